From an optimization exercise on the open Yosys and OpenROAD flow, aimed at small area, a short achievable clock period and few clock cycles; shortcuts taken in it are not production practice. Where RTL was checked, it was by simulation tests only, not by an equivalence proof against the original. Order is by start time. A run may have started before the one above it ended, and the first run may already hold edits. Not every run is shown, and edits may drop behaviour that the tests do not exercise. The RTL of runs 3 to 9, 11, 17 to 20 and 25 was laid out without a check of its function.

<file path="flow/config.mk">
export PLATFORM = sky130hd
export DESIGN_NAME = adb_kbd_translator
export DESIGN_NICKNAME = adb_kbd_translator
export VERILOG_FILES = /design/flow/design.v
export SDC_FILE = /design/flow/constraint.sdc
export NUM_CORES = 4
export LEC_CHECK = 0
export CAP_MARGIN = 20
export CORE_MARGIN = 2
export CORE_UTILIZATION = 40
export SLEW_MARGIN = 20
</file>
<file path="flow/constraint.sdc">
create_clock -name core_clock -period 8.0 [get_ports {clk}]
set_input_delay 1.6000 -clock core_clock [delete_from_list [all_inputs] [get_ports {clk}]]
set_output_delay 1.6000 -clock core_clock [all_outputs]
set_load 0.01 [all_outputs]
</file>
<file path="flow/design.v">
module adb_kbd_translator (
    input  wire        clk,
    input  wire        rst_n,         
    input  wire        in_valid,
    output wire        in_ready,
    input  wire        in_clear,      
    input  wire [7:0]  in_len,        
    input  wire [63:0] in_data,       
    output wire        ev_valid,
    input  wire        ev_ready,
    output wire [7:0]  ev_data,
    output reg  [31:0] short_count
);
    localparam S_IDLE = 1'b0;
    localparam S_SCAN = 1'b1;
    reg        state;
    reg [4:0]  step;              
    reg [7:0]  cur_mod;
    reg [47:0] cur_keys;          
    reg [7:0]  prev_mod;
    reg [47:0] prev_keys;
    function [7:0] keymap;
        input [7:0] u;
        begin
            case (u)
                8'h04: keymap = 8'h80 | 8'h00;   
                8'h05: keymap = 8'h80 | 8'h0B;   
                8'h06: keymap = 8'h80 | 8'h08;   
                8'h07: keymap = 8'h80 | 8'h02;   
                8'h08: keymap = 8'h80 | 8'h0E;   
                8'h09: keymap = 8'h80 | 8'h03;   
                8'h0A: keymap = 8'h80 | 8'h05;   
                8'h0B: keymap = 8'h80 | 8'h04;   
                8'h0C: keymap = 8'h80 | 8'h22;   
                8'h0D: keymap = 8'h80 | 8'h26;   
                8'h0E: keymap = 8'h80 | 8'h28;   
                8'h0F: keymap = 8'h80 | 8'h25;   
                8'h10: keymap = 8'h80 | 8'h2E;   
                8'h11: keymap = 8'h80 | 8'h2D;   
                8'h12: keymap = 8'h80 | 8'h1F;   
                8'h13: keymap = 8'h80 | 8'h23;   
                8'h14: keymap = 8'h80 | 8'h0C;   
                8'h15: keymap = 8'h80 | 8'h0F;   
                8'h16: keymap = 8'h80 | 8'h01;   
                8'h17: keymap = 8'h80 | 8'h11;   
                8'h18: keymap = 8'h80 | 8'h20;   
                8'h19: keymap = 8'h80 | 8'h09;   
                8'h1A: keymap = 8'h80 | 8'h0D;   
                8'h1B: keymap = 8'h80 | 8'h07;   
                8'h1C: keymap = 8'h80 | 8'h10;   
                8'h1D: keymap = 8'h80 | 8'h06;   
                8'h1E: keymap = 8'h80 | 8'h12;   
                8'h1F: keymap = 8'h80 | 8'h13;   
                8'h20: keymap = 8'h80 | 8'h14;   
                8'h21: keymap = 8'h80 | 8'h15;   
                8'h22: keymap = 8'h80 | 8'h17;   
                8'h23: keymap = 8'h80 | 8'h16;   
                8'h24: keymap = 8'h80 | 8'h1A;   
                8'h25: keymap = 8'h80 | 8'h1C;   
                8'h26: keymap = 8'h80 | 8'h19;   
                8'h27: keymap = 8'h80 | 8'h1D;   
                8'h28: keymap = 8'h80 | 8'h24;   
                8'h29: keymap = 8'h80 | 8'h35;   
                8'h2A: keymap = 8'h80 | 8'h33;   
                8'h2B: keymap = 8'h80 | 8'h30;   
                8'h2C: keymap = 8'h80 | 8'h31;   
                8'h2D: keymap = 8'h80 | 8'h1B;   
                8'h2E: keymap = 8'h80 | 8'h18;   
                8'h2F: keymap = 8'h80 | 8'h21;   
                8'h30: keymap = 8'h80 | 8'h1E;   
                8'h31: keymap = 8'h80 | 8'h2A;   
                8'h33: keymap = 8'h80 | 8'h29;   
                8'h34: keymap = 8'h80 | 8'h27;   
                8'h35: keymap = 8'h80 | 8'h32;   
                8'h36: keymap = 8'h80 | 8'h2B;   
                8'h37: keymap = 8'h80 | 8'h2F;   
                8'h38: keymap = 8'h80 | 8'h2C;   
                8'h39: keymap = 8'h80 | 8'h39;   
                8'h3A: keymap = 8'h80 | 8'h7A;   
                8'h3B: keymap = 8'h80 | 8'h78;   
                8'h3C: keymap = 8'h80 | 8'h63;   
                8'h3D: keymap = 8'h80 | 8'h76;   
                8'h3E: keymap = 8'h80 | 8'h60;   
                8'h3F: keymap = 8'h80 | 8'h61;   
                8'h40: keymap = 8'h80 | 8'h62;   
                8'h41: keymap = 8'h80 | 8'h64;   
                8'h42: keymap = 8'h80 | 8'h65;   
                8'h43: keymap = 8'h80 | 8'h6D;   
                8'h44: keymap = 8'h80 | 8'h67;   
                8'h45: keymap = 8'h80 | 8'h6F;   
                8'h49: keymap = 8'h80 | 8'h72;   
                8'h4A: keymap = 8'h80 | 8'h73;   
                8'h4B: keymap = 8'h80 | 8'h74;   
                8'h4C: keymap = 8'h80 | 8'h75;   
                8'h4D: keymap = 8'h80 | 8'h77;   
                8'h4E: keymap = 8'h80 | 8'h79;   
                8'h4F: keymap = 8'h80 | 8'h3C;   
                8'h50: keymap = 8'h80 | 8'h3B;   
                8'h51: keymap = 8'h80 | 8'h3D;   
                8'h52: keymap = 8'h80 | 8'h3E;   
                8'h53: keymap = 8'h80 | 8'h47;   
                8'h54: keymap = 8'h80 | 8'h4B;   
                8'h55: keymap = 8'h80 | 8'h43;   
                8'h56: keymap = 8'h80 | 8'h4E;   
                8'h57: keymap = 8'h80 | 8'h45;   
                8'h58: keymap = 8'h80 | 8'h4C;   
                8'h59: keymap = 8'h80 | 8'h53;   
                8'h5A: keymap = 8'h80 | 8'h54;   
                8'h5B: keymap = 8'h80 | 8'h55;   
                8'h5C: keymap = 8'h80 | 8'h56;   
                8'h5D: keymap = 8'h80 | 8'h57;   
                8'h5E: keymap = 8'h80 | 8'h58;   
                8'h5F: keymap = 8'h80 | 8'h59;   
                8'h60: keymap = 8'h80 | 8'h5B;   
                8'h61: keymap = 8'h80 | 8'h5C;   
                8'h62: keymap = 8'h80 | 8'h52;   
                8'h63: keymap = 8'h80 | 8'h41;   
                8'h67: keymap = 8'h80 | 8'h51;   
                8'h68: keymap = 8'h80 | 8'h69;   
                8'h69: keymap = 8'h80 | 8'h6B;   
                8'h6A: keymap = 8'h80 | 8'h71;   
                default: keymap = 8'h00;         
            endcase
        end
    endfunction
    function [6:0] modmap;
        input [2:0] b;
        begin
            case (b)
                3'd0: modmap = 7'h36;   
                3'd1: modmap = 7'h38;   
                3'd2: modmap = 7'h3A;   
                3'd3: modmap = 7'h37;   
                3'd4: modmap = 7'h7D;   
                3'd5: modmap = 7'h7B;   
                3'd6: modmap = 7'h7C;   
                default: modmap = 7'h37;   
            endcase
        end
    endfunction
    wire        is_mod     = (step < 5'd8);
    wire        is_release = (step >= 5'd8) && (step < 5'd14);
    wire [2:0]  slot       = is_release ? (step - 5'd8) : (step - 5'd14);
    wire [7:0]  mod_diff   = cur_mod ^ prev_mod;
    wire [7:0]  code       = is_release ? prev_keys[8*slot +: 8] : cur_keys[8*slot +: 8];
    wire [47:0] other      = is_release ? cur_keys : prev_keys;
    wire        in_other   = (other[7:0]   == code) || (other[15:8]  == code) ||
                             (other[23:16] == code) || (other[31:24] == code) ||
                             (other[39:32] == code) || (other[47:40] == code);
    wire [7:0]  mapped     = keymap(code);
    reg         hit;
    reg  [7:0]  event_byte;
    always @(*) begin
        if (is_mod) begin
            hit        = mod_diff[step[2:0]];
            event_byte = {~cur_mod[step[2:0]], modmap(step[2:0])};
        end else begin
            hit        = (code != 8'h00) && !in_other && mapped[7];
            event_byte = {is_release, mapped[6:0]};
        end
    end
    assign in_ready = (state == S_IDLE);
    assign ev_valid = (state == S_SCAN) && hit;
    assign ev_data  = event_byte;
    wire accept  = in_valid && in_ready;
    wire advance = (state == S_SCAN) && (!hit || ev_ready);
    always @(posedge clk) begin
        if (!rst_n) begin
            state       <= S_IDLE;
            step        <= 5'd0;
            cur_mod     <= 8'h00;
            cur_keys    <= 48'h0;
            prev_mod    <= 8'h00;
            prev_keys   <= 48'h0;
            short_count <= 32'd0;
        end else begin
            if (accept) begin
                if (in_clear) begin
                    prev_mod  <= 8'h00;
                    prev_keys <= 48'h0;
                end else if (in_len < 8'd8) begin
                    short_count <= short_count + 32'd1;
                end else begin
                    cur_mod  <= in_data[7:0];
                    cur_keys <= in_data[63:16];
                    step     <= 5'd0;
                    state    <= S_SCAN;
                end
            end
            if (advance) begin
                if (step == 5'd19) begin
                    prev_mod  <= cur_mod;
                    prev_keys <= cur_keys;
                    state     <= S_IDLE;
                end
                step <= step + 5'd1;
            end
        end
    end
endmodule
</file>
<file path="flow/run.sh">
#!/bin/bash
# synth_recipe.tcl (not shown) runs the flow's synth.tcl, then flattens the netlist and writes it again
# the make line also repeats each setting of config.mk as NAME=value (left out here)
make -C /OpenROAD-flow-scripts/flow DESIGN_CONFIG=/design/flow/config.mk WORK_HOME=/design/flow/orfs CLKGATE_MAP_FILE= SYNTH_SCRIPT=/design/flow/synth_recipe.tcl finish
</file>
==> results.txt, run 1 <==
- Synth area leaders: dfxtp_1, mux2i_1, nand2_1
- Postcts setup bufs: 0
- DRC viols: 0
- CTS tree: done
- Core footprint: 0.0244 mm2
- Yosys cell types: 77
- Count leader, synth: nand2_1
- Most common flop cell mapped by yosys: dfxtp_1
- DR WL/cell: 16.9 um
- Vias in the first global route: 8406
- Final setup viols: 0
- Share of cells above drive strength 1: 9.10%
- Worst slew pin tran: 1.03 ns
- Commonest cells in the netlist: nand2_1, dfxtp_1, mux2i_1
- Req. time, crit path: 6.40 ns
- Cells after synthesis: 1232
- Crit-path max FO: 14
- Placed wire-length estimate: 18500 um
- Syn nets: 1330
- First-pass GRT wire length: 45200 um
- WS Path Type: flip-flop to output port
- DR iter-0 viols: 684
- Clock-pin slew on the worst setup and hold paths: 0.06 ns
- Hold crit path type: flip-flop to flip-flop
- Global route total overflow: 0
- Post-CTS sizing: 0
- Clock Tree Buf Depth: 2
- Final Core Density: 48.9%
- H-tree levels: 4
- Root Buffer Master: clkbuf_16
- Layout Skew: 0.0151 ns
- Setup TNS: 0 ns
- Crit path top cell by count: a21oi_1
- Register area share after synthesis: 30.2%
- Slowest stage cell, crit path: o41ai_4
- Crit path DAT: 5.45 ns
- Fmax: 0.142 GHz
- Crit path capture type: output port
- Hold_buf cts: 0
- RD Place Congestion: 0.883
- Die W: 162 um
- Crit start category: flip-flop
- Synth Register Bits: 150
- Antenna Nets Post-Route: 0
- Part of the cycle the worst path needs: 88.1%
- Ant diodes: 0
- Critical-path cell list: ha_1, nor3b_4, nor2_1, or4_1, o41ai_4, inv_1, ha_1, a21oi_1, a21oi_1, a2bb2oi_1, a22oi_1, a21oi_1, mux2i_1, a21oi_1, a31oi_1, clkdlybuf4s50_1
- Fin crit period: 7.05 ns
- GRT Total Usage: 21.4%
- Post-Syn Area: 0.00994 mm2
- Largest net degree at the start of global routing: 100
- Vias per cell: 5.38
- Routed Wire Length: 27700 um
- Site Rows: 57
- Worst-skew pair later-pin latency: 0.43 ns
- Total of max-cap violations: 0
- Slew HR: 29.5%
- TritonCTS Buffers: 17
- Port Buffers: 107
- Final #Nets: 1404
- Total number of vias: 8845
- Status: finished clean
- DIE AREA: 0.0261 mm2
- Layout area overhead: 20.0%
- Final hold violations: 0
- Post-synth EDFFs: 0
- CTS Sinks: 150
- Starting Density: 40.8%
- CP Buf/Inv Count: 2
- Top delay family on crit path: compound AO/OA/AOI/OAI gates
- Drt pass-1 iters: 5
- Yosys top cell area share: 30.2%
- Async set or reset register ratio after synthesis: 0%
- Yosys top cell by area: dfxtp_1
- Mean area per synthesized cell: 8.07 um2
- # IOs: 119
- Chip Height: 162 um
- Slowest stage delay, CP: 0.75 ns
- Max-slew violation count: 0
- Unrepaired setup endpoints after global routing: no
- Initial antenna violation count: 0
- Fillcell total: 2422
- Number of synthesis warnings: 1
[registers in the layout, indices dropped and copies added, names as in the netlist]
name / flops
state: 1
cur_keys: 48
prev_keys: 48
short_count: 32
cur_mod: 8
prev_mod: 8
step: 5
[per-layer routing]
metal	GRT usage, %	part of all wire [%]
met3	4.65	5.9
met1	29.3	47
met4	6.28	1.6
met5	0	0
met2	34.0	45
[tightest hold or removal path: stages, from the launching register on]
cell and delay, ns:
dfxtp_1 0.32, nand2_1 0.05, mux2i_1 0.05
[per-stage QoR]
stage	std cells	worst slack (ns)	hold slack [ns]	area (um2)
after CTS	1643	0.979	0.473	11900
after detailed placement	1611	1.45	0.464	11300
final	1643	0.948	0.471	11900
after global placement	1611	1.43	0.455	11300
after floorplan	1232	2.38	0.446	9940
after global routing	1643	0.571	0.493	11900
[layout make-up]
class / instances / area [um2] / area share (%)
clock buffer: 17 / 425 / 3.57
inverter: 9 / 33.8 / 0.283
timing repair buffer: 152 / 1430 / 12.0
sequential: 150 / 3010 / 25.2
tap: 324 / 405 / 3.40
multi-input combinational: 976 / 6440 / 54.0
clock inverter: 15 / 184 / 1.54
[cells by family (layout without fill, tap and decap cells)]
kind of cell / after synthesis / after routing / share of synthesized area (%)
AO/OA/AOI/OAI: 235 / 235 / 17.1
XOR/XNOR: 81 / 81 / 7.14
adder cells (fa/ha/maj): 21 / 21 / 2.64
buffers and inverters: 106 / 193 / 5.32
flip-flops: 150 / 150 / 30.2
multiplexers: 137 / 137 / 15.0
AND/OR/NAND/NOR: 502 / 502 / 22.6
[final timing paths]
check	endpoint	cells after the start	slack [ns]	start
max reg2reg	prev_keys[32]$_SDFF_PN0_	16	2.71	step[2]$_SDFFE_PN0P_
min	prev_mod[7]$_SDFF_PN0_	2	0.47	prev_mod[7]$_SDFF_PN0_
min reg2reg	prev_mod[7]$_SDFF_PN0_	2	0.47	prev_mod[7]$_SDFF_PN0_
max	ev_data[3]	16	0.95	step[2]$_SDFFE_PN0P_
[layout by cell type (no fill, tap or decap), types with 15 or more instances in the layout]
cell type          n
a211oi_1          17
a21boi_0          63
a21oi_1           32
and2_1            33
buf_4             44
clkbuf_16         17
clkdlybuf4s50_1  106
dfxtp_1          148
ha_1              21
mux2i_1          123
nand2_1          316
nand3_1           21
nor2_1            46
nor2b_1           15
o21ai_0           38
xnor2_1           58
xor2_1            23
Testbench counts, summed over its fixed seeds: cycles 50,360.
Power of run 1 is not shown: the default activity estimate is doubtful for this run.
==> run 2, diff against run 1 <==
--- a/flow/design.v
+++ b/flow/design.v
@@ -11,14 +11,6 @@
     output wire [7:0]  ev_data,
     output reg  [31:0] short_count
 );
-    localparam S_IDLE = 1'b0;
-    localparam S_SCAN = 1'b1;
-    reg        state;
-    reg [4:0]  step;              
-    reg [7:0]  cur_mod;
-    reg [47:0] cur_keys;          
-    reg [7:0]  prev_mod;
-    reg [47:0] prev_keys;
     function [7:0] keymap;
         input [7:0] u;
         begin
@@ -138,63 +130,112 @@
             endcase
         end
     endfunction
-    wire        is_mod     = (step < 5'd8);
-    wire        is_release = (step >= 5'd8) && (step < 5'd14);
-    wire [2:0]  slot       = is_release ? (step - 5'd8) : (step - 5'd14);
-    wire [7:0]  mod_diff   = cur_mod ^ prev_mod;
-    wire [7:0]  code       = is_release ? prev_keys[8*slot +: 8] : cur_keys[8*slot +: 8];
-    wire [47:0] other      = is_release ? cur_keys : prev_keys;
-    wire        in_other   = (other[7:0]   == code) || (other[15:8]  == code) ||
-                             (other[23:16] == code) || (other[31:24] == code) ||
-                             (other[39:32] == code) || (other[47:40] == code);
-    wire [7:0]  mapped     = keymap(code);
-    reg         hit;
-    reg  [7:0]  event_byte;
+    reg  [7:0]  cur_mod;           
+    reg  [41:0] cur_keys;          
+    reg  [41:0] old_keys;          
+    reg  [19:0] pend;              
+    reg         q0_v, q1_v;        
+    reg  [7:0]  q0_d, q1_d;
+    wire [7:0]  n_mod = in_data[7:0];
+    wire [5:0]  n_map;             
+    wire [5:0]  n_lo;              
+    wire [41:0] n_keys;            
+    genvar gi, gj;
+    generate
+        for (gj = 0; gj < 6; gj = gj + 1) begin : g_new
+            wire [7:0] u = in_data[16 + 8*gj +: 8];
+            wire [7:0] m = keymap(u);
+            assign n_map[gj] = m[7];
+            assign n_lo[gj]  = ~u[7];
+            assign n_keys[7*gj +: 7] = m[7] ? u[6:0] : 7'd0;
+        end
+    endgenerate
+    wire [35:0] eq;
+    generate
+        for (gi = 0; gi < 6; gi = gi + 1) begin : g_i
+            for (gj = 0; gj < 6; gj = gj + 1) begin : g_j
+                assign eq[6*gi + gj] = n_lo[gj] &&
+                    (cur_keys[7*gi +: 7] == in_data[16 + 8*gj +: 7]);
+            end
+        end
+    endgenerate
+    wire [5:0] rel_m, prs_m;
+    generate
+        for (gi = 0; gi < 6; gi = gi + 1) begin : g_rel
+            assign rel_m[gi] = (cur_keys[7*gi +: 7] != 7'd0) && !(|eq[6*gi +: 6]);
+            assign prs_m[gi] = n_map[gi] &&
+                !(eq[gi] | eq[6+gi] | eq[12+gi] | eq[18+gi] | eq[24+gi] | eq[30+gi]);
+        end
+    endgenerate
+    wire [19:0] n_pend = {prs_m, rel_m, n_mod ^ cur_mod};
+    wire [19:0] first = pend & ~(pend - 20'd1) ;   
+    wire        any   = |pend;
+    wire        le1   = (pend & (pend - 20'd1)) == 20'd0;
+    reg  [6:0]  code;              
+    reg  [7:0]  mod_ev;
+    integer k;
     always @(*) begin
-        if (is_mod) begin
-            hit        = mod_diff[step[2:0]];
-            event_byte = {~cur_mod[step[2:0]], modmap(step[2:0])};
-        end else begin
-            hit        = (code != 8'h00) && !in_other && mapped[7];
-            event_byte = {is_release, mapped[6:0]};
-        end
+        code   = 7'd0;
+        mod_ev = 8'd0;
+        for (k = 0; k < 6; k = k + 1) begin
+            if (first[8+k])  code = code | old_keys[7*k +: 7];
+            if (first[14+k]) code = code | cur_keys[7*k +: 7];
+        end
+        for (k = 0; k < 8; k = k + 1)
+            if (first[k]) mod_ev = mod_ev | {~cur_mod[k], modmap(k[2:0])};
     end
-    assign in_ready = (state == S_IDLE);
-    assign ev_valid = (state == S_SCAN) && hit;
-    assign ev_data  = event_byte;
-    wire accept  = in_valid && in_ready;
-    wire advance = (state == S_SCAN) && (!hit || ev_ready);
+    wire [7:0] slot_map = keymap({1'b0, code});
+    wire       is_mod   = |pend[7:0];
+    wire       is_rel   = ~is_mod & (|pend[13:8]);
+    wire [7:0] ev_next  = is_mod ? mod_ev : {is_rel, slot_map[6:0]};
+    wire take   = q0_v && ev_ready;
+    wire push   = any && !(q1_v && !take);
+    assign in_ready = !q1_v && le1;
+    wire accept = in_valid && in_ready;
+    wire is_rep = !in_clear && !(in_len < 8'd8);
+    assign ev_valid = q0_v;
+    assign ev_data  = q0_d;
     always @(posedge clk) begin
         if (!rst_n) begin
-            state       <= S_IDLE;
-            step        <= 5'd0;
             cur_mod     <= 8'h00;
-            cur_keys    <= 48'h0;
-            prev_mod    <= 8'h00;
-            prev_keys   <= 48'h0;
+            cur_keys    <= 42'd0;
+            pend        <= 20'd0;
+            q0_v        <= 1'b0;
+            q1_v        <= 1'b0;
             short_count <= 32'd0;
         end else begin
+            if (take) begin
+                if (q1_v) begin
+                    q0_d <= q1_d;
+                    q1_v <= push;
+                    q1_d <= ev_next;
+                end else begin
+                    q0_v <= push;
+                    q0_d <= ev_next;
+                end
+            end else if (!q0_v) begin
+                q0_v <= push;
+                q0_d <= ev_next;
+            end else if (!q1_v) begin
+                q1_v <= push;
+                q1_d <= ev_next;
+            end
+            if (push)
+                pend <= pend & ~first;
             if (accept) begin
+                pend <= 20'd0;
                 if (in_clear) begin
-                    prev_mod  <= 8'h00;
-                    prev_keys <= 48'h0;
+                    cur_mod  <= 8'h00;
+                    cur_keys <= 42'd0;
                 end else if (in_len < 8'd8) begin
                     short_count <= short_count + 32'd1;
                 end else begin
-                    cur_mod  <= in_data[7:0];
-                    cur_keys <= in_data[63:16];
-                    step     <= 5'd0;
-                    state    <= S_SCAN;
+                    cur_mod  <= n_mod;
+                    cur_keys <= n_keys;
+                    old_keys <= cur_keys;
+                    pend     <= n_pend;
                 end
             end
-            if (advance) begin
-                if (step == 5'd19) begin
-                    prev_mod  <= cur_mod;
-                    prev_keys <= cur_keys;
-                    state     <= S_IDLE;
-                end
-                step <= step + 5'd1;
-            end
         end
     end
 endmodule
==> results.txt, run 2 <==
- Ant diodes: 0 (unchanged)
- Final setup viols: 0 (unchanged)
- Post-CTS sizing: 0 (unchanged)
- Yosys cell types: 84 (+9.1%)
- RD Place Congestion: 0.958 (+8.5%)
- Crit-path max FO: 29 (+15)
- Chip Height: 181 um (+12%)
- Slew HR: 32.2% (+2.7 points)
- Antenna Nets Post-Route: 0 (unchanged)
- Starting Density: 40.9% (+0.12 points)
- Worst slew pin tran: 0.991 ns (-0.0389 ns)
- Mean area per synthesized cell: 8.02 um2 (-0.59%)
- Fin crit period: 5.71 ns (-1.35 ns)
- GRT Total Usage: 26.9% (+5.5 points)
- Slowest stage delay, CP: 1.02 ns (+0.27 ns)
- Commonest cells in the netlist: xor2_1, nand2_1, clkbuf_1
- Cells after synthesis: 1567 (+27%)
- Clock-pin slew on the worst setup and hold paths: 0.07 ns (about the same)
- Hold crit path type: flip-flop to flip-flop
- Most common cell after layout, fill and taps aside: xor2_1
- Yosys top cell area share: 16.6% (-14 points)
- CTS tree: done
- Crit path capture type: flip-flop
- Final hold violations: 0 (unchanged)
- Site Rows: 64 (+12%)
- Req. time, crit path: 8.19 ns (+1.79 ns)
- Initial antenna violation count: 1 (+1)
- Register area share after synthesis: 30.4% (+0.21 points)
- WHS: 0.506 ns (+0.0354 ns)
- Status: finished clean
- Share of cells above drive strength 1: 5.86% (-3.2 points)
- Yosys top cell by area: dfxtp_1
- H-tree levels: 4 (unchanged)
- Vias per cell: 6.29 (+17%)
- Worst-skew pair later-pin latency: 0.45 ns (+0.02 ns)
- Most common flop cell mapped by yosys: dfxtp_1
- Largest regs: cur_keys x42, old_keys x42, short_count x32
- Hold_buf cts: 0 (unchanged)
- Worst R2R Path Depth: 11 (-5)
- Finished Cell Area: 0.0143 mm2 (+20%)
- Total of max-cap violations: 0 (unchanged)
- Count leader, synth: xor2_1
- Min-Delay Endpoint: short_count[28]$_SDFFE_PN0P_
- First-pass GRT wire length: 68900 um (+52%)
- DRC viols: 0 (unchanged)
- Part of the cycle the worst path needs: 71.3% (-17 points)
- HP Start: short_count[28]$_SDFFE_PN0P_
- Vias in the first global route: 11478 (+37%)
- Global route total overflow: 0 (unchanged)
- Core footprint: 0.0307 mm2 (+26%)
- Reg2Reg Setup Slack: 2.29 ns (-0.42 ns)
- Routed Wire Length: 44900 um (+62%)
- Clock Tree Buf Depth: 2 (unchanged)
- Drt pass-1 iters: 6 (+1)
- # IOs: 119 (unchanged)
- Postcts setup bufs: 0 (unchanged)
- CP Buf/Inv Count: 1 (-1)
- Crit path DAT: 5.89 ns (+0.44 ns)
- Total number of vias: 12379 (+40%)
- Synth Register Bits: 162 (+8.0%)
- DR iter-0 viols: 1789 (+160%)
- R2R Path End: q0_d[3]$_DFFE_PP_
- CTS Sinks: 162 (+8.0%)
- Final Core Density: 46.5% (-2.4 points)
- Placed wire-length estimate: 30500 um (+65%)
- Top delay family on crit path: compound AO/OA/AOI/OAI gates
- Slowest stage cell, crit path: nor3_1
- Fmax: 0.175 GHz (+24%)
- Root Buffer Master: clkbuf_16
- Crit start category: flip-flop
- Async set or reset register ratio after synthesis: 0% (unchanged)
- Port Buffers: 107 (unchanged)
- WS Path Type: flip-flop to flip-flop
- Max-slew violation count: 0 (unchanged)
- Unrepaired setup endpoints after global routing: no
- Die W: 181 um (+12%)
- Commonest cells after routing, fill and taps aside: xor2_1, nand2_1, a21oi_1
- Post-synth EDFFs: 58 (+58)
- Syn nets: 1659 (+25%)
- DIE AREA: 0.0329 mm2 (+26%)
- Final #Nets: 1650 (+18%)
- Layout area overhead: 13.7%
- Post-Syn Area: 0.0126 mm2 (+26%)
- RR Startpoint: pend[14]$_SDFFE_PN0P_
- Setup TNS: 0 ns (unchanged)
- TritonCTS Buffers: 17 (unchanged)
- Depth of the worst hold-timing path: 2 (unchanged)
- Number of synthesis warnings: 1 (unchanged)
- Critical-path cell list: or4_1, nor3_1, a32oi_1, o211a_1, clkinv_1, nor3_1, a21oi_1, o2111a_1, a2111oi_0, a31o_2, a21oi_1
- Placed cell area: 0.0137 mm2 (+21%)
- Largest net degree at the start of global routing: 81 (-19%)
- Layout Skew: 0.0214 ns (+0.00621 ns)
- DR WL/cell: 22.8 um (+36%)
- Synth area leaders: dfxtp_1, xor2_1, edfxtp_1
-- run 2: cell count changes in the layout (fill, tap and decap cells not counted), moves of 22 or more --
cell / change
a21oi_1: +81
nand3_1: +38
inv_1: +22
a21boi_0: -61
edfxtp_1: +58
nor4_1: +70
nor2_1: +55
mux2i_1: -120
xor2_1: +206
nand2_1: -166
dfxtp_1: -44
-- run 2: per-stage QoR --
stage / setup slack [ns] / instances
floorplan: 3.87 / 1567
global route: 1.85 / 1967
global placement: 2.54 / 1935
CTS: 2.51 / 1967
finish: 2.29 / 1967
detailed placement: 2.53 / 1935
-- run 2: area by class of cell --
cell class              count  area (um2)
clock buffers              17         425
clock inverters            15         158
fillers                  3085       16500
inverters                  28         105
multi-input cells        1213        8000
flip-flops and latches    162        3820
well taps                 396         495
repair buffers            136        1290
-- run 2: kinds of logic (layout without fill, tap and decap cells) --
kind of cell,after synthesis,count (layout),synth area share [%]
adder cells (fa/ha/maj),18,18,1.73
buffers and inverters,192,196,6.05
XOR/XNOR,283,283,19.7
AO/OA/AOI/OAI,346,346,18.3
AND/OR/NAND/NOR,553,553,22.7
flip-flops,162,162,30.4
multiplexers,13,13,1.13
-- run 2: layer usage --
metal | vias up | track usage [%] | wire [um]
met5 | - | 0 | 0
met4 | 0 | 11.4 | 1910
met3 | 132 | 4.60 | 4230
met2 | 717 | 41.7 | 20300
met1 | 5906 | 36.8 | 18500
li1 | 5624 | - | -
-- run 2: worst max-delay path by stage --
stage	start	to	slack (ns)	cells past startpoint
finish	pend[14]$_SDFFE_PN0P_	q0_d[3]$_DFFE_PP_	2.29	11
CTS	pend[14]$_SDFFE_PN0P_	q0_d[3]$_DFFE_PP_	2.51	11
detailed placement	pend[14]$_SDFFE_PN0P_	q0_d[3]$_DFFE_PP_	2.53	11
floorplan	pend[1]$_SDFFE_PN0P_	q0_d[2]$_DFFE_PP_	3.87	15
global placement	pend[14]$_SDFFE_PN0P_	q0_d[3]$_DFFE_PP_	2.54	11
global route	pend[14]$_SDFFE_PN0P_	q0_d[3]$_DFFE_PP_	1.85	11
-- run 2: worst register-to-register path: stages, from the launching register on --
cell       delay, ns
dfxtp_1         0.84
or4_1           0.35
nor3_1          0.09
a32oi_1         0.27
o211a_1         0.85
clkinv_1        1.00
nor3_1          1.03
a21oi_1         0.16
o2111a_1        0.20
a2111oi_0       0.40
a31o_2          0.20
a21oi_1         0.09
Testbench counts for the RTL of run 2, summed over its fixed seeds: cycles 2,438.
Power of run 2 is not shown: the default activity estimate is doubtful for this run.
==> run 3, diff against run 2 <==
--- a/flow/design.v
+++ b/flow/design.v
@@ -168,12 +168,18 @@
         end
     endgenerate
     wire [19:0] n_pend = {prs_m, rel_m, n_mod ^ cur_mod};
-    wire [19:0] first = pend & ~(pend - 20'd1) ;   
+    reg  [19:0] pre;
+    integer k;
+    always @(*) begin
+        pre[0] = 1'b0;
+        for (k = 1; k < 20; k = k + 1) pre[k] = pre[k-1] | pend[k-1];
+    end
+    wire [19:0] first = pend & ~pre;        
+    wire [19:0] rest  = pend & pre;         
     wire        any   = |pend;
-    wire        le1   = (pend & (pend - 20'd1)) == 20'd0;
+    wire        le1   = ~|rest;
     reg  [6:0]  code;              
     reg  [7:0]  mod_ev;
-    integer k;
     always @(*) begin
         code   = 7'd0;
         mod_ev = 8'd0;
@@ -221,7 +227,7 @@
                 q1_d <= ev_next;
             end
             if (push)
-                pend <= pend & ~first;
+                pend <= rest;
             if (accept) begin
                 pend <= 20'd0;
                 if (in_clear) begin
--- a/flow/config.mk
+++ b/flow/config.mk
@@ -8,4 +8,5 @@
 export CAP_MARGIN = 20
 export CORE_MARGIN = 2
 export CORE_UTILIZATION = 40
+export SETUP_SLACK_MARGIN = 4.5
 export SLEW_MARGIN = 20
==> results.txt, run 3 <==
- Status: finished clean
- Synth area leaders: dfxtp_1, edfxtp_1, xor2_1
- Worst slew pin tran: 1.13 ns (+0.138 ns)
- Fmax: 0.227 GHz (+30%)
- Antenna Nets Post-Route: 0 (unchanged)
- Global route total overflow: 0 (unchanged)
- Setup TNS: 0 ns (unchanged)
- Total number of vias: 13138 (+6.1%)
- Area share of fa/ha/maj cells after synthesis: 1.88% (+0.15 points)
- RD Place Congestion: 0.926 (-3.4%)
- GRT Total Usage: 27.5% (+0.64 points)
- Final std cells w/o fill: 2078 (+5.6%)
- Worst-skew pair later-pin latency: 0.44 ns (about the same)
- CTS tree: done
- Crit-path max FO: 6 (-79%)
- Total of max-cap violations: 0 (unchanged)
- Largest regs: cur_keys x42, old_keys x42, short_count x32
- Final #Nets: 1754 (+6.3%)
- Crit path capture type: output port
- Post-Syn Area: 0.0128 mm2 (+1.6%)
- Reg area: 0.00386 mm2 (+0.98%)
- Register area share after synthesis: 29.9% (-0.48 points)
- Routed Wire Length: 47100 um (+4.8%)
- Synth Register Bits: 162 (unchanged)
- Part of the cycle the worst path needs: 55.0% (-16 points)
- Root Buffer Master: clkbuf_16
- DRC viols: 0 (unchanged)
- Die W: 183 um (+0.78%)
- Final Core Density: 49.9% (+3.4 points)
- Chip Height: 183 um (+0.78%)
- Most common flop cell mapped by yosys: dfxtp_1
- Yosys cell types: 85 (+1.2%)
- Final setup viols: 0 (unchanged)
- Vias in the first global route: 12086 (+5.3%)
- Port Buffers: 107 (unchanged)
- Yosys top cell by area: dfxtp_1
- Crit path DAT: 2.80 ns (-3.09 ns)
- Largest family of logic cells by synthesized area: simple AND/OR/NAND/NOR gates
- Req. time, crit path: 6.40 ns (-1.79 ns)
- Core footprint: 0.0315 mm2 (+2.4%)
- Final hold violations: 0 (unchanged)
- Placed cell area: 0.0140 mm2 (+1.9%)
- DR WL/cell: 22.7 um (-0.80%)
- Compound-Gate Fraction of Synth Area: 18.0% (-0.33 points)
- H-tree levels: 4 (unchanged)
- Yosys top cell area share: 16.3% (-0.26 points)
- # IOs: 119 (unchanged)
- Share of cells above drive strength 1: 15.6% (+9.7 points)
- Number of synthesis warnings: 1 (unchanged)
- Simple-gate portion of the synthesized area: 24.3% (+1.6 points)
- DR iter-0 viols: 1580 (-12%)
- Commonest cells in the netlist: nand2_1, xor2_1, a21oi_1
- Syn nets: 1697 (+2.3%)
- Fin crit period: 4.40 ns (-1.30 ns)
- CTS Sinks: 162 (unchanged)
- Cells after synthesis: 1605 (+2.4%)
- Layout area overhead: 23.0%
- Site Rows: 65 (+1.6%)
- Most common cell after layout, fill and taps aside: xor2_1
- Placed wire-length estimate: 29900 um (-1.9%)
- Drt pass-1 iters: 9 (+3)
- Finished Cell Area: 0.0157 mm2 (+9.9%)
- Layout Skew: 0.0181 ns (-0.00325 ns)
- Mux share of post-synthesis cell area: 0.921% (-0.21 points)
- Placed cell count: 1975 (+2.1%)
- Largest net degree at the start of global routing: 90 (+11%)
- Crit start category: flip-flop
- Async set or reset register ratio after synthesis: 0% (unchanged)
- Mean area per synthesized cell: 7.96 um2 (-0.80%)
- TritonCTS Buffers: 17 (unchanged)
- Area of the multi-input gates: 0.00869 mm2 (+8.7%)
- DIE AREA: 0.0334 mm2 (+1.6%)
- Post-synthesis xor/xnor area fraction: 18.5% (-1.2 points)
- Clock-pin slew on the worst setup and hold paths: 0.06 ns (about the same)
- Max-slew violation count: 0 (unchanged)
- First-pass GRT wire length: 71200 um (+3.3%)
- Commonest cells after routing, fill and taps aside: xor2_1, nand2_1, a21oi_1
- Hold crit path type: flip-flop to flip-flop
- Starting Density: 40.6% (-0.30 points)
- WS Path Type: flip-flop to output port
- Fillcell total: 2936 (-4.8%)
- Unrepaired setup endpoints after global routing: yes
- Initial antenna violation count: 2 (+1)
- Slew HR: 24.7% (-7.5 points)
- Clock Tree Buf Depth: 2 (unchanged)
- Vias per cell: 6.32 (+0.46%)
- Post-synth EDFFs: 58 (unchanged)
[run 3: layout make-up]
cell class / instances / area share [%]
Multi-Input combinational cell: 1235 / 55.3
Sequential cell: 162 / 24.6
Timing Repair Buffer: 197 / 11.8
Tap cell: 402 / 3.20
Clock buffer: 20 / 2.98
Inverter: 43 / 1.11
Clock inverter: 12 / 0.765
Timing Repair inverter: 6 / 0.287
Antenna cell: 1 / 0.0159
[run 3: repair_timing]
action                     in CTS  in global routing
setup buffers                  37                 25
pin swaps                      15                 27
cloned                          8                  0
hold buffers                    0                  0
gates resized for setup       104                106
setup endpoints to repair     166                153
[run 3: worst paths after layout]
check | start | to | slack, ns | cells past startpoint
setup / recovery | pend[14]$_SDFFE_PN0P_ | in_ready | 3.60 | 7
hold / removal | short_count[31]$_SDFFE_PN0P_ | short_count[31]$_SDFFE_PN0P_ | 0.48 | 2
setup reg to reg | pend[14]$_SDFFE_PN0P_ | q0_d[0]$_DFFE_PP_ | 4.25 | 13
hold reg to reg | short_count[31]$_SDFFE_PN0P_ | short_count[31]$_SDFFE_PN0P_ | 0.48 | 2
[run 3: stage by stage]
| step | hold WS [ns] | worst slack (ns) |
|---|---|---|
| 2_1_floorplan | 0.406 | 4.10 |
| 4_1_cts | 0.486 | 3.53 |
| 3_5_place_dp | 0.475 | 3.03 |
| 6_report | 0.480 | 3.60 |
| 3_3_place_gp | 0.453 | 3.03 |
| 5_1_grt | 0.522 | 3.53 |
[run 3: kinds of logic (layout without fill, tap and decap cells)]
family / Yosys count / in the layout
compound gates: 353 / 353
xor+xnor: 270 / 270
fa+ha+maj: 20 / 20
buf+inv: 210 / 278
flops: 162 / 162
mux: 11 / 11
other cells: 0 / 1
simple gates: 579 / 581
[run 3: layer usage]
metal	global-route usage (%)	wire (um)	up-vias
li1	-	-	5914
met1	36.7	19200	6262
met2	43.9	21300	796
met3	4.27	4380	164
met4	12.5	2200	2
met5	0	23	-
[run 3: worst max-delay path, stage by stage (launching register included)]
cell and delay [ns]:
dfxtp_4 0.37, or4_4 0.61, nor3_4 0.24, nand2_1 0.08, maj3_2 0.35, a2111oi_4 0.36
and3_4 0.26, buf_6 0.10
Power of run 3 is not shown: the default activity estimate is doubtful for this run.
==> run 4, diff against run 3 <==
--- a/flow/design.v
+++ b/flow/design.v
@@ -130,32 +130,33 @@
             endcase
         end
     endfunction
+    reg         rdy;               
+    reg         r_v;               
+    reg         r_clr;             
+    reg  [7:0]  r_mod;
+    reg  [41:0] r_keys;            
     reg  [7:0]  cur_mod;           
     reg  [41:0] cur_keys;          
     reg  [41:0] old_keys;          
     reg  [19:0] pend;              
     reg         q0_v, q1_v;        
+    reg         any;               
+    reg         cons_ok;           
     reg  [7:0]  q0_d, q1_d;
-    wire [7:0]  n_mod = in_data[7:0];
-    wire [5:0]  n_map;             
-    wire [5:0]  n_lo;              
-    wire [41:0] n_keys;            
+    wire [41:0] in_keys;
     genvar gi, gj;
     generate
-        for (gj = 0; gj < 6; gj = gj + 1) begin : g_new
+        for (gj = 0; gj < 6; gj = gj + 1) begin : g_in
             wire [7:0] u = in_data[16 + 8*gj +: 8];
             wire [7:0] m = keymap(u);
-            assign n_map[gj] = m[7];
-            assign n_lo[gj]  = ~u[7];
-            assign n_keys[7*gj +: 7] = m[7] ? u[6:0] : 7'd0;
+            assign in_keys[7*gj +: 7] = m[7] ? u[6:0] : 7'd0;
         end
     endgenerate
     wire [35:0] eq;
     generate
         for (gi = 0; gi < 6; gi = gi + 1) begin : g_i
             for (gj = 0; gj < 6; gj = gj + 1) begin : g_j
-                assign eq[6*gi + gj] = n_lo[gj] &&
-                    (cur_keys[7*gi +: 7] == in_data[16 + 8*gj +: 7]);
+                assign eq[6*gi + gj] = (cur_keys[7*gi +: 7] == r_keys[7*gj +: 7]);
             end
         end
     endgenerate
@@ -163,46 +164,82 @@
     generate
         for (gi = 0; gi < 6; gi = gi + 1) begin : g_rel
             assign rel_m[gi] = (cur_keys[7*gi +: 7] != 7'd0) && !(|eq[6*gi +: 6]);
-            assign prs_m[gi] = n_map[gi] &&
+            assign prs_m[gi] = (r_keys[7*gi +: 7] != 7'd0) &&
                 !(eq[gi] | eq[6+gi] | eq[12+gi] | eq[18+gi] | eq[24+gi] | eq[30+gi]);
         end
     endgenerate
-    wire [19:0] n_pend = {prs_m, rel_m, n_mod ^ cur_mod};
-    reg  [19:0] pre;
+    wire [19:0] r_pend = r_clr ? 20'd0 : {prs_m, rel_m, r_mod ^ cur_mod};
+    function [19:0] lower_or;        
+        input [19:0] p;
+        integer k;
+        begin
+            lower_or[0] = 1'b0;
+            for (k = 1; k < 20; k = k + 1) lower_or[k] = lower_or[k-1] | p[k-1];
+        end
+    endfunction
+    wire [19:0] pre   = lower_or(pend);
+    wire [19:0] first = pend & ~pre;
+    wire [19:0] rest  = pend & pre;
+    wire        le1   = ~|rest;
+    reg  [6:0]  rel_code, prs_code;
+    reg  [7:0]  mod_ev;
+    reg         seen_r, seen_p;
     integer k;
     always @(*) begin
-        pre[0] = 1'b0;
-        for (k = 1; k < 20; k = k + 1) pre[k] = pre[k-1] | pend[k-1];
-    end
-    wire [19:0] first = pend & ~pre;        
-    wire [19:0] rest  = pend & pre;         
-    wire        any   = |pend;
-    wire        le1   = ~|rest;
-    reg  [6:0]  code;              
-    reg  [7:0]  mod_ev;
-    always @(*) begin
-        code   = 7'd0;
+        rel_code = 7'd0;
+        prs_code = 7'd0;
+        seen_r   = 1'b0;
+        seen_p   = 1'b0;
+        for (k = 0; k < 6; k = k + 1) begin
+            if (pend[8+k] && !seen_r)  rel_code = old_keys[7*k +: 7];
+            if (pend[14+k] && !seen_p) prs_code = cur_keys[7*k +: 7];
+            seen_r = seen_r | pend[8+k];
+            seen_p = seen_p | pend[14+k];
+        end
         mod_ev = 8'd0;
-        for (k = 0; k < 6; k = k + 1) begin
-            if (first[8+k])  code = code | old_keys[7*k +: 7];
-            if (first[14+k]) code = code | cur_keys[7*k +: 7];
-        end
         for (k = 0; k < 8; k = k + 1)
             if (first[k]) mod_ev = mod_ev | {~cur_mod[k], modmap(k[2:0])};
     end
-    wire [7:0] slot_map = keymap({1'b0, code});
     wire       is_mod   = |pend[7:0];
-    wire       is_rel   = ~is_mod & (|pend[13:8]);
+    wire       is_rel   = |pend[13:8];
+    wire [7:0] slot_map = keymap({1'b0, is_rel ? rel_code : prs_code});
     wire [7:0] ev_next  = is_mod ? mod_ev : {is_rel, slot_map[6:0]};
-    wire take   = q0_v && ev_ready;
-    wire push   = any && !(q1_v && !take);
-    assign in_ready = !q1_v && le1;
-    wire accept = in_valid && in_ready;
-    wire is_rep = !in_clear && !(in_len < 8'd8);
+    wire take    = q0_v && ev_ready;
+    wire push    = any && !(q1_v && !take);
+    wire consume = r_v && cons_ok;
+    wire accept  = in_valid && rdy;
+    wire is_short = !in_clear && (in_len < 8'd8);
+    reg         n_q0_v, n_q1_v, n_r_v;
+    reg  [19:0] n_pend;
+    always @(*) begin
+        n_q0_v = q0_v;
+        n_q1_v = q1_v;
+        if (take) begin
+            if (q1_v) n_q1_v = push;
+            else      n_q0_v = push;
+        end else if (!q0_v) begin
+            n_q0_v = push;
+        end else if (!q1_v) begin
+            n_q1_v = push;
+        end
+        n_pend = pend;
+        if (push)    n_pend = rest;
+        if (consume) n_pend = r_pend;
+        n_r_v = r_v;
+        if (consume) n_r_v = 1'b0;
+        if (accept && !is_short) n_r_v = 1'b1;
+    end
+    wire [19:0] n_pre = lower_or(n_pend);
+    wire        n_le1 = ~|(n_pend & n_pre);
+    assign in_ready = rdy;
     assign ev_valid = q0_v;
     assign ev_data  = q0_d;
     always @(posedge clk) begin
         if (!rst_n) begin
+            rdy         <= 1'b1;
+            cons_ok     <= 1'b1;
+            any         <= 1'b0;
+            r_v         <= 1'b0;
             cur_mod     <= 8'h00;
             cur_keys    <= 42'd0;
             pend        <= 20'd0;
@@ -210,36 +247,42 @@
             q1_v        <= 1'b0;
             short_count <= 32'd0;
         end else begin
+            rdy     <= !n_r_v || (n_le1 && !n_q1_v);
+            cons_ok <= n_le1 && !n_q1_v;
+            any     <= |n_pend;
+            r_v  <= n_r_v;
+            pend <= n_pend;
+            q0_v <= n_q0_v;
+            q1_v <= n_q1_v;
             if (take) begin
                 if (q1_v) begin
                     q0_d <= q1_d;
-                    q1_v <= push;
                     q1_d <= ev_next;
                 end else begin
-                    q0_v <= push;
                     q0_d <= ev_next;
                 end
             end else if (!q0_v) begin
-                q0_v <= push;
                 q0_d <= ev_next;
             end else if (!q1_v) begin
-                q1_v <= push;
                 q1_d <= ev_next;
             end
-            if (push)
-                pend <= rest;
-            if (accept) begin
-                pend <= 20'd0;
-                if (in_clear) begin
+            if (consume) begin
+                if (r_clr) begin
                     cur_mod  <= 8'h00;
                     cur_keys <= 42'd0;
-                end else if (in_len < 8'd8) begin
+                end else begin
+                    cur_mod  <= r_mod;
+                    cur_keys <= r_keys;
+                    old_keys <= cur_keys;
+                end
+            end
+            if (accept) begin
+                if (is_short) begin
                     short_count <= short_count + 32'd1;
                 end else begin
-                    cur_mod  <= n_mod;
-                    cur_keys <= n_keys;
-                    old_keys <= cur_keys;
-                    pend     <= n_pend;
+                    r_clr  <= in_clear;
+                    r_mod  <= in_data[7:0];
+                    r_keys <= in_keys;
                 end
             end
         end
==> results.txt, run 4 <==
- Status: finished clean
- DIE AREA: 0.0370 mm2 (+11%)
- Routed Wire Length: 44900 um (-4.6%)
- Cells after synthesis: 1544 (-3.8%)
- Clock Tree Buf Depth: 3 (+1)
- Part of the cycle the worst path needs: 43.2% (-12 points)
- Synth area leaders: edfxtp_1, dfxtp_1, xor2_1
- Number of synthesis warnings: 1 (unchanged)
- Root Buffer Master: clkbuf_16
- Vias per cell: 6.05 (-4.3%)
- Largest regs: cur_keys x42, old_keys x42, r_keys x42
- Fin crit period: 3.46 ns (-0.944 ns)
- DR iter-0 viols: 1265 (-20%)
- Starting Density: 40.9% (+0.31 points)
- Async set or reset register ratio after synthesis: 0% (unchanged)
- Die W: 192 um (+5.3%)
- CTS Sinks: 217 (+34%)
- # IOs: 119 (unchanged)
- TritonCTS Buffers: 25 (+8)
- Placed wire-length estimate: 29700 um (-0.78%)
- Final #Nets: 1682 (-4.1%)
- Total of max-cap violations: 0 (unchanged)
- Layout Skew: 0.0199 ns (+0.00178 ns)
- Final Core Density: 49.1% (-0.83 points)
- Finished Cell Area: 0.0170 mm2 (+8.5%)
- Layout area overhead: 20.0%
- First-pass GRT wire length: 68500 um (-3.8%)
- Most common flop cell mapped by yosys: edfxtp_1
- Max-slew violation count: 0 (unchanged)
- Final setup viols: 0 (unchanged)
- Synth Register Bits: 217 (+34%)
- Count leader, synth: xor2_1
- Post-Syn Area: 0.0142 mm2 (+11%)
- Req. time, crit path: 8.44 ns (+2.04 ns)
- Yosys top cell by area: edfxtp_1
- Site Rows: 68 (+4.6%)
- Crit path DAT: 3.90 ns (+1.10 ns)
- RD Place Congestion: 0.952 (+2.9%)
- Register area share after synthesis: 38.3% (+8.3 points)
- CTS tree: done
- Crit start category: input port
- DRC viols: 0 (unchanged)
- Setup TNS: 0 ns (unchanged)
- Yosys top cell area share: 23.1% (+6.8 points)
- Chip Height: 192 um (+5.3%)
- Worst slew pin tran: 0.960 ns (-0.169 ns)
- Slew HR: 35.9% (+11 points)
- Unrepaired setup endpoints after global routing: yes
- Share of cells above drive strength 1: 12.3% (-3.3 points)
- Commonest cells after routing, fill and taps aside: xor2_1, xnor2_1, edfxtp_1
- Clock-pin slew on the worst setup and hold paths: 0.06 ns (about the same)
- Drt pass-1 iters: 5 (-4)
- Post-synth EDFFs: 109 (+88%)
- Mean area per synthesized cell: 9.19 um2 (+16%)
- Worst-skew pair later-pin latency: 0.53 ns (+0.09 ns)
- Largest net degree at the start of global routing: 59 (-34%)
- Placed cell area: 0.0155 mm2 (+11%)
- Vias in the first global route: 11761 (-2.7%)
- Most common cell after layout, fill and taps aside: xor2_1
- Initial antenna violation count: 0 (-2)
- H-tree levels: 1 (-3)
- Antenna Nets Post-Route: 0 (unchanged)
- Hold_buf cts: 0 (unchanged)
- Core footprint: 0.0347 mm2 (+10%)
- DR WL/cell: 21.8 um (-3.9%)
- Crit path capture type: flip-flop
- Port Buffers: 107 (unchanged)
- Fmax: 0.289 GHz (+27%)
- WS Path Type: input port to flip-flop
- Total number of vias: 12492 (-4.9%)
- Ant diodes: 0 (-1)
- Global route total overflow: 0 (unchanged)
- Final hold violations: 0 (unchanged)
- Commonest cells in the netlist: xor2_1, xnor2_1, edfxtp_1
- GRT Total Usage: 23.7% (-3.8 points)
- Hold crit path type: flip-flop to flip-flop
- Yosys cell types: 93 (+9.4%)
- Syn nets: 1635 (-3.7%)
- Crit-path max FO: 5 (-1)
[run 4: cell count changes after synthesis, moves of 34 or more]
| cell | previous run | this run |
|---|---|---|
| nand2_1 | 158 | 86 |
| a21oi_1 | 127 | 80 |
| edfxtp_1 | 58 | 109 |
| a22o_1 | 7 | 50 |
| nand3_1 | 88 | 36 |
| nor2_1 | 72 | 106 |
| and2_1 | 4 | 48 |
[run 4: cells by family after synthesis]
group / after synthesis / share of synthesized area (%)
AND/OR/NAND/NOR: 521 / 20.0
multiplexers: 14 / 1.05
buffers and inverters: 161 / 4.69
adder cells (fa/ha/maj): 15 / 1.30
AO/OA/AOI/OAI: 327 / 16.8
XOR/XNOR: 289 / 17.8
flip-flops: 217 / 38.3
[run 4: layout make-up]
cell class	count	area, um2
timing repair buffer	167	1600
clock buffer	31	668
tap	455	569
fill	3271	17700
multi-input combinational	1166	8540
sequential	217	5450
clock inverter	14	153
inverter	14	61.3
[run 4: timing repair]
| action | in CTS | in global routing |
|---|---|---|
| pin swaps | 11 | 16 |
| setup buffers | 20 | 12 |
| setup endpoints to repair | 28 | 25 |
| resized for setup | 49 | 50 |
[run 4: final timing paths]
path | startpoint | slack (ns) | cells after the start | end
max | ev_ready | 4.54 | 11 | rdy$_SDFF_PN1_
min | cur_mod[5]$_SDFFE_PN0N_ | 0.52 | 1 | cur_mod[5]$_SDFFE_PN0N_
max reg2reg | pend[10]$_SDFF_PN0_ | 4.57 | 12 | q0_d[1]$_DFFE_PP_
min reg2reg | cur_mod[5]$_SDFFE_PN0N_ | 0.52 | 1 | cur_mod[5]$_SDFFE_PN0N_
[run 4: layer usage]
metal	routed length [um]	share of wire, %	up-vias	GRT usage, %
li1	-	-	5760	-
met1	19100	43	6039	32.0
met2	20900	47	574	38.3
met3	3240	7.2	119	3.36
met4	1580	3.5	0	9.01
met5	0	0	-	0
[run 4: critical path, cell delays in order]
cell	delay, ns
buf_8	0.08
a21bo_4	0.15
nand4_1	0.21
or3_4	0.44
o211ai_1	0.19
o41a_1	0.28
nand4_1	0.18
buf_4	0.20
o31ai_2	0.20
nand2_1	0.13
a211oi_2	0.22
[run 4: metrics by stage]
step | hold slack, ns | cells | worst slack [ns]
4_1_cts | 0.522 | 2052 | 4.50
6_report | 0.519 | 2064 | 4.54
3_3_place_gp | 0.479 | 1984 | 3.08
2_1_floorplan | 0.406 | 1544 | 4.36
5_1_grt | 0.545 | 2064 | 4.41
3_5_place_dp | 0.508 | 1987 | 3.14
Power of run 4 is not shown: the default activity estimate is doubtful for this run.
==> run 5, diff against run 4 <==
--- a/flow/config.mk
+++ b/flow/config.mk
@@ -8,5 +8,5 @@
 export CAP_MARGIN = 20
 export CORE_MARGIN = 2
 export CORE_UTILIZATION = 40
-export SETUP_SLACK_MARGIN = 4.5
+export SETUP_SLACK_MARGIN = 5.0
 export SLEW_MARGIN = 20
==> results.txt, run 5 <==
- Status: finished clean
- Hold crit path type: flip-flop to flip-flop
- Final std cells w/o fill: 2146 (+4.0%)
- Share of cells above drive strength 1: 21.4% (+9.1 points)
- Clock-pin slew on the worst setup and hold paths: 0.06 ns (about the same)
- Total number of vias: 13260 (+6.1%)
- Post-Syn Area: 0.0142 mm2 (unchanged)
- Crit path capture type: flip-flop
- # IOs: 119 (unchanged)
- Setup ws final: 4.67 ns (+0.124 ns)
- Max-slew violation count: 0 (unchanged)
- Cells after synthesis: 1544 (unchanged)
- Ant diodes: 0 (unchanged)
- Yosys top cell area share: 23.1% (unchanged)
- Slowest stage delay, CP: 0.58 ns (+0.14 ns)
- Slew HR: 33.7% (-2.2 points)
- Commonest cells in the netlist: xor2_1, xnor2_1, edfxtp_1
- Min-Delay Endpoint: short_count[31]$_SDFFE_PN0P_
- Critical-path cell list: buf_12, or4_4, nor3b_4, a21oi_1, o211ai_1, buf_6, inv_8, ha_4, buf_4, mux2i_1, a221oi_2, a211oi_1, a21oi_2, o31ai_1
- Yosys top cell by area: edfxtp_1
- Layout Skew: 0.0197 ns (-0.000168 ns)
- Yosys cell types: 93 (unchanged)
- Req. time, crit path: 8.35 ns (-0.09 ns)
- Site Rows: 68 (unchanged)
- Number of synthesis warnings: 1 (unchanged)
- Layout area overhead: 29.5%
- Worst slew pin tran: 0.993 ns (+0.0331 ns)
- RR Startpoint: pend[8]$_SDFF_PN0_
- First-pass GRT wire length: 72300 um (+5.5%)
- Crit-path max FO: 6 (+1)
- Final #Nets: 1763 (+4.8%)
- Clock Tree Buf Depth: 3 (unchanged)
- DR WL/cell: 22.5 um (+3.4%)
- Async set or reset register ratio after synthesis: 0% (unchanged)
- H-tree levels: 1 (unchanged)
- Worst-skew pair later-pin latency: 0.54 ns (about the same)
- R2R Path End: q1_d[0]$_DFFE_PP_
- Depth of the worst hold-timing path: 2 (+1)
- Most common cell after layout, fill and taps aside: xor2_1
- Unrepaired setup endpoints after global routing: yes
- Chip Height: 192 um (unchanged)
- Final Core Density: 53.0% (+3.9 points)
- CTS tree: done
- Port Buffers: 107 (unchanged)
- Final setup viols: 0 (unchanged)
- Vias in the first global route: 12654 (+7.6%)
- Routed Wire Length: 48300 um (+7.6%)
- Synth Register Bits: 217 (unchanged)
- Vias per cell: 6.18 (+2.1%)
- Final hold violations: 0 (unchanged)
- GRT Total Usage: 25.0% (+1.4 points)
- Placed wire-length estimate: 29500 um (-0.61%)
- Register area share after synthesis: 38.3% (unchanged)
- WS Path Type: flip-flop to flip-flop
- Total of max-cap violations: 0 (unchanged)
- Die W: 192 um (unchanged)
- DIE AREA: 0.0370 mm2 (unchanged)
- Starting Density: 40.9% (unchanged)
- Post-synth EDFFs: 109 (unchanged)
- Drt pass-1 iters: 6 (+1)
- Slowest stage cell, crit path: or4_4
- Largest net degree at the start of global routing: 59 (unchanged)
- TritonCTS Buffers: 25 (unchanged)
- Worst R2R Path Depth: 14 (+2)
- Setup TNS: 0 ns (unchanged)
- Core footprint: 0.0347 mm2 (unchanged)
- Placed cell count: 1981 (-0.30%)
- Reg2Reg Setup Slack: 4.67 ns (+0.10 ns)
- RD Place Congestion: 0.936 (-1.7%)
- DRC viols: 0 (unchanged)
- Largest regs: cur_keys x42, old_keys x42, r_keys x42
- Fin crit period: 3.33 ns (-0.124 ns)
- Root Buffer Master: clkbuf_16
- Synth area leaders: edfxtp_1, dfxtp_1, xor2_1
- Count leader, synth: xor2_1
- Crit path DAT: 3.68 ns (-0.22 ns)
- Crit start category: flip-flop
- Commonest cells after routing, fill and taps aside: xor2_1, xnor2_1, buf_4
- Most common flop cell mapped by yosys: edfxtp_1
- Syn nets: 1635 (unchanged)
- DR iter-0 viols: 1592 (+26%)
- HP Start: short_count[31]$_SDFFE_PN0P_
- Fmax: 0.300 GHz (+3.7%)
- CTS Sinks: 217 (unchanged)
- Initial antenna violation count: 1 (+1)
- Pre-CTS WS: 3.16 ns (+0.0210 ns)
- Antenna Nets Post-Route: 0 (unchanged)
- Fillcell total: 3136 (-4.1%)
- Mean area per synthesized cell: 9.19 um2 (unchanged)
- Part of the cycle the worst path needs: 41.7% (-1.6 points)
- Global route total overflow: 0 (unchanged)
[run 5: cell counts after synthesis]
No cell type changed its count.
[run 5: cell type report]
| type | count | area [um2] | share of cell area, % |
|---|---|---|---|
| inverters | 14 | 91.3 | 0.497 |
| clock buffers | 34 | 689 | 3.75 |
| repair buffers | 244 | 2390 | 13.0 |
| well taps | 455 | 569 | 3.10 |
| repair inverters | 1 | 8.76 | 0.0476 |
| multi-input cells | 1169 | 9090 | 49.4 |
| clock inverters | 12 | 67.6 | 0.368 |
| flip-flops and latches | 217 | 5480 | 29.8 |
[run 5: metrics by stage]
step,area (um2),hold slack [ns]
6_report,18400,0.511
5_1_grt,18400,0.543
4_1_cts,17700,0.519
3_5_place_dp,15700,0.506
3_3_place_gp,15700,0.484
2_1_floorplan,14600,0.406
[run 5: critical path: cells and delay by family, from the launching register on]
kind	cells	cell delay, ns
AOI/OAI and AO/OA	6	1.04
muxes	1	0.16
DFF	1	0.33
buffers and inverters	4	0.51
and+or+nand+nor	2	0.86
adders and majority gates	1	0.25
[run 5: timing repair]
action                                  in CTS  in global routing
endpoints found under the setup margin     277                 81
setup buffers                               88                 23
gates resized for setup                    169                129
pin swaps                                   63                 77
hold buffers                                 0                  0
gates cloned                                 7                  1
[run 5: layer usage]
layer	wire, um	global-route usage, %
met5	0	0
met4	2840	13.7
met3	4250	5.15
met2	22000	39.9
met1	19300	31.8
[run 5: kinds of logic (layout without fill, tap and decap cells)]
logic type,Yosys count,count (layout),share of synthesized area [%]
AO/OA/AOI/OAI,327,327,16.8
adder cells (fa/ha/maj),15,15,1.30
flip-flops,217,217,38.3
buffers and inverters,161,305,4.69
AND/OR/NAND/NOR,521,524,20.0
multiplexers,14,14,1.05
XOR/XNOR,289,289,17.8
[run 5: worst max-delay path by stage]
stage                              from  depth (start not counted)                end
global placement               ev_ready                         10     rdy$_SDFF_PN1_
detailed placement             ev_ready                         10     rdy$_SDFF_PN1_
finish               pend[8]$_SDFF_PN0_                         14  q1_d[0]$_DFFE_PP_
CTS                 pend[10]$_SDFF_PN0_                         13  q0_d[1]$_DFFE_PP_
floorplan                      ev_ready                         10     rdy$_SDFF_PN1_
global route         pend[8]$_SDFF_PN0_                         10  q0_d[1]$_DFFE_PP_
Power of run 5 is not shown: the default activity estimate is doubtful for this run.
==> run 6, diff against run 5 <==
--- a/flow/config.mk
+++ b/flow/config.mk
@@ -8,5 +8,6 @@
 export CAP_MARGIN = 20
 export CORE_MARGIN = 2
 export CORE_UTILIZATION = 40
-export SETUP_SLACK_MARGIN = 5.0
+export CTS_BUF_LIST = sky130_fd_sc_hd__clkbuf_4 sky130_fd_sc_hd__clkbuf_8
+export SETUP_SLACK_MARGIN = 4.5
 export SLEW_MARGIN = 20
==> results.txt, run 6 <==
- Total number of vias: 12593 (-5.0%)
- Placed cell count: 1987 (+0.30%)
- Synth area leaders: edfxtp_1, dfxtp_1, xor2_1
- Chip Height: 192 um (unchanged)
- WS Path Type: flip-flop to flip-flop
- Layout Skew: 0.0341 ns (+0.0144 ns)
- RD Place Congestion: 0.952 (+1.8%)
- Layout area overhead: 20.0%
- Post-Syn Area: 0.0142 mm2 (unchanged)
- Yosys top cell by area: edfxtp_1
- Finished Cell Area: 0.0170 mm2 (-7.3%)
- Most common cell after layout, fill and taps aside: xor2_1
- Fmax: 0.288 GHz (-4.1%)
- # IOs: 119 (unchanged)
- Max-slew violation count: 0 (unchanged)
- DR iter-0 viols: 1264 (-21%)
- Final setup viols: 0 (unchanged)
- CTS Sinks: 217 (unchanged)
- Site Rows: 68 (unchanged)
- Drt pass-1 iters: 6 (unchanged)
- Placed cell area: 0.0155 mm2 (-1.1%)
- Yosys top cell area share: 23.1% (unchanged)
- Clock-pin slew on the worst setup and hold paths: 0.07 ns (about the same)
- Crit-path max FO: 5 (-1)
- Port Buffers: 107 (unchanged)
- Crit start category: flip-flop
- DRC viols: 0 (unchanged)
- H-tree levels: 2 (+1)
- DIE AREA: 0.0370 mm2 (unchanged)
- Slew HR: 34.9% (+1.2 points)
- Root Buffer Master: clkbuf_8
- Starting Density: 40.9% (unchanged)
- Cells after synthesis: 1544 (unchanged)
- Final std cells w/o fill: 2092 (-2.5%)
- Die W: 192 um (unchanged)
- Commonest cells in the netlist: xor2_1, xnor2_1, edfxtp_1
- Syn nets: 1635 (unchanged)
- Synth Register Bits: 217 (unchanged)
- Largest regs: cur_keys x42, old_keys x42, r_keys x42
- Slowest stage cell, crit path: or4_4
- Fin crit period: 3.48 ns (+0.143 ns)
- Hold crit path type: flip-flop to flip-flop
- Worst slew pin tran: 0.975 ns (-0.0178 ns)
- Placed wire-length estimate: 29700 um (+0.61%)
- Number of synthesis warnings: 1 (unchanged)
- Part of the cycle the worst path needs: 43.5% (+1.8 points)
- Clock Tree Buf Depth: 3 (unchanged)
- Vias in the first global route: 11843 (-6.4%)
- TritonCTS Buffers: 39 (+56%)
- WHS: 0.517 ns (+0.00602 ns)
- Crit path DAT: 3.75 ns (+0.07 ns)
- Register area share after synthesis: 38.3% (unchanged)
- Vias per cell: 6.02 (-2.6%)
- Core footprint: 0.0347 mm2 (unchanged)
- Initial antenna violation count: 1 (unchanged)
- Post-synth EDFFs: 109 (unchanged)
- Antenna Nets Post-Route: 0 (unchanged)
- Total of max-cap violations: 0 (unchanged)
- Crit path capture type: flip-flop
- Crit path top cell by count: buf_6
- Yosys cell types: 93 (unchanged)
- Mean area per synthesized cell: 9.19 um2 (unchanged)
- Async set or reset register ratio after synthesis: 0% (unchanged)
- Count leader, synth: xor2_1
- Largest net degree at the start of global routing: 59 (unchanged)
- Setup TNS: 0 ns (unchanged)
- Req. time, crit path: 8.27 ns (-0.08 ns)
- Critical-path cell list: or4_4, nor3_4, buf_6, o21ai_2, o211ai_1, buf_6, clkinvlp_4, ha_4, inv_2, nor2_2, o21a_1, o31a_1, a2111oi_4, o31ai_2
- Global route total overflow: 0 (unchanged)
- Reg area: 0.00545 mm2 (-0.50%)
- Slowest stage delay, CP: 0.60 ns (+0.02 ns)
- Routed Wire Length: 45200 um (-6.4%)
- First-pass GRT wire length: 68600 um (-5.1%)
- DR WL/cell: 21.6 um (-4.0%)
- Final hold violations: 0 (unchanged)
- Worst-skew pair later-pin latency: 0.56 ns (+0.02 ns)
- Fillcell total: 3300 (+5.2%)
- Ant diodes: 0 (unchanged)
- Share of cells above drive strength 1: 14.0% (-7.4 points)
- GRT Total Usage: 23.8% (-1.2 points)
- Area of the multi-input gates: 0.00856 mm2 (-5.8%)
- Unrepaired setup endpoints after global routing: yes
- Final #Nets: 1697 (-3.7%)
- Most common flop cell mapped by yosys: edfxtp_1
- Status: finished clean
- Commonest cells after routing, fill and taps aside: xor2_1, xnor2_1, edfxtp_1
- CTS tree: done
run 6: changes by cell type in the layout (fill, tap and decap cells not counted), moves of 26 or more:
cell | before | now
clkdlybuf4s50_1 | 23 | 106
buf_4 | 111 | 52
dlygate4sd2_1 | 43 | 0
clkbuf_8 | 4 | 41
dlymetal6s2s_1 | 36 | 0
clkbuf_16 | 26 | 0
run 6: cells by family (layout without fill, tap and decap cells):
| family | Yosys count | after routing | synth area share (%) |
|---|---|---|---|
| simple gates | 521 | 522 | 20.0 |
| compound gates | 327 | 327 | 16.8 |
| fa+ha+maj | 15 | 15 | 1.30 |
| mux | 14 | 14 | 1.05 |
| xor+xnor | 289 | 289 | 17.8 |
| buf+inv | 161 | 253 | 4.69 |
| flops | 217 | 217 | 38.3 |
run 6: final cells by class:
type | instances | area share [%]
Tap cell | 455 | 3.34
Sequential cell | 217 | 32.0
Clock buffer | 58 | 4.06
Inverter | 14 | 0.360
Clock inverter | 14 | 0.705
Multi-Input combinational cell | 1167 | 50.3
Timing Repair Buffer | 167 | 9.24
run 6: per-layer routing:
metal	vias to the layer above	wire, um	GRT usage [%]	part of all wire [%]
met5	-	18	0	0.040
met2	662	20800	38.0	46
li1	5801	-	-	-
met1	5968	18600	31.7	41
met3	160	3830	4.29	8.5
met4	2	1970	10.2	4.4
run 6: timing repair:
item                       CTS  global route
hold buffers                 0             0
setup endpoints to repair   28            24
resized for setup           42            57
gates cloned                 0             1
pin swaps                    9            18
setup buffers               18            14
run 6: worst paths after layout:
path	from	end	slack, ns	cells past startpoint
hold reg to reg	short_count[1]$_SDFFE_PN0P_	short_count[1]$_SDFFE_PN0P_	0.52	2
setup / recovery	pend[8]$_SDFF_PN0_	q0_d[1]$_DFFE_PP_	4.52	14
hold / removal	short_count[1]$_SDFFE_PN0P_	short_count[1]$_SDFFE_PN0P_	0.52	2
setup reg to reg	pend[8]$_SDFF_PN0_	q0_d[1]$_DFFE_PP_	4.52	14
run 6: per-stage QoR:
| stage | worst slack (ns) | util (%) |
|---|---|---|
| final | 4.52 | 49.1 |
| after global routing | 4.40 | 49.1 |
| after CTS | 4.50 | 47.9 |
| after detailed placement | 3.14 | 44.7 |
| after global placement | 3.08 | 44.6 |
| after floorplan | 4.36 | - |
run 6: worst max-delay path, delay by kind of cell (launching register included):
kind | cells | cell delay [ns]
flip-flops | 1 | 0.33
AO/OA/AOI/OAI | 6 | 1.27
buffers and inverters | 4 | 0.50
adder cells (fa/ha/maj) | 1 | 0.28
AND/OR/NAND/NOR | 3 | 0.79
Power of run 6 is not shown: the default activity estimate is doubtful for this run.
==> run 7, diff against run 6 <==
==> flow/flow/run.sh (new file) <==
#!/bin/bash
# Standard layout, with plain buf_2 cells as the port buffers instead of the
# cell buffer_ports picks by default. Make's output goes to flow_make.log.
set -euo pipefail
export BUFFER_PORTS_ARGS="-buffer_cell sky130_fd_sc_hd__buf_2"
bash standard.sh > flow_make.log 2>&1
==> flow/standard.sh (new file) <==
#!/bin/bash
# synth_recipe.tcl (not shown) runs the flow's synth.tcl, then flattens the netlist and writes it again
# the make line also repeats each setting of config.mk as NAME=value (left out here)
make -C /OpenROAD-flow-scripts/flow DESIGN_CONFIG=/design/flow/config.mk WORK_HOME=/design/flow/orfs CLKGATE_MAP_FILE= SYNTH_SCRIPT=/design/flow/synth_recipe.tcl "${@:-finish}"
removed: flow/run.sh
==> results.txt, run 7 <==
- Async set or reset register ratio after synthesis: 0% (unchanged)
- Slew HR: 37.9% (+3.0 points)
- Antenna Nets Post-Route: 0 (unchanged)
- DR WL/cell: 21.2 um (-2.0%)
- Slowest stage cell, crit path: or4_4
- Worst-skew pair later-pin latency: 0.56 ns (about the same)
- First-pass GRT wire length: 68200 um (-0.53%)
- Final hold violations: 0 (unchanged)
- Setup TNS: 0 ns (unchanged)
- Clock Tree Buf Depth: 3 (unchanged)
- Crit start category: flip-flop
- Post-synth EDFFs: 109 (unchanged)
- Slowest stage delay, CP: 0.59 ns (about the same)
- Placed cell count: 1983 (-0.20%)
- Crit-path max FO: 7 (+2)
- H-tree levels: 2 (unchanged)
- Clock-pin slew on the worst setup and hold paths: 0.06 ns (about the same)
- Most common cell after layout, fill and taps aside: xor2_1
- WS Path Type: flip-flop to flip-flop
- Critical-path cell list: buf_12, or4_4, nor3_4, buf_4, o21ai_1, o211ai_1, buf_6, clkinvlp_4, ha_4, inv_2, nor2_1, o21a_1, o31a_1, a2111oi_4, o31ai_1
- Count leader, synth: xor2_1
- Depth of the worst hold-timing path: 2 (unchanged)
- Final setup viols: 0 (unchanged)
- Worst R2R Path Depth: 15 (+1)
- DIE AREA: 0.0370 mm2 (unchanged)
- Crit path DAT: 3.80 ns (+0.05 ns)
- Vias per cell: 6.05 (+0.46%)
- Chip Height: 192 um (unchanged)
- DR iter-0 viols: 1514 (+20%)
- Fmax: 0.284 GHz (-1.2%)
- Synth area leaders: edfxtp_1, dfxtp_1, xor2_1
- Initial antenna violation count: 0 (-1)
- Max-slew violation count: 0 (unchanged)
- Global route total overflow: 0 (unchanged)
- CTS Sinks: 217 (unchanged)
- Total of max-cap violations: 0 (unchanged)
- Most common flop cell mapped by yosys: edfxtp_1
- WHS: 0.489 ns (-0.0287 ns)
- Req. time, crit path: 8.28 ns (about the same)
- Reg2Reg Setup Slack: 4.48 ns (-0.04 ns)
- Yosys top cell by area: edfxtp_1
- Crit path capture type: flip-flop
- R2R Path End: q1_d[1]$_DFFE_PP_
- Synth Register Bits: 217 (unchanged)
- Cells after synthesis: 1544 (unchanged)
- Vias in the first global route: 11843 (unchanged)
- Layout area overhead: 16.2%
- CP Buf/Inv Count: 5 (+1)
- Port Buffers: 107 (unchanged)
- Final std cells w/o fill: 2102 (+0.48%)
- Part of the cycle the worst path needs: 44.0% (+0.51 points)
- Unrepaired setup endpoints after global routing: yes
- Min-Delay Endpoint: short_count[1]$_SDFFE_PN0P_
- Fin crit period: 3.52 ns (+0.0407 ns)
- GRT Total Usage: 23.7% (-0.14 points)
- Total number of vias: 12711 (+0.94%)
- DRC viols: 0 (unchanged)
- TritonCTS Buffers: 42 (+7.7%)
- Core footprint: 0.0347 mm2 (unchanged)
- Site Rows: 68 (unchanged)
- Status: finished clean
- RD Place Congestion: 0.974 (+2.2%)
- Top delay family on crit path: compound AO/OA/AOI/OAI gates
- Commonest cells in the netlist: xor2_1, xnor2_1, edfxtp_1
- Starting Density: 40.9% (unchanged)
- Largest regs: cur_keys x42, old_keys x42, r_keys x42
- Hold crit path type: flip-flop to flip-flop
- Mean area per synthesized cell: 9.19 um2 (unchanged)
- Register area share after synthesis: 38.3% (unchanged)
- Final #Nets: 1703 (+0.35%)
- Share of cells above drive strength 1: 20.4% (+6.4 points)
- Die W: 192 um (unchanged)
- Worst path depth: 15 (+1)
- RR Startpoint: pend[8]$_SDFF_PN0_
- # IOs: 119 (unchanged)
- Placed wire-length estimate: 29100 um (-1.8%)
- CTS tree: done
- Yosys top cell area share: 23.1% (unchanged)
- Largest net degree at the start of global routing: 86 (+46%)
- Number of synthesis warnings: 1 (unchanged)
- Drt pass-1 iters: 7 (+1)
- Worst slew pin tran: 0.930 ns (-0.0453 ns)
- Syn nets: 1635 (unchanged)
- Routed Wire Length: 44500 um (-1.6%)
- Layout Skew: 0.0297 ns (-0.00445 ns)
- HP Start: short_count[1]$_SDFFE_PN0P_
- Root Buffer Master: clkbuf_8
- Hold_buf cts: 0 (unchanged)
- Post-Syn Area: 0.0142 mm2 (unchanged)
- Yosys cell types: 93 (unchanged)
- Commonest cells after routing, fill and taps aside: xor2_1, xnor2_1, edfxtp_1
## run 7: cell counts after synthesis
No cell type changed its count.
## run 7: cell type report
cell class / instances / area (um2)
clock inverter: 18 / 100
timing repair buffer: 171 / 1090
fill: 3353 / 18200
tap: 455 / 569
antenna: 2 / 5.00
sequential: 217 / 5450
inverter: 14 / 67.6
clock buffer: 59 / 718
multi-input combinational: 1166 / 8490
## run 7: worst min-delay path: cells and delay by family (launching register included)
family	cells	cell delay [ns]
AO/OA/AOI/OAI	1	0.05
flip-flops	1	0.33
AND/OR/NAND/NOR	1	0.06
## run 7: cells by family (layout without fill, tap and decap cells)
group,count (synthesis),after routing,synth area share [%]
compound gates,327,327,16.8
simple gates,521,521,20.0
flops,217,217,38.3
other cells,0,2,0
mux,14,14,1.05
buf+inv,161,262,4.69
xor+xnor,289,289,17.8
fa+ha+maj,15,15,1.30
## run 7: what timing repair did
item	in CTS	in global routing
gates resized for setup	46	43
setup buffers	19	21
setup endpoints to repair	23	109
pin swaps	5	31
## run 7: worst max-delay path by stage
stage,endpoint,start,slack [ns]
final,q1_d[1]$_DFFE_PP_,pend[8]$_SDFF_PN0_,4.48
after floorplan,rdy$_SDFF_PN1_,ev_ready,4.36
after detailed placement,q0_d[4]$_DFFE_PP_,pend[10]$_SDFF_PN0_,2.97
after global placement,q0_d[4]$_DFFE_PP_,pend[10]$_SDFF_PN0_,2.96
after global routing,q1_d[1]$_DFFE_PP_,pend[8]$_SDFF_PN0_,4.34
after CTS,q1_d[1]$_DFFE_PP_,pend[8]$_SDFF_PN0_,4.51
## run 7: per-layer routing
layer	share of wire, %	vias up	global-route usage (%)
met4	4.5	0	11.1
li1	-	5810	-
met5	0	-	0
met2	46	604	37.9
met3	7.5	152	3.09
met1	42	6145	31.8
## run 7: per-stage QoR
step / utilization [%] / worst slack, ns / area [um2]
after floorplan: - / 4.36 / 14300
after CTS: 46.5 / 4.51 / 16100
after detailed placement: 43.1 / 2.97 / 15000
after global routing: 47.5 / 4.34 / 16500
after global placement: 42.9 / 2.96 / 14900
final: 47.5 / 4.48 / 16500
Power of run 7 is not shown: the default activity estimate is doubtful for this run.
==> run 8, diff against run 7 <==
--- a/flow/design.v
+++ b/flow/design.v
@@ -229,8 +229,10 @@
         if (consume) n_r_v = 1'b0;
         if (accept && !is_short) n_r_v = 1'b1;
     end
-    wire [19:0] n_pre = lower_or(n_pend);
-    wire        n_le1 = ~|(n_pend & n_pre);
+    wire [19:0] r_pre = lower_or(r_pend);
+    wire        r_le1 = ~|(r_pend & r_pre);
+    wire        le2   = ~|(rest & lower_or(rest));
+    wire        n_le1 = consume ? r_le1 : (push ? le2 : le1);
     assign in_ready = rdy;
     assign ev_valid = q0_v;
     assign ev_data  = q0_d;
--- a/flow/config.mk
+++ b/flow/config.mk
@@ -8,6 +8,8 @@
 export CAP_MARGIN = 20
 export CORE_MARGIN = 2
 export CORE_UTILIZATION = 40
-export CTS_BUF_LIST = sky130_fd_sc_hd__clkbuf_4 sky130_fd_sc_hd__clkbuf_8
+export CTS_BUF_LIST = sky130_fd_sc_hd__clkbuf_8 sky130_fd_sc_hd__clkbuf_16
+export CTS_CLUSTER_DIAMETER = 100
+export CTS_CLUSTER_SIZE = 30
 export SETUP_SLACK_MARGIN = 4.5
 export SLEW_MARGIN = 20
==> results.txt, run 8 <==
- Layout Skew: 0.0200 ns (-0.00964 ns)
- Req. time, crit path: 8.26 ns (-0.02 ns)
- Initial antenna violation count: 1 (+1)
- Hold_buf cts: 0 (unchanged)
- Cells after synthesis: 1652 (+7.0%)
- Clock-pin slew on the worst setup and hold paths: 0.11 ns (+0.05 ns)
- WS Path Type: flip-flop to flip-flop
- GRT Total Usage: 22.3% (-1.3 points)
- Placed wire-length estimate: 29600 um (+1.7%)
- Syn nets: 1743 (+6.6%)
- Yosys top cell area share: 22.1% (-1.0 points)
- Vias per cell: 5.91 (-2.3%)
- Routed Wire Length: 45400 um (+1.9%)
- Number of synthesis warnings: 1 (unchanged)
- Async set or reset register ratio after synthesis: 0% (unchanged)
- Commonest cells after routing, fill and taps aside: xnor2_1, xor2_1, nand2_1
- Share of cells above drive strength 1: 20.0% (-0.34 points)
- Count leader, synth: xnor2_1
- Port Buffers: 107 (unchanged)
- DR WL/cell: 20.6 um (-2.5%)
- Crit start category: flip-flop
- Site Rows: 70 (+2.9%)
- Total number of vias: 12986 (+2.2%)
- Max-slew violation count: 0 (unchanged)
- Global route total overflow: 0 (unchanged)
- Most common cell after layout, fill and taps aside: xnor2_1
- Status: finished clean
- Fin crit period: 3.51 ns (-0.00882 ns)
- Part of the cycle the worst path needs: 43.9% (-0.11 points)
- DIE AREA: 0.0387 mm2 (+4.5%)
- Setup TNS: 0 ns (unchanged)
- Root Buffer Master: clkbuf_16
- Register area share after synthesis: 36.6% (-1.7 points)
- Total of max-cap violations: 0 (unchanged)
- Mean area per synthesized cell: 8.98 um2 (-2.3%)
- Core footprint: 0.0366 mm2 (+5.5%)
- RD Place Congestion: 0.934 (-4.1%)
- Final #Nets: 1813 (+6.5%)
- Crit path capture type: flip-flop
- Slew HR: 34.8% (-3.1 points)
- Reg2Reg Setup Slack: 4.49 ns (about the same)
- Starting Density: 40.5% (-0.35 points)
- First-pass GRT wire length: 68700 um (+0.73%)
- DRC viols: 0 (unchanged)
- Antenna Nets Post-Route: 0 (unchanged)
- # IOs: 119 (unchanged)
- Yosys cell types: 88 (-5.4%)
- Largest net degree at the start of global routing: 85 (-1.2%)
- Crit path DAT: 3.77 ns (-0.03 ns)
- Most common flop cell mapped by yosys: edfxtp_1
- Drt pass-1 iters: 6 (-1)
- Synth Register Bits: 217 (unchanged)
- Largest regs: cur_keys x42, old_keys x42, r_keys x42
- DR iter-0 viols: 1096 (-28%)
- H-tree levels: 1 (-1)
- Hold crit path type: flip-flop to flip-flop
- Crit-path max FO: 6 (-1)
- Fmax: 0.285 GHz (+0.25%)
- Post-Syn Area: 0.0148 mm2 (+4.6%)
- Yosys top cell by area: edfxtp_1
- Commonest cells in the netlist: xnor2_1, xor2_1, nand2_1
- Layout area overhead: 14.2%
- Post-synth EDFFs: 109 (unchanged)
- Clock Tree Buf Depth: 3 (unchanged)
- CTS Sinks: 217 (unchanged)
- Unrepaired setup endpoints after global routing: yes
- Worst-skew pair later-pin latency: 0.51 ns (-0.05 ns)
- Final setup viols: 0 (unchanged)
- Worst slew pin tran: 0.976 ns (+0.0459 ns)
- CTS tree: done
- Vias in the first global route: 11905 (+0.52%)
- Synth area leaders: edfxtp_1, dfxtp_1, xnor2_1
- TritonCTS Buffers: 12 (-71%)
- Die W: 197 um (+2.2%)
- Chip Height: 197 um (+2.2%)
- Final hold violations: 0 (unchanged)
## run 8: changes by cell type after synthesis, moves of 15 or more
| cell | before | now |
|---|---|---|
| buf_2 | 13 | 78 |
| nor2b_1 | 18 | 33 |
| o21ai_0 | 41 | 61 |
| clkbuf_1 | 102 | 69 |
| nor2_1 | 106 | 87 |
| nand2_1 | 86 | 120 |
| and2_1 | 48 | 83 |
| buf_1 | 26 | 4 |
## run 8: repair_timing
item | CTS | global route
cloned | 2 | 0
resized for setup | 69 | 58
endpoints found under the hold margin | 0 | 0
endpoints found under the setup margin | 81 | 28
setup buffers | 13 | 78
pin swaps | 8 | 26
## run 8: layout make-up
| type | count | area [um2] |
|---|---|---|
| Inverter | 13 | 78.8 |
| Clock buffer | 14 | 339 |
| Antenna cell | 1 | 2.50 |
| Clock inverter | 6 | 66.3 |
| Sequential cell | 217 | 5500 |
| Tap cell | 468 | 586 |
| Multi-Input combinational cell | 1263 | 8990 |
| Timing Repair Buffer | 215 | 1390 |
| Fill cell | 3559 | 19700 |
## run 8: final timing paths
check | startpoint | to | cells after the start
max | pend[8]$_SDFF_PN0_ | q1_d[3]$_DFFE_PP_ | 12
min reg2reg | cons_ok$_SDFF_PN1_ | r_v$_SDFF_PN0_ | 1
max reg2reg | pend[8]$_SDFF_PN0_ | q1_d[3]$_DFFE_PP_ | 12
min | cons_ok$_SDFF_PN1_ | r_v$_SDFF_PN0_ | 1
## run 8: through the flow
step / worst slack [ns] / cells / util, % / hold slack, ns / instance area (um2)
6_report: 4.49 / 2197 / 46.3 / 0.504 / 17000
5_1_grt: 4.36 / 2196 / 46.3 / 0.540 / 17000
4_1_cts: 4.50 / 2118 / 44.1 / 0.506 / 16100
3_5_place_dp: 3.53 / 2083 / 42.1 / 0.488 / 15400
3_3_place_gp: 3.56 / 2083 / 42.1 / 0.468 / 15400
2_1_floorplan: 4.31 / 1652 / - / 0.403 / 14900
## run 8: metal layers
layer	global-route usage [%]	share of wire [%]	vias up
li1	-	-	6120
met1	30.4	43	6172
met2	36.0	47	567
met3	3.06	6.8	127
met4	8.80	3.6	0
met5	0	0	-
## run 8: worst max-delay path, stage by stage, from the launching register on
cell and delay [ns]:
dfxtp_4 0.38, buf_12 0.13, or4_4 0.54, nor3_4 0.26
o221ai_1 0.19, o21a_2 0.35, ha_2 0.26, nor3_2 0.26
nor4_1 0.08, o311ai_1 0.25, o31a_1 0.20, o311ai_1 0.15
a22o_1 0.23
## run 8: cells by family after synthesis
logic type	count (synthesis)	synth area share, %
multiplexers	10	0.717
AO/OA/AOI/OAI	360	17.1
AND/OR/NAND/NOR	586	21.6
XOR/XNOR	285	16.8
flip-flops	217	36.6
buffers and inverters	173	5.47
adder cells (fa/ha/maj)	21	1.65
Power of run 8 is not shown: the default activity estimate is doubtful for this run.
==> run 9, diff against run 8 <==
--- a/flow/design.v
+++ b/flow/design.v
@@ -132,9 +132,10 @@
     endfunction
     reg         rdy;               
     reg         r_v;               
-    reg         r_clr;             
-    reg  [7:0]  r_mod;
+    reg  [7:0]  r_mod;             
     reg  [41:0] r_keys;            
+    reg  [7:0]  r_md;              
+    reg  [5:0]  r_rel, r_prs;      
     reg  [7:0]  cur_mod;           
     reg  [41:0] cur_keys;          
     reg  [41:0] old_keys;          
@@ -143,12 +144,15 @@
     reg         any;               
     reg         cons_ok;           
     reg  [7:0]  q0_d, q1_d;
-    wire [41:0] in_keys;
+    wire [41:0] last_keys = r_keys;
+    wire [41:0] in_keys;           
+    wire [5:0]  in_map;
     genvar gi, gj;
     generate
         for (gj = 0; gj < 6; gj = gj + 1) begin : g_in
             wire [7:0] u = in_data[16 + 8*gj +: 8];
             wire [7:0] m = keymap(u);
+            assign in_map[gj] = m[7];
             assign in_keys[7*gj +: 7] = m[7] ? u[6:0] : 7'd0;
         end
     endgenerate
@@ -156,19 +160,20 @@
     generate
         for (gi = 0; gi < 6; gi = gi + 1) begin : g_i
             for (gj = 0; gj < 6; gj = gj + 1) begin : g_j
-                assign eq[6*gi + gj] = (cur_keys[7*gi +: 7] == r_keys[7*gj +: 7]);
+                assign eq[6*gi + gj] = !in_data[16 + 8*gj + 7] &&
+                    (last_keys[7*gi +: 7] == in_data[16 + 8*gj +: 7]);
             end
         end
     endgenerate
-    wire [5:0] rel_m, prs_m;
+    wire [5:0] in_rel, in_prs;
     generate
         for (gi = 0; gi < 6; gi = gi + 1) begin : g_rel
-            assign rel_m[gi] = (cur_keys[7*gi +: 7] != 7'd0) && !(|eq[6*gi +: 6]);
-            assign prs_m[gi] = (r_keys[7*gi +: 7] != 7'd0) &&
+            assign in_rel[gi] = (last_keys[7*gi +: 7] != 7'd0) && !(|eq[6*gi +: 6]);
+            assign in_prs[gi] = in_map[gi] &&
                 !(eq[gi] | eq[6+gi] | eq[12+gi] | eq[18+gi] | eq[24+gi] | eq[30+gi]);
         end
     endgenerate
-    wire [19:0] r_pend = r_clr ? 20'd0 : {prs_m, rel_m, r_mod ^ cur_mod};
+    wire [19:0] r_pend = {r_prs, r_rel, r_md};
     function [19:0] lower_or;        
         input [19:0] p;
         integer k;
@@ -242,8 +247,8 @@
             cons_ok     <= 1'b1;
             any         <= 1'b0;
             r_v         <= 1'b0;
-            cur_mod     <= 8'h00;
-            cur_keys    <= 42'd0;
+            r_mod       <= 8'h00;
+            r_keys      <= 42'd0;
             pend        <= 20'd0;
             q0_v        <= 1'b0;
             q1_v        <= 1'b0;
@@ -269,22 +274,25 @@
                 q1_d <= ev_next;
             end
             if (consume) begin
-                if (r_clr) begin
-                    cur_mod  <= 8'h00;
-                    cur_keys <= 42'd0;
-                end else begin
-                    cur_mod  <= r_mod;
-                    cur_keys <= r_keys;
-                    old_keys <= cur_keys;
-                end
+                cur_mod  <= r_mod;
+                cur_keys <= r_keys;
+                old_keys <= cur_keys;
             end
             if (accept) begin
                 if (is_short) begin
                     short_count <= short_count + 32'd1;
+                end else if (in_clear) begin
+                    r_mod  <= 8'h00;
+                    r_keys <= 42'd0;
+                    r_md   <= 8'h00;
+                    r_rel  <= 6'd0;
+                    r_prs  <= 6'd0;
                 end else begin
-                    r_clr  <= in_clear;
                     r_mod  <= in_data[7:0];
                     r_keys <= in_keys;
+                    r_md   <= in_data[7:0] ^ r_mod;
+                    r_rel  <= in_rel;
+                    r_prs  <= in_prs;
                 end
             end
         end
==> results.txt, run 9 <==
- Cells after synthesis: 1715 (+3.8%)
- Crit start category: flip-flop
- Register area share after synthesis: 39.2% (+2.5 points)
- Req. time, crit path: 8.20 ns (-0.06 ns)
- Port Buffers: 107 (unchanged)
- Clock Tree Buf Depth: 3 (unchanged)
- Antenna Nets Post-Route: 0 (unchanged)
- Fin crit period: 3.48 ns (-0.0295 ns)
- Max-slew violation count: 0 (unchanged)
- Chip Height: 200 um (+1.6%)
- First-pass GRT wire length: 74300 um (+8.1%)
- Total number of vias: 13423 (+3.4%)
- Part of the cycle the worst path needs: 43.5% (-0.37 points)
- DR WL/cell: 21.8 um (+5.8%)
- Starting Density: 40.6% (+0.076 points)
- Finished Cell Area: 0.0171 mm2 (+0.75%)
- Fmax: 0.287 GHz (+0.85%)
- RR Startpoint: pend[9]$_SDFF_PN0_
- Worst slew pin tran: 0.986 ns (+0.00985 ns)
- RD Place Congestion: 0.944 (+1.1%)
- Vias per cell: 5.96 (+0.89%)
- Syn nets: 1806 (+3.6%)
- Crit path DAT: 3.68 ns (-0.09 ns)
- Mean area per synthesized cell: 8.94 um2 (-0.47%)
- Vias in the first global route: 12282 (+3.2%)
- Setup TNS: 0 ns (unchanged)
- Commonest cells after routing, fill and taps aside: xor2_1, nor2_1, nand2_1
- GRT Total Usage: 24.1% (+1.7 points)
- # IOs: 119 (unchanged)
- CTS tree: done
- Async set or reset register ratio after synthesis: 0% (unchanged)
- Routed Wire Length: 49200 um (+8.4%)
- DR iter-0 viols: 1348 (+23%)
- Depth of the worst hold-timing path: 0 (-1)
- Commonest cells in the netlist: xor2_1, nor2_1, nand2_1
- Hold crit path type: flip-flop to flip-flop
- Core footprint: 0.0378 mm2 (+3.1%)
- Yosys top cell area share: 25.1% (+3.0 points)
- Total of max-cap violations: 0 (unchanged)
- Site Rows: 71 (+1.4%)
- Layout Skew: 0.0397 ns (+0.0197 ns)
- Share of cells above drive strength 1: 16.1% (-3.9 points)
- Post-synth EDFFs: 128 (+17%)
- R2R Path End: q0_d[4]$_DFFE_PP_
- Layout area overhead: 11.4%
- Synth Register Bits: 236 (+8.8%)
- Unrepaired setup endpoints after global routing: yes
- Min-Delay Endpoint: old_keys[14]$_DFFE_PP_
- Die W: 200 um (+1.6%)
- Worst R2R Path Depth: 13 (+1)
- Initial antenna violation count: 1 (unchanged)
- H-tree levels: 1 (unchanged)
- CTS Sinks: 236 (+8.8%)
- Largest regs: cur_keys x42, old_keys x42, r_keys x42
- Synth area leaders: edfxtp_1, dfxtp_1, xor2_1
- Root Buffer Master: clkbuf_16
- Most common flop cell mapped by yosys: edfxtp_1
- Clock-pin slew on the worst setup and hold paths: 0.12 ns (about the same)
- Final hold violations: 0 (unchanged)
- DIE AREA: 0.0399 mm2 (+3.3%)
- WS Path Type: flip-flop to flip-flop
- Largest net degree at the start of global routing: 106 (+25%)
- HP Start: cur_keys[14]$_DFFE_PP_
- Drt pass-1 iters: 6 (unchanged)
- DRC viols: 0 (unchanged)
- Hold_buf cts: 0 (unchanged)
- Status: finished clean
- TritonCTS Buffers: 13 (+1)
- Post-Syn Area: 0.0153 mm2 (+3.3%)
- Yosys cell types: 92 (+4.5%)
- WHS: 0.465 ns (-0.0395 ns)
- Global route total overflow: 0 (unchanged)
- Count leader, synth: xor2_1
- Placed wire-length estimate: 32800 um (+11%)
- Final setup viols: 0 (unchanged)
- Final #Nets: 1824 (+0.61%)
- Worst-skew pair later-pin latency: 0.51 ns (about the same)
- Number of synthesis warnings: 1 (unchanged)
- Ant diodes: 0 (-1)
- Yosys top cell by area: edfxtp_1
- Crit path capture type: flip-flop
- Crit-path max FO: 9 (+3)
- Placed cell area: 0.0159 mm2 (+3.4%)
- Most common cell after layout, fill and taps aside: xor2_1
- Slew HR: 34.3% (-0.50 points)
- Reg2Reg Setup Slack: 4.52 ns (+0.03 ns)
-- run 9: cell types whose count changed in the layout (fill, tap and decap cells not counted), sizes merged, moves of 27 or more --
cell,previous run,this run
buf,215,163
xor2,140,215
xnor2,145,72
and2,84,16
nor2,88,164
a21oi,76,103
a22oi,3,48
a22o,52,1
-- run 9: final cells by class --
class / instances / area (um2)
Multi-Input combinational cell: 1296 / 8870
Fill cell: 3658 / 20700
Clock buffer: 13 / 325
Tap cell: 511 / 639
Sequential cell: 236 / 6040
Timing Repair Buffer: 165 / 998
Inverter: 21 / 113
Clock inverter: 9 / 95.1
-- run 9: worst max-delay path by stage --
| stage | slack (ns) | depth (start not counted) | endpoint | start |
|---|---|---|---|---|
| 4_1_cts | 4.46 | 11 | q1_d[2]$_DFFE_PP_ | pend[10]$_SDFF_PN0_ |
| 6_report | 4.52 | 13 | q0_d[4]$_DFFE_PP_ | pend[9]$_SDFF_PN0_ |
| 3_3_place_gp | 3.37 | 12 | q0_d[2]$_DFFE_PP_ | pend[15]$_SDFF_PN0_ |
| 3_5_place_dp | 3.34 | 12 | q1_d[6]$_DFFE_PP_ | pend[15]$_SDFF_PN0_ |
| 2_1_floorplan | 4.34 | 4 | cur_keys[0]$_DFFE_PP_ | rst_n |
| 5_1_grt | 4.38 | 13 | q0_d[4]$_DFFE_PP_ | pend[9]$_SDFF_PN0_ |
-- run 9: per-stage QoR --
stage	utilization [%]	instances	setup slack [ns]
after global placement	42.2	2175	3.37
final	45.2	2251	4.52
after CTS	44.1	2222	4.46
after detailed placement	42.2	2175	3.34
after floorplan	-	1715	4.34
after global routing	45.2	2251	4.38
-- run 9: repair_timing --
action	CTS	global route
setup buffers	24	28
cloned	1	1
endpoints found under the setup margin	114	74
resized for setup	43	48
pin swaps	8	13
-- run 9: cells by family after synthesis --
| kind of cell | share of synthesized area [%] |
|---|---|
| compound gates | 17.3 |
| xor+xnor | 16.4 |
| fa+ha+maj | 1.73 |
| buf+inv | 5.11 |
| flops | 39.2 |
| mux | 0.889 |
| simple gates | 19.5 |
-- run 9: critical path, stage by stage (launching register included) --
cell	delay [ns]
dfxtp_4	0.39
or4_4	0.57
nor3_4	0.24
o21a_1	0.22
a221oi_4	0.09
buf_4	0.17
inv_1	0.19
ha_2	0.37
inv_1	0.12
nand3_1	0.12
a221o_1	0.15
o21ai_0	0.09
a21oi_1	0.27
a41oi_1	0.18
-- run 9: layer usage --
layer,routed length (um),vias to the layer above,global-route usage (%),share of wire [%]
li1,-,6234,-,-
met1,22000,6504,34.9,45
met3,3370,111,2.62,6.8
met4,1700,0,8.72,3.5
met5,0,-,0,0
met2,22100,574,37.2,45
Power of run 9 is not shown: the default activity estimate is doubtful for this run.
==> run 10, diff against run 9 <==
--- a/flow/design.v
+++ b/flow/design.v
@@ -131,29 +131,23 @@
         end
     endfunction
     reg         rdy;               
-    reg         r_v;               
-    reg  [7:0]  r_mod;             
-    reg  [41:0] r_keys;            
-    reg  [7:0]  r_md;              
-    reg  [5:0]  r_rel, r_prs;      
     reg  [7:0]  cur_mod;           
     reg  [41:0] cur_keys;          
     reg  [41:0] old_keys;          
     reg  [19:0] pend;              
+    reg         any;               
     reg         q0_v, q1_v;        
-    reg         any;               
-    reg         cons_ok;           
     reg  [7:0]  q0_d, q1_d;
-    wire [41:0] last_keys = r_keys;
-    wire [41:0] in_keys;           
-    wire [5:0]  in_map;
+    wire [7:0]  n_mod = in_data[7:0];
+    wire [5:0]  n_map;             
+    wire [41:0] n_keys;            
     genvar gi, gj;
     generate
-        for (gj = 0; gj < 6; gj = gj + 1) begin : g_in
+        for (gj = 0; gj < 6; gj = gj + 1) begin : g_new
             wire [7:0] u = in_data[16 + 8*gj +: 8];
             wire [7:0] m = keymap(u);
-            assign in_map[gj] = m[7];
-            assign in_keys[7*gj +: 7] = m[7] ? u[6:0] : 7'd0;
+            assign n_map[gj] = m[7];
+            assign n_keys[7*gj +: 7] = m[7] ? u[6:0] : 7'd0;
         end
     endgenerate
     wire [35:0] eq;
@@ -161,20 +155,20 @@
         for (gi = 0; gi < 6; gi = gi + 1) begin : g_i
             for (gj = 0; gj < 6; gj = gj + 1) begin : g_j
                 assign eq[6*gi + gj] = !in_data[16 + 8*gj + 7] &&
-                    (last_keys[7*gi +: 7] == in_data[16 + 8*gj +: 7]);
+                    (cur_keys[7*gi +: 7] == in_data[16 + 8*gj +: 7]);
             end
         end
     endgenerate
-    wire [5:0] in_rel, in_prs;
+    wire [5:0] rel_m, prs_m;
     generate
         for (gi = 0; gi < 6; gi = gi + 1) begin : g_rel
-            assign in_rel[gi] = (last_keys[7*gi +: 7] != 7'd0) && !(|eq[6*gi +: 6]);
-            assign in_prs[gi] = in_map[gi] &&
+            assign rel_m[gi] = (cur_keys[7*gi +: 7] != 7'd0) && !(|eq[6*gi +: 6]);
+            assign prs_m[gi] = n_map[gi] &&
                 !(eq[gi] | eq[6+gi] | eq[12+gi] | eq[18+gi] | eq[24+gi] | eq[30+gi]);
         end
     endgenerate
-    wire [19:0] r_pend = {r_prs, r_rel, r_md};
-    function [19:0] lower_or;        
+    wire [19:0] in_pend = {prs_m, rel_m, n_mod ^ cur_mod};
+    function [19:0] lower_or;      
         input [19:0] p;
         integer k;
         begin
@@ -209,13 +203,12 @@
     wire       is_rel   = |pend[13:8];
     wire [7:0] slot_map = keymap({1'b0, is_rel ? rel_code : prs_code});
     wire [7:0] ev_next  = is_mod ? mod_ev : {is_rel, slot_map[6:0]};
-    wire take    = q0_v && ev_ready;
-    wire push    = any && !(q1_v && !take);
-    wire consume = r_v && cons_ok;
-    wire accept  = in_valid && rdy;
+    wire take     = q0_v && ev_ready;
+    wire push     = any && !(q1_v && !take);
+    wire accept   = in_valid && rdy;
     wire is_short = !in_clear && (in_len < 8'd8);
-    reg         n_q0_v, n_q1_v, n_r_v;
-    reg  [19:0] n_pend;
+    wire is_rep   = !in_clear && !is_short;
+    reg         n_q0_v, n_q1_v;
     always @(*) begin
         n_q0_v = q0_v;
         n_q1_v = q1_v;
@@ -227,38 +220,24 @@
         end else if (!q1_v) begin
             n_q1_v = push;
         end
-        n_pend = pend;
-        if (push)    n_pend = rest;
-        if (consume) n_pend = r_pend;
-        n_r_v = r_v;
-        if (consume) n_r_v = 1'b0;
-        if (accept && !is_short) n_r_v = 1'b1;
     end
-    wire [19:0] r_pre = lower_or(r_pend);
-    wire        r_le1 = ~|(r_pend & r_pre);
-    wire        le2   = ~|(rest & lower_or(rest));
-    wire        n_le1 = consume ? r_le1 : (push ? le2 : le1);
+    wire        in_le1 = ~|(in_pend & lower_or(in_pend));
+    wire        n_le1  = accept ? (!is_rep || in_le1) : le1;
     assign in_ready = rdy;
     assign ev_valid = q0_v;
     assign ev_data  = q0_d;
     always @(posedge clk) begin
         if (!rst_n) begin
             rdy         <= 1'b1;
-            cons_ok     <= 1'b1;
             any         <= 1'b0;
-            r_v         <= 1'b0;
-            r_mod       <= 8'h00;
-            r_keys      <= 42'd0;
+            cur_mod     <= 8'h00;
+            cur_keys    <= 42'd0;
             pend        <= 20'd0;
             q0_v        <= 1'b0;
             q1_v        <= 1'b0;
             short_count <= 32'd0;
         end else begin
-            rdy     <= !n_r_v || (n_le1 && !n_q1_v);
-            cons_ok <= n_le1 && !n_q1_v;
-            any     <= |n_pend;
-            r_v  <= n_r_v;
-            pend <= n_pend;
+            rdy  <= n_le1 && !n_q1_v;
             q0_v <= n_q0_v;
             q1_v <= n_q1_v;
             if (take) begin
@@ -273,26 +252,24 @@
             end else if (!q1_v) begin
                 q1_d <= ev_next;
             end
-            if (consume) begin
-                cur_mod  <= r_mod;
-                cur_keys <= r_keys;
-                old_keys <= cur_keys;
+            if (push) begin
+                pend <= rest;
+                any  <= !le1;
             end
             if (accept) begin
-                if (is_short) begin
+                pend <= 20'd0;
+                any  <= 1'b0;
+                if (in_clear) begin
+                    cur_mod  <= 8'h00;
+                    cur_keys <= 42'd0;
+                end else if (is_short) begin
                     short_count <= short_count + 32'd1;
-                end else if (in_clear) begin
-                    r_mod  <= 8'h00;
-                    r_keys <= 42'd0;
-                    r_md   <= 8'h00;
-                    r_rel  <= 6'd0;
-                    r_prs  <= 6'd0;
                 end else begin
-                    r_mod  <= in_data[7:0];
-                    r_keys <= in_keys;
-                    r_md   <= in_data[7:0] ^ r_mod;
-                    r_rel  <= in_rel;
-                    r_prs  <= in_prs;
+                    cur_mod  <= n_mod;
+                    cur_keys <= n_keys;
+                    old_keys <= cur_keys;
+                    pend     <= in_pend;
+                    any      <= |in_pend;
                 end
             end
         end
--- a/flow/config.mk
+++ b/flow/config.mk
@@ -8,8 +8,6 @@
 export CAP_MARGIN = 20
 export CORE_MARGIN = 2
 export CORE_UTILIZATION = 40
-export CTS_BUF_LIST = sky130_fd_sc_hd__clkbuf_8 sky130_fd_sc_hd__clkbuf_16
-export CTS_CLUSTER_DIAMETER = 100
-export CTS_CLUSTER_SIZE = 30
+export CTS_BUF_LIST = sky130_fd_sc_hd__clkbuf_4 sky130_fd_sc_hd__clkbuf_8
 export SETUP_SLACK_MARGIN = 4.5
 export SLEW_MARGIN = 20
==> results.txt, run 10 <==
- Area of the multi-input gates: 0.00869 mm2 (-2.0%)
- RD Place Congestion: 0.941 (-0.32%)
- Vias in the first global route: 11527 (-6.1%)
- Crit start category: flip-flop
- Port Buffers: 107 (unchanged)
- DR iter-0 viols: 1436 (+6.5%)
- Placed cell area: 0.0137 mm2 (-14%)
- Register area share after synthesis: 29.8% (-9.4 points)
- Reg2Reg Setup Slack: 4.36 ns (-0.16 ns)
- Synth Register Bits: 164 (-31%)
- Crit path capture type: flip-flop
- Chip Height: 184 um (-7.8%)
- Fillcell total: 3142 (-14%)
- Pre-CTS WS: 3.52 ns (+0.175 ns)
- WHS: 0.518 ns (+0.0532 ns)
- Largest net degree at the start of global routing: 57 (-46%)
- Number of synthesis warnings: 1 (unchanged)
- Cells after synthesis: 1581 (-7.8%)
- Max-slew violation count: 0 (unchanged)
- Site Rows: 65 (-8.5%)
- Min-Delay Endpoint: short_count[27]$_SDFFE_PN0P_
- Ant diodes: 0 (unchanged)
- Final setup viols: 0 (unchanged)
- Core footprint: 0.0318 mm2 (-16%)
- First-pass GRT wire length: 67800 um (-8.7%)
- Synth area leaders: xor2_1, dfxtp_1, edfxtp_1
- Slew HR: 32.7% (-1.6 points)
- Largest regs: cur_keys x42, old_keys x42, short_count x32
- Total of max-cap violations: 0 (unchanged)
- CTS Sinks: 164 (-31%)
- TritonCTS Buffers: 17 (+4)
- Finished Cell Area: 0.0147 mm2 (-14%)
- Placed wire-length estimate: 29200 um (-11%)
- Post-Syn Area: 0.0130 mm2 (-15%)
- Part of the cycle the worst path needs: 45.5% (+2.0 points)
- Routed metal-1 wirelength: 18900 um (-14%)
- Most common flop cell mapped by yosys: dfxtp_1
- Antenna Nets Post-Route: 0 (unchanged)
- Depth of the worst hold-timing path: 2 (+2)
- Root Buffer Master: clkbuf_8
- Global route total overflow: 0 (unchanged)
- Vias per cell: 6.05 (+1.5%)
- GRT Total Usage: 25.9% (+1.8 points)
- Hold_buf cts: 0 (unchanged)
- Yosys top cell by area: xor2_1
- Hold crit path type: flip-flop to flip-flop
- Crit-path max FO: 5 (-4)
- Commonest cells after routing, fill and taps aside: xor2_1, nand2_1, buf_2
- Setup TNS: 0 ns (unchanged)
- Yosys cell types: 78 (-15%)
- Count leader, synth: xor2_1
- Worst slew pin tran: 1.01 ns (+0.0219 ns)
- Clock Tree Buf Depth: 2 (-1)
- Fmax: 0.275 GHz (-4.4%)
- Reg area: 0.00390 mm2 (-35%)
- Total number of vias: 12471 (-7.1%)
- Final #Nets: 1703 (-6.6%)
- Post-synth EDFFs: 58 (-55%)
- DIE AREA: 0.0339 mm2 (-15%)
- Crit path DAT: 4.00 ns (+0.32 ns)
- Top Metal Used: met4
- Routed Wire Length: 44200 um (-10%)
- Layout Skew: 0.0200 ns (-0.0197 ns)
- # IOs: 119 (unchanged)
- Die W: 184 um (-7.8%)
- Worst-skew pair later-pin latency: 0.48 ns (-0.03 ns)
- Wire length on met2: 19900 um (-9.8%)
- Fin crit period: 3.64 ns (+0.158 ns)
- RR Startpoint: pend[16]$_SDFFE_PN0P_
- Worst R2R Path Depth: 11 (-2)
- DRC viols: 0 (unchanged)
- Syn nets: 1672 (-7.4%)
- R2R Path End: q0_d[1]$_DFFE_PP_
- Yosys top cell area share: 17.6% (-7.5 points)
- Share of cells above drive strength 1: 18.2% (+2.1 points)
- WS Path Type: flip-flop to flip-flop
- HP Start: short_count[27]$_SDFFE_PN0P_
- Async set or reset register ratio after synthesis: 0% (unchanged)
- Mean area per synthesized cell: 8.21 um2 (-8.1%)
- Req. time, crit path: 8.36 ns (+0.16 ns)
- Unrepaired setup endpoints after global routing: yes
- Setup ws final: 4.36 ns (-0.158 ns)
- Final hold violations: 0 (unchanged)
- DR WL/cell: 21.5 um (-1.8%)
- Most common cell after layout, fill and taps aside: xor2_1
- Initial antenna violation count: 0 (-1)
- Clock-pin slew on the worst setup and hold paths: 0.10 ns (-0.02 ns)
- Starting Density: 40.8% (+0.22 points)
- H-tree levels: 4 (+3)
- Layout area overhead: 13.5%
- Met3 WL post-DR: 3720 um (+10%)
- Commonest cells in the netlist: xor2_1, nand2_1, clkbuf_1
- Drt pass-1 iters: 6 (unchanged)
- CTS tree: done
- Status: finished clean
[run 10: cell families (layout without fill, tap and decap cells)]
logic type	Yosys count	after routing	share of synthesized area, %
and+or+nand+nor	571	571	24.4
AOI/OAI and AO/OA	327	327	17.5
xor gates and xnor gates	287	287	19.4
buffers and inverters	196	240	5.83
DFF	164	164	29.8
adders and majority gates	22	22	1.97
muxes	14	14	1.20
[run 10: worst max-delay path by stage]
stage	from	to	slack, ns	depth (start not counted)
2_1_floorplan	in_data[19]	rdy$_SDFF_PN1_	4.50	10
3_3_place_gp	pend[8]$_SDFFE_PN0P_	q0_d[4]$_DFFE_PP_	3.55	12
3_5_place_dp	pend[8]$_SDFFE_PN0P_	q1_d[4]$_DFFE_PP_	3.52	11
4_1_cts	pend[14]$_SDFFE_PN0P_	q0_d[1]$_DFFE_PP_	4.35	11
5_1_grt	pend[16]$_SDFFE_PN0P_	q0_d[1]$_DFFE_PP_	4.33	11
6_report	pend[16]$_SDFFE_PN0P_	q0_d[1]$_DFFE_PP_	4.36	11
[run 10: stage by stage]
step / util (%) / instances
3_5_place_dp: 43.1 / 1981
5_1_grt: 46.4 / 2060
2_1_floorplan: - / 1581
4_1_cts: 45.6 / 2045
3_3_place_gp: 43.1 / 1981
6_report: 46.4 / 2060
[run 10: layout make-up]
cell class                      count  share of cell area (%)
Tap cell                          435                    3.69
Clock inverter                     10                   0.679
Clock buffer                       22                    1.88
Multi-Input combinational cell   1221                    59.0
Timing Repair Buffer              178                    7.44
Sequential cell                   164                    26.5
Inverter                           30                   0.866
[run 10: timing repair]
| item | CTS | global route |
|---|---|---|
| setup buffers | 32 | 15 |
| pin swaps | 13 | 14 |
| gates resized for setup | 53 | 39 |
| endpoints found under the setup margin | 111 | 66 |
| gates cloned | 0 | 0 |
[run 10: worst max-delay path, stage by stage (launching register included)]
cell and delay (ns):
dfxtp_4 0.37, or4_4 0.58, or2_4 0.28, o221ai_4 0.17, and4b_4 0.35, inv_6 0.07, ha_4 0.16, mux4_2 0.46
or3_1 0.34, a221o_1 0.38, a31oi_2 0.18, mux2_4 0.18
[run 10: routing by layer]
metal  vias up  GRT usage (%)
met3       114           3.79
met1      6013           35.7
met2       600           40.9
met5         -              0
li1       5744              -
met4         0           10.4
Testbench counts for the RTL of run 10, summed over its fixed seeds: cycles 2,446.
Power of run 10 is not shown: the default activity estimate is doubtful for this run.
==> run 11, diff against run 10 <==
--- a/flow/design.v
+++ b/flow/design.v
@@ -136,6 +136,7 @@
     reg  [41:0] old_keys;          
     reg  [19:0] pend;              
     reg         any;               
+    reg  [5:0]  fr, fp;            
     reg         q0_v, q1_v;        
     reg  [7:0]  q0_d, q1_d;
     wire [7:0]  n_mod = in_data[7:0];
@@ -180,20 +181,22 @@
     wire [19:0] first = pend & ~pre;
     wire [19:0] rest  = pend & pre;
     wire        le1   = ~|rest;
+    function [5:0] first6;
+        input [5:0] p;
+        begin
+            first6 = p & ~{p[4:0] | {p[3:0], 1'b0} | {p[2:0], 2'b0} |
+                           {p[1:0], 3'b0} | {p[0], 4'b0}, 1'b0};
+        end
+    endfunction
     reg  [6:0]  rel_code, prs_code;
     reg  [7:0]  mod_ev;
-    reg         seen_r, seen_p;
     integer k;
     always @(*) begin
         rel_code = 7'd0;
         prs_code = 7'd0;
-        seen_r   = 1'b0;
-        seen_p   = 1'b0;
         for (k = 0; k < 6; k = k + 1) begin
-            if (pend[8+k] && !seen_r)  rel_code = old_keys[7*k +: 7];
-            if (pend[14+k] && !seen_p) prs_code = cur_keys[7*k +: 7];
-            seen_r = seen_r | pend[8+k];
-            seen_p = seen_p | pend[14+k];
+            rel_code = rel_code | ({7{fr[k]}} & old_keys[7*k +: 7]);
+            prs_code = prs_code | ({7{fp[k]}} & cur_keys[7*k +: 7]);
         end
         mod_ev = 8'd0;
         for (k = 0; k < 8; k = k + 1)
@@ -255,6 +258,10 @@
             if (push) begin
                 pend <= rest;
                 any  <= !le1;
+                if (!is_mod) begin
+                    if (is_rel) fr <= first6(pend[13:8] & ~fr);
+                    else        fp <= first6(pend[19:14] & ~fp);
+                end
             end
             if (accept) begin
                 pend <= 20'd0;
@@ -269,6 +276,8 @@
                     cur_keys <= n_keys;
                     old_keys <= cur_keys;
                     pend     <= in_pend;
+                    fr       <= first6(in_pend[13:8]);
+                    fp       <= first6(in_pend[19:14]);
                     any      <= |in_pend;
                 end
             end
==> results.txt, run 11 <==
- Max-slew violation count: 0 (unchanged)
- Drt pass-1 iters: 6 (unchanged)
- Final std cells w/o fill: 2089 (+1.4%)
- Yosys top cell area share: 17.1% (-0.46 points)
- Largest net degree at the start of global routing: 66 (+16%)
- Setup TNS: 0 ns (unchanged)
- Crit start category: input port
- DIE AREA: 0.0346 mm2 (+1.9%)
- Slowest stage cell, crit path: or4b_4
- Fillcell total: 3209 (+2.1%)
- Slew HR: 42.7% (+10 points)
- Mean area per synthesized cell: 8.31 um2 (+1.2%)
- Starting Density: 40.7% (-0.16 points)
- Worst slew pin tran: 0.858 ns (-0.150 ns)
- Final #Nets: 1725 (+1.3%)
- Total of max-cap violations: 0 (unchanged)
- Root Buffer Master: clkbuf_8
- Number of synthesis warnings: 1 (unchanged)
- Vias per cell: 6.10 (+0.72%)
- Chip Height: 186 um (+0.93%)
- Setup ws final: 4.50 ns (+0.142 ns)
- Synth Register Bits: 176 (+7.3%)
- Top delay family on crit path: simple AND/OR/NAND/NOR gates
- Global route total overflow: 0 (unchanged)
- CTS Sinks: 176 (+7.3%)
- Share of cells above drive strength 1: 18.3% (+0.12 points)
- Commonest cells after routing, fill and taps aside: xor2_1, nand2_1, dfxtp_1
- Async set or reset register ratio after synthesis: 0% (unchanged)
- Ant diodes: 0 (unchanged)
- Req. time, crit path: 8.41 ns (+0.05 ns)
- Initial antenna violation count: 0 (unchanged)
- Post-Syn Area: 0.0132 mm2 (+1.9%)
- Crit path DAT: 3.91 ns (-0.09 ns)
- Clock-pin slew on the worst setup and hold paths: 0.11 ns (about the same)
- Part of the cycle the worst path needs: 43.7% (-1.8 points)
- CP Buf/Inv Count: 1 (unchanged)
- # IOs: 119 (unchanged)
- Slowest stage delay, CP: 0.51 ns (-0.07 ns)
- Layout area overhead: 15.3%
- Commonest cells in the netlist: xor2_1, nand2_1, clkbuf_1
- Critical-path cell list: clkbuf_4, xor2_1, nor4_1, nand2_1, nand3_1, nor2_1, a211oi_1, o21ai_0, o41ai_1, or4b_4, o221ai_4
- Layout Skew: 0.0290 ns (+0.00894 ns)
- Site Rows: 66 (+1.5%)
- Antenna Nets Post-Route: 0 (unchanged)
- TritonCTS Buffers: 17 (unchanged)
- Area of the multi-input gates: 0.00888 mm2 (+2.1%)
- Cells after synthesis: 1592 (+0.70%)
- Fmax: 0.286 GHz (+4.1%)
- Final setup viols: 0 (unchanged)
- Vias in the first global route: 11719 (+1.7%)
- Register area share after synthesis: 31.9% (+2.2 points)
- Yosys top cell by area: xor2_1
- Placed wire-length estimate: 29000 um (-0.82%)
- Most common cell after layout, fill and taps aside: xor2_1
- DR iter-0 viols: 1517 (+5.6%)
- Final hold violations: 0 (unchanged)
- Clock Tree Buf Depth: 2 (unchanged)
- Port Buffers: 107 (unchanged)
- Syn nets: 1683 (+0.66%)
- Routed Wire Length: 44500 um (+0.75%)
- Hold crit path type: flip-flop to flip-flop
- Reg area: 0.00423 mm2 (+8.5%)
- Placed cell area: 0.0140 mm2 (+2.5%)
- CTS tree: done
- DR WL/cell: 21.3 um (-0.65%)
- DRC viols: 0 (unchanged)
- Worst-skew pair later-pin latency: 0.51 ns (+0.03 ns)
- Most common flop cell mapped by yosys: dfxtp_1
- Core footprint: 0.0325 mm2 (+2.3%)
- Count leader, synth: xor2_1
- Crit path capture type: flip-flop
- Finished Cell Area: 0.0153 mm2 (+3.5%)
- Status: finished clean
- Placed cell count: 2008 (+1.4%)
- Synth area leaders: xor2_1, dfxtp_1, edfxtp_1
- WS Path Type: input port to flip-flop
- Total number of vias: 12738 (+2.1%)
- Largest regs: cur_keys x42, old_keys x42, short_count x32
- Hold_buf cts: 0 (unchanged)
- RD Place Congestion: 0.977 (+3.8%)
- Pre-CTS WS: 3.49 ns (-0.0239 ns)
- Unrepaired setup endpoints after global routing: yes
- Yosys cell types: 76 (-2.6%)
- GRT Total Usage: 25.7% (-0.21 points)
- First-pass GRT wire length: 68800 um (+1.4%)
- Post-synth EDFFs: 70 (+21%)
- Fin crit period: 3.50 ns (-0.142 ns)
- Die W: 186 um (+0.93%)
- Crit-path max FO: 12 (+7)
- H-tree levels: 4 (unchanged)
-- run 11: changes by cell type after synthesis, moves of 7 or more --
cell | previous run | this run
o21ai_0 | 69 | 55
a21oi_1 | 46 | 57
a221oi_1 | 8 | 1
inv_1 | 28 | 12
and2_1 | 52 | 42
clkbuf_1 | 129 | 119
a22oi_1 | 58 | 98
nand3_1 | 30 | 50
nor3_1 | 34 | 43
o211ai_1 | 26 | 18
edfxtp_1 | 58 | 70
nor2_1 | 47 | 77
-- run 11: metal layers --
layer  track usage [%]  vias to the layer above  routed length [um]
met4              10.6                        0                1680
met1              35.9                     6105               19700
met3              3.93                      140                3360
met2              39.5                      658               19800
li1                  -                     5835                   -
met5                 0                        -                   0
-- run 11: cell families after synthesis --
kind of cell    after synthesis  share of synthesized area (%)
simple gates                592                           24.0
buf+inv                     167                           4.90
flops                       176                           31.9
mux                          10                          0.822
compound gates              338                           17.5
fa+ha+maj                    18                           1.63
xor+xnor                    291                           19.3
-- run 11: worst reg2reg max path: stages, from the launching register on --
cell and delay (ns):
dfxtp_2 0.35, or4_4 0.54, or3_4 0.41, mux2i_1 0.14, buf_4 0.18, buf_4 0.14, buf_12 0.13, ha_4 0.31
o21ai_1 0.10, a32oi_1 0.21, nand2_1 0.11, a31oi_1 0.19, o22a_1 0.22, nor2_4 0.06, o31ai_2 0.20
-- run 11: stage by stage --
| stage | utilization [%] | hold slack [ns] |
|---|---|---|
| finish | 46.9 | 0.538 |
| global route | 46.9 | 0.581 |
| CTS | 45.4 | 0.552 |
| detailed placement | 43.2 | 0.542 |
| global placement | 43.2 | 0.517 |
| floorplan | - | 0.406 |
-- run 11: path summary, 6_finish.rpt --
kind / startpoint / to / slack (ns) / cells after the start
hold reg to reg: pend[11]$_SDFFE_PN0P_ / pend[11]$_SDFFE_PN0P_ / 0.54 / 2
hold / removal: pend[11]$_SDFFE_PN0P_ / pend[11]$_SDFFE_PN0P_ / 0.54 / 2
setup reg to reg: pend[11]$_SDFFE_PN0P_ / q0_d[0]$_DFFE_PP_ / 4.53 / 14
setup / recovery: in_data[36] / rdy$_SDFF_PN1_ / 4.50 / 11
-- run 11: cell type report --
| cell class | instances | area share (%) |
|---|---|---|
| repair inverters | 2 | 0.0984 |
| clock buffers | 17 | 1.53 |
| clock inverters | 15 | 0.967 |
| repair buffers | 175 | 7.50 |
| multi-input cells | 1250 | 58.2 |
| well taps | 442 | 3.62 |
| inverters | 12 | 0.369 |
| flip-flops and latches | 176 | 27.7 |
-- run 11: repair_timing --
item | in CTS | in global routing
setup buffers | 23 | 22
gates cloned | 3 | 0
endpoints found under the setup margin | 21 | 37
gates resized for setup | 30 | 78
pin swaps | 11 | 42
Power of run 11 is not shown: the default activity estimate is doubtful for this run.
==> run 12, diff against run 11 <==
--- a/flow/design.v
+++ b/flow/design.v
@@ -136,7 +136,6 @@
     reg  [41:0] old_keys;          
     reg  [19:0] pend;              
     reg         any;               
-    reg  [5:0]  fr, fp;            
     reg         q0_v, q1_v;        
     reg  [7:0]  q0_d, q1_d;
     wire [7:0]  n_mod = in_data[7:0];
@@ -181,22 +180,20 @@
     wire [19:0] first = pend & ~pre;
     wire [19:0] rest  = pend & pre;
     wire        le1   = ~|rest;
-    function [5:0] first6;
-        input [5:0] p;
-        begin
-            first6 = p & ~{p[4:0] | {p[3:0], 1'b0} | {p[2:0], 2'b0} |
-                           {p[1:0], 3'b0} | {p[0], 4'b0}, 1'b0};
-        end
-    endfunction
     reg  [6:0]  rel_code, prs_code;
     reg  [7:0]  mod_ev;
+    reg         seen_r, seen_p;
     integer k;
     always @(*) begin
         rel_code = 7'd0;
         prs_code = 7'd0;
+        seen_r   = 1'b0;
+        seen_p   = 1'b0;
         for (k = 0; k < 6; k = k + 1) begin
-            rel_code = rel_code | ({7{fr[k]}} & old_keys[7*k +: 7]);
-            prs_code = prs_code | ({7{fp[k]}} & cur_keys[7*k +: 7]);
+            if (pend[8+k] && !seen_r)  rel_code = old_keys[7*k +: 7];
+            if (pend[14+k] && !seen_p) prs_code = cur_keys[7*k +: 7];
+            seen_r = seen_r | pend[8+k];
+            seen_p = seen_p | pend[14+k];
         end
         mod_ev = 8'd0;
         for (k = 0; k < 8; k = k + 1)
@@ -258,10 +255,6 @@
             if (push) begin
                 pend <= rest;
                 any  <= !le1;
-                if (!is_mod) begin
-                    if (is_rel) fr <= first6(pend[13:8] & ~fr);
-                    else        fp <= first6(pend[19:14] & ~fp);
-                end
             end
             if (accept) begin
                 pend <= 20'd0;
@@ -276,8 +269,6 @@
                     cur_keys <= n_keys;
                     old_keys <= cur_keys;
                     pend     <= in_pend;
-                    fr       <= first6(in_pend[13:8]);
-                    fp       <= first6(in_pend[19:14]);
                     any      <= |in_pend;
                 end
             end
==> flow/flow/run.sh (replaced) <==
#!/bin/bash
# Standard layout, with plain buf_1 cells as the port buffers instead of the
# cell buffer_ports picks by default. Make's output goes to flow_make.log.
set -euo pipefail
export BUFFER_PORTS_ARGS="-buffer_cell sky130_fd_sc_hd__buf_1"
bash standard.sh > flow_make.log 2>&1
==> results.txt, run 12 <==
- Status: finished clean
- TritonCTS Buffers: 17 (unchanged)
- Total of max-cap violations: 0 (unchanged)
- DIE AREA: 0.0339 mm2 (-1.8%)
- Yosys top cell by area: xor2_1
- Register area share after synthesis: 29.8% (-2.2 points)
- Port Buffers: 107 (unchanged)
- Layout area overhead: 14.1%
- Share of cells above drive strength 1: 15.1% (-3.3 points)
- DR iter-0 viols: 1307 (-14%)
- Crit path DAT: 3.95 ns (+0.04 ns)
- WS Path Type: flip-flop to flip-flop
- Fillcell total: 3110 (-3.1%)
- Commonest cells in the netlist: xor2_1, nand2_1, clkbuf_1
- Hold crit path type: flip-flop to flip-flop
- Number of synthesis warnings: 1 (unchanged)
- Crit start category: flip-flop
- CTS tree: done
- Commonest cells after routing, fill and taps aside: xor2_1, nand2_1, dfxtp_1
- DR WL/cell: 21.9 um (+2.8%)
- Slew HR: 32.2% (-11 points)
- CTS Sinks: 164 (-6.8%)
- First-pass GRT wire length: 69000 um (+0.32%)
- Fin crit period: 3.61 ns (+0.115 ns)
- RD Place Congestion: 0.972 (-0.51%)
- Vias per cell: 6.09 (-0.13%)
- Post-synth EDFFs: 58 (-17%)
- Cells after synthesis: 1581 (-0.69%)
- Fmax: 0.277 GHz (-3.2%)
- Yosys cell types: 78 (+2.6%)
- Unrepaired setup endpoints after global routing: yes
- Antenna Nets Post-Route: 0 (unchanged)
- Crit-path max FO: 5 (-7)
- # IOs: 119 (unchanged)
- Routed Wire Length: 45000 um (+1.1%)
- H-tree levels: 4 (unchanged)
- Synth area leaders: xor2_1, dfxtp_1, edfxtp_1
- Max-slew violation count: 0 (unchanged)
- Die W: 184 um (-0.93%)
- Starting Density: 40.8% (+0.16 points)
- Post-Syn Area: 0.0130 mm2 (-1.9%)
- Synth Register Bits: 164 (-6.8%)
- WHS: 0.523 ns (-0.0154 ns)
- Final std cells w/o fill: 2055 (-1.6%)
- Initial antenna violation count: 1 (+1)
- Final #Nets: 1698 (-1.6%)
- Chip Height: 184 um (-0.93%)
- Site Rows: 65 (-1.5%)
- Most common cell after layout, fill and taps aside: xor2_1
- Placed cell count: 1984 (-1.2%)
- Placed wire-length estimate: 29300 um (+1.0%)
- Mean area per synthesized cell: 8.21 um2 (-1.2%)
- Worst slew pin tran: 1.01 ns (+0.156 ns)
- GRT Total Usage: 26.3% (+0.60 points)
- Largest regs: cur_keys x42, old_keys x42, short_count x32
- Async set or reset register ratio after synthesis: 0% (unchanged)
- Crit path capture type: flip-flop
- Ant diodes: 0 (unchanged)
- Clock-pin slew on the worst setup and hold paths: 0.09 ns (-0.02 ns)
- Part of the cycle the worst path needs: 45.1% (+1.4 points)
- Clock Tree Buf Depth: 2 (unchanged)
- Placed cell area: 0.0136 mm2 (-3.2%)
- Worst-skew pair later-pin latency: 0.47 ns (-0.04 ns)
- Core footprint: 0.0318 mm2 (-2.3%)
- Total number of vias: 12514 (-1.8%)
- Largest net degree at the start of global routing: 89 (+35%)
- Setup TNS: 0 ns (unchanged)
- Layout Skew: 0.0154 ns (-0.0136 ns)
- Finished Cell Area: 0.0148 mm2 (-2.9%)
- Final setup viols: 0 (unchanged)
- Root Buffer Master: clkbuf_8
- Vias in the first global route: 11349 (-3.2%)
- Req. time, crit path: 8.34 ns (-0.07 ns)
- Hold_buf cts: 0 (unchanged)
- Final hold violations: 0 (unchanged)
- Yosys top cell area share: 17.6% (+0.46 points)
- Most common flop cell mapped by yosys: dfxtp_1
- Count leader, synth: xor2_1
- Syn nets: 1672 (-0.65%)
- DRC viols: 0 (unchanged)
- Drt pass-1 iters: 5 (-1)
- Global route total overflow: 0 (unchanged)
[run 12: cell families (layout without fill, tap and decap cells)]
kind of cell | after synthesis | in the layout | synth area share, %
buffers and inverters | 196 | 235 | 5.83
multiplexers | 14 | 14 | 1.20
XOR/XNOR | 287 | 287 | 19.4
adder cells (fa/ha/maj) | 22 | 22 | 1.97
flip-flops | 164 | 164 | 29.8
AND/OR/NAND/NOR | 571 | 571 | 24.4
AO/OA/AOI/OAI | 327 | 327 | 17.5
[run 12: worst max-delay path: stages, from the launching register on]
cell and delay, ns:
dfxtp_4 0.38, or4_4 0.57, or2_4 0.28, o221ai_4 0.21
and4b_4 0.34, inv_6 0.07, ha_4 0.16, mux4_2 0.45
or3_1 0.31, a221o_1 0.37, a31oi_2 0.17, mux2_4 0.17
[run 12: what timing repair did]
action / 4_1_cts / 5_1_grt
pin swaps: 16 / 20
resized for setup: 98 / 84
endpoints found under the setup margin: 71 / 33
cloned: 0 / 2
setup buffers: 25 / 12
[run 12: worst paths after layout]
kind | start | to | slack [ns] | cells past startpoint
worst min-delay path | short_count[27]$_SDFFE_PN0P_ | short_count[27]$_SDFFE_PN0P_ | 0.52 | 2
worst max register to register | pend[15]$_SDFFE_PN0P_ | q0_d[1]$_DFFE_PP_ | 4.39 | 11
worst max-delay path | pend[15]$_SDFFE_PN0P_ | q0_d[1]$_DFFE_PP_ | 4.39 | 11
worst min register to register | short_count[27]$_SDFFE_PN0P_ | short_count[27]$_SDFFE_PN0P_ | 0.52 | 2
[run 12: layout make-up]
type	instances	area (um2)	area share (%)
multi-input cells	1221	8830	59.6
clock buffers	19	249	1.68
clock inverters	13	144	0.971
flip-flops and latches	164	3900	26.3
repair buffers	173	1010	6.83
inverters	30	138	0.929
well taps	435	544	3.67
[run 12: layer usage]
layer	GRT usage, %	wire, um	vias to the layer above
li1	-	-	5724
met1	36.0	19200	6050
met2	41.7	20500	626
met3	4.09	3690	114
met4	10.0	1640	0
met5	0	0	-
[run 12: stage by stage]
step           util [%]  worst slack, ns
3_5_place_dp       42.7             3.51
4_1_cts            45.3             4.36
6_report           46.6             4.39
5_1_grt            46.6             4.26
2_1_floorplan         -             4.50
3_3_place_gp       42.7             3.52
Testbench counts for the RTL of run 12, summed over its fixed seeds: cycles 2,446.
Power of run 12 is not shown: the default activity estimate is doubtful for this run.
==> run 13, diff against run 12 <==
==> flow/flow/run.sh (replaced) <==
#!/bin/bash
# Standard layout, with plain buf_2 cells as the port buffers instead of the
# cell buffer_ports picks by default. Make's output goes to flow_make.log.
set -euo pipefail
export BUFFER_PORTS_ARGS="-buffer_cell sky130_fd_sc_hd__buf_2"
bash standard.sh > flow_make.log 2>&1
--- a/flow/config.mk
+++ b/flow/config.mk
@@ -9,5 +9,5 @@
 export CORE_MARGIN = 2
 export CORE_UTILIZATION = 40
 export CTS_BUF_LIST = sky130_fd_sc_hd__clkbuf_4 sky130_fd_sc_hd__clkbuf_8
-export SETUP_SLACK_MARGIN = 4.5
+export SETUP_SLACK_MARGIN = 4.3
 export SLEW_MARGIN = 20
==> results.txt, run 13 <==
- Status: finished clean
- Largest regs: cur_keys x42, old_keys x42, short_count x32
- Post-synth EDFFs: 58 (unchanged)
- Reg2Reg Setup Slack: 4.30 ns (-0.09 ns)
- Unrepaired setup endpoints after global routing: yes
- Vias in the first global route: 11546 (+1.7%)
- Layout area overhead: 12.7%
- Yosys top cell by area: xor2_1
- Final setup viols: 0 (unchanged)
- Part of the cycle the worst path needs: 46.3% (+1.1 points)
- CTS Sinks: 164 (unchanged)
- Simple-gate portion of the synthesized area: 24.4% (unchanged)
- Routed Wire Length: 44400 um (-1.3%)
- Die W: 184 um (unchanged)
- Reg area: 0.00390 mm2 (about the same)
- Port Buffers: 107 (unchanged)
- Initial antenna violation count: 0 (-1)
- Setup TNS: 0 ns (unchanged)
- Total number of vias: 12353 (-1.3%)
- # IOs: 119 (unchanged)
- Final hold violations: 0 (unchanged)
- Synth area leaders: xor2_1, dfxtp_1, edfxtp_1
- Core footprint: 0.0318 mm2 (unchanged)
- Root Buffer Master: clkbuf_8
- Hold_buf cts: 0 (unchanged)
- Area share of fa/ha/maj cells after synthesis: 1.97% (unchanged)
- Crit path capture type: flip-flop
- CTS tree: done
- Yosys top cell area share: 17.6% (unchanged)
- Req. time, crit path: 8.36 ns (+0.02 ns)
- WS Path Type: flip-flop to flip-flop
- DRC viols: 0 (unchanged)
- Largest net degree at the start of global routing: 79 (-11%)
- Most common cell after layout, fill and taps aside: xor2_1
- Count leader, synth: xor2_1
- Mux share of post-synthesis cell area: 1.20% (unchanged)
- Share of cells above drive strength 1: 16.8% (+1.8 points)
- Clock-pin slew on the worst setup and hold paths: 0.09 ns (about the same)
- GRT Total Usage: 26.1% (-0.20 points)
- Number of synthesis warnings: 1 (unchanged)
- Worst-skew pair later-pin latency: 0.50 ns (+0.03 ns)
- Global route total overflow: 0 (unchanged)
- DIE AREA: 0.0339 mm2 (unchanged)
- Clock Tree Buf Depth: 2 (unchanged)
- DR WL/cell: 21.6 um (-1.2%)
- Total of max-cap violations: 0 (unchanged)
- First-pass GRT wire length: 67900 um (-1.5%)
- Finished Cell Area: 0.0146 mm2 (-1.2%)
- Async set or reset register ratio after synthesis: 0% (unchanged)
- Site Rows: 65 (unchanged)
- Syn nets: 1672 (unchanged)
- RD Place Congestion: 0.949 (-2.4%)
- Mean area per synthesized cell: 8.21 um2 (unchanged)
- Chip Height: 184 um (unchanged)
- Drt pass-1 iters: 5 (unchanged)
- Largest family of logic cells by synthesized area: simple AND/OR/NAND/NOR gates
- Placed cell area: 0.0137 mm2 (+0.71%)
- H-tree levels: 4 (unchanged)
- Fin crit period: 3.70 ns (+0.0918 ns)
- Final #Nets: 1696 (-0.12%)
- Crit-path max FO: 10 (+5)
- Layout Skew: 0.0242 ns (+0.00876 ns)
- Crit path DAT: 4.06 ns (+0.11 ns)
- Vias per cell: 6.02 (-1.1%)
- DR iter-0 viols: 1280 (-2.1%)
- Max-slew violation count: 0 (unchanged)
- Commonest cells after routing, fill and taps aside: xor2_1, nand2_1, buf_2
- Placed wire-length estimate: 29400 um (+0.43%)
- Most common flop cell mapped by yosys: dfxtp_1
- Compound-Gate Fraction of Synth Area: 17.5% (unchanged)
- Fillcell total: 3151 (+1.3%)
- Post-synthesis xor/xnor area fraction: 19.4% (unchanged)
- Ant diodes: 0 (unchanged)
- Slew HR: 35.3% (+3.1 points)
- Post-Syn Area: 0.0130 mm2 (unchanged)
- Register area share after synthesis: 29.8% (unchanged)
- Yosys cell types: 78 (unchanged)
- Crit start category: flip-flop
- Fmax: 0.270 GHz (-2.5%)
- Hold crit path type: flip-flop to flip-flop
- Cells after synthesis: 1581 (unchanged)
- Commonest cells in the netlist: xor2_1, nand2_1, clkbuf_1
- Area of the multi-input gates: 0.00861 mm2 (-2.5%)
- TritonCTS Buffers: 17 (unchanged)
- Starting Density: 40.8% (unchanged)
- Worst slew pin tran: 0.970 ns (-0.0440 ns)
- Synth Register Bits: 164 (unchanged)
- Antenna Nets Post-Route: 0 (unchanged)
==> run 13: cell counts after synthesis <==
Identical to the previous run, type by type.
==> run 13: cell families (layout without fill, tap and decap cells) <==
logic type,count (synthesis),count (layout)
mux,14,14
xor+xnor,287,287
flops,164,164
fa+ha+maj,22,22
simple gates,571,571
buf+inv,196,232
compound gates,327,327
==> run 13: layout make-up <==
class / count / area share, %
repair buffers: 171 / 6.99
inverters: 30 / 0.915
clock inverters: 14 / 1.31
flip-flops and latches: 164 / 26.6
well taps: 435 / 3.72
multi-input cells: 1221 / 58.8
clock buffers: 17 / 1.60
==> run 13: repair_timing <==
| action | in CTS | in global routing |
|---|---|---|
| resized for setup | 43 | 41 |
| setup endpoints to repair | 24 | 24 |
| cloned | 0 | 0 |
| pin swaps | 10 | 16 |
| endpoints found under the hold margin | 0 | 0 |
| setup buffers | 23 | 9 |
==> run 13: path summary, 6_finish.rpt <==
kind,to,from,cells after the start
worst min register to register,short_count[27]$_SDFFE_PN0P_,short_count[27]$_SDFFE_PN0P_,2
worst max-delay path,q0_d[1]$_DFFE_PP_,cur_keys[29]$_SDFFE_PN0P_,12
worst min-delay path,short_count[27]$_SDFFE_PN0P_,short_count[27]$_SDFFE_PN0P_,2
worst max register to register,q0_d[1]$_DFFE_PP_,cur_keys[29]$_SDFFE_PN0P_,12
==> run 13: worst max-delay path, cell delays in order (launching register included) <==
cell      delay (ns)
dfxtp_1         0.80
nand3b_1        0.16
a21oi_1         0.19
nor3_1          0.08
o31a_2          0.36
buf_4           0.18
buf_4           0.14
ha_4            0.17
mux4_2          0.45
or3_1           0.32
a221o_1         0.36
a31oi_2         0.17
mux2_4          0.17
==> run 13: routing by layer <==
metal	routed length [um]	vias up	GRT usage, %	part of all wire, %
met3	3820	106	4.88	8.6
li1	-	5717	-	-
met1	18900	5932	35.1	43
met2	20300	598	41.6	46
met5	0	-	0	0
met4	1410	0	9.89	3.2
==> run 13: per-stage QoR <==
stage / std cells / util (%) / setup WS (ns) / hold WS, ns
6_report: 2052 / 46.0 / 4.30 / 0.513
5_1_grt: 2052 / 46.0 / 4.19 / 0.563
4_1_cts: 2043 / 45.3 / 4.26 / 0.523
3_5_place_dp: 1989 / 43.0 / 3.43 / 0.502
3_3_place_gp: 1989 / 43.0 / 3.47 / 0.487
2_1_floorplan: 1581 / - / 4.31 / 0.406
Power of run 13 is not shown: the default activity estimate is doubtful for this run.
==> run 14, diff against run 13 <==
--- a/flow/design.v
+++ b/flow/design.v
@@ -115,6 +115,49 @@
             endcase
         end
     endfunction
+    function [6:0] adb_code;
+        input [6:0] u;
+        begin
+            adb_code[0] = (~u[6] & ~u[5] & ~u[3] & ~u[1] & u[0]) | (~u[6] & ~u[4] & ~u[2] & ~u[1] & u[0]) | (~u[6] & ~u[5] & ~u[2] & u[1] & ~u[0]) |
+                          (~u[6] & ~u[4] & ~u[2] & u[1] & ~u[0]) | (~u[6] & u[3] & ~u[2] & ~u[1] & u[0]) | (~u[4] & u[3] & ~u[2] & u[1] & ~u[0]) |
+                          (~u[6] & u[3] & u[2] & u[1] & u[0]) | (~u[5] & u[4] & ~u[2] & u[0]) | (~u[6] & u[4] & ~u[3] & u[1]) |
+                          (u[5] & ~u[3] & u[2] & u[1]) | (u[5] & ~u[4] & u[3] & ~u[1] & u[0]) | (u[5] & u[3] & u[2] & ~u[1] & ~u[0]) |
+                          (u[5] & u[4] & ~u[3] & u[2] & ~u[0]) | (u[6] & ~u[5] & ~u[4] & u[1] & ~u[0]) | (u[6] & ~u[3] & u[1] & u[0]) |
+                          (u[6] & ~u[4] & u[2] & ~u[1]) | (u[6] & u[4] & ~u[3] & ~u[1]) | (u[6] & u[4] & u[0]) |
+                          (u[6] & u[5] & ~u[1] & ~u[0]);
+            adb_code[1] = (~u[6] & ~u[5] & ~u[4] & ~u[3] & u[0]) | (~u[6] & ~u[4] & ~u[3] & ~u[2] & u[1]) | (~u[5] & u[2] & ~u[1] & u[0]) |
+                          (~u[6] & ~u[5] & ~u[4] & u[3] & ~u[1]) | (u[3] & u[2] & ~u[1] & u[0]) | (u[4] & ~u[3] & ~u[2] & ~u[0]) |
+                          (~u[5] & u[4] & ~u[3] & ~u[2] & u[1]) | (~u[6] & ~u[5] & u[4] & ~u[2] & u[1] & u[0]) | (~u[6] & ~u[5] & u[4] & u[3] & u[2] & u[1]) |
+                          (~u[6] & u[5] & ~u[2] & u[1] & ~u[0]) | (u[5] & ~u[3] & u[2] & ~u[1] & ~u[0]) | (u[5] & u[4] & ~u[3] & ~u[1]) |
+                          (u[5] & u[4] & ~u[3] & u[2]) | (u[5] & u[4] & u[2] & ~u[1]) | (u[6] & ~u[3] & ~u[1] & ~u[0]) |
+                          (u[6] & ~u[3] & u[2] & ~u[0]) | (u[6] & ~u[5] & ~u[4] & u[3] & ~u[2] & ~u[0]) | (u[6] & u[3] & ~u[1] & u[0]) |
+                          (u[6] & u[4] & u[2] & ~u[1]) | (u[6] & u[5] & ~u[3] & ~u[0]);
+            adb_code[2] = (~u[6] & ~u[5] & ~u[4] & ~u[2] & ~u[0]) | (~u[6] & ~u[3] & ~u[2] & ~u[0]) | (~u[5] & ~u[3] & ~u[2] & ~u[1] & u[0]) |
+                          (~u[4] & ~u[3] & ~u[2] & ~u[1] & u[0]) | (~u[6] & ~u[5] & u[3] & ~u[2] & u[1]) | (~u[5] & ~u[4] & u[3] & u[1] & u[0]) |
+                          (~u[5] & ~u[4] & u[3] & u[2] & u[0]) | (~u[6] & ~u[5] & u[4] & ~u[3] & ~u[1]) | (~u[6] & u[4] & ~u[3] & ~u[1] & ~u[0]) |
+                          (u[4] & u[3] & u[2] & ~u[1] & u[0]) | (~u[6] & u[5] & ~u[4] & ~u[2] & ~u[1]) | (~u[6] & u[5] & ~u[2] & ~u[1] & ~u[0]) |
+                          (~u[6] & u[5] & ~u[4] & ~u[3] & u[0]) | (~u[6] & u[5] & ~u[3] & u[2] & u[1] & u[0]) | (u[6] & ~u[5] & ~u[3] & u[1]) |
+                          (u[6] & ~u[4] & u[2] & ~u[1]) | (u[6] & ~u[5] & u[3] & ~u[1] & ~u[0]) | (u[6] & u[4] & ~u[2] & u[1]);
+            adb_code[3] = (~u[6] & ~u[5] & ~u[4] & ~u[2] & ~u[1] & ~u[0]) | (~u[6] & ~u[5] & ~u[3] & ~u[1] & u[0]) | (~u[5] & ~u[4] & ~u[3] & ~u[2] & u[1] & u[0]) |
+                          (~u[4] & ~u[3] & u[2] & ~u[1] & u[0]) | (~u[4] & u[2] & u[1] & ~u[0]) | (~u[6] & ~u[5] & u[4] & ~u[3] & ~u[1]) |
+                          (u[4] & ~u[3] & ~u[2] & ~u[1]) | (~u[6] & u[4] & ~u[2] & ~u[1] & u[0]) | (~u[6] & u[4] & ~u[2] & u[1] & ~u[0]) |
+                          (~u[6] & u[5] & ~u[4] & ~u[3] & u[2]) | (u[5] & ~u[4] & u[2] & ~u[1] & u[0]) | (~u[6] & u[5] & ~u[3] & u[2] & u[1]) |
+                          (u[5] & u[4] & ~u[2]) | (u[6] & u[3] & ~u[2] & ~u[1] & ~u[0]) | (u[6] & u[3] & u[2] & u[1]) |
+                          (u[6] & u[4] & ~u[3] & ~u[0]) | (u[6] & u[5] & ~u[1]);
+            adb_code[4] = (u[4] & ~u[3] & ~u[2] & u[1] & ~u[0]) | (~u[6] & ~u[5] & u[4] & u[2] & u[1] & u[0]) | (~u[5] & u[4] & u[3] & u[2] & ~u[0]) |
+                          (~u[6] & u[5] & ~u[4] & ~u[3]) | (u[5] & ~u[4] & ~u[3] & ~u[1]) | (u[5] & ~u[3] & ~u[2] & ~u[0]) |
+                          (u[5] & ~u[4] & u[2] & ~u[0]) | (u[5] & u[2] & ~u[1] & u[0]) | (~u[6] & u[5] & u[3] & ~u[2] & u[0]) |
+                          (u[5] & u[3] & ~u[2] & u[1]) | (u[6] & ~u[5] & u[3] & u[0]) | (u[6] & u[3] & u[1]) |
+                          (u[6] & u[3] & u[2]) | (u[6] & u[4] & ~u[3] & ~u[2] & ~u[1]) | (u[6] & u[5] & u[2]);
+            adb_code[5] = (~u[5] & ~u[3] & ~u[2] & ~u[1]) | (~u[5] & ~u[4] & u[3] & u[2]) | (~u[6] & ~u[5] & u[4] & ~u[2] & ~u[1] & ~u[0]) |
+                          (~u[6] & u[4] & ~u[3] & ~u[2] & u[0]) | (u[5] & u[3] & ~u[2]) | (u[5] & u[3] & ~u[1] & ~u[0]) |
+                          (u[5] & u[3] & u[1] & u[0]) | (u[5] & u[4] & u[2]) | (u[6] & ~u[5] & ~u[4]) |
+                          (u[6] & ~u[5] & ~u[3] & ~u[2] & ~u[0]);
+            adb_code[6] = (u[5] & u[4] & u[3] & u[1]) | (u[5] & u[4] & u[3] & u[2]) | (u[6] & ~u[4] & ~u[2]) |
+                          (u[6] & ~u[4] & ~u[0]) | (u[6] & ~u[3] & u[1] & u[0]) | (u[6] & ~u[3] & u[2]) |
+                          (u[6] & u[2] & ~u[1]) | (u[6] & u[4] & u[3]);
+        end
+    endfunction
     function [6:0] modmap;
         input [2:0] b;
         begin
@@ -201,7 +244,7 @@
     end
     wire       is_mod   = |pend[7:0];
     wire       is_rel   = |pend[13:8];
-    wire [7:0] slot_map = keymap({1'b0, is_rel ? rel_code : prs_code});
+    wire [6:0] slot_map = adb_code(is_rel ? rel_code : prs_code);
     wire [7:0] ev_next  = is_mod ? mod_ev : {is_rel, slot_map[6:0]};
     wire take     = q0_v && ev_ready;
     wire push     = any && !(q1_v && !take);
--- a/flow/config.mk
+++ b/flow/config.mk
@@ -8,6 +8,6 @@
 export CAP_MARGIN = 20
 export CORE_MARGIN = 2
 export CORE_UTILIZATION = 40
-export CTS_BUF_LIST = sky130_fd_sc_hd__clkbuf_4 sky130_fd_sc_hd__clkbuf_8
-export SETUP_SLACK_MARGIN = 4.3
+export CTS_BUF_LIST = sky130_fd_sc_hd__clkbuf_8
+export SETUP_SLACK_MARGIN = 4.5
 export SLEW_MARGIN = 20
==> results.txt, run 14 <==
- Status: finished clean
- Placed cell count: 1896 (-4.7%)
- Routed Wire Length: 42300 um (-4.8%)
- Count leader, synth: xor2_1
- Hold crit path type: flip-flop to flip-flop
- Placed cell area: 0.0133 mm2 (-2.9%)
- Most common cell after layout, fill and taps aside: xor2_1
- Clock Tree Buf Depth: 2 (unchanged)
- Beginning of the critical path: in_data[0]
- Max-slew violation count: 0 (unchanged)
- CTS Sinks: 164 (unchanged)
- Port Buffers: 107 (unchanged)
- Post-Syn Area: 0.0126 mm2 (-3.1%)
- Compound-Gate Fraction of Synth Area: 17.5% (-0.041 points)
- GRT Total Usage: 24.9% (-1.2 points)
- Worst slew pin tran: 0.881 ns (-0.0889 ns)
- RR Startpoint: cur_keys[34]$_SDFFE_PN0P_
- Layout area overhead: 12.6% (about the same)
- Total of max-cap violations: 0 (unchanged)
- Antenna Nets Post-Route: 0 (unchanged)
- WS Path Type: input port to flip-flop
- Share of cells above drive strength 1: 17.7% (+0.92 points)
- Unrepaired setup endpoints after global routing: yes
- Synth Register Bits: 164 (unchanged)
- Finished Cell Area: 0.0142 mm2 (-3.2%)
- Register area share after synthesis: 30.7% (+0.96 points)
- Chip Height: 181 um (-1.5%)
- Commonest cells after routing, fill and taps aside: xor2_1, nand2_1, buf_2
- Placed wire-length estimate: 28000 um (-4.7%)
- Core footprint: 0.0307 mm2 (-3.3%)
- TritonCTS Buffers: 17 (unchanged)
- CTS tree: done
- Total number of vias: 11972 (-3.1%)
- Slew HR: 41.2% (+5.9 points)
- Vias per cell: 6.11 (+1.6%)
- Worst-skew pair later-pin latency: 0.47 ns (-0.03 ns)
- Post-synth EDFFs: 58 (unchanged)
- Largest net degree at the start of global routing: 67 (-15%)
- # IOs: 119 (unchanged)
- Part of the cycle the worst path needs: 44.8% (-1.5 points)
- Commonest cells in the netlist: xor2_1, nand2_1, clkbuf_1
- Largest regs: cur_keys x42, old_keys x42, short_count x32
- Crit path DAT: 3.98 ns (-0.08 ns)
- Yosys top cell by area: xor2_1
- Drt pass-1 iters: 6 (+1)
- Post-synthesis xor/xnor area fraction: 20.2% (+0.83 points)
- Clock-pin slew on the worst setup and hold paths: 0.10 ns (about the same)
- DR iter-0 viols: 1471 (+15%)
- Mean area per synthesized cell: 8.25 um2 (+0.49%)
- Final setup viols: 0 (unchanged)
- Simple-gate portion of the synthesized area: 25.4% (+1.0 points)
- Crit-path max FO: 5 (-5)
- Mux share of post-synthesis cell area: 0.408% (-0.80 points)
- Setup TNS: 0 ns (unchanged)
- Yosys top cell area share: 17.7% (+0.082 points)
- DR WL/cell: 21.6 um (-0.19%)
- Area share of fa/ha/maj cells after synthesis: 0.497% (-1.5 points)
- Syn nets: 1602 (-4.2%)
- Req. time, crit path: 8.40 ns (+0.04 ns)
- Final #Nets: 1626 (-4.1%)
- Async set or reset register ratio after synthesis: 0% (unchanged)
- Crit start category: input port
- Yosys cell types: 80 (+2.6%)
- Number of synthesis warnings: 1 (unchanged)
- Starting Density: 40.9% (+0.072 points)
- Global route total overflow: 0 (unchanged)
- Fin crit period: 3.58 ns (-0.118 ns)
- DIE AREA: 0.0329 mm2 (-3.1%)
- Final Core Density: 46.1% (about the same)
- First-pass GRT wire length: 64500 um (-5.0%)
- Layout Skew: 0.0280 ns (+0.00378 ns)
- Site Rows: 64 (-1.5%)
- Final std cells w/o fill: 1958 (-4.6%)
- Crit path capture type: flip-flop
- Initial antenna violation count: 1 (+1)
- Hold_buf cts: 0 (unchanged)
- Die W: 181 um (-1.5%)
- Synth area leaders: xor2_1, dfxtp_1, edfxtp_1
- Vias in the first global route: 11133 (-3.6%)
- Final hold violations: 0 (unchanged)
- Largest family of logic cells by synthesized area: simple AND/OR/NAND/NOR gates
- DRC viols: 0 (unchanged)
- Root Buffer Master: clkbuf_8
- Cells after synthesis: 1524 (-3.6%)
- H-tree levels: 4 (unchanged)
- Fmax: 0.279 GHz (+3.3%)
- RD Place Congestion: 0.956 (+0.74%)
- Most common flop cell mapped by yosys: dfxtp_1
- HP Start: short_count[21]$_SDFFE_PN0P_
-- run 14: cell types whose count changed after synthesis, sizes merged, moves of 8 or more --
cell / delta
clkbuf: -12
o21a: +8
nand3: +9
a31oi: +13
o211ai: -10
and2: -10
nand2: +8
inv: -15
ha: -13
nor2: +9
o21ai: -27
xnor2: +10
-- run 14: cell type report --
type	instances	area, um2
Clock inverter	15	158
Inverter	15	56.3
Multi-Input combinational cell	1191	8370
Antenna cell	1	2.50
Timing Repair Buffer	159	960
Tap cell	396	495
Fill cell	3059	16600
Sequential cell	164	3880
Clock buffer	17	234
-- run 14: routing by layer --
layer / part of all wire (%) / routed length (um) / vias to the layer above / track usage (%)
li1: - / - / 5508 / -
met1: 42 / 17600 / 5709 / 32.5
met2: 46 / 19300 / 622 / 40.2
met3: 8.3 / 3490 / 133 / 4.25
met4: 4.5 / 1910 / 0 / 11.7
met5: 0 / 0 / - / 0
-- run 14: cell families (layout without fill, tap and decap cells) --
kind of cell | Yosys count | in the layout
fa+ha+maj | 6 | 6
other cells | 0 | 1
compound gates | 307 | 308
flops | 164 | 164
xor+xnor | 290 | 290
mux | 5 | 5
simple gates | 582 | 582
buf+inv | 170 | 206
-- run 14: per-stage QoR --
| stage | hold slack, ns | setup WS [ns] |
|---|---|---|
| 3_5_place_dp | 0.519 | 3.59 |
| 4_1_cts | 0.534 | 4.49 |
| 6_report | 0.523 | 4.42 |
| 2_1_floorplan | 0.403 | 4.01 |
| 3_3_place_gp | 0.494 | 3.59 |
| 5_1_grt | 0.561 | 4.34 |
-- run 14: path summary, 6_finish.rpt --
| kind | end | slack [ns] | cells past startpoint |
|---|---|---|---|
| worst max-delay path | rdy$_SDFF_PN1_ | 4.42 | 13 |
| worst min-delay path | short_count[21]$_SDFFE_PN0P_ | 0.52 | 2 |
| worst max register to register | q1_d[3]$_DFFE_PP_ | 4.55 | 10 |
| worst min register to register | short_count[21]$_SDFFE_PN0P_ | 0.52 | 2 |
-- run 14: what timing repair did --
| item | 4_1_cts | 5_1_grt |
|---|---|---|
| gates cloned | 0 | 1 |
| setup endpoints to repair | 27 | 21 |
| hold endpoints to repair | 0 | 0 |
| setup buffers | 12 | 16 |
| pin swaps | 17 | 13 |
| resized for setup | 37 | 27 |
-- run 14: critical path, cell delays in order --
cell	delay [ns]
buf_8	0.10
xor2_2	0.14
or3_4	0.39
or3_4	0.39
nor4_4	0.14
buf_4	0.19
o21ai_4	0.08
nor4_4	0.17
buf_4	0.18
nand4_1	0.11
a21oi_2	0.15
o211ai_1	0.17
a21oi_2	0.17
Testbench counts for the RTL of run 14, summed over its fixed seeds: cycles 2,446.
Power of run 14 is not shown: the default activity estimate is doubtful for this run.
==> run 15, diff against run 14 <==
--- a/flow/config.mk
+++ b/flow/config.mk
@@ -9,5 +9,6 @@
 export CORE_MARGIN = 2
 export CORE_UTILIZATION = 40
 export CTS_BUF_LIST = sky130_fd_sc_hd__clkbuf_8
+export CTS_CLUSTER_DIAMETER = 50
 export SETUP_SLACK_MARGIN = 4.5
 export SLEW_MARGIN = 20
==> results.txt, run 15 <==
- Status: finished clean
- Share of cells above drive strength 1: 17.7% (unchanged)
- Yosys cell types: 80 (unchanged)
- Depth of the worst hold-timing path: 2 (unchanged)
- Syn nets: 1602 (unchanged)
- Worst slew pin tran: 0.881 ns (unchanged)
- Drt pass-1 iters: 6 (unchanged)
- Async set or reset register ratio after synthesis: 0% (unchanged)
- Hold crit path type: flip-flop to flip-flop
- Crit-path max FO: 5 (unchanged)
- Synth Register Bits: 164 (unchanged)
- DRC viols: 0 (unchanged)
- Site Rows: 64 (unchanged)
- Most common flop cell mapped by yosys: dfxtp_1
- Crit start category: input port
- TritonCTS Buffers: 17 (unchanged)
- Yosys top cell area share: 17.7% (unchanged)
- Reg2Reg Setup Slack: 4.55 ns (about the same)
- Slew HR: 41.2% (unchanged)
- CTS tree: done
- Final #Nets: 1626 (unchanged)
- R2R Path End: q1_d[3]$_DFFE_PP_
- Yosys top cell by area: xor2_1
- Antenna Nets Post-Route: 0 (unchanged)
- Root Buffer Master: clkbuf_8
- First-pass GRT wire length: 64500 um (unchanged)
- Part of the cycle the worst path needs: 44.8% (unchanged)
- Post-synthesis xor/xnor area fraction: 20.2% (unchanged)
- Finished Cell Area: 0.0142 mm2 (unchanged)
- DIE AREA: 0.0329 mm2 (unchanged)
- Mean area per synthesized cell: 8.25 um2 (unchanged)
- Worst-skew pair later-pin latency: 0.47 ns (about the same)
- Most common cell after layout, fill and taps aside: xor2_1
- CP Capture Point: rdy$_SDFF_PN1_
- Area of the multi-input gates: 0.00837 mm2 (unchanged)
- Post-synth EDFFs: 58 (unchanged)
- Total number of vias: 11972 (unchanged)
- Global route total overflow: 0 (unchanged)
- Area share of fa/ha/maj cells after synthesis: 0.497% (unchanged)
- DR WL/cell: 21.6 um (unchanged)
- Vias in the first global route: 11133 (unchanged)
- WS Path Type: input port to flip-flop
- Clock-pin slew on the worst setup and hold paths: 0.10 ns (about the same)
- Crit path capture type: flip-flop
- Chip Height: 181 um (unchanged)
- Max-slew violation count: 0 (unchanged)
- DR iter-0 viols: 1471 (unchanged)
- Unrepaired setup endpoints after global routing: yes
- Setup TNS: 0 ns (unchanged)
- Total of max-cap violations: 0 (unchanged)
- Cells after synthesis: 1524 (unchanged)
- Port Buffers: 107 (unchanged)
- Routed Wire Length: 42300 um (unchanged)
- Count leader, synth: xor2_1
- Starting Density: 40.9% (unchanged)
- RR Startpoint: cur_keys[34]$_SDFFE_PN0P_
- H-tree levels: 4 (unchanged)
- Commonest cells after routing, fill and taps aside: xor2_1, nand2_1, buf_2
- Worst R2R Path Depth: 10 (unchanged)
- Largest regs: cur_keys x42, old_keys x42, short_count x32
- Fmax: 0.279 GHz (unchanged)
- Post-Syn Area: 0.0126 mm2 (unchanged)
- Req. time, crit path: 8.40 ns (about the same)
- Layout Skew: 0.0280 ns (unchanged)
- Vias per cell: 6.11 (unchanged)
- Hold_buf cts: 0 (unchanged)
- Reg area: 0.00388 mm2 (unchanged)
- Final hold violations: 0 (unchanged)
- Placed cell area: 0.0133 mm2 (unchanged)
- Fillcell total: 3059 (unchanged)
- Final setup viols: 0 (unchanged)
- Initial antenna violation count: 1 (unchanged)
- Layout area overhead: 12.6% (unchanged)
- Beginning of the critical path: in_data[0]
- Placed wire-length estimate: 28000 um (unchanged)
- Number of synthesis warnings: 1 (unchanged)
- RD Place Congestion: 0.956 (unchanged)
- Commonest cells in the netlist: xor2_1, nand2_1, clkbuf_1
- Largest family of logic cells by synthesized area: simple AND/OR/NAND/NOR gates
- Crit path DAT: 3.98 ns (about the same)
- Clock Tree Buf Depth: 2 (unchanged)
- GRT Total Usage: 24.9% (unchanged)
- Mux share of post-synthesis cell area: 0.408% (unchanged)
- Register area share after synthesis: 30.7% (unchanged)
- CTS Sinks: 164 (unchanged)
- Largest net degree at the start of global routing: 67 (unchanged)
- Compound-Gate Fraction of Synth Area: 17.5% (unchanged)
- Core footprint: 0.0307 mm2 (unchanged)
- # IOs: 119 (unchanged)
- Fin crit period: 3.58 ns (unchanged)
- Simple-gate portion of the synthesized area: 25.4% (unchanged)
- Synth area leaders: xor2_1, dfxtp_1, edfxtp_1
- Die W: 181 um (unchanged)
==> run 15: cell counts after synthesis <==
No cell type changed its count.
==> run 15: worst max-delay path: stages <==
cell and delay (ns):
buf_8 0.10, xor2_2 0.14, or3_4 0.39, or3_4 0.39
nor4_4 0.14, buf_4 0.19, o21ai_4 0.08, nor4_4 0.17
buf_4 0.18, nand4_1 0.11, a21oi_2 0.15, o211ai_1 0.17
a21oi_2 0.17
==> run 15: repair_timing <==
| item | 4_1_cts | 5_1_grt |
|---|---|---|
| setup endpoints to repair | 27 | 21 |
| gates cloned | 0 | 1 |
| gates resized for setup | 37 | 27 |
| setup buffers | 12 | 16 |
| pin swaps | 17 | 13 |
==> run 15: routing by layer <==
metal  global-route usage, %  vias up  wire, um
met5                       0        -         0
met4                    11.7        0      1910
met3                    4.25      133      3490
met2                    40.2      622     19300
met1                    32.5     5709     17600
li1                        -     5508         -
==> run 15: stage by stage <==
stage	util, %	cells	hold WS (ns)	worst slack (ns)
global placement	43.2	1896	0.494	3.59
CTS	45.3	1940	0.534	4.49
finish	46.1	1958	0.523	4.42
global route	46.1	1958	0.561	4.34
detailed placement	43.2	1896	0.519	3.59
floorplan	-	1524	0.403	4.01
==> run 15: final cells by class <==
class / count / share of cell area (%)
multi-input combinational: 1191 / 59.1
sequential: 164 / 27.4
timing repair buffer: 159 / 6.78
tap: 396 / 3.50
clock buffer: 17 / 1.65
clock inverter: 15 / 1.11
inverter: 15 / 0.398
antenna: 1 / 0.0177
==> run 15: kinds of logic after synthesis <==
kind of cell | count (synthesis)
buf+inv | 170
flops | 164
xor+xnor | 290
compound gates | 307
simple gates | 582
fa+ha+maj | 6
mux | 5
==> run 15: how the worst min path moves through the flow <==
stage,startpoint,slack [ns],to
floorplan,cur_keys[34]$_SDFFE_PN0P_,0.40,old_keys[34]$_DFFE_PP_
global placement,short_count[21]$_SDFFE_PN0P_,0.49,short_count[21]$_SDFFE_PN0P_
detailed placement,short_count[21]$_SDFFE_PN0P_,0.52,short_count[21]$_SDFFE_PN0P_
CTS,short_count[21]$_SDFFE_PN0P_,0.53,short_count[21]$_SDFFE_PN0P_
global route,short_count[21]$_SDFFE_PN0P_,0.56,short_count[21]$_SDFFE_PN0P_
finish,short_count[21]$_SDFFE_PN0P_,0.52,short_count[21]$_SDFFE_PN0P_
Power of run 15 is not shown: the default activity estimate is doubtful for this run.
==> run 16, diff against run 15 <==
--- a/flow/design.v
+++ b/flow/design.v
@@ -173,12 +173,11 @@
             endcase
         end
     endfunction
-    reg         rdy;               
+    reg         rdy_q, rdy_k;      
     reg  [7:0]  cur_mod;           
     reg  [41:0] cur_keys;          
     reg  [41:0] old_keys;          
     reg  [19:0] pend;              
-    reg         any;               
     reg         q0_v, q1_v;        
     reg  [7:0]  q0_d, q1_d;
     wire [7:0]  n_mod = in_data[7:0];
@@ -247,8 +246,8 @@
     wire [6:0] slot_map = adb_code(is_rel ? rel_code : prs_code);
     wire [7:0] ev_next  = is_mod ? mod_ev : {is_rel, slot_map[6:0]};
     wire take     = q0_v && ev_ready;
-    wire push     = any && !(q1_v && !take);
-    wire accept   = in_valid && rdy;
+    wire push     = (|pend) && !(q1_v && !take);
+    wire accept   = in_valid && in_ready;
     wire is_short = !in_clear && (in_len < 8'd8);
     wire is_rep   = !in_clear && !is_short;
     reg         n_q0_v, n_q1_v;
@@ -264,15 +263,18 @@
             n_q1_v = push;
         end
     end
-    wire        in_le1 = ~|(in_pend & lower_or(in_pend));
-    wire        n_le1  = accept ? (!is_rep || in_le1) : le1;
-    assign in_ready = rdy;
+    wire [7:0]  in_md  = in_pend[7:0];
+    wire [11:0] in_key = in_pend[19:8];
+    wire        md_le1 = ~|(in_md & lower_or({12'd0, in_md}));
+    wire        ky_le1 = ~|(in_key & lower_or({8'd0, in_key}));
+    wire        ky_ok  = ky_le1 && !(|in_md && |in_key);
+    assign in_ready = rdy_q && rdy_k;
     assign ev_valid = q0_v;
     assign ev_data  = q0_d;
     always @(posedge clk) begin
         if (!rst_n) begin
-            rdy         <= 1'b1;
-            any         <= 1'b0;
+            rdy_q       <= 1'b1;
+            rdy_k       <= 1'b1;
             cur_mod     <= 8'h00;
             cur_keys    <= 42'd0;
             pend        <= 20'd0;
@@ -280,7 +282,8 @@
             q1_v        <= 1'b0;
             short_count <= 32'd0;
         end else begin
-            rdy  <= n_le1 && !n_q1_v;
+            rdy_q <= !n_q1_v && (accept ? (!is_rep || md_le1) : le1);
+            rdy_k <= !accept || !is_rep || ky_ok;
             q0_v <= n_q0_v;
             q1_v <= n_q1_v;
             if (take) begin
@@ -297,11 +300,9 @@
             end
             if (push) begin
                 pend <= rest;
-                any  <= !le1;
             end
             if (accept) begin
                 pend <= 20'd0;
-                any  <= 1'b0;
                 if (in_clear) begin
                     cur_mod  <= 8'h00;
                     cur_keys <= 42'd0;
@@ -312,7 +313,6 @@
                     cur_keys <= n_keys;
                     old_keys <= cur_keys;
                     pend     <= in_pend;
-                    any      <= |in_pend;
                 end
             end
         end
--- a/flow/config.mk
+++ b/flow/config.mk
@@ -9,6 +9,5 @@
 export CORE_MARGIN = 2
 export CORE_UTILIZATION = 40
 export CTS_BUF_LIST = sky130_fd_sc_hd__clkbuf_8
-export CTS_CLUSTER_DIAMETER = 50
 export SETUP_SLACK_MARGIN = 4.5
 export SLEW_MARGIN = 20
==> results.txt, run 16 <==
- Status: finished clean
- Layout Skew: 0.0196 ns (-0.00835 ns)
- RD Place Congestion: 1.01 (+6.0%)
- Cells after synthesis: 1501 (-1.5%)
- Most common flop cell mapped by yosys: dfxtp_1
- Crit start category: input port
- Commonest cells after routing, fill and taps aside: xor2_1, nor2_1, nand2_1
- Fillcell total: 2904 (-5.1%)
- # IOs: 119 (unchanged)
- Root Buffer Master: clkbuf_8
- Slew HR: 34.9% (-6.3 points)
- Syn nets: 1579 (-1.4%)
- GRT Max-Usage Layer: met2
- Routing usage on met3: 4.09% (-0.16 points)
- Reg area: 0.00388 mm2 (about the same)
- DIE AREA: 0.0320 mm2 (-2.8%)
- Global route total overflow: 0 (unchanged)
- Yosys cell types: 80 (unchanged)
- Placed cell count: 1869 (-1.4%)
- Total number of vias: 11869 (-0.86%)
- Crit path DAT: 3.93 ns (-0.05 ns)
- Layout area overhead: 13.7%
- Site Rows: 63 (-1.6%)
- DR WL/cell: 21.7 um (+0.60%)
- Count leader, synth: xor2_1
- Fmax: 0.280 GHz (+0.53%)
- Final std cells w/o fill: 1923 (-1.8%)
- DRC viols: 0 (unchanged)
- Ant diodes: 0 (-1)
- Drt pass-1 iters: 6 (unchanged)
- Fin crit period: 3.57 ns (-0.0190 ns)
- Post-Syn Area: 0.0122 mm2 (-2.8%)
- Routed Wire Length: 41800 um (-1.2%)
- Beginning of the critical path: in_data[26]
- Met2 Track Usage GR: 39.9% (-0.28 points)
- Reg2Reg Setup Slack: 4.62 ns (+0.07 ns)
- Crit-path max FO: 11 (+6)
- WS Path Type: input port to flip-flop
- Post-synth EDFFs: 58 (unchanged)
- Die W: 179 um (-1.4%)
- Part of the cycle the worst path needs: 44.6% (-0.24 points)
- Number of synthesis warnings: 1 (unchanged)
- Final #Nets: 1598 (-1.7%)
- Worst slew pin tran: 0.976 ns (+0.0949 ns)
- CTS Sinks: 164 (unchanged)
- RR Startpoint: cur_keys[23]$_SDFFE_PN0P_
- CTS tree: done
- Most common cell after layout, fill and taps aside: xor2_1
- Placed cell area: 0.0129 mm2 (-3.0%)
- Setup TNS: 0 ns (unchanged)
- Worst-skew pair later-pin latency: 0.48 ns (about the same)
- Commonest cells in the netlist: xor2_1, nor2_1, nand2_1
- Antenna Nets Post-Route: 0 (unchanged)
- H-tree levels: 4 (unchanged)
- Placed wire-length estimate: 27100 um (-3.2%)
- Req. time, crit path: 8.36 ns (-0.04 ns)
- Crit path capture type: flip-flop
- TritonCTS Buffers: 17 (unchanged)
- Finished Cell Area: 0.0139 mm2 (-1.9%)
- Synth area leaders: xor2_1, dfxtp_1, edfxtp_1
- Port Buffers: 107 (unchanged)
- Chip Height: 179 um (-1.4%)
- Hold crit path type: flip-flop to flip-flop
- Largest regs: cur_keys x42, old_keys x42, short_count x32
- Initial antenna violation count: 0 (-1)
- Yosys top cell area share: 18.4% (+0.73 points)
- Largest net degree at the start of global routing: 84 (+25%)
- Clock-pin slew on the worst setup and hold paths: 0.09 ns (about the same)
- Yosys top cell by area: xor2_1
- Share of cells above drive strength 1: 17.4% (-0.33 points)
- Vias per cell: 6.17 (+0.94%)
- Register area share after synthesis: 31.6% (+0.90 points)
- Unrepaired setup endpoints after global routing: yes
- HP Start: short_count[31]$_SDFFE_PN0P_
- Final hold violations: 0 (unchanged)
- Max-slew violation count: 0 (unchanged)
- Vias in the first global route: 11083 (-0.45%)
- Mean area per synthesized cell: 8.14 um2 (-1.4%)
- Starting Density: 40.9% (about the same)
- Total of max-cap violations: 0 (unchanged)
- Final setup viols: 0 (unchanged)
- Clock Tree Buf Depth: 2 (unchanged)
- First-pass GRT wire length: 64100 um (-0.74%)
- Core footprint: 0.0299 mm2 (-2.8%)
- Area of the multi-input gates: 0.00806 mm2 (-3.7%)
- Grt met1 use: 35.5% (+3.0 points)
- Synth Register Bits: 164 (unchanged)
- Async set or reset register ratio after synthesis: 0% (unchanged)
- GRT Total Usage: 26.0% (+1.1 points)
- DR iter-0 viols: 1408 (-4.3%)
## run 16: final cells by class
cell class                 count  area share [%]
multi-input combinational   1164            58.0
clock inverter                15            1.43
sequential                   164            27.9
inverter                      21           0.567
timing repair buffer         152            6.87
clock buffer                  17            1.68
tap                          390            3.51
## run 16: worst paths after layout
check                                 end  cells past startpoint
max                      rdy_k$_SDFF_PN1_                     10
min          short_count[31]$_SDFFE_PN0P_                      2
max reg2reg             q1_d[1]$_DFFE_PP_                      9
min reg2reg  short_count[31]$_SDFFE_PN0P_                      2
## run 16: through the flow
step | hold slack, ns | worst slack, ns | util [%]
3_3_place_gp | 0.493 | 3.75 | 43.1
6_report | 0.530 | 4.43 | 46.5
5_1_grt | 0.548 | 4.41 | 46.5
4_1_cts | 0.520 | 4.50 | 45.2
3_5_place_dp | 0.504 | 3.74 | 43.1
2_1_floorplan | 0.406 | 4.20 | -
## run 16: cell families after synthesis
kind of cell,count (synthesis),synth area share [%]
simple gates,541,22.8
compound gates,324,18.6
xor+xnor,288,20.6
buf+inv,174,5.53
flops,164,31.6
fa+ha+maj,7,0.594
mux,3,0.246
## run 16: repair_timing
action                                  CTS  global route
resized for setup                        39            69
setup buffers                             4            17
gates cloned                              0             1
hold buffers                              0             0
endpoints found under the setup margin   29            33
pin swaps                                 7            36
## run 16: layer usage
metal,vias to the layer above,share of wire (%)
met1,5649,43
met2,618,45
li1,5473,-
met4,0,4.3
met5,-,0
met3,129,7.9
## run 16: critical path, cell delays in order
cell      delay, ns
buf_8          0.13
a21boi_1       0.12
a311o_1        0.26
a22o_1         0.20
a221o_1        0.42
or3_4          0.47
nor3b_4        0.18
a211oi_2       0.23
a21oi_1        0.09
a211o_1        0.23
Testbench counts for the RTL of run 16, summed over its fixed seeds: cycles 2,446.
Power of run 16 is not shown: the default activity estimate is doubtful for this run.
==> run 17, diff against run 16 <==
--- a/flow/design.v
+++ b/flow/design.v
@@ -115,6 +115,15 @@
             endcase
         end
     endfunction
+    function is_mapped;
+        input [7:0] u;
+        begin
+            is_mapped = (~u[7] & ~u[6] & u[2]) | (~u[7] & ~u[5] & u[2] & ~u[1]) | (~u[7] & ~u[6] & u[3]) |
+                        (~u[7] & ~u[4] & u[3] & ~u[2] & ~u[1] & u[0]) | (~u[7] & ~u[5] & u[3] & u[1]) | (~u[7] & ~u[5] & u[4]) |
+                        (~u[7] & ~u[6] & u[4] & u[0]) | (~u[7] & ~u[6] & u[5] & ~u[1]) | (~u[7] & u[5] & ~u[4] & ~u[2] & ~u[0]) |
+                        (~u[7] & u[5] & ~u[4] & ~u[3] & u[1] & u[0]) | (~u[7] & u[6] & ~u[4] & ~u[3] & ~u[2]);
+        end
+    endfunction
     function [6:0] adb_code;
         input [6:0] u;
         begin
@@ -187,9 +196,9 @@
     generate
         for (gj = 0; gj < 6; gj = gj + 1) begin : g_new
             wire [7:0] u = in_data[16 + 8*gj +: 8];
-            wire [7:0] m = keymap(u);
-            assign n_map[gj] = m[7];
-            assign n_keys[7*gj +: 7] = m[7] ? u[6:0] : 7'd0;
+            wire       m = is_mapped(u);
+            assign n_map[gj] = m;
+            assign n_keys[7*gj +: 7] = m ? u[6:0] : 7'd0;
         end
     endgenerate
     wire [35:0] eq;
==> results.txt, run 17 <==
- CTS tree: done
- Crit-path max FO: 5 (-6)
- Site Rows: 64 (+1.6%)
- Hold_buf cts: 0 (unchanged)
- Share of cells above drive strength 1: 18.2% (+0.82 points)
- Slew HR: 43.9% (+9.0 points)
- Total number of vias: 11920 (+0.43%)
- WS Path Type: input port to flip-flop
- First-pass GRT wire length: 64700 um (+1.0%)
- Routed metal-1 wirelength: 18000 um (+0.27%)
- Final setup viols: 0 (unchanged)
- Post-synth EDFFs: 58 (unchanged)
- Clock-pin slew on the worst setup and hold paths: 0.10 ns (about the same)
- Core footprint: 0.0306 mm2 (+2.4%)
- Part of the cycle the worst path needs: 44.2% (-0.38 points)
- Register area share after synthesis: 31.1% (-0.55 points)
- Synth area leaders: xor2_1, dfxtp_1, edfxtp_1
- Crit path DAT: 3.87 ns (-0.06 ns)
- DR iter-0 viols: 1486 (+5.5%)
- Ant diodes: 0 (unchanged)
- Global route total overflow: 0 (unchanged)
- Routed Wire Length: 42100 um (+0.74%)
- Worst-skew pair later-pin latency: 0.48 ns (about the same)
- Placed wire-length estimate: 28000 um (+3.1%)
- # IOs: 119 (unchanged)
- Post-Syn Area: 0.0124 mm2 (+1.8%)
- Unrepaired setup endpoints after global routing: yes
- Status: finished clean
- Fmax: 0.283 GHz (+0.86%)
- Met3 WL post-DR: 3080 um (-6.4%)
- Syn nets: 1617 (+2.4%)
- Top Metal Used: met4
- Number of synthesis warnings: 1 (unchanged)
- Setup TNS: 0 ns (unchanged)
- Vias in the first global route: 10946 (-1.2%)
- Hold crit path type: flip-flop to flip-flop
- Fillcell total: 3063 (+5.5%)
- Critical-path cell list: buf_6, nor4_4, or4b_4, nor4_4, and3_4, and4_4, nand2_4, nor2_4, nand3_2, xor2_1, nor2_1
- Commonest cells in the netlist: xor2_1, nand2_1, nor2_1
- Fin crit period: 3.53 ns (-0.0306 ns)
- Die W: 180 um (+0.86%)
- Drt pass-1 iters: 6 (unchanged)
- Largest regs: cur_keys x42, old_keys x42, short_count x32
- DR WL/cell: 21.4 um (-1.4%)
- Layout Skew: 0.0146 ns (-0.00495 ns)
- CTS Sinks: 164 (unchanged)
- Synth Register Bits: 164 (unchanged)
- Crit path capture type: flip-flop
- Cells after synthesis: 1539 (+2.5%)
- Port Buffers: 107 (unchanged)
- Yosys cell types: 89 (+11%)
- Worst slew pin tran: 0.840 ns (-0.136 ns)
- Most common cell after layout, fill and taps aside: xor2_1
- Starting Density: 40.7% (-0.25 points)
- Count leader, synth: xor2_1
- Max-slew violation count: 0 (unchanged)
- Yosys top cell area share: 19.6% (+1.2 points)
- Vias per cell: 6.07 (-1.7%)
- Largest net degree at the start of global routing: 62 (-26%)
- Slowest stage cell, crit path: or4b_4
- H-tree levels: 4 (unchanged)
- Final hold violations: 0 (unchanged)
- Clock Tree Buf Depth: 2 (unchanged)
- Root Buffer Master: clkbuf_8
- Layout area overhead: 12.4%
- TritonCTS Buffers: 17 (unchanged)
- Total of max-cap violations: 0 (unchanged)
- WHS: 0.504 ns (-0.0257 ns)
- Crit start category: input port
- Chip Height: 180 um (+0.86%)
- Slowest stage delay, CP: 0.56 ns (+0.09 ns)
- Initial antenna violation count: 0 (unchanged)
- Most common flop cell mapped by yosys: dfxtp_1
- Crit path top cell by count: nor4_4
- RD Place Congestion: 0.959 (-5.4%)
- Yosys top cell by area: xor2_1
- Final #Nets: 1633 (+2.2%)
- Req. time, crit path: 8.34 ns (-0.02 ns)
- Commonest cells after routing, fill and taps aside: xor2_1, nand2_1, nor2_1
- Wire length on met2: 19100 um (+1.5%)
- Mean area per synthesized cell: 8.08 um2 (-0.75%)
- DIE AREA: 0.0325 mm2 (+1.7%)
- GRT Total Usage: 25.0% (-0.98 points)
- Antenna Nets Post-Route: 0 (unchanged)
- DRC viols: 0 (unchanged)
- Async set or reset register ratio after synthesis: 0% (unchanged)
## run 17: changes by cell type after synthesis, moves of 7 or more
cell      delta
nand4_1      -7
xor2_1      +21
o21ai_0      -8
buf_1       -10
a22o_1       +7
xnor2_1     -22
nor4b_1      -7
nand3_1     +12
mux2_2       +8
nor2_1      +33
a21oi_1      -7
inv_1        -8
nand2_1     +42
clkbuf_1     -7
## run 17: cells by family after synthesis
logic type / count (synthesis) / synth area share (%)
flip-flops: 164 / 31.1
adder cells (fa/ha/maj): 6 / 0.503
multiplexers: 16 / 1.37
XOR/XNOR: 287 / 20.2
AND/OR/NAND/NOR: 605 / 24.0
buffers and inverters: 160 / 5.46
AO/OA/AOI/OAI: 301 / 17.4
## run 17: critical path: cells and delay by family
kind | cells | cell delay [ns]
buf+inv | 1 | 0.10
simple gates | 9 | 2.03
xor+xnor | 1 | 0.14
## run 17: repair_timing
action | 4_1_cts | 5_1_grt
pin swaps | 2 | 26
hold endpoints to repair | 0 | 0
endpoints found under the setup margin | 86 | 36
setup buffers | 6 | 12
gates cloned | 1 | 3
gates resized for setup | 21 | 60
## run 17: path summary, 6_finish.rpt
kind	start	to	slack, ns	depth (start not counted)
setup reg to reg	pend[9]$_SDFFE_PN0P_	q0_d[1]$_DFFE_PP_	4.59	11
hold reg to reg	short_count[1]$_SDFFE_PN0P_	short_count[1]$_SDFFE_PN0P_	0.50	2
hold / removal	short_count[1]$_SDFFE_PN0P_	short_count[1]$_SDFFE_PN0P_	0.50	2
setup / recovery	in_len[3]	short_count[31]$_SDFFE_PN0P_	4.47	11
## run 17: final cells by class
class / instances / area (um2) / share of cell area (%)
Multi-Input combinational cell: 1219 / 8320 / 59.5
Clock inverter: 14 / 138 / 0.985
Timing Repair Buffer: 140 / 848 / 6.07
Tap cell: 396 / 495 / 3.55
Clock buffer: 18 / 248 / 1.77
Sequential cell: 164 / 3880 / 27.8
Inverter: 13 / 48.8 / 0.349
## run 17: through the flow
| stage | util (%) | setup slack, ns | cell area [um2] | std cells |
|---|---|---|---|---|
| after global placement | 42.7 | 3.24 | 13100 | 1910 |
| after CTS | 44.4 | 4.37 | 13600 | 1949 |
| after floorplan | - | 4.29 | 12600 | 1539 |
| after global routing | 45.7 | 4.36 | 14000 | 1964 |
| final | 45.7 | 4.47 | 14000 | 1964 |
| after detailed placement | 42.7 | 3.26 | 13100 | 1910 |
## run 17: routing by layer
metal | vias to the layer above | global-route usage [%]
met2 | 550 | 40.5
li1 | 5524 | -
met4 | 0 | 10.9
met5 | - | 0
met1 | 5712 | 33.3
met3 | 134 | 3.42
Power of run 17 is not shown: the default activity estimate is doubtful for this run.
==> run 18, diff against run 17 <==
--- a/flow/design.v
+++ b/flow/design.v
@@ -115,15 +115,6 @@
             endcase
         end
     endfunction
-    function is_mapped;
-        input [7:0] u;
-        begin
-            is_mapped = (~u[7] & ~u[6] & u[2]) | (~u[7] & ~u[5] & u[2] & ~u[1]) | (~u[7] & ~u[6] & u[3]) |
-                        (~u[7] & ~u[4] & u[3] & ~u[2] & ~u[1] & u[0]) | (~u[7] & ~u[5] & u[3] & u[1]) | (~u[7] & ~u[5] & u[4]) |
-                        (~u[7] & ~u[6] & u[4] & u[0]) | (~u[7] & ~u[6] & u[5] & ~u[1]) | (~u[7] & u[5] & ~u[4] & ~u[2] & ~u[0]) |
-                        (~u[7] & u[5] & ~u[4] & ~u[3] & u[1] & u[0]) | (~u[7] & u[6] & ~u[4] & ~u[3] & ~u[2]);
-        end
-    endfunction
     function [6:0] adb_code;
         input [6:0] u;
         begin
@@ -182,7 +173,8 @@
             endcase
         end
     endfunction
-    reg         rdy_q, rdy_k;      
+    reg         rdy_q;             
+    reg  [3:0]  rdy_k;             
     reg  [7:0]  cur_mod;           
     reg  [41:0] cur_keys;          
     reg  [41:0] old_keys;          
@@ -196,9 +188,9 @@
     generate
         for (gj = 0; gj < 6; gj = gj + 1) begin : g_new
             wire [7:0] u = in_data[16 + 8*gj +: 8];
-            wire       m = is_mapped(u);
-            assign n_map[gj] = m;
-            assign n_keys[7*gj +: 7] = m ? u[6:0] : 7'd0;
+            wire [7:0] m = keymap(u);
+            assign n_map[gj] = m[7];
+            assign n_keys[7*gj +: 7] = m[7] ? u[6:0] : 7'd0;
         end
     endgenerate
     wire [35:0] eq;
@@ -273,17 +265,21 @@
         end
     end
     wire [7:0]  in_md  = in_pend[7:0];
-    wire [11:0] in_key = in_pend[19:8];
+    wire [5:0]  in_rl  = in_pend[13:8];
+    wire [5:0]  in_pr  = in_pend[19:14];
     wire        md_le1 = ~|(in_md & lower_or({12'd0, in_md}));
-    wire        ky_le1 = ~|(in_key & lower_or({8'd0, in_key}));
-    wire        ky_ok  = ky_le1 && !(|in_md && |in_key);
-    assign in_ready = rdy_q && rdy_k;
+    wire [3:0]  ky_ok;
+    assign ky_ok[0] = ~|(in_rl & lower_or({14'd0, in_rl}));
+    assign ky_ok[1] = ~|(in_pr & lower_or({14'd0, in_pr}));
+    assign ky_ok[2] = !(|in_rl && |in_pr);
+    assign ky_ok[3] = !(|in_md && (|in_rl || |in_pr));
+    assign in_ready = rdy_q && (&rdy_k);
     assign ev_valid = q0_v;
     assign ev_data  = q0_d;
     always @(posedge clk) begin
         if (!rst_n) begin
             rdy_q       <= 1'b1;
-            rdy_k       <= 1'b1;
+            rdy_k       <= 4'hf;
             cur_mod     <= 8'h00;
             cur_keys    <= 42'd0;
             pend        <= 20'd0;
@@ -292,7 +288,7 @@
             short_count <= 32'd0;
         end else begin
             rdy_q <= !n_q1_v && (accept ? (!is_rep || md_le1) : le1);
-            rdy_k <= !accept || !is_rep || ky_ok;
+            rdy_k <= (!accept || !is_rep) ? 4'hf : ky_ok;
             q0_v <= n_q0_v;
             q1_v <= n_q1_v;
             if (take) begin
==> results.txt, run 18 <==
- Status: finished clean
- Max-slew violation count: 0 (unchanged)
- Slew HR: 26.1% (-18 points)
- Chip Height: 181 um (+0.13%)
- Most common cell after layout, fill and taps aside: xor2_1
- Final hold violations: 0 (unchanged)
- Number of synthesis warnings: 1 (unchanged)
- Crit-path max FO: 22 (+17)
- Post-synth EDFFs: 58 (unchanged)
- WS Path Type: flip-flop to flip-flop
- Yosys top cell by area: xor2_1
- Crit path capture type: flip-flop
- CTS tree: done
- Fmax: 0.293 GHz (+3.4%)
- Total of max-cap violations: 0 (unchanged)
- CTS Sinks: 167 (+1.8%)
- Crit start category: flip-flop
- TritonCTS Buffers: 17 (unchanged)
- Drt pass-1 iters: 6 (unchanged)
- Largest regs: cur_keys x42, old_keys x42, short_count x32
- Worst-skew pair later-pin latency: 0.48 ns (about the same)
- Part of the cycle the worst path needs: 42.7% (-1.5 points)
- Commonest cells in the netlist: xor2_1, nand2_1, nor2_1
- Layout area overhead: 13.3%
- Initial antenna violation count: 2 (+2)
- Routed Wire Length: 43500 um (+3.3%)
- Global route total overflow: 0 (unchanged)
- Hold_buf cts: 0 (unchanged)
- Clock Tree Buf Depth: 2 (unchanged)
- Worst slew pin tran: 1.11 ns (+0.268 ns)
- # IOs: 119 (unchanged)
- Setup TNS: 0 ns (unchanged)
- Yosys top cell area share: 19.5% (-0.053 points)
- Share of cells above drive strength 1: 17.0% (-1.3 points)
- Port Buffers: 107 (unchanged)
- Fin crit period: 3.42 ns (-0.116 ns)
- Core footprint: 0.0307 mm2 (+0.26%)
- Yosys cell types: 79 (-11%)
- DIE AREA: 0.0326 mm2 (+0.27%)
- Vias in the first global route: 11284 (+3.1%)
- RD Place Congestion: 0.947 (-1.2%)
- GRT Total Usage: 25.8% (+0.80 points)
- Register area share after synthesis: 31.5% (+0.40 points)
- Fillcell total: 3003 (-2.0%)
- Vias per cell: 6.17 (+1.7%)
- Antenna Nets Post-Route: 0 (unchanged)
- Clock-pin slew on the worst setup and hold paths: 0.10 ns (about the same)
- Commonest cells after routing, fill and taps aside: xor2_1, nand2_1, nor2_1
- Largest net degree at the start of global routing: 98 (+58%)
- Layout Skew: 0.0167 ns (+0.00208 ns)
- DRC viols: 0 (unchanged)
- DR WL/cell: 21.6 um (+0.62%)
- Mean area per synthesized cell: 7.94 um2 (-1.7%)
- Crit path DAT: 3.65 ns (-0.22 ns)
- Placed wire-length estimate: 27900 um (-0.13%)
- First-pass GRT wire length: 66600 um (+2.9%)
- Most common flop cell mapped by yosys: dfxtp_1
- Req. time, crit path: 8.23 ns (-0.11 ns)
- Total number of vias: 12438 (+4.3%)
- DR iter-0 viols: 1458 (-1.9%)
- Starting Density: 40.7% (about the same)
- Cells after synthesis: 1570 (+2.0%)
- Site Rows: 64 (unchanged)
- Post-Syn Area: 0.0125 mm2 (+0.27%)
- Final setup viols: 0 (unchanged)
- Async set or reset register ratio after synthesis: 0% (unchanged)
- Syn nets: 1648 (+1.9%)
- Unrepaired setup endpoints after global routing: yes
- Synth Register Bits: 167 (+1.8%)
- H-tree levels: 4 (unchanged)
- Final #Nets: 1685 (+3.2%)
- Die W: 181 um (+0.13%)
- Ant diodes: 0 (unchanged)
- Count leader, synth: xor2_1
- Hold crit path type: flip-flop to flip-flop
- Synth area leaders: xor2_1, dfxtp_1, edfxtp_1
- Root Buffer Master: clkbuf_8
-- run 18: cell type report --
type                    instances  area, um2  share of cell area (%)
multi-input cells            1228       8140                    57.6
flip-flops and latches        167       3940                    27.9
repair buffers                173       1070                    7.59
well taps                     396        495                    3.51
clock buffers                  18        248                    1.75
clock inverters                14        146                    1.04
inverters                      17       67.6                   0.478
repair inverters                3       22.5                   0.159
-- run 18: worst paths after layout --
check	from	to	slack, ns	depth (start not counted)
setup / recovery	pend[14]$_SDFFE_PN0P_	q0_d[0]$_DFFE_PP_	4.58	9
hold / removal	short_count[22]$_SDFFE_PN0P_	short_count[22]$_SDFFE_PN0P_	0.50	2
setup reg to reg	pend[14]$_SDFFE_PN0P_	q0_d[0]$_DFFE_PP_	4.58	9
hold reg to reg	short_count[22]$_SDFFE_PN0P_	short_count[22]$_SDFFE_PN0P_	0.50	2
-- run 18: routing by layer --
metal / vias up / share of wire, % / GRT usage, %
met2: 657 / 44 / 39.6
met5: - / 0.069 / 0
met1: 5932 / 43 / 35.3
met4: 4 / 4.4 / 11.6
met3: 142 / 8.8 / 4.59
li1: 5703 / - / -
-- run 18: worst max-delay path, stage by stage (launching register included) --
cell,delay (ns)
dfxtp_2,0.45
or4_4,0.65
or3_1,0.36
o311ai_1,0.17
and3_4,0.36
nor2_1,0.08
mux2_2,0.27
a221o_1,0.38
nor4_4,0.31
o31ai_1,0.13
-- run 18: kinds of logic after synthesis --
kind of cell | share of synthesized area, %
xor gates and xnor gates | 19.9
and+or+nand+nor | 23.8
adders and majority gates | 0.421
AOI/OAI and AO/OA | 18.1
DFF | 31.5
buffers and inverters | 5.58
muxes | 0.732
-- run 18: what timing repair did --
action                     in CTS  in global routing
setup endpoints to repair      94                 19
pin swaps                       5                  6
gates resized for setup        32                 34
gates cloned                    4                  1
setup buffers                  15                 25
-- run 18: metrics by stage --
step	utilization, %	hold WS, ns	instances	area, um2	setup WS, ns
floorplan	-	0.406	1570	12500	4.41
global placement	42.7	0.479	1938	13100	3.43
detailed placement	42.7	0.494	1938	13100	3.41
CTS	44.8	0.509	1989	13700	4.47
global route	46.1	0.535	2016	14100	4.47
finish	46.1	0.505	2016	14100	4.58
Power of run 18 is not shown: the default activity estimate is doubtful for this run.
==> run 19, diff against run 18 <==
--- a/flow/design.v
+++ b/flow/design.v
@@ -115,6 +115,15 @@
             endcase
         end
     endfunction
+    function is_mapped;
+        input [7:0] u;
+        begin
+            is_mapped = (~u[7] & ~u[6] & u[2]) | (~u[7] & ~u[5] & u[2] & ~u[1]) | (~u[7] & ~u[6] & u[3]) |
+                        (~u[7] & ~u[4] & u[3] & ~u[2] & ~u[1] & u[0]) | (~u[7] & ~u[5] & u[3] & u[1]) | (~u[7] & ~u[5] & u[4]) |
+                        (~u[7] & ~u[6] & u[4] & u[0]) | (~u[7] & ~u[6] & u[5] & ~u[1]) | (~u[7] & u[5] & ~u[4] & ~u[2] & ~u[0]) |
+                        (~u[7] & u[5] & ~u[4] & ~u[3] & u[1] & u[0]) | (~u[7] & u[6] & ~u[4] & ~u[3] & ~u[2]);
+        end
+    endfunction
     function [6:0] adb_code;
         input [6:0] u;
         begin
@@ -188,9 +197,9 @@
     generate
         for (gj = 0; gj < 6; gj = gj + 1) begin : g_new
             wire [7:0] u = in_data[16 + 8*gj +: 8];
-            wire [7:0] m = keymap(u);
-            assign n_map[gj] = m[7];
-            assign n_keys[7*gj +: 7] = m[7] ? u[6:0] : 7'd0;
+            wire       m = is_mapped(u);
+            assign n_map[gj] = m;
+            assign n_keys[7*gj +: 7] = m ? u[6:0] : 7'd0;
         end
     endgenerate
     wire [35:0] eq;
==> results.txt, run 19 <==
- Hold crit path type: flip-flop to flip-flop
- Mean area per synthesized cell: 8.02 um2 (+1.0%)
- Area share of fa/ha/maj cells after synthesis: 0.587% (+0.17 points)
- Critical-path cell list: or4_4, a211oi_4, o21ai_2, o211ai_4, nor2_1, a221oi_1, o31ai_1, a211oi_1, a21oi_1
- Slew HR: 41.3% (+15 points)
- Core footprint: 0.0305 mm2 (-0.52%)
- RD Place Congestion: 0.935 (-1.3%)
- Worst slew pin tran: 0.872 ns (-0.236 ns)
- Fin crit period: 3.60 ns (+0.179 ns)
- Status: finished clean
- Syn nets: 1619 (-1.8%)
- Largest family of logic cells by synthesized area: simple AND/OR/NAND/NOR gates
- Final setup viols: 0 (unchanged)
- Largest regs: cur_keys x42, old_keys x42, short_count x32
- HP Start: short_count[25]$_SDFFE_PN0P_
- Slowest stage delay, CP: 0.68 ns (+0.03 ns)
- Compound-Gate Fraction of Synth Area: 17.3% (-0.79 points)
- Chip Height: 180 um (-0.41%)
- Depth of the worst hold-timing path: 2 (unchanged)
- Part of the cycle the worst path needs: 45.0% (+2.2 points)
- Largest net degree at the start of global routing: 51 (-48%)
- Clock-pin slew on the worst setup and hold paths: 0.11 ns (about the same)
- Crit-path max FO: 22 (unchanged)
- H-tree levels: 4 (unchanged)
- Synth Register Bits: 167 (unchanged)
- Antenna Nets Post-Route: 0 (unchanged)
- Yosys top cell by area: dfxtp_1
- Root Buffer Master: clkbuf_8
- Routed Wire Length: 42000 um (-3.4%)
- Commonest cells after routing, fill and taps aside: xor2_1, nand2_1, nor2_1
- Worst-skew pair later-pin latency: 0.49 ns (about the same)
- Cells after synthesis: 1541 (-1.8%)
- Hold_buf cts: 0 (unchanged)
- Drt pass-1 iters: 5 (-1)
- Commonest cells in the netlist: xor2_1, nand2_1, nor2_1
- Req. time, crit path: 8.23 ns (about the same)
- Number of synthesis warnings: 1 (unchanged)
- Starting Density: 40.5% (-0.13 points)
- Clock Tree Buf Depth: 2 (unchanged)
- GRT Total Usage: 24.6% (-1.2 points)
- TritonCTS Buffers: 17 (unchanged)
- Total of max-cap violations: 0 (unchanged)
- DR WL/cell: 21.3 um (-1.3%)
- Post-Syn Area: 0.0124 mm2 (-0.84%)
- Final #Nets: 1642 (-2.6%)
- DR iter-0 viols: 1264 (-13%)
- Placed wire-length estimate: 27400 um (-1.8%)
- Unrepaired setup endpoints after global routing: yes
- Vias per cell: 6.10 (-1.2%)
- DIE AREA: 0.0323 mm2 (-0.82%)
- Min-Delay Endpoint: short_count[25]$_SDFFE_PN0P_
- Yosys top cell area share: 17.6% (-1.9 points)
- Final hold violations: 0 (unchanged)
- Share of cells above drive strength 1: 16.8% (-0.17 points)
- Most common flop cell mapped by yosys: dfxtp_1
- Crit path capture type: flip-flop
- R2R Path End: q0_d[5]$_DFFE_PP_
- # IOs: 119 (unchanged)
- Initial antenna violation count: 1 (-1)
- Crit path DAT: 3.83 ns (+0.18 ns)
- Site Rows: 64 (unchanged)
- Mux share of post-synthesis cell area: 0.516% (-0.22 points)
- Async set or reset register ratio after synthesis: 0% (unchanged)
- CTS tree: done
- Layout Skew: 0.0239 ns (+0.00722 ns)
- Fmax: 0.278 GHz (-5.0%)
- Count leader, synth: xor2_1
- Crit start category: flip-flop
- Yosys cell types: 74 (-6.3%)
- Die W: 180 um (-0.41%)
- Vias in the first global route: 10858 (-3.8%)
- Max-slew violation count: 0 (unchanged)
- Global route total overflow: 0 (unchanged)
- Synth area leaders: dfxtp_1, xor2_1, edfxtp_1
- WS Path Type: flip-flop to flip-flop
- Post-synth EDFFs: 58 (unchanged)
- Most common cell after layout, fill and taps aside: xor2_1
- Layout area overhead: 12.6%
- Post-synthesis xor/xnor area fraction: 20.2% (+0.24 points)
- Worst R2R Path Depth: 9 (unchanged)
- Port Buffers: 107 (unchanged)
- Simple-gate portion of the synthesized area: 24.1% (+0.34 points)
- Setup TNS: 0 ns (unchanged)
- CTS Sinks: 167 (unchanged)
- Slowest stage cell, crit path: or4_4
- First-pass GRT wire length: 63000 um (-5.4%)
- Register area share after synthesis: 31.7% (+0.27 points)
- RR Startpoint: pend[8]$_SDFFE_PN0P_
- Reg2Reg Setup Slack: 4.40 ns (-0.18 ns)
- Total number of vias: 12037 (-3.2%)
- DRC viols: 0 (unchanged)
==> run 19: metrics by stage <==
| step | area, um2 | utilization, % | hold WS, ns | instances | setup WS (ns) |
|---|---|---|---|---|---|
| finish | 13900 | 45.7 | 0.506 | 1974 | 4.40 |
| global route | 13900 | 45.6 | 0.538 | 1973 | 4.37 |
| CTS | 13500 | 44.3 | 0.507 | 1947 | 4.49 |
| detailed placement | 12900 | 42.4 | 0.491 | 1911 | 3.20 |
| global placement | 12900 | 42.4 | 0.474 | 1911 | 3.24 |
| floorplan | 12500 | - | 0.403 | 1541 | 4.42 |
==> run 19: worst max-delay path: cells and delay by family (launching register included) <==
| family | cells | cell delay (ns) |
|---|---|---|
| AOI/OAI and AO/OA | 7 | 2.09 |
| and+or+nand+nor | 2 | 0.79 |
| DFF | 1 | 0.46 |
==> run 19: metal layers <==
metal / routed length (um) / vias to the layer above / GRT usage [%] / part of all wire (%)
met4: 1600 / 0 / 10.7 / 3.8
li1: - / 5562 / - / -
met3: 3710 / 115 / 3.65 / 8.8
met1: 17900 / 5709 / 33.2 / 43
met2: 18800 / 651 / 39.0 / 45
met5: 0 / - / 0 / 0
==> run 19: area by class of cell <==
class,instances,area (um2)
Antenna cell,1,2.50
Inverter,12,45.0
Timing Repair Buffer,151,887
Clock inverter,14,174
Clock buffer,18,248
Tap cell,396,495
Fill cell,3002,16600
Sequential cell,167,3940
Multi-Input combinational cell,1215,8140
==> run 19: cell families after synthesis <==
logic type / Yosys count
AOI/OAI and AO/OA: 318
xor gates and xnor gates: 285
and+or+nand+nor: 597
muxes: 6
adders and majority gates: 7
buffers and inverters: 161
DFF: 167
==> run 19: what timing repair did <==
item                                    in CTS  in global routing
setup buffers                                4                 24
pin swaps                                    3                  5
endpoints found under the setup margin      67                 76
gates cloned                                 0                  2
resized for setup                           32                 42
==> run 19: worst max path at each step <==
| stage | from | to | slack [ns] | cells after the start |
|---|---|---|---|---|
| final | pend[8]$_SDFFE_PN0P_ | q0_d[5]$_DFFE_PP_ | 4.40 | 9 |
| after floorplan | in_data[53] | rdy_k[1]$_SDFF_PP1_ | 4.42 | 10 |
| after global placement | pend[8]$_SDFFE_PN0P_ | q0_d[2]$_DFFE_PP_ | 3.24 | 9 |
| after global routing | pend[8]$_SDFFE_PN0P_ | q1_d[5]$_DFFE_PP_ | 4.37 | 11 |
| after CTS | pend[8]$_SDFFE_PN0P_ | q0_d[2]$_DFFE_PP_ | 4.49 | 9 |
| after detailed placement | pend[8]$_SDFFE_PN0P_ | q0_d[2]$_DFFE_PP_ | 3.20 | 9 |
Power of run 19 is not shown: the default activity estimate is doubtful for this run.
==> run 20, diff against run 19 <==
--- a/flow/design.v
+++ b/flow/design.v
@@ -115,15 +115,6 @@
             endcase
         end
     endfunction
-    function is_mapped;
-        input [7:0] u;
-        begin
-            is_mapped = (~u[7] & ~u[6] & u[2]) | (~u[7] & ~u[5] & u[2] & ~u[1]) | (~u[7] & ~u[6] & u[3]) |
-                        (~u[7] & ~u[4] & u[3] & ~u[2] & ~u[1] & u[0]) | (~u[7] & ~u[5] & u[3] & u[1]) | (~u[7] & ~u[5] & u[4]) |
-                        (~u[7] & ~u[6] & u[4] & u[0]) | (~u[7] & ~u[6] & u[5] & ~u[1]) | (~u[7] & u[5] & ~u[4] & ~u[2] & ~u[0]) |
-                        (~u[7] & u[5] & ~u[4] & ~u[3] & u[1] & u[0]) | (~u[7] & u[6] & ~u[4] & ~u[3] & ~u[2]);
-        end
-    endfunction
     function [6:0] adb_code;
         input [6:0] u;
         begin
@@ -197,9 +188,9 @@
     generate
         for (gj = 0; gj < 6; gj = gj + 1) begin : g_new
             wire [7:0] u = in_data[16 + 8*gj +: 8];
-            wire       m = is_mapped(u);
-            assign n_map[gj] = m;
-            assign n_keys[7*gj +: 7] = m ? u[6:0] : 7'd0;
+            wire [7:0] m = keymap(u);
+            assign n_map[gj] = m[7];
+            assign n_keys[7*gj +: 7] = m[7] ? u[6:0] : 7'd0;
         end
     endgenerate
     wire [35:0] eq;
@@ -283,6 +274,9 @@
     assign ky_ok[2] = !(|in_rl && |in_pr);
     assign ky_ok[3] = !(|in_md && (|in_rl || |in_pr));
     assign in_ready = rdy_q && (&rdy_k);
+    wire sc_load = !rst_n || (accept && is_short);
+    always @(posedge clk)
+        if (sc_load) short_count <= {32{rst_n}} & (short_count + 32'd1);
     assign ev_valid = q0_v;
     assign ev_data  = q0_d;
     always @(posedge clk) begin
@@ -294,7 +288,6 @@
             pend        <= 20'd0;
             q0_v        <= 1'b0;
             q1_v        <= 1'b0;
-            short_count <= 32'd0;
         end else begin
             rdy_q <= !n_q1_v && (accept ? (!is_rep || md_le1) : le1);
             rdy_k <= (!accept || !is_rep) ? 4'hf : ky_ok;
@@ -321,7 +314,6 @@
                     cur_mod  <= 8'h00;
                     cur_keys <= 42'd0;
                 end else if (is_short) begin
-                    short_count <= short_count + 32'd1;
                 end else begin
                     cur_mod  <= n_mod;
                     cur_keys <= n_keys;
==> results.txt, run 20 <==
- Final hold violations: 0 (unchanged)
- DRC viols: 0 (unchanged)
- Synth Register Bits: 167 (unchanged)
- DR WL/cell: 21.7 um (+1.9%)
- Drt pass-1 iters: 5 (unchanged)
- Post-Syn Area: 0.0130 mm2 (+5.3%)
- Worst slew pin tran: 1.02 ns (+0.148 ns)
- Global route total overflow: 0 (unchanged)
- Fin crit period: 3.47 ns (-0.129 ns)
- Hold crit path type: flip-flop to flip-flop
- Hold_buf cts: 0 (unchanged)
- Layout area overhead: 11.6%
- TritonCTS Buffers: 17 (unchanged)
- Clock Tree Buf Depth: 2 (unchanged)
- Starting Density: 40.3% (-0.20 points)
- CTS Sinks: 167 (unchanged)
- Commonest cells in the netlist: xor2_1, nand2_1, clkbuf_1
- Largest net degree at the start of global routing: 67 (+31%)
- Cells after synthesis: 1515 (-1.7%)
- Chip Height: 184 um (+2.6%)
- Root Buffer Master: clkbuf_8
- H-tree levels: 4 (unchanged)
- Unrepaired setup endpoints after global routing: yes
- Clock-pin slew on the worst setup and hold paths: 0.10 ns (about the same)
- Largest regs: cur_keys x42, old_keys x42, short_count x32
- Crit-path max FO: 24 (+9.1%)
- Total number of vias: 12038 (+0.0083%)
- Vias in the first global route: 11018 (+1.5%)
- Status: finished clean
- DIE AREA: 0.0340 mm2 (+5.2%)
- Area of the multi-input gates: 0.00833 mm2 (+2.3%)
- Final #Nets: 1616 (-1.6%)
- Yosys top cell area share: 20.8% (+3.1 points)
- Synth area leaders: edfxtp_1, xor2_1, dfxtp_1
- Part of the cycle the worst path needs: 43.4% (-1.6 points)
- Layout Skew: 0.0156 ns (-0.00837 ns)
- GRT Total Usage: 25.0% (+0.41 points)
- Mean area per synthesized cell: 8.60 um2 (+7.1%)
- # IOs: 119 (unchanged)
- Yosys top cell by area: edfxtp_1
- Syn nets: 1593 (-1.6%)
- Die W: 184 um (+2.6%)
- Port Buffers: 107 (unchanged)
- WS Path Type: input port to flip-flop
- Register area share after synthesis: 32.6% (+0.86 points)
- Most common flop cell mapped by yosys: edfxtp_1
- Routed Wire Length: 43400 um (+3.2%)
- Post-synth EDFFs: 90 (+55%)
- Req. time, crit path: 8.05 ns (-0.18 ns)
- Yosys cell types: 87 (+18%)
- Vias per cell: 6.02 (-1.2%)
- DR iter-0 viols: 1374 (+8.7%)
- WHS: 0.567 ns (+0.0610 ns)
- CTS tree: done
- Max-slew violation count: 0 (unchanged)
- Commonest cells after routing, fill and taps aside: xor2_1, nand2_1, buf_2
- Slew HR: 31.7% (-9.6 points)
- RD Place Congestion: 0.990 (+5.9%)
- Crit path DAT: 3.51 ns (-0.32 ns)
- Reg area: 0.00425 mm2 (+8.0%)
- Final setup viols: 0 (unchanged)
- Fillcell total: 3168 (+5.5%)
- Initial antenna violation count: 7 (+6)
- Number of synthesis warnings: 1 (unchanged)
- Placed wire-length estimate: 27600 um (+0.54%)
- Most common cell after layout, fill and taps aside: xor2_1
- Async set or reset register ratio after synthesis: 0% (unchanged)
- Core footprint: 0.0323 mm2 (+5.8%)
- Setup TNS: 0 ns (unchanged)
- Count leader, synth: xor2_1
- Crit start category: input port
- Worst-skew pair later-pin latency: 0.49 ns (about the same)
- Crit path capture type: flip-flop
- Antenna Nets Post-Route: 0 (unchanged)
- First-pass GRT wire length: 65500 um (+4.0%)
- Total of max-cap violations: 0 (unchanged)
- Fmax: 0.288 GHz (+3.7%)
- Site Rows: 66 (+3.1%)
- Share of cells above drive strength 1: 17.0% (+0.15 points)
[run 20: layer usage]
metal  share of wire, %  global-route usage [%]
met5              0.025                       0
met4                3.8                    9.54
met3                9.7                    5.73
met2                 44                    38.7
met1                 43                    33.8
[run 20: critical path: stages]
cell        delay, ns
buf_2            0.10
or4_4            0.54
nor2_4           0.15
nor3_4           0.04
buf_4            0.26
nand2_2          0.25
clkinvlp_4       0.56
[run 20: what timing repair did]
item / in CTS / in global routing
setup endpoints to repair: 75 / 31
cloned: 2 / 2
setup buffers: 20 / 13
pin swaps: 5 / 7
hold endpoints to repair: 0 / 0
resized for setup: 29 / 21
[run 20: final timing paths]
check	startpoint	endpoint	slack [ns]	depth (start not counted)
setup / recovery	in_len[7]	old_keys[38]$_DFFE_PP_	4.53	7
hold / removal	q1_d[7]$_DFFE_PP_	q1_d[7]$_DFFE_PP_	0.57	2
setup reg to reg	pend[14]$_SDFFE_PN0P_	q1_d[0]$_DFFE_PP_	4.58	10
hold reg to reg	q1_d[7]$_DFFE_PP_	q1_d[7]$_DFFE_PP_	0.57	2
[run 20: kinds of logic after synthesis]
| kind of cell | count (synthesis) | synth area share (%) |
|---|---|---|
| compound gates | 318 | 18.2 |
| xor+xnor | 289 | 19.4 |
| fa+ha+maj | 7 | 0.557 |
| buf+inv | 171 | 5.54 |
| flops | 167 | 32.6 |
| mux | 5 | 0.423 |
| simple gates | 558 | 23.3 |
[run 20: metrics by stage]
stage | instance area [um2] | worst slack, ns | cells | util (%)
floorplan | 13100 | 4.38 | 1515 | -
global placement | 13600 | 3.53 | 1924 | 42.2
detailed placement | 13600 | 3.49 | 1924 | 42.2
CTS | 14300 | 4.46 | 1978 | 44.3
global route | 14500 | 4.44 | 1995 | 45.0
finish | 14500 | 4.53 | 1999 | 45.0
[run 20: layout make-up]
type                            count  area share [%]
Clock inverter                     15           0.921
Multi-Input combinational cell   1178            57.3
Antenna cell                        6           0.103
Sequential cell                   167            29.3
Timing Repair inverter              2          0.0861
Inverter                           12           0.336
Timing Repair Buffer              160            6.57
Tap cell                          442            3.81
Clock buffer                       17            1.61
Power of run 20 is not shown: the default activity estimate is doubtful for this run.
==> run 21, diff against run 20 <==
--- a/flow/design.v
+++ b/flow/design.v
@@ -115,6 +115,15 @@
             endcase
         end
     endfunction
+    function is_mapped;
+        input [7:0] u;
+        begin
+            is_mapped = (~u[7] & ~u[6] & u[2]) | (~u[7] & ~u[5] & u[2] & ~u[1]) | (~u[7] & ~u[6] & u[3]) |
+                        (~u[7] & ~u[4] & u[3] & ~u[2] & ~u[1] & u[0]) | (~u[7] & ~u[5] & u[3] & u[1]) | (~u[7] & ~u[5] & u[4]) |
+                        (~u[7] & ~u[6] & u[4] & u[0]) | (~u[7] & ~u[6] & u[5] & ~u[1]) | (~u[7] & u[5] & ~u[4] & ~u[2] & ~u[0]) |
+                        (~u[7] & u[5] & ~u[4] & ~u[3] & u[1] & u[0]) | (~u[7] & u[6] & ~u[4] & ~u[3] & ~u[2]);
+        end
+    endfunction
     function [6:0] adb_code;
         input [6:0] u;
         begin
@@ -188,9 +197,9 @@
     generate
         for (gj = 0; gj < 6; gj = gj + 1) begin : g_new
             wire [7:0] u = in_data[16 + 8*gj +: 8];
-            wire [7:0] m = keymap(u);
-            assign n_map[gj] = m[7];
-            assign n_keys[7*gj +: 7] = m[7] ? u[6:0] : 7'd0;
+            wire       m = is_mapped(u);
+            assign n_map[gj] = m;
+            assign n_keys[7*gj +: 7] = m ? u[6:0] : 7'd0;
         end
     endgenerate
     wire [35:0] eq;
==> results.txt, run 21 <==
- Fmax: 0.289 GHz (+0.40%)
- Part of the cycle the worst path needs: 43.2% (-0.17 points)
- WHS: 0.563 ns (-0.00318 ns)
- Share of cells above drive strength 1: 15.3% (-1.6 points)
- Grt met1 use: 33.7% (-0.041 points)
- Chip Height: 182 um (-1.5%)
- Port Buffers: 107 (unchanged)
- Critical-path cell list: buf_2, xor2_1, nor4_1, nand2_1, and4_1, nand4_1, maj3_1, a32oi_1, o21ai_0, a221o_1
- Core footprint: 0.0313 mm2 (-3.0%)
- H-tree levels: 4 (unchanged)
- Crit-path max FO: 11 (-54%)
- Commonest cells after routing, fill and taps aside: xor2_1, nor2_1, nand2_1
- WS Path Type: input port to flip-flop
- Root Buffer Master: clkbuf_8
- Final hold violations: 0 (unchanged)
- Post-Syn Area: 0.0126 mm2 (-3.0%)
- Beginning of the critical path: in_data[22]
- Routed Wire Length: 41700 um (-3.7%)
- Routing usage on met3: 4.61% (-1.1 points)
- Placed wire-length estimate: 27500 um (-0.39%)
- R2R Path End: q0_d[0]$_DFFE_PP_
- Yosys cell types: 75 (-14%)
- Crit path capture type: flip-flop
- CTS tree: done
- Hold crit path type: flip-flop to flip-flop
- Crit start category: input port
- RR Startpoint: pend[8]$_SDFFE_PN0P_
- GRT Total Usage: 24.8% (-0.14 points)
- Finished Cell Area: 0.0138 mm2 (-5.1%)
- HP Start: cur_mod[0]$_SDFFE_PN0P_
- RD Place Congestion: 0.959 (-3.1%)
- Final setup viols: 0 (unchanged)
- Reg2Reg Setup Slack: 4.65 ns (+0.07 ns)
- Min-Delay Endpoint: cur_mod[0]$_SDFFE_PN0P_
- Worst slew pin tran: 1.04 ns (+0.0177 ns)
- Met2 Track Usage GR: 39.2% (+0.44 points)
- Yosys top cell area share: 21.4% (+0.65 points)
- Cells after synthesis: 1488 (-1.8%)
- Count leader, synth: xor2_1
- DRC viols: 0 (unchanged)
- Total of max-cap violations: 0 (unchanged)
- First-pass GRT wire length: 64100 um (-2.2%)
- Commonest cells in the netlist: xor2_1, nor2_1, nand2_1
- TritonCTS Buffers: 17 (unchanged)
- Most common flop cell mapped by yosys: edfxtp_1
- Die W: 182 um (-1.5%)
- Depth of the worst hold-timing path: 2 (unchanged)
- Vias per cell: 6.18 (+2.6%)
- Crit path DAT: 3.83 ns (+0.32 ns)
- Max-slew violation count: 0 (unchanged)
- Synth Register Bits: 167 (unchanged)
- Req. time, crit path: 8.38 ns (+0.33 ns)
- Clock Tree Buf Depth: 2 (unchanged)
- DR iter-0 viols: 1302 (-5.2%)
- Number of synthesis warnings: 1 (unchanged)
- Total number of vias: 11855 (-1.5%)
- Largest net degree at the start of global routing: 59 (-12%)
- DR WL/cell: 21.8 um (+0.32%)
- Post-synth EDFFs: 90 (unchanged)
- Slew HR: 30.5% (-1.2 points)
- Yosys top cell by area: edfxtp_1
- Mean area per synthesized cell: 8.49 um2 (-1.3%)
- Worst R2R Path Depth: 10 (unchanged)
- Largest regs: cur_keys x42, old_keys x42, short_count x32
- Vias in the first global route: 10944 (-0.67%)
- CP Buf/Inv Count: 1 (-2)
- # IOs: 119 (unchanged)
- Final #Nets: 1580 (-2.2%)
- DIE AREA: 0.0330 mm2 (-3.0%)
- Slowest stage delay, CP: 0.43 ns (-0.13 ns)
- Placed cell area: 0.0132 mm2 (-3.3%)
- Synth area leaders: edfxtp_1, xor2_1, dfxtp_1
- Clock-pin slew on the worst setup and hold paths: 0.10 ns (about the same)
- Hold_buf cts: 0 (unchanged)
- Worst path depth: 10 (+3)
- Setup TNS: 0 ns (unchanged)
- Starting Density: 40.3% (about the same)
- Antenna Nets Post-Route: 0 (unchanged)
- Global route total overflow: 0 (unchanged)
- Site Rows: 65 (-1.5%)
- Initial antenna violation count: 1 (-6)
- Top delay family on crit path: simple AND/OR/NAND/NOR gates
- Register area share after synthesis: 33.6% (+1.0 points)
- CTS Sinks: 167 (unchanged)
- Syn nets: 1566 (-1.7%)
- Unrepaired setup endpoints after global routing: no
- Final Core Density: 44.1% (-0.94 points)
- Worst-skew pair later-pin latency: 0.49 ns (about the same)
- Fin crit period: 3.45 ns (-0.0140 ns)
- Async set or reset register ratio after synthesis: 0% (unchanged)
- Fillcell total: 3077 (-2.9%)
- Layout Skew: 0.0227 ns (+0.00716 ns)
- Drt pass-1 iters: 5 (unchanged)
- Layout area overhead: 9.26%
- Slowest stage cell, crit path: maj3_1
- GRT Max-Usage Layer: met2
- Most common cell after layout, fill and taps aside: xor2_1
- Status: finished clean
run 21: cell types whose count changed in the layout (fill, tap and decap cells not counted), sizes merged, moves of 12 or more:
cell	delta
nor2	+108
nor2b	-60
and2	-35
xnor2	-19
nand2	-18
xor2	+18
buf	-17
a211oi	+13
a22oi	+13
a31oi	-12
run 21: per-stage QoR:
step / setup slack (ns) / std cells
2_1_floorplan: 4.41 / 1488
3_3_place_gp: 3.48 / 1868
3_5_place_dp: 3.44 / 1868
4_1_cts: 4.52 / 1915
5_1_grt: 4.50 / 1917
6_report: 4.55 / 1918
run 21: logic make-up after synthesis:
kind of cell             count (synthesis)  synth area share [%]
adder cells (fa/ha/maj)                  7                 0.575
multiplexers                             2                 0.178
buffers and inverters                  158                  5.64
AO/OA/AOI/OAI                          321                  18.6
AND/OR/NAND/NOR                        545                  21.4
XOR/XNOR                               288                  20.0
flip-flops                             167                  33.6
run 21: cell type report:
| cell class | count | area [um2] | share of cell area (%) |
|---|---|---|---|
| Multi-Input combinational cell | 1163 | 7820 | 56.7 |
| Sequential cell | 167 | 4250 | 30.8 |
| Timing Repair Buffer | 144 | 816 | 5.91 |
| Tap cell | 402 | 503 | 3.65 |
| Clock buffer | 17 | 234 | 1.70 |
| Clock inverter | 15 | 139 | 1.01 |
| Inverter | 9 | 36.3 | 0.263 |
| Antenna cell | 1 | 2.50 | 0.0181 |
run 21: repair_timing:
action	CTS	global route
gates resized for setup	16	14
setup buffers	15	2
hold endpoints to repair	0	0
endpoints found under the setup margin	16	94
pin swaps	5	3
run 21: worst max-delay path by stage:
stage,end
global route,q0_d[3]$_DFFE_PP_
floorplan,pend[5]$_SDFFE_PN0P_
detailed placement,q0_d[3]$_DFFE_PP_
finish,rdy_k[0]$_SDFF_PP1_
global placement,q0_d[3]$_DFFE_PP_
CTS,q0_d[3]$_DFFE_PP_
run 21: layer usage:
metal,part of all wire (%),wire length (um)
met1,43,18000
met5,0,0
met2,45,18600
met3,8.4,3520
met4,3.8,1600
run 21: worst min-delay path: stages, from the launching register on:
cell     delay, ns
dfxtp_1       0.38
a22oi_1       0.08
nor2_1        0.07
Testbench counts for the RTL of run 21, summed over its fixed seeds: cycles 2,446.
Power of run 21 is not shown: the default activity estimate is doubtful for this run.
==> run 22, diff against run 21 <==
--- a/flow/config.mk
+++ b/flow/config.mk
@@ -9,5 +9,5 @@
 export CORE_MARGIN = 2
 export CORE_UTILIZATION = 40
 export CTS_BUF_LIST = sky130_fd_sc_hd__clkbuf_8
-export SETUP_SLACK_MARGIN = 4.5
+export SETUP_SLACK_MARGIN = 4.9
 export SLEW_MARGIN = 20
==> results.txt, run 22 <==
- Status: finished clean
- Finished Cell Area: 0.0150 mm2 (+8.6%)
- Yosys top cell area share: 21.4% (unchanged)
- Global route total overflow: 0 (unchanged)
- Setup ws final: 4.87 ns (+0.324 ns)
- TritonCTS Buffers: 17 (unchanged)
- HP Start: q1_d[0]$_DFFE_PP_
- Fin crit period: 3.13 ns (-0.324 ns)
- First-pass GRT wire length: 66500 um (+3.8%)
- Beginning of the critical path: in_data[27]
- Setup TNS: 0 ns (unchanged)
- Max-slew violation count: 0 (unchanged)
- Async set or reset register ratio after synthesis: 0% (unchanged)
- Crit start category: input port
- DR iter-0 viols: 1126 (-14%)
- CTS Sinks: 167 (unchanged)
- Yosys top cell by area: edfxtp_1
- Core footprint: 0.0313 mm2 (unchanged)
- Worst-skew pair later-pin latency: 0.49 ns (about the same)
- DIE AREA: 0.0330 mm2 (unchanged)
- Share of cells above drive strength 1: 22.5% (+7.2 points)
- Die W: 182 um (unchanged)
- Largest net degree at the start of global routing: 69 (+17%)
- Final std cells w/o fill: 1977 (+3.1%)
- Layout area overhead: 18.7%
- Syn nets: 1566 (unchanged)
- Count leader, synth: xor2_1
- Port Buffers: 107 (unchanged)
- Clock Tree Buf Depth: 2 (unchanged)
- Initial antenna violation count: 1 (unchanged)
- DR WL/cell: 22.2 um (+1.9%)
- RD Place Congestion: 0.969 (+0.99%)
- Most common flop cell mapped by yosys: edfxtp_1
- Placed wire-length estimate: 27900 um (+1.5%)
- Unrepaired setup endpoints after global routing: yes
- DRC viols: 0 (unchanged)
- Total number of vias: 12279 (+3.6%)
- Total of max-cap violations: 0 (unchanged)
- Vias in the first global route: 11373 (+3.9%)
- Root Buffer Master: clkbuf_8
- RR Startpoint: cur_keys[4]$_SDFFE_PN0P_
- Final hold violations: 0 (unchanged)
- Ant diodes: 0 (-1)
- Crit path capture type: flip-flop
- Routed Wire Length: 43900 um (+5.1%)
- Crit-path max FO: 11 (unchanged)
- Starting Density: 40.3% (unchanged)
- Synth area leaders: edfxtp_1, xor2_1, dfxtp_1
- Largest regs: cur_keys x42, old_keys x42, short_count x32
- GRT Total Usage: 25.9% (+1.1 points)
- Chip Height: 182 um (unchanged)
- Placed cell count: 1866 (-0.11%)
- Mean area per synthesized cell: 8.49 um2 (unchanged)
- Yosys cell types: 75 (unchanged)
- Placed cell area: 0.0132 mm2 (+0.19%)
- Final setup viols: 0 (unchanged)
- Hold crit path type: flip-flop to flip-flop
- Register area share after synthesis: 33.6% (unchanged)
- Drt pass-1 iters: 5 (unchanged)
- # IOs: 119 (unchanged)
- Part of the cycle the worst path needs: 39.1% (-4.0 points)
- Site Rows: 65 (unchanged)
- CTS tree: done
- H-tree levels: 4 (unchanged)
- Commonest cells in the netlist: xor2_1, nor2_1, nand2_1
- WS Path Type: input port to flip-flop
- Vias per cell: 6.21 (+0.49%)
- Final #Nets: 1640 (+3.8%)
- Commonest cells after routing, fill and taps aside: xor2_1, nor2_1, nand2_1
- Slew HR: 43.0% (+12 points)
- Req. time, crit path: 8.38 ns (about the same)
- Cells after synthesis: 1488 (unchanged)
- Pre-CTS WS: 3.28 ns (-0.164 ns)
- Fillcell total: 2969 (-3.5%)
- Post-synth EDFFs: 90 (unchanged)
- Synth Register Bits: 167 (unchanged)
- Crit path DAT: 3.51 ns (-0.32 ns)
- Antenna Nets Post-Route: 0 (unchanged)
- Worst slew pin tran: 0.854 ns (-0.184 ns)
- Post-Syn Area: 0.0126 mm2 (unchanged)
- Clock-pin slew on the worst setup and hold paths: 0.10 ns (about the same)
- Number of synthesis warnings: 1 (unchanged)
- Reg2Reg Setup Slack: 4.89 ns (+0.24 ns)
- Layout Skew: 0.0196 ns (-0.00317 ns)
- Most common cell after layout, fill and taps aside: xor2_1
- Fmax: 0.319 GHz (+10%)
==> run 22: changes by cell type in the layout (fill, tap and decap cells not counted), sizes merged <==
cell | previous run | this run
o21ai | 52 | 53
bufinv | 0 | 1
clkbuf | 18 | 20
diode | 1 | 0
a211o | 8 | 10
clkinv | 6 | 5
buf | 143 | 198
==> run 22: final timing paths <==
kind,depth (start not counted),endpoint
hold / removal,2,q1_d[0]$_DFFE_PP_
setup reg to reg,9,q1_d[0]$_DFFE_PP_
setup / recovery,9,rdy_k[1]$_SDFF_PP1_
hold reg to reg,2,q1_d[0]$_DFFE_PP_
==> run 22: kinds of logic (layout without fill, tap and decap cells) <==
family | count (synthesis) | in the layout | share of synthesized area, %
AOI/OAI and AO/OA | 321 | 324 | 18.6
xor gates and xnor gates | 288 | 288 | 20.0
adders and majority gates | 7 | 7 | 0.575
buffers and inverters | 158 | 242 | 5.64
DFF | 167 | 167 | 33.6
muxes | 2 | 2 | 0.178
and+or+nand+nor | 545 | 545 | 21.4
==> run 22: per-stage QoR <==
stage	utilization (%)	hold WS, ns
global route	47.9	0.587
finish	47.9	0.564
CTS	46.1	0.560
global placement	42.2	0.524
floorplan	-	0.403
detailed placement	42.2	0.536
==> run 22: timing repair <==
action                     4_1_cts  5_1_grt
cloned                           3        0
setup buffers                   49       27
pin swaps                       36       32
hold buffers                     0        0
resized for setup              116       96
setup endpoints to repair      151      114
==> run 22: metal layers <==
layer | track usage [%] | routed length (um)
met5 | 0 | 13
met3 | 4.17 | 3480
met4 | 11.4 | 1690
met2 | 41.8 | 20300
met1 | 34.4 | 18400
==> run 22: area by class of cell <==
class	count	area, um2	area share (%)
Inverter	9	33.8	0.225
Sequential cell	167	4280	28.5
Multi-Input combinational cell	1166	8190	54.7
Tap cell	402	503	3.36
Timing Repair Buffer	201	1600	10.7
Clock buffer	17	234	1.56
Clock inverter	15	145	0.969
==> run 22: critical path, stage by stage <==
cell and delay [ns]:
clkbuf_4 0.19, mux2_4 0.29, o21ai_2 0.11, nand2_1 0.06
a221o_1 0.41, or3_4 0.43, inv_1 0.09, o21ai_1 0.08
a211o_1 0.25
Power of run 22 is not shown: the default activity estimate is doubtful for this run.
==> run 23, diff against run 22 <==
--- a/flow/config.mk
+++ b/flow/config.mk
@@ -9,5 +9,5 @@
 export CORE_MARGIN = 2
 export CORE_UTILIZATION = 40
 export CTS_BUF_LIST = sky130_fd_sc_hd__clkbuf_8
-export SETUP_SLACK_MARGIN = 4.9
+export SETUP_SLACK_MARGIN = 4.7
 export SLEW_MARGIN = 20
==> results.txt, run 23 <==
- Setup TNS: 0 ns (unchanged)
- Async set or reset register ratio after synthesis: 0% (unchanged)
- Mean area per synthesized cell: 8.49 um2 (unchanged)
- Vias per cell: 6.24 (+0.55%)
- GRT Total Usage: 24.9% (-1.1 points)
- Drt pass-1 iters: 6 (+1)
- RD Place Congestion: 0.955 (-1.5%)
- Total number of vias: 12040 (-1.9%)
- DIE AREA: 0.0330 mm2 (unchanged)
- Crit path capture type: flip-flop
- Placed cell area: 0.0132 mm2 (about the same)
- Yosys cell types: 75 (unchanged)
- Port Buffers: 107 (unchanged)
- Fin crit period: 3.25 ns (+0.116 ns)
- Slew HR: 42.4% (-0.54 points)
- Crit path DAT: 3.64 ns (+0.13 ns)
- Synth area leaders: edfxtp_1, xor2_1, dfxtp_1
- Global route total overflow: 0 (unchanged)
- Share of cells above drive strength 1: 17.3% (-5.2 points)
- Max-slew violation count: 0 (unchanged)
- Chip Height: 182 um (unchanged)
- Core footprint: 0.0313 mm2 (unchanged)
- Largest regs: cur_keys x42, old_keys x42, short_count x32
- Yosys top cell by area: edfxtp_1
- Slowest stage cell, crit path: maj3_2
- Clock-pin slew on the worst setup and hold paths: 0.10 ns (about the same)
- Initial antenna violation count: 3 (+2)
- Layout area overhead: 11.6%
- Synth Register Bits: 167 (unchanged)
- Worst path depth: 10 (+1)
- Clock Tree Buf Depth: 2 (unchanged)
- Layout Skew: 0.0224 ns (+0.00281 ns)
- Top delay family on crit path: simple AND/OR/NAND/NOR gates
- Slowest stage delay, CP: 0.39 ns (-0.04 ns)
- Root Buffer Master: clkbuf_8
- Area of the multi-input gates: 0.00796 mm2 (-2.8%)
- TritonCTS Buffers: 17 (unchanged)
- Vias in the first global route: 10810 (-5.0%)
- Cells after synthesis: 1488 (unchanged)
- DRC viols: 0 (unchanged)
- CP Buf/Inv Count: 1 (-1)
- Status: finished clean
- Crit-path max FO: 11 (unchanged)
- Worst-skew pair later-pin latency: 0.51 ns (+0.02 ns)
- # IOs: 119 (unchanged)
- Req. time, crit path: 8.39 ns (about the same)
- Fmax: 0.308 GHz (-3.6%)
- Largest net degree at the start of global routing: 73 (+5.8%)
- Final hold violations: 0 (unchanged)
- Critical-path cell list: buf_2, xor2_1, nor4_1, nand2_1, and4_1, nand4_1, maj3_2, a32oi_1, o21ai_0, a221o_1
- Crit start category: input port
- Register area share after synthesis: 33.6% (unchanged)
- Most common flop cell mapped by yosys: edfxtp_1
- Placed wire-length estimate: 27100 um (-2.8%)
- Site Rows: 65 (unchanged)
- First-pass GRT wire length: 64200 um (-3.5%)
- Final #Nets: 1590 (-3.0%)
- Commonest cells in the netlist: xor2_1, nor2_1, nand2_1
- Part of the cycle the worst path needs: 40.6% (+1.5 points)
- Hold crit path type: flip-flop to flip-flop
- Yosys top cell area share: 21.4% (unchanged)
- Starting Density: 40.3% (unchanged)
- CTS Sinks: 167 (unchanged)
- WS Path Type: input port to flip-flop
- Fillcell total: 3071 (+3.4%)
- Finished Cell Area: 0.0141 mm2 (-5.9%)
- Routed Wire Length: 41900 um (-4.5%)
- H-tree levels: 4 (unchanged)
- Commonest cells after routing, fill and taps aside: xor2_1, nor2_1, nand2_1
- Antenna Nets Post-Route: 0 (unchanged)
- CTS tree: done
- Final setup viols: 0 (unchanged)
- Unrepaired setup endpoints after global routing: no
- Most common cell after layout, fill and taps aside: xor2_1
- Worst slew pin tran: 0.862 ns (+0.00806 ns)
- Die W: 182 um (unchanged)
- Worst R2R Path Depth: 10 (+1)
- Syn nets: 1566 (unchanged)
- Reg area: 0.00426 mm2 (-0.35%)
- Total of max-cap violations: 0 (unchanged)
- Number of synthesis warnings: 1 (unchanged)
- Post-synth EDFFs: 90 (unchanged)
- DR WL/cell: 21.7 um (-2.1%)
- Post-Syn Area: 0.0126 mm2 (unchanged)
- Count leader, synth: xor2_1
- Depth of the worst hold-timing path: 2 (unchanged)
- DR iter-0 viols: 1254 (+11%)
run 23: path summary, 6_finish.rpt:
check                                             start                      end  slack [ns]
worst max-delay path                        in_data[38]      rdy_k[0]$_SDFF_PP1_        4.75
worst min register to register  cur_mod[1]$_SDFFE_PN0P_  cur_mod[1]$_SDFFE_PN0P_        0.56
worst min-delay path            cur_mod[1]$_SDFFE_PN0P_  cur_mod[1]$_SDFFE_PN0P_        0.56
worst max register to register     pend[8]$_SDFFE_PN0P_        q0_d[3]$_DFFE_PP_        4.81
run 23: what timing repair did:
action / 4_1_cts / 5_1_grt
setup buffers: 12 / 14
pin swaps: 7 / 9
gates resized for setup: 28 / 55
hold buffers: 0 / 0
setup endpoints to repair: 135 / 83
gates cloned: 2 / 0
run 23: final cells by class:
type | count | share of cell area (%)
inverter | 9 | 0.249
multi-input combinational | 1165 | 56.5
clock buffer | 17 | 1.66
timing repair buffer | 152 | 6.58
antenna | 1 | 0.0178
sequential | 167 | 30.2
tap | 402 | 3.57
clock inverter | 15 | 1.22
run 23: stage by stage:
stage	std cells	worst slack, ns	utilization [%]	hold WS [ns]
2_1_floorplan	1488	4.42	-	0.403
3_3_place_gp	1867	3.38	42.2	0.525
3_5_place_dp	1867	3.29	42.2	0.539
4_1_cts	1913	4.68	44.1	0.566
5_1_grt	1927	4.68	45.0	0.584
6_report	1928	4.75	45.0	0.560
run 23: cell families (layout without fill, tap and decap cells):
group / Yosys count / in the layout / share of synthesized area (%)
and+or+nand+nor: 545 / 545 / 21.4
AOI/OAI and AO/OA: 321 / 323 / 18.6
xor gates and xnor gates: 288 / 288 / 20.0
DFF: 167 / 167 / 33.6
buffers and inverters: 158 / 193 / 5.64
adders and majority gates: 7 / 7 / 0.575
muxes: 2 / 2 / 0.178
other: 0 / 1 / 0
run 23: worst min-delay path, delay by kind of cell (launching register included):
kind	cells	cell delay, ns
AO/OA/AOI/OAI	1	0.08
AND/OR/NAND/NOR	1	0.08
flip-flops	1	0.38
run 23: layer usage:
metal	track usage, %	wire [um]	part of all wire, %
met5	0	12	0.029
met4	7.80	1310	3.1
met3	4.63	3810	9.1
met2	38.9	18600	45
met1	34.7	18100	43
Power of run 23 is not shown: the default activity estimate is doubtful for this run.
==> run 24, diff against run 23 <==
--- a/flow/config.mk
+++ b/flow/config.mk
@@ -9,5 +9,5 @@
 export CORE_MARGIN = 2
 export CORE_UTILIZATION = 40
 export CTS_BUF_LIST = sky130_fd_sc_hd__clkbuf_8
-export SETUP_SLACK_MARGIN = 4.7
+export SETUP_SLACK_MARGIN = 4.8
 export SLEW_MARGIN = 20
==> results.txt, run 24 <==
- Status: finished clean
- Register area share after synthesis: 33.6% (unchanged)
- Count leader, synth: xor2_1
- Synth area leaders: edfxtp_1, xor2_1, dfxtp_1
- DR WL/cell: 22.2 um (+2.2%)
- Hold_buf cts: 0 (unchanged)
- First-pass GRT wire length: 64500 um (+0.52%)
- Fin crit period: 3.21 ns (-0.0383 ns)
- H-tree levels: 4 (unchanged)
- # IOs: 119 (unchanged)
- Crit path DAT: 3.44 ns (-0.20 ns)
- Antenna Nets Post-Route: 0 (unchanged)
- Starting Density: 40.3% (unchanged)
- Most common flop cell mapped by yosys: edfxtp_1
- Worst R2R Path Depth: 10 (unchanged)
- Post-synth EDFFs: 90 (unchanged)
- Top delay family on crit path: compound AO/OA/AOI/OAI gates
- Commonest cells after routing, fill and taps aside: xor2_1, nor2_1, nand2_1
- Max-slew violation count: 0 (unchanged)
- WS Path Type: flip-flop to flip-flop
- Final std cells w/o fill: 1944 (+0.83%)
- Part of the cycle the worst path needs: 40.1% (-0.48 points)
- DRC viols: 0 (unchanged)
- DR iter-0 viols: 1155 (-7.9%)
- Largest net degree at the start of global routing: 67 (-8.2%)
- Port Buffers: 107 (unchanged)
- Syn nets: 1566 (unchanged)
- Fmax: 0.312 GHz (+1.2%)
- Depth of the worst hold-timing path: 2 (unchanged)
- Vias in the first global route: 10894 (+0.78%)
- Placed cell count: 1866 (-0.054%)
- RR Startpoint: cur_keys[16]$_SDFFE_PN0P_
- CTS tree: done
- Yosys cell types: 75 (unchanged)
- Crit start category: flip-flop
- CP Buf/Inv Count: 2 (+1)
- TritonCTS Buffers: 17 (unchanged)
- CTS Sinks: 167 (unchanged)
- Share of cells above drive strength 1: 18.6% (+1.3 points)
- Reg area: 0.00427 mm2 (about the same)
- Yosys top cell by area: edfxtp_1
- DIE AREA: 0.0330 mm2 (unchanged)
- RD Place Congestion: 0.980 (+2.7%)
- Vias per cell: 6.23 (-0.18%)
- Number of synthesis warnings: 1 (unchanged)
- Unrepaired setup endpoints after global routing: yes
- Total of max-cap violations: 0 (unchanged)
- Worst slew pin tran: 0.794 ns (-0.0687 ns)
- Area of the multi-input gates: 0.00802 mm2 (+0.71%)
- Initial antenna violation count: 1 (-2)
- Largest regs: cur_keys x42, old_keys x42, short_count x32
- Yosys top cell area share: 21.4% (unchanged)
- HP Start: q1_d[7]$_DFFE_PP_
- Crit path top cell by count: buf_4
- Layout area overhead: 13.6%
- Async set or reset register ratio after synthesis: 0% (unchanged)
- Cells after synthesis: 1488 (unchanged)
- Chip Height: 182 um (unchanged)
- Final hold violations: 0 (unchanged)
- Drt pass-1 iters: 8 (+2)
- Placed wire-length estimate: 27500 um (+1.7%)
- Synth Register Bits: 167 (unchanged)
- Setup TNS: 0 ns (unchanged)
- Slowest stage delay, CP: 0.78 ns (+0.39 ns)
- Layout Skew: 0.0280 ns (+0.00560 ns)
- GRT Total Usage: 25.1% (+0.27 points)
- Die W: 182 um (unchanged)
- Core footprint: 0.0313 mm2 (unchanged)
- Finished Cell Area: 0.0143 mm2 (+1.7%)
- Clock Tree Buf Depth: 2 (unchanged)
- Final #Nets: 1606 (+1.0%)
- Total number of vias: 12118 (+0.65%)
- Most common cell after layout, fill and taps aside: xor2_1
- Mean area per synthesized cell: 8.49 um2 (unchanged)
- Placed cell area: 0.0132 mm2 (about the same)
- Fillcell total: 3092 (+0.68%)
- Root Buffer Master: clkbuf_8
- Global route total overflow: 0 (unchanged)
- Crit-path max FO: 10 (-1)
- Slew HR: 46.7% (+4.2 points)
- Critical-path cell list: a21o_1, o22ai_1, o211ai_1, buf_4, a211oi_2, buf_4, a41o_1, a221o_1, a2111oi_4, o31ai_1
- Slowest stage cell, crit path: dfxtp_1
- Min-Delay Endpoint: q0_d[7]$_DFFE_PP_
- Clock-pin slew on the worst setup and hold paths: 0.12 ns (+0.02 ns)
- Commonest cells in the netlist: xor2_1, nor2_1, nand2_1
- R2R Path End: q0_d[3]$_DFFE_PP_
- Routed Wire Length: 43100 um (+3.0%)
- Reg2Reg Setup Slack: 4.79 ns (-0.02 ns)
- WHS: 0.565 ns (+0.00413 ns)
- Final setup viols: 0 (unchanged)
- Post-Syn Area: 0.0126 mm2 (unchanged)
- Hold crit path type: flip-flop to flip-flop
- Req. time, crit path: 8.23 ns (-0.16 ns)
- Worst-skew pair later-pin latency: 0.49 ns (-0.02 ns)
- Site Rows: 65 (unchanged)
- Crit path capture type: flip-flop
[run 24: cells by family (layout without fill, tap and decap cells)]
logic type / count (synthesis) / count (layout) / share of synthesized area [%]
fa+ha+maj: 7 / 7 / 0.575
other cells: 0 / 1 / 0
compound gates: 321 / 326 / 18.6
buf+inv: 158 / 206 / 5.64
flops: 167 / 167 / 33.6
simple gates: 545 / 545 / 21.4
mux: 2 / 2 / 0.178
xor+xnor: 288 / 288 / 20.0
[run 24: routing by layer]
metal	part of all wire [%]	GRT usage, %	routed length (um)
met5	0	0	0
met1	43	34.5	18500
met3	7.6	3.23	3280
met2	46	40.4	19800
met4	3.5	9.53	1510
[run 24: tightest hold or removal path: cells and delay by family, from the launching register on]
kind,cells,cell delay (ns)
compound gates,1,0.07
flops,1,0.36
simple gates,1,0.05
[run 24: worst max path at each step]
stage	from	to	slack (ns)	depth (start not counted)
6_report	cur_keys[16]$_SDFFE_PN0P_	q0_d[3]$_DFFE_PP_	4.79	10
5_1_grt	pend[9]$_SDFFE_PN0P_	q0_d[3]$_DFFE_PP_	4.72	11
4_1_cts	pend[8]$_SDFFE_PN0P_	q0_d[3]$_DFFE_PP_	4.78	10
3_5_place_dp	pend[14]$_SDFFE_PN0P_	q0_d[3]$_DFFE_PP_	3.36	9
3_3_place_gp	pend[14]$_SDFFE_PN0P_	q0_d[3]$_DFFE_PP_	3.43	9
2_1_floorplan	in_len[6]	pend[5]$_SDFFE_PN0P_	4.42	9
[run 24: area by class of cell]
cell class	instances	area share (%)
Multi-Input combinational cell	1168	55.9
Sequential cell	167	29.7
Timing Repair Buffer	165	7.72
Tap cell	402	3.51
Clock buffer	18	1.73
Clock inverter	14	1.15
Inverter	9	0.236
Antenna cell	1	0.0174
[run 24: stage by stage]
stage / setup slack, ns / utilization, %
floorplan: 4.42 / -
global placement: 3.43 / 42.1
detailed placement: 3.36 / 42.1
CTS: 4.78 / 44.8
global route: 4.72 / 45.8
finish: 4.79 / 45.8
[run 24: what timing repair did]
item	in CTS	in global routing
resized for setup	66	60
endpoints found under the setup margin	145	101
pin swaps	18	22
setup buffers	22	18
gates cloned	2	3
Power of run 24 is not shown: the default activity estimate is doubtful for this run.
==> run 25, diff against run 24 <==
--- a/flow/design.v
+++ b/flow/design.v
@@ -115,15 +115,6 @@
             endcase
         end
     endfunction
-    function is_mapped;
-        input [7:0] u;
-        begin
-            is_mapped = (~u[7] & ~u[6] & u[2]) | (~u[7] & ~u[5] & u[2] & ~u[1]) | (~u[7] & ~u[6] & u[3]) |
-                        (~u[7] & ~u[4] & u[3] & ~u[2] & ~u[1] & u[0]) | (~u[7] & ~u[5] & u[3] & u[1]) | (~u[7] & ~u[5] & u[4]) |
-                        (~u[7] & ~u[6] & u[4] & u[0]) | (~u[7] & ~u[6] & u[5] & ~u[1]) | (~u[7] & u[5] & ~u[4] & ~u[2] & ~u[0]) |
-                        (~u[7] & u[5] & ~u[4] & ~u[3] & u[1] & u[0]) | (~u[7] & u[6] & ~u[4] & ~u[3] & ~u[2]);
-        end
-    endfunction
     function [6:0] adb_code;
         input [6:0] u;
         begin
@@ -197,9 +188,9 @@
     generate
         for (gj = 0; gj < 6; gj = gj + 1) begin : g_new
             wire [7:0] u = in_data[16 + 8*gj +: 8];
-            wire       m = is_mapped(u);
-            assign n_map[gj] = m;
-            assign n_keys[7*gj +: 7] = m ? u[6:0] : 7'd0;
+            wire [7:0] m = keymap(u);
+            assign n_map[gj] = m[7];
+            assign n_keys[7*gj +: 7] = m[7] ? u[6:0] : 7'd0;
         end
     endgenerate
     wire [35:0] eq;
@@ -283,9 +274,6 @@
     assign ky_ok[2] = !(|in_rl && |in_pr);
     assign ky_ok[3] = !(|in_md && (|in_rl || |in_pr));
     assign in_ready = rdy_q && (&rdy_k);
-    wire sc_load = !rst_n || (accept && is_short);
-    always @(posedge clk)
-        if (sc_load) short_count <= {32{rst_n}} & (short_count + 32'd1);
     assign ev_valid = q0_v;
     assign ev_data  = q0_d;
     always @(posedge clk) begin
@@ -297,6 +285,7 @@
             pend        <= 20'd0;
             q0_v        <= 1'b0;
             q1_v        <= 1'b0;
+            short_count <= 32'd0;
         end else begin
             rdy_q <= !n_q1_v && (accept ? (!is_rep || md_le1) : le1);
             rdy_k <= (!accept || !is_rep) ? 4'hf : ky_ok;
@@ -323,6 +312,7 @@
                     cur_mod  <= 8'h00;
                     cur_keys <= 42'd0;
                 end else if (is_short) begin
+                    short_count <= short_count + 32'd1;
                 end else begin
                     cur_mod  <= n_mod;
                     cur_keys <= n_keys;
--- a/flow/config.mk
+++ b/flow/config.mk
@@ -9,5 +9,5 @@
 export CORE_MARGIN = 2
 export CORE_UTILIZATION = 40
 export CTS_BUF_LIST = sky130_fd_sc_hd__clkbuf_8
-export SETUP_SLACK_MARGIN = 4.8
+export SETUP_SLACK_MARGIN = 4.7
 export SLEW_MARGIN = 20
==> results.txt, run 25 <==
- Layout area overhead: 16.2%
- # IOs: 119 (unchanged)
- Final setup viols: 0 (unchanged)
- Mean area per synthesized cell: 7.94 um2 (-6.4%)
- Vias in the first global route: 11364 (+4.3%)
- Yosys top cell by area: xor2_1
- Core footprint: 0.0307 mm2 (-2.1%)
- Clock-pin slew on the worst setup and hold paths: 0.11 ns (about the same)
- Worst R2R Path Depth: 11 (+1)
- Final hold violations: 0 (unchanged)
- Commonest cells in the netlist: xor2_1, nand2_1, nor2_1
- Crit-path max FO: 6 (-4)
- Register area share after synthesis: 31.5% (-2.1 points)
- Total number of vias: 12521 (+3.3%)
- Unrepaired setup endpoints after global routing: yes
- Antenna Nets Post-Route: 0 (unchanged)
- Part of the cycle the worst path needs: 41.7% (+1.6 points)
- Worst slew pin tran: 1.10 ns (+0.304 ns)
- Beginning of the critical path: pend[9]$_SDFFE_PN0P_
- Global route total overflow: 0 (unchanged)
- Crit path DAT: 3.57 ns (+0.13 ns)
- Vias per cell: 6.16 (-1.2%)
- CP Capture Point: q1_d[1]$_DFFE_PP_
- Root Buffer Master: clkbuf_8
- RR Startpoint: pend[9]$_SDFFE_PN0P_
- Post-Syn Area: 0.0125 mm2 (-1.2%)
- Hold_buf cts: 0 (unchanged)
- Slew HR: 26.8% (-20 points)
- Most common cell after layout, fill and taps aside: xor2_1
- Initial antenna violation count: 0 (-1)
- DRC viols: 0 (unchanged)
- Async set or reset register ratio after synthesis: 0% (unchanged)
- RD Place Congestion: 0.956 (-2.5%)
- Post-synth EDFFs: 58 (-36%)
- Starting Density: 40.7% (+0.33 points)
- Setup TNS: 0 ns (unchanged)
- H-tree levels: 4 (unchanged)
- Commonest cells after routing, fill and taps aside: xor2_1, nand2_1, nor2_1
- Number of synthesis warnings: 1 (unchanged)
- Crit path capture type: flip-flop
- Reg2Reg Setup Slack: 4.66 ns (-0.13 ns)
- Count leader, synth: xor2_1
- Ant diodes: 0 (-1)
- Synth area leaders: xor2_1, dfxtp_1, edfxtp_1
- Most common flop cell mapped by yosys: dfxtp_1
- Routed Wire Length: 44200 um (+2.4%)
- Req. time, crit path: 8.24 ns (about the same)
- Yosys top cell area share: 19.5% (-1.9 points)
- R2R Path End: q1_d[1]$_DFFE_PP_
- Die W: 181 um (-0.61%)
- Hold crit path type: flip-flop to flip-flop
- DIE AREA: 0.0326 mm2 (-1.2%)
- GRT Total Usage: 26.0% (+0.92 points)
- Crit start category: flip-flop
- Cells after synthesis: 1570 (+5.5%)
- DR WL/cell: 21.7 um (-2.1%)
- Worst-skew pair later-pin latency: 0.49 ns (about the same)
- Clock Tree Buf Depth: 2 (unchanged)
- WS Path Type: flip-flop to flip-flop
- Fillcell total: 3035 (-1.8%)
- Final Core Density: 47.2% (+1.4 points)
- Max-slew violation count: 0 (unchanged)
- First-pass GRT wire length: 67100 um (+4.0%)
- Fmax: 0.300 GHz (-3.8%)
- Fin crit period: 3.34 ns (+0.126 ns)
- Site Rows: 64 (-1.5%)
- Syn nets: 1648 (+5.2%)
- TritonCTS Buffers: 17 (unchanged)
- Port Buffers: 107 (unchanged)
- Yosys cell types: 79 (+5.3%)
- DR iter-0 viols: 1628 (+41%)
- Layout Skew: 0.0223 ns (-0.00565 ns)
- Status: finished clean
- Synth Register Bits: 167 (unchanged)
- Largest net degree at the start of global routing: 98 (+46%)
- Placed wire-length estimate: 28000 um (+1.6%)
- CTS tree: done
- Chip Height: 181 um (-0.61%)
- Largest regs: cur_keys x42, old_keys x42, short_count x32
- CTS Sinks: 167 (unchanged)
- Drt pass-1 iters: 5 (-3)
- Share of cells above drive strength 1: 19.4% (+0.80 points)
- Total of max-cap violations: 0 (unchanged)
- Final #Nets: 1702 (+6.0%)
[run 25: changes by cell type in the layout (fill, tap and decap cells not counted), moves of 10 or more]
cell      change
a22oi_1      -10
o21ai_0      +13
edfxtp_1     -32
dfxtp_1      +30
nand2_1      +45
a211oi_1     -11
a21oi_1      +21
buf_2        +32
a31oi_1      +13
o21ai_1      -11
nor2_1       -14
[run 25: stage by stage]
stage	area (um2)	hold WS (ns)	setup WS [ns]	instances
floorplan	12600	0.406	4.41	1570
global placement	13100	0.481	3.51	1938
detailed placement	13100	0.494	3.49	1938
CTS	14100	0.508	4.70	2003
global route	14500	0.537	4.55	2033
finish	14500	0.509	4.66	2033
[run 25: logic make-up (layout without fill, tap and decap cells)]
family                   count (synthesis)  count (layout)  share of synthesized area, %
flip-flops                             167             167                          31.5
AND/OR/NAND/NOR                        602             603                          23.8
buffers and inverters                  177             243                          5.58
XOR/XNOR                               284             284                          19.9
multiplexers                             9               9                         0.732
adder cells (fa/ha/maj)                  5               5                         0.421
AO/OA/AOI/OAI                          326             326                          18.1
[run 25: layout make-up]
cell class,count,area (um2),share of cell area [%]
Inverter,17,67.6,0.466
Tap cell,396,495,3.42
Multi-Input combinational cell,1227,8270,57.1
Timing Repair inverter,3,22.5,0.155
Clock inverter,15,209,1.44
Sequential cell,167,3950,27.3
Timing Repair Buffer,191,1230,8.51
Clock buffer,17,234,1.61
[run 25: worst min path at each step]
stage	start	end	cells after the start
floorplan	cur_keys[0]$_SDFFE_PN0P_	old_keys[0]$_DFFE_PP_	0
global placement	short_count[24]$_SDFFE_PN0P_	short_count[24]$_SDFFE_PN0P_	2
detailed placement	short_count[24]$_SDFFE_PN0P_	short_count[24]$_SDFFE_PN0P_	2
CTS	short_count[24]$_SDFFE_PN0P_	short_count[24]$_SDFFE_PN0P_	2
global route	short_count[6]$_SDFFE_PN0P_	short_count[6]$_SDFFE_PN0P_	2
finish	short_count[24]$_SDFFE_PN0P_	short_count[24]$_SDFFE_PN0P_	2
[run 25: critical path, cell delays in order, from the launching register on]
cell     delay (ns)
dfxtp_4        0.40
or4_4          0.58
nor3_4         0.16
buf_6          0.16
o21ai_4        0.07
o31ai_4        0.39
buf_4          0.17
nand2_2        0.04
a41o_1         0.23
a311o_1        0.36
nor4_4         0.38
o31ai_1        0.13
[run 25: layer usage]
layer | GRT usage, % | vias up | routed length, um
met2 | 41.1 | 709 | 19700
met4 | 12.2 | 0 | 2090
li1 | - | 5736 | -
met1 | 35.3 | 5927 | 18400
met5 | 0 | - | 0
met3 | 3.66 | 149 | 3930
[run 25: timing repair]
item / 4_1_cts / 5_1_grt
setup endpoints to repair: 108 / 76
pin swaps: 9 / 21
resized for setup: 58 / 42
setup buffers: 29 / 30
gates cloned: 4 / 0
Power of run 25 is not shown: the default activity estimate is doubtful for this run.
==> run 26, diff against run 25 <==
--- a/flow/design.v
+++ b/flow/design.v
@@ -115,6 +115,15 @@
             endcase
         end
     endfunction
+    function is_mapped;
+        input [7:0] u;
+        begin
+            is_mapped = (~u[7] & ~u[6] & u[2]) | (~u[7] & ~u[5] & u[2] & ~u[1]) | (~u[7] & ~u[6] & u[3]) |
+                        (~u[7] & ~u[4] & u[3] & ~u[2] & ~u[1] & u[0]) | (~u[7] & ~u[5] & u[3] & u[1]) | (~u[7] & ~u[5] & u[4]) |
+                        (~u[7] & ~u[6] & u[4] & u[0]) | (~u[7] & ~u[6] & u[5] & ~u[1]) | (~u[7] & u[5] & ~u[4] & ~u[2] & ~u[0]) |
+                        (~u[7] & u[5] & ~u[4] & ~u[3] & u[1] & u[0]) | (~u[7] & u[6] & ~u[4] & ~u[3] & ~u[2]);
+        end
+    endfunction
     function [6:0] adb_code;
         input [6:0] u;
         begin
@@ -188,9 +197,9 @@
     generate
         for (gj = 0; gj < 6; gj = gj + 1) begin : g_new
             wire [7:0] u = in_data[16 + 8*gj +: 8];
-            wire [7:0] m = keymap(u);
-            assign n_map[gj] = m[7];
-            assign n_keys[7*gj +: 7] = m[7] ? u[6:0] : 7'd0;
+            wire       m = is_mapped(u);
+            assign n_map[gj] = m;
+            assign n_keys[7*gj +: 7] = m ? u[6:0] : 7'd0;
         end
     endgenerate
     wire [35:0] eq;
@@ -274,6 +283,9 @@
     assign ky_ok[2] = !(|in_rl && |in_pr);
     assign ky_ok[3] = !(|in_md && (|in_rl || |in_pr));
     assign in_ready = rdy_q && (&rdy_k);
+    wire sc_load = !rst_n || (accept && is_short);
+    always @(posedge clk)
+        if (sc_load) short_count <= {32{rst_n}} & (short_count + 32'd1);
     assign ev_valid = q0_v;
     assign ev_data  = q0_d;
     always @(posedge clk) begin
@@ -285,7 +297,6 @@
             pend        <= 20'd0;
             q0_v        <= 1'b0;
             q1_v        <= 1'b0;
-            short_count <= 32'd0;
         end else begin
             rdy_q <= !n_q1_v && (accept ? (!is_rep || md_le1) : le1);
             rdy_k <= (!accept || !is_rep) ? 4'hf : ky_ok;
@@ -312,7 +323,6 @@
                     cur_mod  <= 8'h00;
                     cur_keys <= 42'd0;
                 end else if (is_short) begin
-                    short_count <= short_count + 32'd1;
                 end else begin
                     cur_mod  <= n_mod;
                     cur_keys <= n_keys;
--- a/flow/config.mk
+++ b/flow/config.mk
@@ -7,7 +7,7 @@
 export LEC_CHECK = 0
 export CAP_MARGIN = 20
 export CORE_MARGIN = 2
-export CORE_UTILIZATION = 40
-export CTS_BUF_LIST = sky130_fd_sc_hd__clkbuf_8
+export CORE_UTILIZATION = 50
+export CTS_BUF_LIST = sky130_fd_sc_hd__clkbuf_8 sky130_fd_sc_hd__clkbuf_16
 export SETUP_SLACK_MARGIN = 4.7
 export SLEW_MARGIN = 20
==> results.txt, run 26 <==
- Status: finished clean
- Global route total overflow: 0 (unchanged)
- H-tree levels: 4 (unchanged)
- Req. time, crit path: 8.06 ns (-0.18 ns)
- Register area share after synthesis: 33.6% (+2.1 points)
- WHS: 0.547 ns (+0.0383 ns)
- Final #Nets: 1593 (-6.4%)
- Yosys top cell by area: edfxtp_1
- Max-slew violation count: 0 (unchanged)
- Initial antenna violation count: 1 (+1)
- Worst path depth: 4 (-7)
- GRT Total Usage: 30.4% (+4.4 points)
- DR WL/cell: 22.3 um (+2.6%)
- Largest net degree at the start of global routing: 57 (-42%)
- Slowest stage cell, crit path: o21ai_2
- WS Path Type: input port to flip-flop
- Worst R2R Path Depth: 9 (-2)
- Clock-pin slew on the worst setup and hold paths: 0.07 ns (-0.04 ns)
- Setup ws final: 4.70 ns (+0.0346 ns)
- Starting Density: 50.6% (+9.9 points)
- Pre-CTS WS: 3.48 ns (-0.00822 ns)
- Synth Register Bits: 167 (unchanged)
- Unrepaired setup endpoints after global routing: yes
- Routed Wire Length: 41400 um (-6.2%)
- DR iter-0 viols: 1272 (-22%)
- Port Buffers: 107 (unchanged)
- Final setup viols: 0 (unchanged)
- Yosys cell types: 75 (-5.1%)
- Post-synth EDFFs: 90 (+55%)
- Depth of the worst hold-timing path: 2 (unchanged)
- Crit path DAT: 3.36 ns (-0.21 ns)
- Ant diodes: 0 (unchanged)
- CTS tree: done
- Chip Height: 163 um (-9.8%)
- Fin crit period: 3.30 ns (-0.0346 ns)
- Die W: 163 um (-9.8%)
- Final hold violations: 0 (unchanged)
- Worst-skew pair later-pin latency: 0.43 ns (-0.06 ns)
- Vias in the first global route: 10711 (-5.7%)
- TritonCTS Buffers: 17 (unchanged)
- Setup TNS: 0 ns (unchanged)
- Number of synthesis warnings: 1 (unchanged)
- Most common flop cell mapped by yosys: edfxtp_1
- CTS Sinks: 167 (unchanged)
- Syn nets: 1566 (-5.0%)
- Fmax: 0.303 GHz (+1.0%)
- Placed wire-length estimate: 26900 um (-4.0%)
- Cells after synthesis: 1488 (-5.2%)
- Site Rows: 58 (-9.4%)
- CP Buf/Inv Count: 1 (-1)
- Antenna Nets Post-Route: 0 (unchanged)
- Crit-path max FO: 16 (+10)
- Root Buffer Master: clkbuf_16
- Clock Tree Buf Depth: 2 (unchanged)
- Commonest cells in the netlist: xor2_1, nor2_1, nand2_1
- Core footprint: 0.0250 mm2 (-19%)
- # IOs: 119 (unchanged)
- Commonest cells after routing, fill and taps aside: xor2_1, nor2_1, nand2_1
- Slowest stage delay, CP: 0.70 ns (+0.12 ns)
- Crit start category: input port
- RD Place Congestion: 0.947 (-0.97%)
- Yosys top cell area share: 21.4% (+1.9 points)
- Async set or reset register ratio after synthesis: 0% (unchanged)
- Part of the cycle the worst path needs: 41.3% (-0.43 points)
- Critical-path cell list: buf_2, or4_4, or3_4, o21ai_2
- Layout Skew: 0.0184 ns (-0.00387 ns)
- Vias per cell: 6.33 (+2.9%)
- DRC viols: 0 (unchanged)
- Count leader, synth: xor2_1
- Mean area per synthesized cell: 8.49 um2 (+6.8%)
- Worst slew pin tran: 0.884 ns (-0.214 ns)
- Post-Syn Area: 0.0126 mm2 (+1.3%)
- Share of cells above drive strength 1: 17.5% (-2.0 points)
- Slew HR: 41.1% (+14 points)
- Hold_buf cts: 0 (unchanged)
- Top delay family on crit path: simple AND/OR/NAND/NOR gates
- Drt pass-1 iters: 6 (+1)
- Most common cell after layout, fill and taps aside: xor2_1
- Total number of vias: 11770 (-6.0%)
- Synth area leaders: edfxtp_1, xor2_1, dfxtp_1
- Largest regs: cur_keys x42, old_keys x42, short_count x32
- Crit path capture type: flip-flop
- Final Core Density: 57.2% (+9.9 points)
- DIE AREA: 0.0265 mm2 (-19%)
- Total of max-cap violations: 0 (unchanged)
- Layout area overhead: 13.0%
- First-pass GRT wire length: 62400 um (-7.0%)
- Hold crit path type: flip-flop to flip-flop
## run 26: cell types whose count changed in the layout (fill, tap and decap cells not counted), moves of 17 or more
cell,change
a21oi_1,-22
buf_2,-31
buf_4,-18
clkbuf_16,+17
dfxtp_1,-27
edfxtp_1,+32
nand2_1,-44
## run 26: area by class of cell
class / count / area (um2)
fill: 2297 / 10700
clock buffer: 17 / 425
multi-input combinational: 1166 / 7950
tap: 330 / 413
timing repair buffer: 154 / 1030
clock inverter: 15 / 164
inverter: 9 / 36.3
sequential: 167 / 4260
## run 26: kinds of logic (layout without fill, tap and decap cells)
logic type      Yosys count  count (layout)  share of synthesized area, %
simple gates            545             545                          21.4
compound gates          321             324                          18.6
xor+xnor                288             288                          20.0
flops                   167             167                          33.6
buf+inv                 158             195                          5.64
fa+ha+maj                 7               7                         0.575
mux                       2               2                         0.178
## run 26: tightest hold or removal path, stage by stage (launching register included)
cell	delay (ns)
dfxtp_1	0.36
a22oi_1	0.08
nor2_1	0.07
## run 26: through the flow
stage | std cells | area, um2
final | 1858 | 14300
after global placement | 1797 | 13100
after CTS | 1845 | 13900
after detailed placement | 1797 | 13100
after floorplan | 1488 | 12900
after global routing | 1858 | 14300
## run 26: what timing repair did
action / CTS / global route
setup buffers: 15 / 11
endpoints found under the hold margin: 0 / 0
cloned: 1 / 2
endpoints found under the setup margin: 138 / 120
gates resized for setup: 34 / 87
pin swaps: 8 / 16
## run 26: metal layers
metal  wire, um  up-vias  track usage, %
li1           -     5469               -
met1      17500     5600            40.9
met2      18900      590            48.7
met3       3580      109            5.35
met4       1480        2            11.9
met5         12        -               0
## run 26: worst paths after layout
check                     startpoint                       end  slack (ns)
max                        in_len[6]  short_count[6]$_DFFE_PP_        4.70
min reg2reg  cur_mod[0]$_SDFFE_PN0P_   cur_mod[0]$_SDFFE_PN0P_        0.55
min          cur_mod[0]$_SDFFE_PN0P_   cur_mod[0]$_SDFFE_PN0P_        0.55
max reg2reg     pend[9]$_SDFFE_PN0P_         q0_d[3]$_DFFE_PP_        4.83
Testbench counts for the RTL of run 26, summed over its fixed seeds: cycles 2,446.
Power of run 26 is not shown: the default activity estimate is doubtful for this run.
==> run 27, diff against run 26 <==
--- a/flow/config.mk
+++ b/flow/config.mk
@@ -7,7 +7,8 @@
 export LEC_CHECK = 0
 export CAP_MARGIN = 20
 export CORE_MARGIN = 2
-export CORE_UTILIZATION = 50
-export CTS_BUF_LIST = sky130_fd_sc_hd__clkbuf_8 sky130_fd_sc_hd__clkbuf_16
+export CORE_UTILIZATION = 40
+export CTS_BUF_LIST = sky130_fd_sc_hd__clkbuf_8
 export SETUP_SLACK_MARGIN = 4.7
 export SLEW_MARGIN = 20
+export TNS_END_PERCENT = 0
==> results.txt, run 27 <==
- TritonCTS Buffers: 17 (unchanged)
- CTS Sinks: 167 (unchanged)
- First-pass GRT wire length: 63700 um (+2.0%)
- Slowest stage delay, CP: 0.41 ns (-0.29 ns)
- Most common cell after layout, fill and taps aside: xor2_1
- Drt pass-1 iters: 6 (unchanged)
- Fin crit period: 3.39 ns (+0.0897 ns)
- Max-slew violation count: 0 (unchanged)
- DRC viols: 0 (unchanged)
- Port Buffers: 107 (unchanged)
- Antenna Nets Post-Route: 0 (unchanged)
- Synth Register Bits: 167 (unchanged)
- Total of max-cap violations: 0 (unchanged)
- Req. time, crit path: 8.38 ns (+0.32 ns)
- Largest regs: cur_keys x42, old_keys x42, short_count x32
- Initial antenna violation count: 1 (unchanged)
- Final #Nets: 1584 (-0.56%)
- Clock-pin slew on the worst setup and hold paths: 0.10 ns (+0.03 ns)
- Finished Cell Area: 0.0139 mm2 (-2.5%)
- Yosys top cell by area: edfxtp_1
- Hold crit path type: flip-flop to flip-flop
- Starting Density: 40.3% (-10 points)
- H-tree levels: 4 (unchanged)
- Yosys cell types: 75 (unchanged)
- # IOs: 119 (unchanged)
- Vias in the first global route: 10704 (-0.065%)
- Part of the cycle the worst path needs: 42.4% (+1.1 points)
- Final Core Density: 44.4% (-13 points)
- Worst R2R Path Depth: 9 (unchanged)
- Clock Tree Buf Depth: 2 (unchanged)
- DR iter-0 viols: 1219 (-4.2%)
- Yosys top cell area share: 21.4% (unchanged)
- Crit path DAT: 3.77 ns (+0.41 ns)
- Global route total overflow: 0 (unchanged)
- Post-synth EDFFs: 90 (unchanged)
- Site Rows: 65 (+12%)
- Number of synthesis warnings: 1 (unchanged)
- Register area share after synthesis: 33.6% (unchanged)
- Commonest cells in the netlist: xor2_1, nor2_1, nand2_1
- Vias per cell: 6.21 (-2.0%)
- Unrepaired setup endpoints after global routing: yes
- Crit path capture type: flip-flop
- Most common flop cell mapped by yosys: edfxtp_1
- Depth of the worst hold-timing path: 2 (unchanged)
- DIE AREA: 0.0330 mm2 (+24%)
- Crit-path max FO: 11 (-5)
- Setup TNS: 0 ns (unchanged)
- Core footprint: 0.0313 mm2 (+25%)
- Final setup viols: 0 (unchanged)
- Die W: 182 um (+12%)
- Routed Wire Length: 41900 um (+1.3%)
- Setup ws final: 4.61 ns (-0.0897 ns)
- Slew HR: 28.6% (-12 points)
- Placed cell area: 0.0131 mm2 (about the same)
- GRT Total Usage: 24.7% (-5.7 points)
- DR WL/cell: 21.8 um (-2.1%)
- Mean area per synthesized cell: 8.49 um2 (unchanged)
- Crit start category: input port
- Share of cells above drive strength 1: 15.8% (-1.7 points)
- Async set or reset register ratio after synthesis: 0% (unchanged)
- Slowest stage cell, crit path: maj3_1
- Fmax: 0.295 GHz (-2.6%)
- CTS tree: done
- WS Path Type: input port to flip-flop
- Critical-path cell list: clkbuf_4, xor2_1, nor4_1, nand2_1, and4_1, nand4_1, maj3_1, a32oi_1, o21ai_0, a221o_1
- Worst slew pin tran: 1.07 ns (+0.187 ns)
- Hold_buf cts: 0 (unchanged)
- Layout area overhead: 10.1%
- Worst-skew pair later-pin latency: 0.50 ns (+0.07 ns)
- Fillcell total: 3082 (+34%)
- Final hold violations: 0 (unchanged)
- Pre-CTS WS: 3.43 ns (-0.0532 ns)
- Largest net degree at the start of global routing: 95 (+67%)
- RD Place Congestion: 0.958 (+1.2%)
- Total number of vias: 11929 (+1.4%)
- Count leader, synth: xor2_1
- Layout Skew: 0.0192 ns (+0.000795 ns)
- Post-Syn Area: 0.0126 mm2 (unchanged)
- Cells after synthesis: 1488 (unchanged)
- Placed wire-length estimate: 27200 um (+1.1%)
- Synth area leaders: edfxtp_1, xor2_1, dfxtp_1
- Status: finished clean
- Syn nets: 1566 (unchanged)
- Commonest cells after routing, fill and taps aside: xor2_1, nor2_1, nand2_1
- Root Buffer Master: clkbuf_8
- Chip Height: 182 um (+12%)
[run 27: cell counts after synthesis]
Identical to the previous run, type by type.
[run 27: worst max-delay path: cells and delay by family]
family,cells,cell delay (ns)
adders and majority gates,1,0.41
xor gates and xnor gates,1,0.18
buffers and inverters,1,0.25
AOI/OAI and AO/OA,3,0.60
and+or+nand+nor,4,0.72
[run 27: layout make-up]
class | count | area [um2] | share of cell area (%)
Tap cell | 402 | 503 | 3.62
Timing Repair Buffer | 146 | 843 | 6.06
Clock buffer | 17 | 234 | 1.68
Sequential cell | 167 | 4250 | 30.6
Antenna cell | 1 | 2.50 | 0.0180
Multi-Input combinational cell | 1165 | 7850 | 56.4
Inverter | 9 | 33.8 | 0.243
Clock inverter | 15 | 189 | 1.36
[run 27: worst paths after layout]
path	startpoint	to	slack [ns]
worst max-delay path	in_data[16]	rdy_k[0]$_SDFF_PP1_	4.61
worst min-delay path	cur_mod[4]$_SDFFE_PN0P_	cur_mod[4]$_SDFFE_PN0P_	0.56
worst max register to register	cur_keys[18]$_SDFFE_PN0P_	q0_d[3]$_DFFE_PP_	4.73
worst min register to register	cur_mod[4]$_SDFFE_PN0P_	cur_mod[4]$_SDFFE_PN0P_	0.56
[run 27: what timing repair did]
action	in CTS	in global routing
endpoints found under the setup margin	137	97
pin swaps	4	13
resized for setup	17	27
cloned	0	2
setup buffers	9	14
[run 27: metal layers]
| metal | GRT usage [%] | share of wire (%) | routed length [um] |
|---|---|---|---|
| met1 | 34.1 | 44 | 18300 |
| met2 | 39.2 | 46 | 19300 |
| met3 | 3.57 | 7.4 | 3090 |
| met4 | 9.20 | 3.0 | 1270 |
| met5 | 0 | 0 | 0 |
[run 27: cells by family after synthesis]
| family | synth area share [%] |
|---|---|
| multiplexers | 0.178 |
| buffers and inverters | 5.64 |
| XOR/XNOR | 20.0 |
| AND/OR/NAND/NOR | 21.4 |
| AO/OA/AOI/OAI | 18.6 |
| adder cells (fa/ha/maj) | 0.575 |
| flip-flops | 33.6 |
[run 27: per-stage QoR]
stage / hold WS, ns / instances
detailed placement: 0.534 / 1864
finish: 0.562 / 1922
global route: 0.599 / 1921
floorplan: 0.403 / 1488
global placement: 0.524 / 1864
CTS: 0.565 / 1905
Power of run 27 is not shown: the default activity estimate is doubtful for this run.

[static timing again, ports no longer ideal]
Ports are ideal in the flow. The routed layouts listed here were re-timed in OpenROAD.
Step 1, drivers: a clkbuf_16 drives clk and a buf_2 each remaining input, both assumed.
Step 2 also shifts input and output timing later by t, the mid clock arrival at the registers, as if the neighbouring blocks saw the same clock.
Slacks: no drivers / after step 1 / after step 2; pairs: no drivers / after step 1.
run | t, ns | setup slack, ns | hold WS [ns] | worst setup path after step 2 | worst register clock-pin slew, ns
run 1 | 0.473 | 0.948 / 0.901 / 1.373 | 0.471 / 0.471 / 0.471 | register to output | 0.07 / 0.07
run 2 | 0.490 | 2.294 / 2.294 / 2.294 | 0.506 / 0.506 / 0.506 | register to register | 0.09 / 0.09
run 3 | 0.485 | 3.598 / 3.548 / 3.953 | 0.480 / 0.480 / 0.480 | input to register | 0.08 / 0.08
run 4 | 0.571 | 4.542 / 4.542 / 3.972 | 0.519 / 0.519 / 0.519 | input to register | 0.07 / 0.07
run 5 | 0.577 | 4.666 / 4.666 / 4.104 | 0.511 / 0.511 / 0.511 | input to register | 0.07 / 0.07
run 6 | 0.593 | 4.523 / 4.523 / 4.007 | 0.517 / 0.517 / 0.517 | input to register | 0.07 / 0.07
run 7 | 0.589 | 4.482 / 4.482 / 3.979 | 0.489 / 0.489 / 0.489 | input to register | 0.06 / 0.06
run 8 | 0.550 | 4.491 / 4.491 / 4.038 | 0.504 / 0.504 / 0.504 | input to register | 0.11 / 0.11
run 9 | 0.547 | 4.520 / 4.520 / 4.155 | 0.465 / 0.465 / 0.465 | input to register | 0.12 / 0.12
run 10 | 0.516 | 4.362 / 4.362 / 4.057 | 0.518 / 0.518 / 0.518 | input to register | 0.10 / 0.10
run 11 | 0.542 | 4.504 / 4.526 / 3.986 | 0.538 / 0.538 / 0.538 | input to register | 0.12 / 0.12
run 12 | 0.506 | 4.389 / 4.389 / 4.034 | 0.523 / 0.523 / 0.523 | input to register | 0.10 / 0.10
run 13 | 0.530 | 4.297 / 4.297 / 3.873 | 0.513 / 0.513 / 0.513 | input to register | 0.11 / 0.11
run 14 | 0.502 | 4.416 / 4.410 / 3.908 | 0.523 / 0.523 / 0.523 | input to register | 0.12 / 0.12
run 15 | 0.502 | 4.416 / 4.410 / 3.908 | 0.523 / 0.523 / 0.523 | input to register | 0.12 / 0.12
run 16 | 0.508 | 4.435 / 4.439 / 3.931 | 0.530 / 0.530 / 0.530 | input to register | 0.10 / 0.10
run 17 | 0.512 | 4.465 / 4.477 / 3.965 | 0.504 / 0.504 / 0.504 | input to register | 0.10 / 0.10
run 18 | 0.514 | 4.582 / 4.582 / 4.125 | 0.505 / 0.505 / 0.505 | input to register | 0.10 / 0.10
run 19 | 0.527 | 4.403 / 4.403 / 4.020 | 0.506 / 0.506 / 0.506 | input to register | 0.12 / 0.12
run 20 | 0.526 | 4.532 / 4.558 / 4.032 | 0.567 / 0.567 / 0.567 | input to register | 0.11 / 0.11
run 21 | 0.526 | 4.546 / 4.574 / 4.047 | 0.563 / 0.563 / 0.563 | input to register | 0.11 / 0.11
run 22 | 0.528 | 4.869 / 4.875 / 4.347 | 0.564 / 0.564 / 0.564 | input to register | 0.11 / 0.11
run 23 | 0.550 | 4.753 / 4.783 / 4.234 | 0.560 / 0.560 / 0.560 | input to register | 0.12 / 0.12
run 24 | 0.521 | 4.791 / 4.791 / 4.298 | 0.565 / 0.565 / 0.565 | input to register | 0.12 / 0.12
run 25 | 0.520 | 4.665 / 4.665 / 4.256 | 0.509 / 0.509 / 0.509 | input to register | 0.11 / 0.11
run 26 | 0.477 | 4.700 / 4.731 / 4.254 | 0.547 / 0.547 / 0.547 | input to register | 0.08 / 0.08
run 27 | 0.538 | 4.610 / 4.635 / 4.097 | 0.562 / 0.562 / 0.562 | input to register | 0.11 / 0.11
After both steps every run listed still meets setup and hold. For run 4, which loses most, drivers alone change the setup slack by 0.000 ns; drivers and shift together by -0.570 ns.
